This design comes from an exercise in tuning for small area on the open sky130 flow, not from production work.
The RTL was checked by simulation tests, not by an equivalence proof against the original design.
The runs stand in the order in which they began. Some may have run side by side, so a run need not build on the results above it, and the first need not be the original design.
Not every run is shown, and edits may drop behaviour that the tests do not exercise.
The flow treats the clock pin as an ideal source, which a real chip does not have.

==> design/flow/design.v <==
module catc #(
    parameter [31:0] TIMEOUT_CYCLES = 32'd3000
) (
    input  wire        clk,
    input  wire        rst,
    input  wire        cmd_valid,
    input  wire [39:0] cmd_word,
    output wire        cmd_ready,
    output wire        done,
    output wire [3:0]  result,
    input  wire [3:0]  sts_addr,
    output reg  [31:0] sts_rdata,
    output wire        open_req,
    output wire [31:0] open_speed,
    input  wire        open_done,
    input  wire        open_ok,
    output wire        close_req,
    output wire        tx_start,
    output wire [39:0] tx_data,
    input  wire        tx_done,
    input  wire [2:0]  tx_count,
    input  wire        rx_valid,
    input  wire [7:0]  rx_data
);
    localparam [2:0] S_DISC   = 3'd0,
                     S_OPEN   = 3'd1,
                     S_CONN   = 3'd2,
                     S_SEND   = 3'd3,
                     S_AWAIT  = 3'd4,
                     S_IDLE   = 3'd5,
                     S_UNRESP = 3'd6;
    localparam [1:0] K_NONE = 2'd0,
                     K_FM   = 2'd1,
                     K_RX   = 2'd2,
                     K_TX   = 2'd3;
    localparam [3:0] R_OK          = 4'd0,
                     R_DEV_UNAVAIL = 4'd1,
                     R_SHORT_WRITE = 4'd2,
                     R_NO_REPLY    = 4'd3,
                     R_SHORT_READ  = 4'd4,
                     R_UNK_MODE    = 4'd5,
                     R_NOT_AVAIL   = 4'd6,
                     R_NOT_CONN    = 4'd7,
                     R_ALREADY     = 4'd8,
                     R_ILLEGAL     = 4'd9,
                     R_NONE        = 4'd15;
    localparam [7:0] H_CONNECT    = 8'h01,
                     H_DISCONNECT = 8'h02,
                     H_LOCK_ON    = 8'h03,
                     H_LOCK_OFF   = 8'h04,
                     H_PTT_ON     = 8'h05,
                     H_PTT_OFF    = 8'h06,
                     H_SET_FREQ   = 8'h07,
                     H_SET_MODE   = 8'h08,
                     H_GET_FM     = 8'h09,
                     H_GET_RX     = 8'h0A,
                     H_GET_TX     = 8'h0B;
    function [3:0] mode_by_name(input [31:0] w);
        case (w)
            32'h4C534200: mode_by_name = 4'd0;   
            32'h55534200: mode_by_name = 4'd1;   
            32'h43570000: mode_by_name = 4'd2;   
            32'h43575200: mode_by_name = 4'd3;   
            32'h414D0000: mode_by_name = 4'd4;   
            32'h57464D00: mode_by_name = 4'd5;   
            32'h464D0000: mode_by_name = 4'd6;   
            32'h464D4E00: mode_by_name = 4'd7;   
            32'h44494700: mode_by_name = 4'd8;   
            32'h504B5400: mode_by_name = 4'd9;   
            default:      mode_by_name = 4'd15;
        endcase
    endfunction
    function [7:0] mode_code(input [3:0] idx);
        case (idx)
            4'd0:    mode_code = 8'h00;
            4'd1:    mode_code = 8'h01;
            4'd2:    mode_code = 8'h02;
            4'd3:    mode_code = 8'h03;
            4'd4:    mode_code = 8'h04;
            4'd5:    mode_code = 8'h06;
            4'd6:    mode_code = 8'h08;
            4'd7:    mode_code = 8'h88;
            4'd8:    mode_code = 8'h0A;
            4'd9:    mode_code = 8'h0C;
            default: mode_code = 8'h00;
        endcase
    endfunction
    function [3:0] mode_by_code(input [7:0] c);
        case (c)
            8'h00:   mode_by_code = 4'd0;
            8'h01:   mode_by_code = 4'd1;
            8'h02:   mode_by_code = 4'd2;
            8'h03:   mode_by_code = 4'd3;
            8'h04:   mode_by_code = 4'd4;
            8'h06:   mode_by_code = 4'd5;
            8'h08:   mode_by_code = 4'd6;
            8'h88:   mode_by_code = 4'd7;
            8'h0A:   mode_by_code = 4'd8;
            8'h0C:   mode_by_code = 4'd9;
            default: mode_by_code = 4'd15;
        endcase
    endfunction
    function [31:0] enc_freq(input [31:0] n);
        reg [39:0] bcd;
        integer i, d;
        begin
            bcd = 40'd0;
            for (i = 31; i >= 0; i = i - 1) begin
                for (d = 0; d < 10; d = d + 1)
                    if (bcd[d*4 +: 4] > 4'd4)
                        bcd[d*4 +: 4] = bcd[d*4 +: 4] + 4'd3;
                bcd = {bcd[38:0], n[i]};
            end
            enc_freq = bcd[31:0];
        end
    endfunction
    function [27:0] dec_freq(input [31:0] b);
        integer i;
        reg [27:0] acc;
        begin
            acc = 28'd0;
            for (i = 7; i >= 0; i = i - 1)
                acc = acc * 28'd10 + {24'd0, b[i*4 +: 4]};
            dec_freq = acc;
        end
    endfunction
    function non_bcd(input [31:0] b);
        integer i;
        begin
            non_bcd = 1'b0;
            for (i = 0; i < 8; i = i + 1)
                if (b[i*4 +: 4] > 4'd9)
                    non_bcd = 1'b1;
        end
    endfunction
    reg [2:0]  seq_state;
    reg        unresp;
    reg        first_q;
    reg [3:0]  result_r;
    reg [7:0]  last_hop;
    reg [1:0]  kind;
    reg [31:0] tmr;
    reg [2:0]  rxcnt;
    reg [39:0] rxbuf;        
    reg [39:0] txpkt;        
    reg        txpkt_valid;
    reg        fm_valid;
    reg [39:0] fm_raw;       
    reg        rx_valid_r;
    reg [7:0]  rx_raw;
    reg        tx_valid_r;
    reg [7:0]  tx_raw;
    reg        done_r;
    reg        open_req_r;
    reg [31:0] open_speed_r;
    reg        close_req_r;
    reg        tx_start_r;
    wire busy = (seq_state == S_OPEN) || (seq_state == S_SEND) ||
                (seq_state == S_AWAIT);
    assign cmd_ready  = ~busy;
    assign done       = done_r;
    assign result     = result_r;
    assign open_req   = open_req_r;
    assign open_speed = open_speed_r;
    assign close_req  = close_req_r;
    assign tx_start   = tx_start_r;
    assign tx_data    = txpkt;
    wire [7:0]  hop  = cmd_word[7:0];
    wire [31:0] arg  = cmd_word[39:8];
    wire [3:0]  midx = mode_by_name(arg);
    wire [31:0] fbcd = enc_freq(arg);
    reg  [39:0] enc_pkt;
    always @(*) begin
        case (hop)
            H_LOCK_ON:  enc_pkt = {32'd0, 8'h00};
            H_LOCK_OFF: enc_pkt = {32'd0, 8'h80};
            H_PTT_ON:   enc_pkt = {32'd0, 8'h08};
            H_PTT_OFF:  enc_pkt = {32'd0, 8'h88};
            H_SET_FREQ: enc_pkt = {fbcd, 8'h01};
            H_SET_MODE: enc_pkt = {mode_code(midx), 24'd0, 8'h07};
            H_GET_FM:   enc_pkt = {32'd0, 8'h03};
            H_GET_RX:   enc_pkt = {32'd0, 8'hE7};
            H_GET_TX:   enc_pkt = {32'd0, 8'hF7};
            default:    enc_pkt = 40'd0;
        endcase
    end
    reg  [39:0] buf1;
    reg  [2:0]  cnt1;
    always @(*) begin
        buf1 = rxbuf;
        cnt1 = rxcnt;
        if (kind != K_NONE && rx_valid && rxcnt < 3'd5) begin
            case (rxcnt)
                3'd0: buf1[39:32] = rx_data;
                3'd1: buf1[31:24] = rx_data;
                3'd2: buf1[23:16] = rx_data;
                3'd3: buf1[15:8]  = rx_data;
                default: buf1[7:0] = rx_data;
            endcase
            cnt1 = rxcnt + 3'd1;
        end
    end
    task complete(input [3:0] code);
        reg u;
        begin
            u = unresp;
            if (kind != K_NONE) begin
                if (code == R_NO_REPLY && first_q)
                    u = 1'b1;
                first_q <= 1'b0;
            end
            unresp    <= u;
            kind      <= K_NONE;
            seq_state <= u ? S_UNRESP : S_IDLE;
            result_r  <= code;
            done_r    <= 1'b1;
        end
    endtask
    task finish(input [3:0] code);
        begin
            result_r <= code;
            done_r   <= 1'b1;
        end
    endtask
    task dispatch(input [1:0] k);
        begin
            txpkt       <= enc_pkt;
            txpkt_valid <= 1'b1;
            tx_start_r  <= 1'b1;
            kind        <= k;
            seq_state   <= S_SEND;
            if (k != K_NONE) begin
                rxcnt <= 3'd0;
                rxbuf <= 40'd0;
            end
        end
    endtask
    task decode_commit;
        begin
            case (kind)
                K_FM: begin
                    fm_raw   <= buf1;
                    fm_valid <= 1'b1;
                    complete(R_OK);
                end
                K_RX: begin
                    rx_raw     <= buf1[39:32];
                    rx_valid_r <= 1'b1;
                    complete(R_OK);
                end
                default: begin   
                    if (buf1[39:32] == 8'hFF)
                        complete(R_NOT_AVAIL);
                    else begin
                        tx_raw     <= buf1[39:32];
                        tx_valid_r <= 1'b1;
                        complete(R_OK);
                    end
                end
            endcase
        end
    endtask
    always @(posedge clk) begin
        if (rst) begin
            seq_state    <= S_DISC;
            unresp       <= 1'b0;
            first_q      <= 1'b0;
            result_r     <= R_NONE;
            last_hop     <= 8'h00;
            kind         <= K_NONE;
            tmr          <= 32'd0;
            rxcnt        <= 3'd0;
            rxbuf        <= 40'd0;
            txpkt        <= 40'd0;
            txpkt_valid  <= 1'b0;
            fm_valid     <= 1'b0;
            fm_raw       <= 40'd0;
            rx_valid_r   <= 1'b0;
            rx_raw       <= 8'h00;
            tx_valid_r   <= 1'b0;
            tx_raw       <= 8'h00;
            done_r       <= 1'b0;
            open_req_r   <= 1'b0;
            open_speed_r <= 32'd0;
            close_req_r  <= 1'b0;
            tx_start_r   <= 1'b0;
        end else begin
            done_r      <= 1'b0;
            open_req_r  <= 1'b0;
            close_req_r <= 1'b0;
            tx_start_r  <= 1'b0;
            case (seq_state)
                S_DISC, S_CONN, S_IDLE, S_UNRESP: begin
                    if (cmd_valid) begin
                        last_hop <= hop;
                        case (hop)
                            H_CONNECT: begin
                                if (seq_state != S_DISC)
                                    finish(R_ALREADY);
                                else begin
                                    open_req_r   <= 1'b1;
                                    open_speed_r <= arg;
                                    seq_state    <= S_OPEN;
                                end
                            end
                            H_DISCONNECT: begin
                                if (seq_state == S_DISC)
                                    finish(R_NOT_CONN);
                                else begin
                                    close_req_r <= 1'b1;
                                    seq_state   <= S_DISC;
                                    first_q     <= 1'b0;
                                    finish(R_OK);
                                end
                            end
                            H_SET_MODE: begin
                                if (midx == 4'd15)
                                    finish(R_UNK_MODE);
                                else if (seq_state == S_DISC)
                                    finish(R_NOT_CONN);
                                else
                                    dispatch(K_NONE);
                            end
                            H_LOCK_ON, H_LOCK_OFF, H_PTT_ON, H_PTT_OFF,
                            H_SET_FREQ: begin
                                if (seq_state == S_DISC)
                                    finish(R_NOT_CONN);
                                else
                                    dispatch(K_NONE);
                            end
                            H_GET_FM, H_GET_RX, H_GET_TX: begin
                                if (seq_state == S_DISC)
                                    finish(R_NOT_CONN);
                                else
                                    dispatch(hop == H_GET_FM ? K_FM :
                                             hop == H_GET_RX ? K_RX : K_TX);
                            end
                            default: finish(R_ILLEGAL);
                        endcase
                    end
                end
                S_OPEN: begin
                    if (open_done) begin
                        if (open_ok) begin
                            seq_state  <= S_CONN;
                            first_q    <= 1'b1;
                            unresp     <= 1'b0;
                            fm_valid   <= 1'b0;
                            fm_raw     <= 40'd0;
                            rx_valid_r <= 1'b0;
                            rx_raw     <= 8'h00;
                            tx_valid_r <= 1'b0;
                            tx_raw     <= 8'h00;
                            finish(R_OK);
                        end else begin
                            seq_state <= S_DISC;
                            finish(R_DEV_UNAVAIL);
                        end
                    end
                end
                S_SEND: begin
                    rxbuf <= buf1;
                    rxcnt <= cnt1;
                    if (tx_done) begin
                        if (tx_count != 3'd5)
                            complete(R_SHORT_WRITE);
                        else if (kind == K_NONE)
                            complete(R_OK);
                        else if (cnt1 == 3'd5)
                            decode_commit;
                        else begin
                            tmr       <= TIMEOUT_CYCLES;
                            seq_state <= S_AWAIT;
                        end
                    end
                end
                S_AWAIT: begin
                    rxbuf <= buf1;
                    rxcnt <= cnt1;
                    if (cnt1 == 3'd5)
                        decode_commit;
                    else if (tmr <= 32'd1)
                        complete(cnt1 == 3'd0 ? R_NO_REPLY : R_SHORT_READ);
                    else
                        tmr <= tmr - 32'd1;
                end
                default: ;   
            endcase
        end
    end
    wire [31:0] fm_bcd = fm_raw[39:8];
    wire [27:0] freq_n = dec_freq(fm_bcd);
    wire        freq_nb = non_bcd(fm_bcd);
    always @(*) begin
        case (sts_addr)
            4'd0: sts_rdata = {6'd0, kind, last_hop, 4'd0, result_r, 2'd0,
                               first_q, unresp, busy, seq_state};
            4'd1: sts_rdata = fm_valid ? {1'b1, freq_nb, 2'b00, freq_n} : 32'd0;
            4'd2: sts_rdata = fm_valid ? {1'b1, 19'd0, mode_by_code(fm_raw[7:0]),
                                          fm_raw[7:0]} : 32'd0;
            4'd3: sts_rdata = rx_valid_r ? {1'b1, 16'd0, rx_raw[7], rx_raw[6],
                                            ~rx_raw[5], rx_raw[3:0], rx_raw} : 32'd0;
            4'd4: sts_rdata = tx_valid_r ? {1'b1, 16'd0, tx_raw[7], tx_raw[6],
                                            ~tx_raw[5], tx_raw[3:0], tx_raw} : 32'd0;
            4'd5: sts_rdata = txpkt[39:8];
            4'd6: sts_rdata = {txpkt_valid, 23'd0, txpkt[7:0]};
            4'd7: sts_rdata = rxbuf[39:8];
            4'd8: sts_rdata = {21'd0, rxcnt, rxbuf[7:0]};
            4'd9: sts_rdata = TIMEOUT_CYCLES;
            4'd10: sts_rdata = fm_valid ? fm_bcd : 32'd0;
            default: sts_rdata = 32'd0;
        endcase
    end
endmodule
==> design/flow/run.sh <==
#!/bin/bash
# synth_recipe.tcl (not shown) runs the flow's synth.tcl, then flattens the netlist and writes it again
# the make line also repeats each setting of config.mk as NAME=value (left out here)
make -C /OpenROAD-flow-scripts/flow DESIGN_CONFIG=/design/flow/config.mk WORK_HOME=/design/flow/orfs CLKGATE_MAP_FILE= SYNTH_SCRIPT=/design/flow/synth_recipe.tcl finish
==> design/flow/config.mk <==
export PLATFORM = sky130hd
export DESIGN_NAME = catc
export DESIGN_NICKNAME = catc
export VERILOG_FILES = /design/flow/design.v
export SDC_FILE = /design/flow/constraint.sdc
export NUM_CORES = 4
export LEC_CHECK = 0
export CAP_MARGIN = 20
export CORE_MARGIN = 2
export CORE_UTILIZATION = 40
export SLEW_MARGIN = 20
==> design/flow/constraint.sdc <==
create_clock -name core_clock -period 30.0 [get_ports {clk}]
set_input_delay 6.0000 -clock core_clock [delete_from_list [all_inputs] [get_ports {clk}]]
set_output_delay 6.0000 -clock core_clock [all_outputs]
set_load 0.01 [all_outputs]
==> results.txt, run 1 <==
| Parameter | Value | Unit |
| --- | --- | --- |
| Total CTS buffers | 30 | - |
| Final WL | 136000 | um |
| Synth Cell Area | 0.04099 | mm^2 |
| Classification of the worst setup path | primary input to flip-flop | - |
| Dominant register cell in the synthesized netlist | dfxtp_1 | - |
| Required time reported for the critical path endpoint | 30.47 | ns |
| Fraction of the yosys area taken by sequential cells | 11.19 | % |
| Path class of the lowest-slack min-delay path | flip-flop to flip-flop | - |
| Endpoints failing setup | 0 | - |
| Number of buffer cells added on primary ports | 174 | - |
| Unrepaired setup endpoints after global routing | false | - |
| Global placer's final weighted congestion | 0.9791 | - |
| Largest area contributor in the netlist | dfxtp_1 | - |
| Post-synthesis to final-layout area growth | 8.899 | % |
| Count of warnings emitted by yosys | 1 | - |
| Clock tree from TritonCTS | done | - |
| Final worst clock skew | 0.03479 | ns |
| Detailed Route Iter0 Violations | 5056 | - |
| Most area-consuming cells after synthesis | dfxtp_1 (11%), ha_1 (10%), a21oi_1 (5.9%) | - |
| CP max FO | 24 | - |
| Starting density of the core | 40.28 | % |
| Overall die area | 0.1050 | mm^2 |
| Most frequent cell on the critical path | ha_1 | - |
| CTS Hold Buffers Added | 0 | - |
| Portion of the clock cycle consumed by the worst path in the final layout | 93.21 | % |
| Number of vias in the routed layout | 44870 | - |
| Portion of synthesized cell area occupied by the leading cell type | 11.19 | % |
| R2r setup slk | 25.13 | ns |
| Remaining design rule violation count | 0 | - |
| Total half-perimeter wirelength after legalization and detailed placement | 104400 | um |
| Final layout net count | 6175 | - |
| Slew of the pin with the lowest slew margin | 1.198 | ns |
| Clock latency on the worst-skew pair | 0.62 | ns |
| WL/cell | 19.02 | um |
| Share of synthesized registers carrying an async set or reset | 0 | % |
| Number of levels the H-tree was split into | 1 | - |
| Vias in the first global route | 40400 | - |
| Total gr overflow | 0 | - |
| Cell depth of the worst min-delay path | 2 | - |
| Number of distinct library cell variants in the gate-level netlist after synthesis | 135 | - |
| Most used standard cells in the synthesized netlist | nand2_1 (588), nor2_1 (585), a21oi_1 (485), ha_1 (342), inv_1 (236) | - |
| Number of max-slew violations in the final report | 0 | - |
| Die extent in y | 324.1 | um |
| R2R Path End | tmr[27]$_SDFFE_PP0P_ | - |
| Critical-path top delay cell | a2111oi_0 | - |
| Fraction of final layout cells sized beyond drive strength 1 | 6.107 | % |
| Final hold vios | 0 | - |
| Number of buffers on the longest clock path | 3 | - |
| EDFF count, synth | 0 | - |
| GR Util All Layers | 24.60 | % |
| Cell depth of the worst flop-to-flop path | 13 | - |
| Remaining antenna violation count | 0 | - |
| Sinks on Clock Net | 229 | - |
| 1st-pass router iterations | 6 | - |
| Fmax | 0.03576 | GHz |
| Data arrival at the endpoint of the critical path | 28.44 | ns |
| Number of maximum-capacitance violations | 0 | - |
| Chip width | 324.1 | um |
| Worst slew margin relative to its limit | 19.37 | % |
| Pin count of the biggest net entering global routing | 85 | - |
| Worst r2r src | seq_state[0]$_SDFFE_PP0P_ | - |
| Status | finished clean | - |
| Synthesized area per cell | 7.037 | um^2 |
| CTS root buf | clkbuf_16 | - |
| Startpoint of the most critical hold path | open_speed_r[8]$_SDFFE_PP0P_ | - |
| Initial antenna violation count | 3 | - |
| Synth Instances | 5824 | - |
| Crit path largest cell delay | 0.81 | ns |
| FP Rows | 117 | - |
| Worst Setup End Kind | flip-flop | - |
| Type of element launching the critical path | primary input | - |
| Post-route minimum period | 27.96 | ns |
| Placeable core region | 0.1017 | mm^2 |
| Cell with the most instances after synthesis | nand2_1 | - |
| Synth Register Bits | 229 | - |
| Average vias per placed instance | 6.276 | - |
| End of the worst hold path | open_speed_r[8]$_SDFFE_PP0P_ | - |
| Final total negative setup slack | 0 | ns |
| Global-route wire length before repair | 216100 | um |
| Clock-pin slew on the worst setup and hold paths | 0.06 | ns |
| Number of ports placed on the die boundary | 175 | - |
==> cells in the final DEF, fill, tap and decap left out, drive strengths merged, types with 161 or more instances in the layout <==
cell | synthesis | layout
a21oi | 496 | 496
clkdlybuf4s50 | 0 | 172
dfxtp | 229 | 229
ha | 342 | 342
inv | 238 | 241
mux2i | 161 | 161
nand2 | 593 | 593
nand3 | 230 | 230
nor2 | 592 | 592
nor3 | 222 | 222
o21ai | 284 | 284
xnor2 | 226 | 226
==> state kept, by name, indices dropped and copies added (netlist names), 2 cells and up <==
| signal | flops |
|---|---|
| fm_raw | 40 |
| kind | 2 |
| last_hop | 8 |
| open_speed_r | 32 |
| result_r | 4 |
| rx_raw | 8 |
| rxbuf | 40 |
| rxcnt | 3 |
| seq_state | 3 |
| tmr | 32 |
| tx_raw | 8 |
| txpkt | 39 |
==> area by class of cell <==
cell class / instances / area, um^2
Sequential cell: 229 / 4584
Timing Repair Buffer: 234 / 2188
Tap cell: 1368 / 1712
Clock buffer: 37 / 838.3
Inverter: 243 / 912.1
Antenna cell: 1 / 2.502
Fill cell: 10350 / 57110
Multi-Input combinational cell: 5019 / 34180
Clock inverter: 18 / 219.0
==> metrics by stage <==
step | utilization, % | setup slack [ns] | instances | instance area (um^2) | hold slack [ns]
floorplan | - | 5.262 | 5826 | 40990 | 0.4252
global placement | 42.75 | 2.116 | 7092 | 43490 | 0.4414
detailed placement | 42.75 | 1.367 | 7092 | 43490 | 0.4486
CTS | 43.79 | 1.935 | 7147 | 44550 | 0.4559
global route | 43.87 | 0.02346 | 7148 | 44630 | 0.4662
finish | 43.87 | 2.036 | 7149 | 44630 | 0.4515
==> routing by layer <==
layer,track usage [%],share of wire (%),up-vias
met5,0,0.010,-
met4,7.623,3.1,2
met3,3.059,7.7,230
met2,38.75,44,1819
met1,34.69,46,20970
li1,-,-,21850
==> worst max path at each step <==
stage | startpoint | to | slack, ns | depth (start not counted)
2_1_floorplan | cmd_word[37] | txpkt[35]$_SDFFE_PP0P_ | 5.26 | 94
3_3_place_gp | cmd_word[37] | txpkt[34]$_SDFFE_PP0P_ | 2.12 | 78
3_5_place_dp | cmd_word[37] | txpkt[35]$_SDFFE_PP0P_ | 1.37 | 82
4_1_cts | cmd_word[37] | txpkt[35]$_SDFFE_PP0P_ | 1.93 | 82
5_1_grt | cmd_word[37] | txpkt[35]$_SDFFE_PP0P_ | 0.02 | 83
6_report | cmd_word[37] | txpkt[35]$_SDFFE_PP0P_ | 2.04 | 83
==> logic make-up after synthesis <==
logic type      count (synthesis)  share of synthesized area (%)
compound gates               1924                          33.40
fa+ha+maj                     364                          11.32
flops                         229                          11.19
xor+xnor                      350                          7.635
other cells                     1                       0.009150
simple gates                 2166                          25.30
mux                           212                          5.370
buf+inv                       578                          5.776
==> worst max-delay path, delay by kind of cell <==
kind,cells,cell delay [ns]
xor+xnor,4,0.82
compound gates,27,8.65
fa+ha+maj,15,4.65
simple gates,18,3.90
mux,7,2.34
buf+inv,12,2.04
==> repair_timing <==
action / 4_1_cts / 5_1_grt
gates resized for setup: 0 / 10
setup endpoints to repair: 0 / 13
setup buffers: 0 / 0
Power of run 1 is not shown: default switching activity piles up to over one toggle a cycle in this logic, so the estimate is an artifact.
==> run 2, diff against run 1 <==
==> design/flow/design.v (replaced) <==
module catc #(
    parameter [31:0] TIMEOUT_CYCLES = 32'd3000
) (
    input  wire        clk,
    input  wire        rst,
    input  wire        cmd_valid,
    input  wire [39:0] cmd_word,
    output wire        cmd_ready,
    output wire        done,
    output wire [3:0]  result,
    input  wire [3:0]  sts_addr,
    output reg  [31:0] sts_rdata,
    output wire        open_req,
    output wire [31:0] open_speed,
    input  wire        open_done,
    input  wire        open_ok,
    output wire        close_req,
    output wire        tx_start,
    output wire [39:0] tx_data,
    input  wire        tx_done,
    input  wire [2:0]  tx_count,
    input  wire        rx_valid,
    input  wire [7:0]  rx_data
);
    localparam [2:0] S_DISC   = 3'd0,
                     S_OPEN   = 3'd1,
                     S_CONN   = 3'd2,
                     S_SEND   = 3'd3,
                     S_AWAIT  = 3'd4,
                     S_IDLE   = 3'd5,
                     S_UNRESP = 3'd6;
    localparam [1:0] K_NONE = 2'd0,
                     K_FM   = 2'd1,
                     K_RX   = 2'd2,
                     K_TX   = 2'd3;
    localparam [3:0] R_OK          = 4'd0,
                     R_DEV_UNAVAIL = 4'd1,
                     R_SHORT_WRITE = 4'd2,
                     R_NO_REPLY    = 4'd3,
                     R_SHORT_READ  = 4'd4,
                     R_UNK_MODE    = 4'd5,
                     R_NOT_AVAIL   = 4'd6,
                     R_NOT_CONN    = 4'd7,
                     R_ALREADY     = 4'd8,
                     R_ILLEGAL     = 4'd9,
                     R_NONE        = 4'd15;
    localparam [11:0] TMR_SEED = 12'hFFF;
    localparam [11:0] TMR_LAST = 12'h8BD;   
    function [8:0] mode_code_by_name(input [31:0] w);
        case (w)
            32'h4C534200: mode_code_by_name = {1'b1, 8'h00};   
            32'h55534200: mode_code_by_name = {1'b1, 8'h01};   
            32'h43570000: mode_code_by_name = {1'b1, 8'h02};   
            32'h43575200: mode_code_by_name = {1'b1, 8'h03};   
            32'h414D0000: mode_code_by_name = {1'b1, 8'h04};   
            32'h57464D00: mode_code_by_name = {1'b1, 8'h06};   
            32'h464D0000: mode_code_by_name = {1'b1, 8'h08};   
            32'h464D4E00: mode_code_by_name = {1'b1, 8'h88};   
            32'h44494700: mode_code_by_name = {1'b1, 8'h0A};   
            32'h504B5400: mode_code_by_name = {1'b1, 8'h0C};   
            default:      mode_code_by_name = {1'b0, 8'h00};
        endcase
    endfunction
    function [3:0] mode_by_code(input [7:0] c);
        case (c)
            8'h00:   mode_by_code = 4'd0;
            8'h01:   mode_by_code = 4'd1;
            8'h02:   mode_by_code = 4'd2;
            8'h03:   mode_by_code = 4'd3;
            8'h04:   mode_by_code = 4'd4;
            8'h06:   mode_by_code = 4'd5;
            8'h08:   mode_by_code = 4'd6;
            8'h88:   mode_by_code = 4'd7;
            8'h0A:   mode_by_code = 4'd8;
            8'h0C:   mode_by_code = 4'd9;
            default: mode_by_code = 4'd15;
        endcase
    endfunction
    function non_bcd(input [31:0] b);
        integer i;
        begin
            non_bcd = 1'b0;
            for (i = 0; i < 8; i = i + 1)
                if (b[i*4+3] & (b[i*4+2] | b[i*4+1]))
                    non_bcd = 1'b1;
        end
    endfunction
    function [3:0] add3(input [3:0] v);
      reg c;
      begin
        c = v[3] | (v[2] & (v[1] | v[0]));
        add3 = {c, (v[2] & ~v[1] & ~v[0]) | (v[3] & v[0]),
                (v[1] & (~v[2] | v[0])) | (v[3] & ~v[0]), v[0] ^ c};
      end
    endfunction
    function [31:0] enc_freq(input [31:0] n);
      reg [3:0] e3_0, e4_0, e5_0, e6_0, e6_1, e7_0, e7_1, e8_0, e8_1, e9_0, e9_1, e9_2;
      reg [3:0] e10_0, e10_1, e10_2, e11_0, e11_1, e11_2, e12_0, e12_1, e12_2, e13_0, e13_1, e13_2;
      reg [3:0] e13_3, e14_0, e14_1, e14_2, e14_3, e15_0, e15_1, e15_2, e15_3, e16_0, e16_1, e16_2;
      reg [3:0] e16_3, e16_4, e17_0, e17_1, e17_2, e17_3, e17_4, e18_0, e18_1, e18_2, e18_3, e18_4;
      reg [3:0] e19_0, e19_1, e19_2, e19_3, e19_4, e19_5, e20_0, e20_1, e20_2, e20_3, e20_4, e20_5;
      reg [3:0] e21_0, e21_1, e21_2, e21_3, e21_4, e21_5, e22_0, e22_1, e22_2, e22_3, e22_4, e22_5;
      reg [3:0] e23_0, e23_1, e23_2, e23_3, e23_4, e23_5, e23_6, e24_0, e24_1, e24_2, e24_3, e24_4;
      reg [3:0] e24_5, e24_6, e25_0, e25_1, e25_2, e25_3, e25_4, e25_5, e25_6, e26_0, e26_1, e26_2;
      reg [3:0] e26_3, e26_4, e26_5, e26_6, e26_7, e27_0, e27_1, e27_2, e27_3, e27_4, e27_5, e27_6;
      reg [3:0] e27_7, e28_0, e28_1, e28_2, e28_3, e28_4, e28_5, e28_6, e28_7, e29_0, e29_1, e29_2;
      reg [3:0] e29_3, e29_4, e29_5, e29_6, e29_7, e30_0, e30_1, e30_2, e30_3, e30_4, e30_5, e30_6;
      reg [3:0] e30_7, e31_0, e31_1, e31_2, e31_3, e31_4, e31_5, e31_6, e31_7;
      begin
        e3_0 = add3({1'b0, n[31], n[30], n[29]});
        e4_0 = add3({e3_0[2], e3_0[1], e3_0[0], n[28]});
        e5_0 = add3({e4_0[2], e4_0[1], e4_0[0], n[27]});
        e6_0 = add3({e5_0[2], e5_0[1], e5_0[0], n[26]});
        e6_1 = add3({1'b0, e3_0[3], e4_0[3], e5_0[3]});
        e7_0 = add3({e6_0[2], e6_0[1], e6_0[0], n[25]});
        e7_1 = add3({e6_1[2], e6_1[1], e6_1[0], e6_0[3]});
        e8_0 = add3({e7_0[2], e7_0[1], e7_0[0], n[24]});
        e8_1 = add3({e7_1[2], e7_1[1], e7_1[0], e7_0[3]});
        e9_0 = add3({e8_0[2], e8_0[1], e8_0[0], n[23]});
        e9_1 = add3({e8_1[2], e8_1[1], e8_1[0], e8_0[3]});
        e9_2 = add3({1'b0, e6_1[3], e7_1[3], e8_1[3]});
        e10_0 = add3({e9_0[2], e9_0[1], e9_0[0], n[22]});
        e10_1 = add3({e9_1[2], e9_1[1], e9_1[0], e9_0[3]});
        e10_2 = add3({e9_2[2], e9_2[1], e9_2[0], e9_1[3]});
        e11_0 = add3({e10_0[2], e10_0[1], e10_0[0], n[21]});
        e11_1 = add3({e10_1[2], e10_1[1], e10_1[0], e10_0[3]});
        e11_2 = add3({e10_2[2], e10_2[1], e10_2[0], e10_1[3]});
        e12_0 = add3({e11_0[2], e11_0[1], e11_0[0], n[20]});
        e12_1 = add3({e11_1[2], e11_1[1], e11_1[0], e11_0[3]});
        e12_2 = add3({e11_2[2], e11_2[1], e11_2[0], e11_1[3]});
        e13_0 = add3({e12_0[2], e12_0[1], e12_0[0], n[19]});
        e13_1 = add3({e12_1[2], e12_1[1], e12_1[0], e12_0[3]});
        e13_2 = add3({e12_2[2], e12_2[1], e12_2[0], e12_1[3]});
        e13_3 = add3({e9_2[3], e10_2[3], e11_2[3], e12_2[3]});
        e14_0 = add3({e13_0[2], e13_0[1], e13_0[0], n[18]});
        e14_1 = add3({e13_1[2], e13_1[1], e13_1[0], e13_0[3]});
        e14_2 = add3({e13_2[2], e13_2[1], e13_2[0], e13_1[3]});
        e14_3 = add3({e13_3[2], e13_3[1], e13_3[0], e13_2[3]});
        e15_0 = add3({e14_0[2], e14_0[1], e14_0[0], n[17]});
        e15_1 = add3({e14_1[2], e14_1[1], e14_1[0], e14_0[3]});
        e15_2 = add3({e14_2[2], e14_2[1], e14_2[0], e14_1[3]});
        e15_3 = add3({e14_3[2], e14_3[1], e14_3[0], e14_2[3]});
        e16_0 = add3({e15_0[2], e15_0[1], e15_0[0], n[16]});
        e16_1 = add3({e15_1[2], e15_1[1], e15_1[0], e15_0[3]});
        e16_2 = add3({e15_2[2], e15_2[1], e15_2[0], e15_1[3]});
        e16_3 = add3({e15_3[2], e15_3[1], e15_3[0], e15_2[3]});
        e16_4 = add3({1'b0, e13_3[3], e14_3[3], e15_3[3]});
        e17_0 = add3({e16_0[2], e16_0[1], e16_0[0], n[15]});
        e17_1 = add3({e16_1[2], e16_1[1], e16_1[0], e16_0[3]});
        e17_2 = add3({e16_2[2], e16_2[1], e16_2[0], e16_1[3]});
        e17_3 = add3({e16_3[2], e16_3[1], e16_3[0], e16_2[3]});
        e17_4 = add3({e16_4[2], e16_4[1], e16_4[0], e16_3[3]});
        e18_0 = add3({e17_0[2], e17_0[1], e17_0[0], n[14]});
        e18_1 = add3({e17_1[2], e17_1[1], e17_1[0], e17_0[3]});
        e18_2 = add3({e17_2[2], e17_2[1], e17_2[0], e17_1[3]});
        e18_3 = add3({e17_3[2], e17_3[1], e17_3[0], e17_2[3]});
        e18_4 = add3({e17_4[2], e17_4[1], e17_4[0], e17_3[3]});
        e19_0 = add3({e18_0[2], e18_0[1], e18_0[0], n[13]});
        e19_1 = add3({e18_1[2], e18_1[1], e18_1[0], e18_0[3]});
        e19_2 = add3({e18_2[2], e18_2[1], e18_2[0], e18_1[3]});
        e19_3 = add3({e18_3[2], e18_3[1], e18_3[0], e18_2[3]});
        e19_4 = add3({e18_4[2], e18_4[1], e18_4[0], e18_3[3]});
        e19_5 = add3({1'b0, e16_4[3], e17_4[3], e18_4[3]});
        e20_0 = add3({e19_0[2], e19_0[1], e19_0[0], n[12]});
        e20_1 = add3({e19_1[2], e19_1[1], e19_1[0], e19_0[3]});
        e20_2 = add3({e19_2[2], e19_2[1], e19_2[0], e19_1[3]});
        e20_3 = add3({e19_3[2], e19_3[1], e19_3[0], e19_2[3]});
        e20_4 = add3({e19_4[2], e19_4[1], e19_4[0], e19_3[3]});
        e20_5 = add3({e19_5[2], e19_5[1], e19_5[0], e19_4[3]});
        e21_0 = add3({e20_0[2], e20_0[1], e20_0[0], n[11]});
        e21_1 = add3({e20_1[2], e20_1[1], e20_1[0], e20_0[3]});
        e21_2 = add3({e20_2[2], e20_2[1], e20_2[0], e20_1[3]});
        e21_3 = add3({e20_3[2], e20_3[1], e20_3[0], e20_2[3]});
        e21_4 = add3({e20_4[2], e20_4[1], e20_4[0], e20_3[3]});
        e21_5 = add3({e20_5[2], e20_5[1], e20_5[0], e20_4[3]});
        e22_0 = add3({e21_0[2], e21_0[1], e21_0[0], n[10]});
        e22_1 = add3({e21_1[2], e21_1[1], e21_1[0], e21_0[3]});
        e22_2 = add3({e21_2[2], e21_2[1], e21_2[0], e21_1[3]});
        e22_3 = add3({e21_3[2], e21_3[1], e21_3[0], e21_2[3]});
        e22_4 = add3({e21_4[2], e21_4[1], e21_4[0], e21_3[3]});
        e22_5 = add3({e21_5[2], e21_5[1], e21_5[0], e21_4[3]});
        e23_0 = add3({e22_0[2], e22_0[1], e22_0[0], n[9]});
        e23_1 = add3({e22_1[2], e22_1[1], e22_1[0], e22_0[3]});
        e23_2 = add3({e22_2[2], e22_2[1], e22_2[0], e22_1[3]});
        e23_3 = add3({e22_3[2], e22_3[1], e22_3[0], e22_2[3]});
        e23_4 = add3({e22_4[2], e22_4[1], e22_4[0], e22_3[3]});
        e23_5 = add3({e22_5[2], e22_5[1], e22_5[0], e22_4[3]});
        e23_6 = add3({e19_5[3], e20_5[3], e21_5[3], e22_5[3]});
        e24_0 = add3({e23_0[2], e23_0[1], e23_0[0], n[8]});
        e24_1 = add3({e23_1[2], e23_1[1], e23_1[0], e23_0[3]});
        e24_2 = add3({e23_2[2], e23_2[1], e23_2[0], e23_1[3]});
        e24_3 = add3({e23_3[2], e23_3[1], e23_3[0], e23_2[3]});
        e24_4 = add3({e23_4[2], e23_4[1], e23_4[0], e23_3[3]});
        e24_5 = add3({e23_5[2], e23_5[1], e23_5[0], e23_4[3]});
        e24_6 = add3({e23_6[2], e23_6[1], e23_6[0], e23_5[3]});
        e25_0 = add3({e24_0[2], e24_0[1], e24_0[0], n[7]});
        e25_1 = add3({e24_1[2], e24_1[1], e24_1[0], e24_0[3]});
        e25_2 = add3({e24_2[2], e24_2[1], e24_2[0], e24_1[3]});
        e25_3 = add3({e24_3[2], e24_3[1], e24_3[0], e24_2[3]});
        e25_4 = add3({e24_4[2], e24_4[1], e24_4[0], e24_3[3]});
        e25_5 = add3({e24_5[2], e24_5[1], e24_5[0], e24_4[3]});
        e25_6 = add3({e24_6[2], e24_6[1], e24_6[0], e24_5[3]});
        e26_0 = add3({e25_0[2], e25_0[1], e25_0[0], n[6]});
        e26_1 = add3({e25_1[2], e25_1[1], e25_1[0], e25_0[3]});
        e26_2 = add3({e25_2[2], e25_2[1], e25_2[0], e25_1[3]});
        e26_3 = add3({e25_3[2], e25_3[1], e25_3[0], e25_2[3]});
        e26_4 = add3({e25_4[2], e25_4[1], e25_4[0], e25_3[3]});
        e26_5 = add3({e25_5[2], e25_5[1], e25_5[0], e25_4[3]});
        e26_6 = add3({e25_6[2], e25_6[1], e25_6[0], e25_5[3]});
        e26_7 = add3({1'b0, e23_6[3], e24_6[3], e25_6[3]});
        e27_0 = add3({e26_0[2], e26_0[1], e26_0[0], n[5]});
        e27_1 = add3({e26_1[2], e26_1[1], e26_1[0], e26_0[3]});
        e27_2 = add3({e26_2[2], e26_2[1], e26_2[0], e26_1[3]});
        e27_3 = add3({e26_3[2], e26_3[1], e26_3[0], e26_2[3]});
        e27_4 = add3({e26_4[2], e26_4[1], e26_4[0], e26_3[3]});
        e27_5 = add3({e26_5[2], e26_5[1], e26_5[0], e26_4[3]});
        e27_6 = add3({e26_6[2], e26_6[1], e26_6[0], e26_5[3]});
        e27_7 = add3({e26_7[2], e26_7[1], e26_7[0], e26_6[3]});
        e28_0 = add3({e27_0[2], e27_0[1], e27_0[0], n[4]});
        e28_1 = add3({e27_1[2], e27_1[1], e27_1[0], e27_0[3]});
        e28_2 = add3({e27_2[2], e27_2[1], e27_2[0], e27_1[3]});
        e28_3 = add3({e27_3[2], e27_3[1], e27_3[0], e27_2[3]});
        e28_4 = add3({e27_4[2], e27_4[1], e27_4[0], e27_3[3]});
        e28_5 = add3({e27_5[2], e27_5[1], e27_5[0], e27_4[3]});
        e28_6 = add3({e27_6[2], e27_6[1], e27_6[0], e27_5[3]});
        e28_7 = add3({e27_7[2], e27_7[1], e27_7[0], e27_6[3]});
        e29_0 = add3({e28_0[2], e28_0[1], e28_0[0], n[3]});
        e29_1 = add3({e28_1[2], e28_1[1], e28_1[0], e28_0[3]});
        e29_2 = add3({e28_2[2], e28_2[1], e28_2[0], e28_1[3]});
        e29_3 = add3({e28_3[2], e28_3[1], e28_3[0], e28_2[3]});
        e29_4 = add3({e28_4[2], e28_4[1], e28_4[0], e28_3[3]});
        e29_5 = add3({e28_5[2], e28_5[1], e28_5[0], e28_4[3]});
        e29_6 = add3({e28_6[2], e28_6[1], e28_6[0], e28_5[3]});
        e29_7 = add3({e28_7[2], e28_7[1], e28_7[0], e28_6[3]});
        e30_0 = add3({e29_0[2], e29_0[1], e29_0[0], n[2]});
        e30_1 = add3({e29_1[2], e29_1[1], e29_1[0], e29_0[3]});
        e30_2 = add3({e29_2[2], e29_2[1], e29_2[0], e29_1[3]});
        e30_3 = add3({e29_3[2], e29_3[1], e29_3[0], e29_2[3]});
        e30_4 = add3({e29_4[2], e29_4[1], e29_4[0], e29_3[3]});
        e30_5 = add3({e29_5[2], e29_5[1], e29_5[0], e29_4[3]});
        e30_6 = add3({e29_6[2], e29_6[1], e29_6[0], e29_5[3]});
        e30_7 = add3({e29_7[2], e29_7[1], e29_7[0], e29_6[3]});
        e31_0 = add3({e30_0[2], e30_0[1], e30_0[0], n[1]});
        e31_1 = add3({e30_1[2], e30_1[1], e30_1[0], e30_0[3]});
        e31_2 = add3({e30_2[2], e30_2[1], e30_2[0], e30_1[3]});
        e31_3 = add3({e30_3[2], e30_3[1], e30_3[0], e30_2[3]});
        e31_4 = add3({e30_4[2], e30_4[1], e30_4[0], e30_3[3]});
        e31_5 = add3({e30_5[2], e30_5[1], e30_5[0], e30_4[3]});
        e31_6 = add3({e30_6[2], e30_6[1], e30_6[0], e30_5[3]});
        e31_7 = add3({e30_7[2], e30_7[1], e30_7[0], e30_6[3]});
        enc_freq = {e31_7[2], e31_7[1], e31_7[0], e31_6[3], e31_6[2], e31_6[1], e31_6[0], e31_5[3], e31_5[2], e31_5[1], e31_5[0], e31_4[3], e31_4[2], e31_4[1], e31_4[0], e31_3[3], e31_3[2], e31_3[1], e31_3[0], e31_2[3], e31_2[2], e31_2[1], e31_2[0], e31_1[3], e31_1[2], e31_1[1], e31_1[0], e31_0[3], e31_0[2], e31_0[1], e31_0[0], n[0]};
      end
    endfunction
    function [27:0] dec_freq(input [31:0] b);
      reg p1, p2, p3, p4, p5, p6, p7, p8, p9, p10, p11, p12, p13, p14, p15, p16;
      reg p17, p18, p19, p20, p21, p22, p23, p24, p25, p26, p27, p28, p29, p30, p31, p32;
      reg p33, p34, p35, p36, p37, p38, p39, p40, p41, p42, p43, p44, p45, p46, p47, p48;
      reg p49, p50, p51, p52, p53, p54, p55, p56, p57, p58, p59, p60, p61, p62, p63, p64;
      reg p65, p66, p67, p68, p69, p70, p71, p72, p73, p74, p75, p76, p77, p78, p79, p80;
      reg p81, p82, p83, p84, p85, p86, p87, p88, p89, p90, p91, p92, p93, p94, p95, p96;
      reg p97, p98, p99, p100, p101, p102, p103, p104, p105, p106, p107, p108, p109, p110, p111, p112;
      reg p113, p114, p115, p116, p117, p118, p119, p120, p121, p122, p123, p124, p125, p126, p127, p128;
      reg p129, p130, p131, p132, p133, p134, p135, p136, p137, p138, p139, p140, p141, p142, p143, p144;
      reg p145, p146, p147, p148, p149, p150, p151, p152, p153, p154, p155, p156, p157, p158, p159, p160;
      reg p161, p162, p163, p164, p165, p166, p167, p168, p169, p170, p171, p172, p173, p174, p175, p176;
      reg p177, p178, p179, p180, p181, p182, p183, p184, p185, p186, p187, p188, p189, p190, p191, p192;
      reg p193, p194, p195, p196, p197, p198, p199, p200, p201, p202, p203, p204, p205, p206, p207, p208;
      reg p209, p210, p211, p212, p213, p214, p215, p216, p217, p218, p219, p220, p221, p222, p223, p224;
      reg p225, p226, p227, p228, p229, p230, p231, p232, p233, p234, p235, p236, p237, p238, p239, p240;
      reg p241, p242, p243, p244, p245, p246, p247, p248, p249, p250, p251, p252, p253, p254, p255, p256;
      reg p257, p258, p259, p260, p261, p262, p263, p264, p265, p266, p267, p268, p269, p270, p271, p272;
      reg p273, p274, p275, p276;
      begin
        p1 = b[3] ^ b[6] ^ b[4];
        p2 = (b[3] & b[6]) | (b[3] & b[4]) | (b[6] & b[4]);
        p3 = p2 ^ b[7] ^ b[5];
        p4 = (p2 & b[7]) | (p2 & b[5]) | (b[7] & b[5]);
        p5 = b[1] ^ b[4];
        p6 = b[1] & b[4];
        p7 = b[2] ^ b[5] ^ p6;
        p8 = (b[2] & b[5]) | (b[2] & p6) | (b[5] & p6);
        p9 = p1 ^ p8;
        p10 = p1 & p8;
        p11 = p3 ^ p10;
        p12 = p3 & p10;
        p13 = p4 ^ b[6] ^ p12;
        p14 = (p4 & b[6]) | (p4 & p12) | (b[6] & p12);
        p15 = b[7] ^ p14;
        p16 = b[7] & p14;
        p17 = b[11] ^ b[14] ^ b[12];
        p18 = (b[11] & b[14]) | (b[11] & b[12]) | (b[14] & b[12]);
        p19 = p18 ^ b[15] ^ b[13];
        p20 = (p18 & b[15]) | (p18 & b[13]) | (b[15] & b[13]);
        p21 = b[9] ^ b[12];
        p22 = b[9] & b[12];
        p23 = b[10] ^ b[13] ^ p22;
        p24 = (b[10] & b[13]) | (b[10] & p22) | (b[13] & p22);
        p25 = p17 ^ p24;
        p26 = p17 & p24;
        p27 = p19 ^ p26;
        p28 = p19 & p26;
        p29 = p20 ^ b[14] ^ p28;
        p30 = (p20 & b[14]) | (p20 & p28) | (b[14] & p28);
        p31 = b[15] ^ p30;
        p32 = b[15] & p30;
        p33 = b[19] ^ b[22] ^ b[20];
        p34 = (b[19] & b[22]) | (b[19] & b[20]) | (b[22] & b[20]);
        p35 = p34 ^ b[23] ^ b[21];
        p36 = (p34 & b[23]) | (p34 & b[21]) | (b[23] & b[21]);
        p37 = b[17] ^ b[20];
        p38 = b[17] & b[20];
        p39 = b[18] ^ b[21] ^ p38;
        p40 = (b[18] & b[21]) | (b[18] & p38) | (b[21] & p38);
        p41 = p33 ^ p40;
        p42 = p33 & p40;
        p43 = p35 ^ p42;
        p44 = p35 & p42;
        p45 = p36 ^ b[22] ^ p44;
        p46 = (p36 & b[22]) | (p36 & p44) | (b[22] & p44);
        p47 = b[23] ^ p46;
        p48 = b[23] & p46;
        p49 = b[27] ^ b[30] ^ b[28];
        p50 = (b[27] & b[30]) | (b[27] & b[28]) | (b[30] & b[28]);
        p51 = p50 ^ b[31] ^ b[29];
        p52 = (p50 & b[31]) | (p50 & b[29]) | (b[31] & b[29]);
        p53 = b[25] ^ b[28];
        p54 = b[25] & b[28];
        p55 = b[26] ^ b[29] ^ p54;
        p56 = (b[26] & b[29]) | (b[26] & p54) | (b[29] & p54);
        p57 = p49 ^ p56;
        p58 = p49 & p56;
        p59 = p51 ^ p58;
        p60 = p51 & p58;
        p61 = p52 ^ b[30] ^ p60;
        p62 = (p52 & b[30]) | (p52 & p60) | (b[30] & p60);
        p63 = b[31] ^ p62;
        p64 = b[31] & p62;
        p65 = p11 ^ p23 ^ b[16];
        p66 = (p11 & p23) | (p11 & b[16]) | (p23 & b[16]);
        p67 = p13 ^ p25 ^ ~b[8];
        p68 = (p13 & p25) | (p13 & ~b[8]) | (p25 & ~b[8]);
        p69 = p15 ^ p27 ^ ~p21;
        p70 = (p15 & p27) | (p15 & ~p21) | (p27 & ~p21);
        p71 = p16 ^ p29 ^ ~p23;
        p72 = (p16 & p29) | (p16 & ~p23) | (p29 & ~p23);
        p73 = b[8] ^ p41 ^ p53;
        p74 = (b[8] & p41) | (b[8] & p53) | (p41 & p53);
        p75 = p31 ^ ~p25 ^ p21;
        p76 = (p31 & ~p25) | (p31 & p21) | (~p25 & p21);
        p77 = p43 ^ ~b[16] ^ p55;
        p78 = (p43 & ~b[16]) | (p43 & p55) | (~b[16] & p55);
        p79 = p32 ^ ~p27 ^ p23;
        p80 = (p32 & ~p27) | (p32 & p23) | (~p27 & p23);
        p81 = p45 ^ ~p37 ^ p57;
        p82 = (p45 & ~p37) | (p45 & p57) | (~p37 & p57);
        p83 = ~p29 ^ p25 ^ p47;
        p84 = (~p29 & p25) | (~p29 & p47) | (p25 & p47);
        p85 = ~p39 ^ p59 ^ p53;
        p86 = (~p39 & p59) | (~p39 & p53) | (p59 & p53);
        p87 = ~p31 ^ p27 ^ p48;
        p88 = (~p31 & p27) | (~p31 & p48) | (p27 & p48);
        p89 = ~p41 ^ b[16] ^ p61;
        p90 = (~p41 & b[16]) | (~p41 & p61) | (b[16] & p61);
        p91 = ~p32 ^ p29 ^ ~p43;
        p92 = (~p32 & p29) | (~p32 & ~p43) | (p29 & ~p43);
        p93 = p37 ^ p63 ^ p57;
        p94 = (p37 & p63) | (p37 & p57) | (p63 & p57);
        p95 = p31 ^ ~p45 ^ p39;
        p96 = (p31 & ~p45) | (p31 & p39) | (~p45 & p39);
        p97 = b[16] ^ p64 ^ p59;
        p98 = (b[16] & p64) | (b[16] & p59) | (p64 & p59);
        p99 = p32 ^ ~p47 ^ p41;
        p100 = (p32 & ~p47) | (p32 & p41) | (~p47 & p41);
        p101 = p37 ^ p61 ^ b[24];
        p102 = (p37 & p61) | (p37 & b[24]) | (p61 & b[24]);
        p103 = ~p48 ^ p43 ^ p39;
        p104 = (~p48 & p43) | (~p48 & p39) | (p43 & p39);
        p105 = p63 ^ p53 ^ 1'b1;
        p106 = (p63 & p53) | (p63 & 1'b1) | (p53 & 1'b1);
        p107 = p45 ^ p41 ^ p64;
        p108 = (p45 & p41) | (p45 & p64) | (p41 & p64);
        p109 = p55 ^ ~b[24] ^ 1'b1;
        p110 = (p55 & ~b[24]) | (p55 & 1'b1) | (~b[24] & 1'b1);
        p111 = p47 ^ p43 ^ p57;
        p112 = (p47 & p43) | (p47 & p57) | (p43 & p57);
        p113 = p48 ^ p45 ^ p59;
        p114 = (p48 & p45) | (p48 & p59) | (p45 & p59);
        p115 = p47 ^ p61 ^ ~p57;
        p116 = (p47 & p61) | (p47 & ~p57) | (p61 & ~p57);
        p117 = p48 ^ p63 ^ ~p59;
        p118 = (p48 & p63) | (p48 & ~p59) | (p63 & ~p59);
        p119 = p64 ^ ~p61 ^ p53;
        p120 = (p64 & ~p61) | (p64 & p53) | (~p61 & p53);
        p121 = ~p63 ^ p55 ^ 1'b1;
        p122 = (~p63 & p55) | (~p63 & 1'b1) | (p55 & 1'b1);
        p123 = ~p64 ^ p57 ^ 1'b1;
        p124 = (~p64 & p57) | (~p64 & 1'b1) | (p57 & 1'b1);
        p125 = p66 ^ p67 ^ p37;
        p126 = (p66 & p67) | (p66 & p37) | (p67 & p37);
        p127 = p68 ^ p69 ^ p39;
        p128 = (p68 & p69) | (p68 & p39) | (p69 & p39);
        p129 = p70 ^ p71 ^ p73;
        p130 = (p70 & p71) | (p70 & p73) | (p71 & p73);
        p131 = p72 ^ p74 ^ p75;
        p132 = (p72 & p74) | (p72 & p75) | (p74 & p75);
        p133 = p76 ^ p78 ^ p79;
        p134 = (p76 & p78) | (p76 & p79) | (p78 & p79);
        p135 = p80 ^ p82 ^ p83;
        p136 = (p80 & p82) | (p80 & p83) | (p82 & p83);
        p137 = p84 ^ p86 ^ p87;
        p138 = (p84 & p86) | (p84 & p87) | (p86 & p87);
        p139 = p88 ^ p90 ^ p91;
        p140 = (p88 & p90) | (p88 & p91) | (p90 & p91);
        p141 = p92 ^ p94 ^ p95;
        p142 = (p92 & p94) | (p92 & p95) | (p94 & p95);
        p143 = p96 ^ p98 ^ p99;
        p144 = (p96 & p98) | (p96 & p99) | (p98 & p99);
        p145 = p100 ^ p102 ^ p103;
        p146 = (p100 & p102) | (p100 & p103) | (p102 & p103);
        p147 = p104 ^ p106 ^ p107;
        p148 = (p104 & p106) | (p104 & p107) | (p106 & p107);
        p149 = p108 ^ p110 ^ p111;
        p150 = (p108 & p110) | (p108 & p111) | (p110 & p111);
        p151 = p112 ^ p113 ^ ~p55;
        p152 = (p112 & p113) | (p112 & ~p55) | (p113 & ~p55);
        p153 = p114 ^ p115 ^ 1'b1;
        p154 = (p114 & p115) | (p114 & 1'b1) | (p115 & 1'b1);
        p155 = p116 ^ p117 ^ b[24];
        p156 = (p116 & p117) | (p116 & b[24]) | (p117 & b[24]);
        p157 = p118 ^ p119 ^ 1'b1;
        p158 = (p118 & p119) | (p118 & 1'b1) | (p119 & 1'b1);
        p159 = p126 ^ p127 ^ b[24];
        p160 = (p126 & p127) | (p126 & b[24]) | (p127 & b[24]);
        p161 = p130 ^ p131 ^ p77;
        p162 = (p130 & p131) | (p130 & p77) | (p131 & p77);
        p163 = p132 ^ p133 ^ p81;
        p164 = (p132 & p133) | (p132 & p81) | (p133 & p81);
        p165 = p134 ^ p135 ^ p85;
        p166 = (p134 & p135) | (p134 & p85) | (p135 & p85);
        p167 = p136 ^ p137 ^ p89;
        p168 = (p136 & p137) | (p136 & p89) | (p137 & p89);
        p169 = p138 ^ p139 ^ p93;
        p170 = (p138 & p139) | (p138 & p93) | (p139 & p93);
        p171 = p140 ^ p141 ^ p97;
        p172 = (p140 & p141) | (p140 & p97) | (p141 & p97);
        p173 = p142 ^ p143 ^ p101;
        p174 = (p142 & p143) | (p142 & p101) | (p143 & p101);
        p175 = p144 ^ p145 ^ p105;
        p176 = (p144 & p145) | (p144 & p105) | (p145 & p105);
        p177 = p146 ^ p147 ^ p109;
        p178 = (p146 & p147) | (p146 & p109) | (p147 & p109);
        p179 = p148 ^ p149 ^ ~p53;
        p180 = (p148 & p149) | (p148 & ~p53) | (p149 & ~p53);
        p181 = p150 ^ p151 ^ 1'b1;
        p182 = (p150 & p151) | (p150 & 1'b1) | (p151 & 1'b1);
        p183 = p154 ^ p155 ^ 1'b1;
        p184 = (p154 & p155) | (p154 & 1'b1) | (p155 & 1'b1);
        p185 = p158 ^ p120 ^ p121;
        p186 = (p158 & p120) | (p158 & p121) | (p120 & p121);
        p187 = p160 ^ p128 ^ p129;
        p188 = (p160 & p128) | (p160 & p129) | (p128 & p129);
        p189 = p162 ^ p163 ^ b[24];
        p190 = (p162 & p163) | (p162 & b[24]) | (p163 & b[24]);
        p191 = p166 ^ p167 ^ p55;
        p192 = (p166 & p167) | (p166 & p55) | (p167 & p55);
        p193 = p170 ^ p171 ^ 1'b1;
        p194 = (p170 & p171) | (p170 & 1'b1) | (p171 & 1'b1);
        p195 = p172 ^ p173 ^ 1'b1;
        p196 = (p172 & p173) | (p172 & 1'b1) | (p173 & 1'b1);
        p197 = p178 ^ p179 ^ 1'b1;
        p198 = (p178 & p179) | (p178 & 1'b1) | (p179 & 1'b1);
        p199 = p182 ^ p152 ^ p153;
        p200 = (p182 & p152) | (p182 & p153) | (p152 & p153);
        p201 = p184 ^ p156 ^ p157;
        p202 = (p184 & p156) | (p184 & p157) | (p156 & p157);
        p203 = p186 ^ p122 ^ p123;
        p204 = (p186 & p122) | (p186 & p123) | (p122 & p123);
        p205 = p188 ^ p161 ^ 1'b1;
        p206 = (p188 & p161) | (p188 & 1'b1) | (p161 & 1'b1);
        p207 = p190 ^ p164 ^ p165;
        p208 = (p190 & p164) | (p190 & p165) | (p164 & p165);
        p209 = p192 ^ p168 ^ p169;
        p210 = (p192 & p168) | (p192 & p169) | (p168 & p169);
        p211 = p196 ^ p174 ^ p175;
        p212 = (p196 & p174) | (p196 & p175) | (p174 & p175);
        p213 = p198 ^ p180 ^ p181;
        p214 = (p198 & p180) | (p198 & p181) | (p180 & p181);
        p215 = p204 ^ p124 ^ p59;
        p216 = (p204 & p124) | (p204 & p59) | (p124 & p59);
        p217 = p212 ^ p176 ^ p177;
        p218 = (p212 & p176) | (p212 & p177) | (p176 & p177);
        p219 = p216 ^ p61 ^ 1'b1;
        p220 = (p216 & p61) | (p216 & 1'b1) | (p61 & 1'b1);
        p221 = p220 ^ p63 ^ 1'b1;
        p222 = (p220 & p63) | (p220 & 1'b1) | (p63 & 1'b1);
        p223 = p222 ^ p64 ^ 1'b1;
        p224 = (p222 & p64) | (p222 & 1'b1) | (p64 & 1'b1);
        p225 = p7 ^ b[8];
        p226 = p7 & b[8];
        p227 = p9 ^ p21 ^ p226;
        p228 = (p9 & p21) | (p9 & p226) | (p21 & p226);
        p229 = p65 ^ p228;
        p230 = p65 & p228;
        p231 = p125 ^ 1'b1 ^ p230;
        p232 = (p125 & 1'b1) | (p125 & p230) | (1'b1 & p230);
        p233 = p159 ^ p232;
        p234 = p159 & p232;
        p235 = p187 ^ p234;
        p236 = p187 & p234;
        p237 = p205 ^ p236;
        p238 = p205 & p236;
        p239 = p206 ^ p189 ^ p238;
        p240 = (p206 & p189) | (p206 & p238) | (p189 & p238);
        p241 = p207 ^ p240;
        p242 = p207 & p240;
        p243 = p208 ^ p191 ^ p242;
        p244 = (p208 & p191) | (p208 & p242) | (p191 & p242);
        p245 = p209 ^ p244;
        p246 = p209 & p244;
        p247 = p210 ^ p193 ^ p246;
        p248 = (p210 & p193) | (p210 & p246) | (p193 & p246);
        p249 = p194 ^ p195 ^ p248;
        p250 = (p194 & p195) | (p194 & p248) | (p195 & p248);
        p251 = p211 ^ p250;
        p252 = p211 & p250;
        p253 = p217 ^ p252;
        p254 = p217 & p252;
        p255 = p218 ^ p197 ^ p254;
        p256 = (p218 & p197) | (p218 & p254) | (p197 & p254);
        p257 = p213 ^ p256;
        p258 = p213 & p256;
        p259 = p214 ^ p199 ^ p258;
        p260 = (p214 & p199) | (p214 & p258) | (p199 & p258);
        p261 = p200 ^ p183 ^ p260;
        p262 = (p200 & p183) | (p200 & p260) | (p183 & p260);
        p263 = p201 ^ p262;
        p264 = p201 & p262;
        p265 = p202 ^ p185 ^ p264;
        p266 = (p202 & p185) | (p202 & p264) | (p185 & p264);
        p267 = p203 ^ p266;
        p268 = p203 & p266;
        p269 = p215 ^ p268;
        p270 = p215 & p268;
        p271 = p219 ^ p270;
        p272 = p219 & p270;
        p273 = p221 ^ p272;
        p274 = p221 & p272;
        p275 = p223 ^ p274;
        p276 = p223 & p274;
        dec_freq = {p275, p273, p271, p269, p267, p265, p263, p261, p259, p257, p255, p253, p251, p249, p247, p245, p243, p241, p239, p237, p235, p233, p231, p229, p227, p225, p5, b[0]};
      end
    endfunction
    reg [2:0]  seq_state;
    reg        unresp;
    reg        first_q;
    reg [3:0]  result_r;
    reg [7:0]  last_hop;
    reg [1:0]  kind;
    reg [11:0] tmr;
    reg [2:0]  rxcnt;
    reg [39:0] rxbuf;        
    reg [31:0] txhi;         
    reg [3:0]  txop;         
    reg        txpkt_valid;
    reg        fm_valid;
    reg [39:0] fm_raw;       
    reg        rx_valid_r;
    reg [7:0]  rx_raw;
    reg        tx_valid_r;
    reg [7:0]  tx_raw;
    reg        done_r;
    reg        open_req_r;
    reg [31:0] open_speed_r;
    reg        close_req_r;
    reg        tx_start_r;
    wire st_open  = (seq_state == S_OPEN);
    wire st_send  = (seq_state == S_SEND);
    wire st_await = (seq_state == S_AWAIT);
    wire busy     = st_open | st_send | st_await;
    wire disc     = (seq_state == S_DISC);
    wire [7:0] txop_byte;
    assign txop_byte[7] = (~txop[3] & txop[2] & ~txop[0]) | (txop[3] & txop[1]);
    assign txop_byte[6] = txop[3] & txop[1];
    assign txop_byte[5] = txop[3] & txop[1];
    assign txop_byte[4] = txop[3] & txop[1] & txop[0];
    assign txop_byte[3] = ~txop[3] & txop[2] & (txop[1] ^ txop[0]);
    assign txop_byte[2] = txop[3] & (txop[1] | ~txop[0]);
    assign txop_byte[1] = txop[3];
    assign txop_byte[0] = txop[3] | (txop[2] & txop[1] & txop[0]);
    assign cmd_ready  = ~busy;
    assign done       = done_r;
    assign result     = result_r;
    assign open_req   = open_req_r;
    assign open_speed = open_speed_r;
    assign close_req  = close_req_r;
    assign tx_start   = tx_start_r;
    assign tx_data    = {txhi, txop_byte};
    wire [7:0]  hop  = cmd_word[7:0];
    wire [31:0] arg  = cmd_word[39:8];
    wire        hop_hi0 = (hop[7:4] == 4'd0);
    wire [7:0]  mcode;
    wire        mvalid;
    assign {mvalid, mcode} = mode_code_by_name(arg);
    wire [31:0] fbcd = enc_freq(arg);
    wire [31:0] enc_hi = (hop[3:0] == 4'd7) ? fbcd :
                         (hop[3:0] == 4'd8) ? {mcode, 24'd0} : 32'd0;
    wire       cap  = (kind != K_NONE) && rx_valid && (rxcnt != 3'd5);
    wire [2:0] cnt1 = cap ? rxcnt + 3'd1 : rxcnt;
    wire [4:0] wr;    
    assign wr[0] = cap && rxcnt == 3'd0;
    assign wr[1] = cap && rxcnt == 3'd1;
    assign wr[2] = cap && rxcnt == 3'd2;
    assign wr[3] = cap && rxcnt == 3'd3;
    assign wr[4] = cap && rxcnt == 3'd4;
    wire [39:0] buf1 = {wr[0] ? rx_data : rxbuf[39:32],
                        wr[1] ? rx_data : rxbuf[31:24],
                        wr[2] ? rx_data : rxbuf[23:16],
                        wr[3] ? rx_data : rxbuf[15:8],
                        wr[4] ? rx_data : rxbuf[7:0]};
    task complete(input [3:0] code);
        reg u;
        begin
            u = unresp;
            if (kind != K_NONE) begin
                if (code == R_NO_REPLY && first_q)
                    u = 1'b1;
                first_q <= 1'b0;
            end
            unresp    <= u;
            kind      <= K_NONE;
            seq_state <= u ? S_UNRESP : S_IDLE;
            result_r  <= code;
            done_r    <= 1'b1;
        end
    endtask
    task finish(input [3:0] code);
        begin
            result_r <= code;
            done_r   <= 1'b1;
        end
    endtask
    task dispatch(input [1:0] k);
        begin
            txhi        <= enc_hi;
            txop        <= hop[3:0];
            txpkt_valid <= 1'b1;
            tx_start_r  <= 1'b1;
            kind        <= k;
            seq_state   <= S_SEND;
            if (k != K_NONE) begin
                rxcnt <= 3'd0;
                rxbuf <= 40'd0;
            end
        end
    endtask
    task decode_commit;
        begin
            case (kind)
                K_FM: begin
                    fm_raw   <= buf1;
                    fm_valid <= 1'b1;
                    complete(R_OK);
                end
                K_RX: begin
                    rx_raw     <= buf1[39:32];
                    rx_valid_r <= 1'b1;
                    complete(R_OK);
                end
                default: begin   
                    if (buf1[39:32] == 8'hFF)
                        complete(R_NOT_AVAIL);
                    else begin
                        tx_raw     <= buf1[39:32];
                        tx_valid_r <= 1'b1;
                        complete(R_OK);
                    end
                end
            endcase
        end
    endtask
    always @(posedge clk)
        tmr <= st_send ? TMR_SEED : {tmr[10:0], tmr[11] ^ tmr[10]};
    always @(posedge clk) begin
        if (rst) begin
            seq_state    <= S_DISC;
            unresp       <= 1'b0;
            first_q      <= 1'b0;
            result_r     <= R_NONE;
            last_hop     <= 8'h00;
            kind         <= K_NONE;
            rxcnt        <= 3'd0;
            rxbuf        <= 40'd0;
            txhi         <= 32'd0;
            txop         <= 4'd3;
            txpkt_valid  <= 1'b0;
            fm_valid     <= 1'b0;
            rx_valid_r   <= 1'b0;
            tx_valid_r   <= 1'b0;
            done_r       <= 1'b0;
            open_req_r   <= 1'b0;
            open_speed_r <= 32'd0;
            close_req_r  <= 1'b0;
            tx_start_r   <= 1'b0;
        end else begin
            done_r      <= 1'b0;
            open_req_r  <= 1'b0;
            close_req_r <= 1'b0;
            tx_start_r  <= 1'b0;
            case (seq_state)
                S_DISC, S_CONN, S_IDLE, S_UNRESP: begin
                    if (cmd_valid) begin
                        last_hop <= hop;
                        if (!hop_hi0)
                            finish(R_ILLEGAL);
                        else case (hop[3:0])
                            4'h1: begin   
                                if (!disc)
                                    finish(R_ALREADY);
                                else begin
                                    open_req_r   <= 1'b1;
                                    open_speed_r <= arg;
                                    seq_state    <= S_OPEN;
                                end
                            end
                            4'h2: begin   
                                if (disc)
                                    finish(R_NOT_CONN);
                                else begin
                                    close_req_r <= 1'b1;
                                    seq_state   <= S_DISC;
                                    first_q     <= 1'b0;
                                    finish(R_OK);
                                end
                            end
                            4'h8: begin   
                                if (!mvalid)
                                    finish(R_UNK_MODE);
                                else if (disc)
                                    finish(R_NOT_CONN);
                                else
                                    dispatch(K_NONE);
                            end
                            4'h3, 4'h4, 4'h5, 4'h6, 4'h7: begin
                                if (disc)
                                    finish(R_NOT_CONN);
                                else
                                    dispatch(K_NONE);
                            end
                            4'h9, 4'hA, 4'hB: begin
                                if (disc)
                                    finish(R_NOT_CONN);
                                else
                                    dispatch(hop[1:0] == 2'd1 ? K_FM :
                                             hop[1:0] == 2'd2 ? K_RX : K_TX);
                            end
                            default: finish(R_ILLEGAL);
                        endcase
                    end
                end
                S_OPEN: begin
                    if (open_done) begin
                        if (open_ok) begin
                            seq_state  <= S_CONN;
                            first_q    <= 1'b1;
                            unresp     <= 1'b0;
                            fm_valid   <= 1'b0;
                            rx_valid_r <= 1'b0;
                            tx_valid_r <= 1'b0;
                            finish(R_OK);
                        end else begin
                            seq_state <= S_DISC;
                            finish(R_DEV_UNAVAIL);
                        end
                    end
                end
                S_SEND: begin
                    rxbuf <= buf1;
                    rxcnt <= cnt1;
                    if (tx_done) begin
                        if (tx_count != 3'd5)
                            complete(R_SHORT_WRITE);
                        else if (kind == K_NONE)
                            complete(R_OK);
                        else if (cnt1 == 3'd5)
                            decode_commit;
                        else
                            seq_state <= S_AWAIT;
                    end
                end
                S_AWAIT: begin
                    rxbuf <= buf1;
                    rxcnt <= cnt1;
                    if (cnt1 == 3'd5)
                        decode_commit;
                    else if (tmr == TMR_LAST)
                        complete(cnt1 == 3'd0 ? R_NO_REPLY : R_SHORT_READ);
                end
                default: ;   
            endcase
        end
    end
    wire [31:0] fm_bcd  = fm_raw[39:8];
    wire [27:0] freq_n  = dec_freq(fm_bcd);
    wire        freq_nb = non_bcd(fm_bcd);
    always @(*) begin
        case (sts_addr)
            4'd0: sts_rdata = {6'd0, kind, last_hop, 4'd0, result_r, 2'd0,
                               first_q, unresp, busy, seq_state};
            4'd1: sts_rdata = fm_valid ? {1'b1, freq_nb, 2'b00, freq_n} : 32'd0;
            4'd2: sts_rdata = fm_valid ? {1'b1, 19'd0, mode_by_code(fm_raw[7:0]),
                                          fm_raw[7:0]} : 32'd0;
            4'd3: sts_rdata = rx_valid_r ? {1'b1, 16'd0, rx_raw[7], rx_raw[6],
                                            ~rx_raw[5], rx_raw[3:0], rx_raw} : 32'd0;
            4'd4: sts_rdata = tx_valid_r ? {1'b1, 16'd0, tx_raw[7], tx_raw[6],
                                            ~tx_raw[5], tx_raw[3:0], tx_raw} : 32'd0;
            4'd5: sts_rdata = txhi;
            4'd6: sts_rdata = {txpkt_valid, 23'd0, txop_byte};
            4'd7: sts_rdata = rxbuf[39:8];
            4'd8: sts_rdata = {21'd0, rxcnt, rxbuf[7:0]};
            4'd9: sts_rdata = TIMEOUT_CYCLES;
            4'd10: sts_rdata = fm_valid ? fm_bcd : 32'd0;
            default: sts_rdata = 32'd0;
        endcase
    end
endmodule
--- a/design/flow/config.mk
+++ b/design/flow/config.mk
@@ -6,4 +6,5 @@
 export NUM_CORES = 4
 export LEC_CHECK = 0
+export ABC_AREA = 1
 export CAP_MARGIN = 20
 export CORE_MARGIN = 2
==> run 2 against run 1 <==
Largest cell class unchanged. Non-clock buffer count decreased by 47. Core utilization increased by 2.8 points. Die area is 48% lower. First-iteration DRC count decreased by 67%. Global-route usage decreased by 1.2 points. Synthesized area fell by 49%. Via count shrank 51%. Critical path depth is 22 higher. Register-to-register slack better by 0.90 ns. Still clean. Hold slack got worse by 0.024 ns.
==> results.txt, run 2 <==
| Parameter | Value | Unit |
| --- | --- | --- |
| Die extent in y | 233.5 | um |
| Number of levels the H-tree was split into | 1 | - |
| Endpoints failing setup | 0 | - |
| Number of buffers on the longest clock path | 3 | - |
| Fin cells | 4155 | - |
| Crit path largest cell delay | 0.59 | ns |
| Share of synthesized registers carrying an async set or reset | 0 | % |
| Portion of the clock cycle consumed by the worst path in the final layout | 55.48 | % |
| Unrepaired setup endpoints after global routing | false | - |
| Worst r2r src | kind[0]$_SDFFE_PP0P_ | - |
| Xor/xnor share of the synthesized area | 0.1663 | % |
| Chip width | 233.5 | um |
| Status | finished clean | - |
| Required time reported for the critical path endpoint | 30.50 | ns |
| Portion of synthesized cell area occupied by the leading cell type | 15.45 | % |
| Placeable core region | 0.05234 | mm^2 |
| Most common library cell in the layout ignoring fill and taps | nand2_1 | - |
| Remaining design rule violation count | 0 | - |
| Clock tree from TritonCTS | done | - |
| EDFF count, synth | 56 | - |
| Overall die area | 0.05451 | mm^2 |
| Number of vias in the routed layout | 21840 | - |
| Synth Cell Area | 0.02106 | mm^2 |
| Post-cts repair resize count | 0 | - |
| Average vias per placed instance | 5.256 | - |
| Classification of the worst setup path | primary input to flip-flop | - |
| Slew of the pin with the lowest slew margin | 1.031 | ns |
| Path class of the lowest-slack min-delay path | flip-flop to flip-flop | - |
| Clock-pin slew on the worst setup and hold paths | 0.07 | ns |
| Post-synthesis to final-layout area growth | 15.92 | % |
| 1st-pass router iterations | 6 | - |
| Pin count of the biggest net entering global routing | 82 | - |
| R2r setup slk | 26.03 | ns |
| R2R Path End | result_r[2]$_SDFFE_PP1P_ | - |
| End of the worst hold path | tmr[5]$_SDFF_PP1_ | - |
| Critical-path top delay cell | clkdlybuf4s50_1 | - |
| Total gr overflow | 0 | - |
| Synth Register Bits | 206 | - |
| Startpoint of the most critical hold path | tmr[4]$_SDFF_PP1_ | - |
| Type of element launching the critical path | primary input | - |
| Global-route wire length before repair | 101800 | um |
| CTS Hold Buffers Added | 0 | - |
| Cell with the most instances after synthesis | nand2_1 | - |
| Most used standard cells in the synthesized netlist | nand2_1 (867), inv_1 (518), nand3_1 (257), o21ai_0 (221), a21oi_1 (169) | - |
| Biggest registers after layout | fm_raw: 40 flops, rxbuf: 40 flops | - |
| Cell depth of the worst min-delay path | 2 | - |
| Largest area contributor in the netlist | nand2_1 | - |
| Cell family contributing the most delay on the critical path | simple AND/OR/NAND/NOR gates | - |
| Detailed Route Iter0 Violations | 1672 | - |
| Number of maximum-capacitance violations | 0 | - |
| Total half-perimeter wirelength after legalization and detailed placement | 52410 | um |
| Number of fill cells in the layout | 5456 | - |
| Number of cells after detailed placement | 4110 | - |
| Final hold vios | 0 | - |
| Clock latency on the worst-skew pair | 0.56 | ns |
| Number of max-slew violations in the final report | 0 | - |
| Dominant register cell in the synthesized netlist | dfxtp_1 | - |
| Count of warnings emitted by yosys | 1 | - |
| Adder and majority gate portion of the synthesized area | 11.88 | % |
| GR Util All Layers | 23.42 | % |
| Largest family of logic cells by synthesized area | simple AND/OR/NAND/NOR gates | - |
| Data arrival at the endpoint of the critical path | 17.14 | ns |
| Final worst clock skew | 0.01335 | ns |
| Starting density of the core | 40.24 | % |
| FP Rows | 84 | - |
| Number of buffer cells added on primary ports | 174 | - |
| Post-CTS Setup Inserts | 0 | - |
| Share of synthesized cell area in and, or, nand and nor gates | 33.36 | % |
| Multiplexer fraction of the synthesized cell area | 0 | % |
| Global placer's final weighted congestion | 0.9590 | - |
| Final total negative setup slack | 0 | ns |
| Synthesized-area fraction occupied by ao, oa, aoi and oai cells | 20.30 | % |
| Cell depth of the worst flop-to-flop path | 14 | - |
| Worst slew margin relative to its limit | 31.26 | % |
| Number of ports placed on the die boundary | 175 | - |
| CP max FO | 5 | - |
| Number of distinct library cell variants in the gate-level netlist after synthesis | 67 | - |
| Fraction of the yosys area taken by sequential cells | 22.24 | % |
| Synthesized area per cell | 6.402 | um^2 |
| WL/cell | 15.73 | um |
| Most frequent cell on the critical path | nand2_1 | - |
| Final WL | 65360 | um |
| CP Buf/Inv Count | 7 | - |
| CTS root buf | clkbuf_16 | - |
| Vias in the first global route | 19710 | - |
| Remaining antenna violation count | 0 | - |
| Synth Instances | 3290 | - |
| Most used cells in the layout excluding fill and tap cells | nand2_1 (867), inv_1 (518), nand3_1 (257) | - |
| Final layout net count | 3657 | - |
| Initial antenna violation count | 0 | - |
| Most area-consuming cells after synthesis | nand2_1 (15%), dfxtp_1 (14%), inv_1 (9.2%) | - |
| Fraction of final layout cells sized beyond drive strength 1 | 10.38 | % |
| Sinks on Clock Net | 206 | - |
| Fmax | 0.06008 | GHz |
| Worst Setup End Kind | flip-flop | - |
| Post-route minimum period | 16.64 | ns |
| Total CTS buffers | 25 | - |
| Number of inserted diodes | 0 | - |
## run 2: cell count changes after synthesis, sizes merged, moves of 161 or more
| cell | change |
|---|---|
| ha | -286 |
| nand2 | +446 |
| inv | +341 |
| xnor2 | -226 |
| clkbuf | -177 |
| nor2 | -428 |
| mux2i | -161 |
| nor3 | -189 |
| a21oi | -310 |
## run 2: cell type report
class | count | area (um^2) | share of cell area, %
multi-input cells | 2435 | 13880 | 56.85
flip-flops and latches | 206 | 4684 | 19.19
inverters | 594 | 2272 | 9.307
repair buffers | 187 | 1834 | 7.513
well taps | 688 | 860.8 | 3.526
clock buffers | 34 | 752.0 | 3.080
clock inverters | 11 | 130.1 | 0.5330
## run 2: logic make-up (layout without fill, tap and decap cells)
family	count (synthesis)	in the layout
xor gates and xnor gates	4	4
AOI/OAI and AO/OA	702	702
buffers and inverters	649	826
adders and majority gates	146	146
DFF	206	206
and+or+nand+nor	1583	1583
## run 2: worst max-delay path by stage
stage,depth (start not counted),end,slack [ns],from
after floorplan,44,sts_rdata[27],14.93,fm_raw[11]$_DFFE_PP_
after global placement,104,txhi[25]$_SDFFE_PP0P_,12.89,cmd_word[39]
after detailed placement,105,txhi[25]$_SDFFE_PP0P_,12.79,cmd_word[39]
after CTS,45,sts_rdata[27],13.32,fm_raw[11]$_DFFE_PP_
after global routing,115,txhi[25]$_SDFFE_PP0P_,11.55,cmd_word[39]
final,105,txhi[25]$_SDFFE_PP0P_,13.36,cmd_word[39]
## run 2: worst register-to-register path, stage by stage, from the launching register on
cell     delay [ns]
dfxtp_1        0.38
inv_1          0.10
ha_1           0.28
nor2_1         0.22
nand3_1        0.51
o21ai_0        0.83
nand2_1        0.11
nor3_1         0.21
nand4_1        0.25
or2_2          0.40
nor3_1         0.23
a32oi_1        0.09
a21oi_1        0.17
a21oi_1        0.05
nand2_1        0.06
## run 2: per-stage QoR
| step | util, % | cell area (um^2) | setup slack [ns] | hold WS (ns) |
|---|---|---|---|---|
| finish | 46.64 | 24410 | 13.36 | 0.4277 |
| global route | 46.64 | 24410 | 11.55 | 0.4536 |
| CTS | 46.64 | 24410 | 13.32 | 0.4336 |
| detailed placement | 44.96 | 23530 | 12.79 | 0.4192 |
| global placement | 44.96 | 23530 | 12.89 | 0.4089 |
| floorplan | - | 21060 | 14.93 | 0.3996 |
## run 2: metal layers
layer	vias up	wire length, um	track usage (%)
met4	0	1931	6.685
met5	-	0	0
met2	625	27920	36.94
li1	11190	-	-
met1	9923	30940	32.49
met3	104	4564	4.468
Power of run 2 is left out for the same reason.
==> run 3, diff against run 2 <==
--- a/design/flow/config.mk
+++ b/design/flow/config.mk
@@ -9,4 +9,4 @@
 export CAP_MARGIN = 20
 export CORE_MARGIN = 2
-export CORE_UTILIZATION = 40
+export CORE_UTILIZATION = 70
 export SLEW_MARGIN = 20
==> run 3 against run 2 <==
Register-to-register slack worse by 0.08 ns. Still clean on timing, DRC and antenna. Critical path depth is 6 higher. Die area is 42% lower. First-iteration DRC count is 87% higher. Global-route usage is 20 points higher. Core utilization is 34 points higher. Design area is 2.0% lower. Via count is 11% higher. Routed wire length is 6.4% higher. Synthesized cell count stayed put.
==> results.txt, run 3 <==
| Parameter | Value | Unit |
| --- | --- | --- |
| Status | finished clean | - |
| Endpoints failing setup | 0 | - |
| Crit path largest cell delay | 0.58 | ns |
| Synthesized area per cell | 6.402 | um^2 |
| Register cell area after layout | 0.004684 | mm^2 |
| R2r setup slk | 25.95 | ns |
| Remaining design rule violation count | 0 | - |
| Vias in the first global route | 22330 | - |
| Final total negative setup slack | 0 | ns |
| Dominant register cell in the synthesized netlist | dfxtp_1 | - |
| Post-cts repair resize count | 0 | - |
| Final WL | 69560 | um |
| Starting density of the core | 71.06 | % |
| Cell with the most instances after synthesis | nand2_1 | - |
| Synth Instances | 3290 | - |
| Clock tree from TritonCTS | done | - |
| Required time reported for the critical path endpoint | 30.37 | ns |
| Overall die area | 0.03149 | mm^2 |
| Remaining antenna violation count | 0 | - |
| Global placer's final weighted congestion | 1.002 | - |
| Number of fill cells in the layout | 2034 | - |
| Fmax | 0.05676 | GHz |
| Portion of synthesized cell area occupied by the leading cell type | 15.45 | % |
| Pin count of the biggest net entering global routing | 82 | - |
| Startpoint of the most critical hold path | tmr[5]$_SDFF_PP1_ | - |
| GR Util All Layers | 43.21 | % |
| Number of buffer cells added on primary ports | 174 | - |
| Number of levels the H-tree was split into | 1 | - |
| Post-route minimum period | 17.62 | ns |
| Cell depth of the worst min-delay path | 2 | - |
| CTS Hold Buffers Added | 0 | - |
| Most frequent cell on the critical path | nand2_1 | - |
| Sinks on Clock Net | 206 | - |
| FP Rows | 63 | - |
| Most area-consuming cells after synthesis | nand2_1 (15%), dfxtp_1 (14%), inv_1 (9.2%) | - |
| Total gr overflow | 0 | - |
| Biggest registers after layout | fm_raw: 40 flops, rxbuf: 40 flops | - |
| Total CTS buffers | 23 | - |
| Most common library cell in the layout ignoring fill and taps | nand2_1 | - |
| Most used standard cells in the synthesized netlist | nand2_1 (867), inv_1 (518), nand3_1 (257), o21ai_0 (221), a21oi_1 (169) | - |
| Clock latency on the worst-skew pair | 0.56 | ns |
| Critical-path top delay cell | clkdlybuf4s50_1 | - |
| Die extent in y | 177.5 | um |
| Placeable core region | 0.02964 | mm^2 |
| Number of max-slew violations in the final report | 0 | - |
| Synth Register Bits | 206 | - |
| Cell depth of the worst flop-to-flop path | 14 | - |
| Synth Cell Area | 0.02106 | mm^2 |
| R2R Path End | result_r[2]$_SDFFE_PP1P_ | - |
| Global-route wire length before repair | 109300 | um |
| Number of buffers on the longest clock path | 3 | - |
| Worst slew margin relative to its limit | 30.32 | % |
| Average vias per placed instance | 6.270 | - |
| WL/cell | 18.05 | um |
| Initial antenna violation count | 2 | - |
| Clock-pin slew on the worst setup and hold paths | 0.06 | ns |
| Most used cells in the layout excluding fill and tap cells | nand2_1 (867), inv_1 (518), nand3_1 (257) | - |
| Count of warnings emitted by yosys | 1 | - |
| Final worst clock skew | 0.03263 | ns |
| Path class of the lowest-slack min-delay path | flip-flop to flip-flop | - |
| Slew of the pin with the lowest slew margin | 1.037 | ns |
| Number of vias in the routed layout | 24160 | - |
| Detailed Route Iter0 Violations | 3131 | - |
| Number of distinct library cell variants in the gate-level netlist after synthesis | 67 | - |
| Unrepaired setup endpoints after global routing | false | - |
| Data arrival at the endpoint of the critical path | 17.98 | ns |
| Final hold vios | 0 | - |
| Worst Setup End Kind | flip-flop | - |
| Fraction of final layout cells sized beyond drive strength 1 | 10.16 | % |
| End of the worst hold path | tmr[6]$_SDFF_PP1_ | - |
| Area occupied by multi-input gates | 0.01387 | mm^2 |
| Post-synthesis to final-layout area growth | 13.57 | % |
| Number of maximum-capacitance violations | 0 | - |
| Post-CTS Setup Inserts | 0 | - |
| Final layout net count | 3654 | - |
| Portion of the clock cycle consumed by the worst path in the final layout | 58.72 | % |
| Total half-perimeter wirelength after legalization and detailed placement | 53720 | um |
| Number of ports placed on the die boundary | 175 | - |
| Share of synthesized registers carrying an async set or reset | 0 | % |
| Fraction of the yosys area taken by sequential cells | 22.24 | % |
| Largest area contributor in the netlist | nand2_1 | - |
| Classification of the worst setup path | primary input to flip-flop | - |
| CP max FO | 6 | - |
| Worst r2r src | kind[0]$_SDFFE_PP0P_ | - |
| CTS root buf | clkbuf_16 | - |
| 1st-pass router iterations | 9 | - |
| EDFF count, synth | 56 | - |
| Chip width | 177.5 | um |
| Type of element launching the critical path | primary input | - |
[run 3: worst max path at each step]
stage | startpoint | cells after the start | endpoint
floorplan | fm_raw[11]$_DFFE_PP_ | 44 | sts_rdata[27]
global placement | cmd_word[39] | 116 | txhi[26]$_SDFFE_PP0P_
detailed placement | cmd_word[39] | 114 | txhi[26]$_SDFFE_PP0P_
CTS | cmd_word[39] | 116 | txhi[26]$_SDFFE_PP0P_
global route | cmd_word[39] | 114 | txhi[26]$_SDFFE_PP0P_
finish | cmd_word[39] | 111 | txhi[26]$_SDFFE_PP0P_
[run 3: layout make-up]
class | count | share of cell area [%]
clock buffers | 26 | 2.495
multi-input cells | 2435 | 57.97
inverters | 594 | 9.499
diodes | 1 | 0.01046
well taps | 390 | 2.040
flip-flops and latches | 206 | 19.58
clock inverters | 16 | 0.6643
repair buffers | 186 | 7.741
[run 3: kinds of logic (layout without fill, tap and decap cells)]
logic type,Yosys count,count (layout),share of synthesized area [%]
and+or+nand+nor,1583,1583,33.36
AOI/OAI and AO/OA,702,702,20.30
buffers and inverters,649,822,12.05
DFF,206,206,22.24
adders and majority gates,146,146,11.88
xor gates and xnor gates,4,4,0.1663
other,0,1,0
[run 3: through the flow]
| stage | hold WS (ns) | setup slack, ns | util, % | area, um^2 | instances |
|---|---|---|---|---|---|
| final | 0.4421 | 12.38 | 80.71 | 23920 | 3854 |
| after global routing | 0.4686 | 11.09 | 80.71 | 23920 | 3854 |
| after CTS | 0.4440 | 12.80 | 80.63 | 23900 | 3852 |
| after detailed placement | 0.4251 | 12.37 | 78.08 | 23140 | 3810 |
| after global placement | 0.4018 | 13.23 | 78.01 | 23120 | 3809 |
| after floorplan | 0.3996 | 14.93 | - | 21060 | 3290 |
[run 3: routing by layer]
metal	vias to the layer above	global-route usage, %	routed length [um]
met5	-	0	16
met4	2	20.83	3737
met3	339	11.16	9053
met2	1655	68.72	30440
met1	10960	54.66	26310
li1	11210	-	-
[run 3: critical path, delay by kind of cell]
family / cells / cell delay (ns)
AO/OA/AOI/OAI: 5 / 1.16
buffers and inverters: 6 / 1.15
AND/OR/NAND/NOR: 100 / 9.68
Power of run 3 is left out for the same reason.
==> run 4, diff against run 3 <==
==> design/flow/flow/run.sh (new file) <==
#!/bin/bash
# Own layout flow: the standard synthesis, then the combinational logic is
# mapped again by ABC with an area-oriented script (registers, and the full/half
# adder cells, are left exactly as the standard synthesis made them), then the
# standard ORFS flow from floorplan to finish, with the port buffers made of
# the smallest buffer cell.
set -euo pipefail
WORK=$(pwd)
FLOWDIR=$WORK/flow
R=$WORK/orfs/results/${FLOW_PLATFORM}/catc/base
LIB=$FLOW_HOME/platforms/${FLOW_PLATFORM}/lib/sky130_fd_sc_hd__tt_025C_1v80.lib
YOSYS=$FLOW_HOME/../tools/install/yosys/bin/yosys
[ -x "$YOSYS" ] || YOSYS=yosys

# 1. standard synthesis
bash standard.sh synth > $WORK/log_1_standard_synth.log 2>&1

# 2. remap the combinational logic
cp $R/1_2_yosys.v $WORK/standard_1_2_yosys.v
python3 $FLOWDIR/libmap.py $LIB $WORK/standard_1_2_yosys.v $WORK/remap_cells.v 'fa_1|ha_1' > $WORK/log_2_libmap.log 2>&1
cat > $WORK/remap.abc <<EOT
strash
&get -n
&deepsyn -T 90
&dch -f
&nf -R 1000
&put
EOT
cat > $WORK/remap.ys <<EOT
read_liberty -lib -ignore_miss_dir -setattr blackbox $LIB
read_verilog $WORK/standard_1_2_yosys.v
hierarchy -top $FLOW_TOP
techmap -map $WORK/remap_cells.v
techmap
opt_expr
opt_clean
abc -script $WORK/remap.abc -liberty $LIB -dont_use *lpflow* -dont_use *probe* -dont_use *fill* -D 30000
setundef -zero
splitnets
opt_clean -purge
hilomap -singleton -hicell sky130_fd_sc_hd__conb_1 HI -locell sky130_fd_sc_hd__conb_1 LO
insbuf -buf sky130_fd_sc_hd__buf_4 A X
opt_clean -purge
check -assert
stat -liberty $LIB
write_verilog -noattr -noexpr -nohex -nodec $WORK/remapped_1_2_yosys.v
EOT
$YOSYS -l $WORK/log_3_remap_yosys.log -q $WORK/remap.ys > /dev/null 2>&1
cp $WORK/remapped_1_2_yosys.v $R/1_2_yosys.v
touch $R/1_2_yosys.v

# 3. the rest of the standard flow, from the remapped netlist
BUFFER_PORTS_ARGS="-buffer_cell sky130_fd_sc_hd__buf_1" bash standard.sh finish > $WORK/log_4_standard_finish.log 2>&1
==> design/flow/flow/libmap.py (new file) <==
#!/usr/bin/env python3
# Write a Yosys techmap file that replaces each combinational sky130 cell used in a
# netlist by its liberty function, so ABC can map the logic again.
# usage: libmap.py LIB NETLIST OUT [keep-cell-regex]
import re, sys
lib, net, out = sys.argv[1:4]
keep = re.compile(sys.argv[4]) if len(sys.argv) > 4 else None
used = set(re.findall(r'^\s*(sky130_fd_sc_hd__\w+)\s', open(net).read(), re.M))
text = open(lib).read()
cells = {}
for m in re.finditer(r'\n\s*cell\s*\(\s*"?(\w+)"?\s*\)\s*\{', text):
    name = m.group(1)
    if name not in used: continue
    # find cell body by brace matching
    i = m.end(); depth = 1
    while depth:
        c = text[i]
        if c == '{': depth += 1
        elif c == '}': depth -= 1
        i += 1
    cells[name] = text[m.end():i]
def conv(f):
    f = f.replace('!', '~').replace('+', '|').replace('*', '&')
    # implicit AND by whitespace between operands, e.g. "A B"
    f = re.sub(r'(?<=[\w)])\s+(?=[~\w(])', ' & ', f)
    return f
L = []
for name, body in sorted(cells.items()):
    if re.search(r'\b(ff|latch|statetable)\s*\(', body): continue
    if keep and keep.search(name): continue
    pins = []
    for pm in re.finditer(r'\bpin\s*\(\s*"?(\w+)"?\s*\)\s*\{', body):
        j = pm.end(); depth = 1
        while depth:
            c = body[j]
            if c == '{': depth += 1
            elif c == '}': depth -= 1
            j += 1
        pb = body[pm.end():j]
        d = re.search(r'direction\s*:\s*"?(\w+)"?', pb)
        fn = re.search(r'\bfunction\s*:\s*"([^"]*)"', pb)
        pins.append((pm.group(1), d.group(1) if d else None, fn.group(1) if fn else None))
    outs = [p for p in pins if p[1] == 'output']
    ins = [p for p in pins if p[1] == 'input']
    if not outs or any(o[2] is None for o in outs): continue
    L.append(f"module {name} (" + ", ".join([f"input {p[0]}" for p in ins] + [f"output {p[0]}" for p in outs]) + ");")
    for o in outs:
        L.append(f"  assign {o[0]} = {conv(o[2])};")
    L.append("endmodule")
open(out, 'w').write("\n".join(L) + "\n")
print(f"{len(used)} cell types used, mapped {sum(1 for l in L if l.startswith('module'))}", file=sys.stderr)
==> design/flow/standard.sh (new file) <==
#!/bin/bash
# synth_recipe.tcl (not shown) runs the flow's synth.tcl, then flattens the netlist and writes it again
# the make line also repeats each setting of config.mk as NAME=value (left out here)
make -C /OpenROAD-flow-scripts/flow DESIGN_CONFIG=/design/flow/config.mk WORK_HOME=/design/flow/orfs CLKGATE_MAP_FILE= SYNTH_SCRIPT=/design/flow/synth_recipe.tcl "${@:-finish}"
--- a/design/flow/config.mk
+++ b/design/flow/config.mk
@@ -9,4 +9,4 @@
 export CAP_MARGIN = 20
 export CORE_MARGIN = 2
-export CORE_UTILIZATION = 70
+export CORE_UTILIZATION = 40
 export SLEW_MARGIN = 20
removed: design/flow/run.sh
==> run 4 against run 3 <==
First-iteration DRC count decreased by 55%. Largest cell class unchanged. Critical path type unchanged. Critical endpoint is now txhi[25]$_SDFFE_PP0P_. Clock-buffer cell count is 6 higher. Highest routed layer unchanged. Global-route usage down 19 points.
==> results.txt, run 4 <==
| Parameter | Value | Unit |
| --- | --- | --- |
| Status | finished clean | - |
| Worst Setup End Kind | flip-flop | - |
| Pin count of the biggest net entering global routing | 49 | - |
| Path class of the lowest-slack min-delay path | flip-flop to flip-flop | - |
| Clock tree from TritonCTS | done | - |
| Worst slew margin relative to its limit | 27.02 | % |
| Critical-path top delay cell | o21ai_0 | - |
| Endpoints failing setup | 0 | - |
| Final hold vios | 0 | - |
| GR Util All Layers | 23.85 | % |
| Total gr overflow | 0 | - |
| Sinks on Clock Net | 206 | - |
| Worst Setup SP | cmd_word[36] | - |
| Starting density of the core | 40.63 | % |
| Chip width | 216.4 | um |
| Detailed Route Iter0 Violations | 1407 | - |
| Die extent in y | 216.4 | um |
| Number of vias in the routed layout | 17300 | - |
| Final design utilization | 46.04 | % |
| Number of levels the H-tree was split into | 1 | - |
| Remaining antenna violation count | 0 | - |
| Synthesized area per cell | 7.846 | um^2 |
| Initial antenna violation count | 4 | - |
| Total half-perimeter wirelength after legalization and detailed placement | 45750 | um |
| Worst r2r src | kind[0]$_SDFFE_PP0P_ | - |
| Crit path largest cell delay | 0.55 | ns |
| WL/cell | 18.22 | um |
| Startpoint of the most critical hold path | tmr[10]$_SDFF_PP1_ | - |
| Global placer's final weighted congestion | 0.9317 | - |
| CTS root buf | clkbuf_16 | - |
| Classification of the worst setup path | primary input to flip-flop | - |
| Final worst clock skew | 0.009051 | ns |
| Number of buffer cells added on primary ports | 174 | - |
| Clock latency on the worst-skew pair | 0.54 | ns |
| Total CTS buffers | 25 | - |
| FP Rows | 77 | - |
| Portion of the clock cycle consumed by the worst path in the final layout | 91.19 | % |
| Vias in the first global route | 16230 | - |
| Overall die area | 0.04683 | mm^2 |
| Placeable core region | 0.04441 | mm^2 |
| Most common library cell in the layout ignoring fill and taps | nand2_1 | - |
| Type of element launching the critical path | primary input | - |
| Synth Cell Area | 0.01805 | mm^2 |
| Data arrival at the endpoint of the critical path | 27.81 | ns |
| Required time reported for the critical path endpoint | 30.45 | ns |
| Number of max-slew violations in the final report | 0 | - |
| Post-route minimum period | 27.36 | ns |
| Post-synthesis to final-layout area growth | 13.31 | % |
| Fraction of final layout cells sized beyond drive strength 1 | 2.722 | % |
| 1st-pass router iterations | 8 | - |
| Number of ports placed on the die boundary | 175 | - |
| Clock-pin slew on the worst setup and hold paths | 0.07 | ns |
| Synth Instances | 2300 | - |
| Number of maximum-capacitance violations | 0 | - |
| Biggest registers after layout | fm_raw: 40 flops, rxbuf: 40 flops | - |
| Average vias per placed instance | 5.530 | - |
| Global-route wire length before repair | 89240 | um |
| Fmax | 0.03655 | GHz |
| Number of buffers on the longest clock path | 3 | - |
| Remaining design rule violation count | 0 | - |
| Count of warnings emitted by yosys | 1 | - |
| CP max FO | 7 | - |
| CTS Hold Buffers Added | 0 | - |
| Most frequent cell on the critical path | nor2_1 | - |
| Slew of the pin with the lowest slew margin | 1.090 | ns |
| Most used cells in the layout excluding fill and tap cells | nand2_1 (270), clkinv_1 (263), nor2_1 (249) | - |
| Final WL | 56990 | um |
| Final layout net count | 2724 | - |
run 4: timing repair:
item | in CTS | in global routing
setup endpoints to repair | 0 | 31
setup buffers | 0 | 0
gates resized for setup | 0 | 15
run 4: final timing paths:
| path | depth (start not counted) | to | slack [ns] |
|---|---|---|---|
| setup / recovery | 107 | txhi[25]$_SDFFE_PP0P_ | 2.64 |
| hold / removal | 2 | tmr[11]$_SDFF_PP1_ | 0.43 |
| setup reg to reg | 13 | seq_state[1]$_SDFFE_PP0P_ | 25.47 |
| hold reg to reg | 2 | tmr[11]$_SDFF_PP1_ | 0.43 |
run 4: critical path, delay by kind of cell:
kind,cells,cell delay [ns]
buf+inv,4,0.65
mux,2,0.56
compound gates,24,7.77
xor+xnor,18,3.61
simple gates,59,9.17
run 4: metrics by stage:
step	std cells	setup WS [ns]	setup TNS [ns]	hold slack (ns)	instance area, um^2
after floorplan	2300	4.632	0	0.4088	18050
after global placement	3081	1.418	0	0.4172	19600
after detailed placement	3081	0.6361	0	0.4253	19600
after CTS	3127	1.151	0	0.4376	20420
after global routing	3128	-0.01677	-0.01677	0.4695	20450
final	3128	2.642	0	0.4336	20450
run 4: cell type report:
type	instances	area (um^2)
timing repair buffer	191	784.5
fill	4422	23970
sequential	206	4684
tap	592	740.7
antenna	1	2.502
clock inverter	14	156.4
multi-input combinational	1829	12420
clock buffer	32	673.1
inverter	263	987.2
run 4: routing by layer:
layer  routed length (um)  up-vias  share of wire [%]  global-route usage, %
met2                25710      495                 45                  39.16
li1                     -     8518                  -                      -
met4                 1974        6                3.5                  7.991
met1                25910     8192                 45                  32.61
met5                   33        -              0.058                      0
met3                 3359       88                5.9                  2.737
Power of run 4 is left out for the same reason.
==> run 5, diff against run 4 <==
--- a/design/flow/design.v
+++ b/design/flow/design.v
@@ -595,5 +595,8 @@
     assign close_req  = close_req_r;
     assign tx_start   = tx_start_r;
-    assign tx_data    = {txhi, txop_byte};
+    wire        tx_freq  = (txop == 4'd7);
+    wire        tx_mode  = (txop == 4'd8);
+    wire [31:0] txpkt_hi = {txhi[31:24] & {8{tx_freq | tx_mode}}, txhi[23:0] & {24{tx_freq}}};
+    assign tx_data    = {txpkt_hi, txop_byte};
     wire [7:0]  hop  = cmd_word[7:0];
     wire [31:0] arg  = cmd_word[39:8];
@@ -603,6 +606,5 @@
     assign {mvalid, mcode} = mode_code_by_name(arg);
     wire [31:0] fbcd = enc_freq(arg);
-    wire [31:0] enc_hi = (hop[3:0] == 4'd7) ? fbcd :
-                         (hop[3:0] == 4'd8) ? {mcode, 24'd0} : 32'd0;
+    wire [31:0] enc_hi = {hop[0] ? fbcd[31:24] : mcode, fbcd[23:0]};
     wire       cap  = (kind != K_NONE) && rx_valid && (rxcnt != 3'd5);
     wire [2:0] cnt1 = cap ? rxcnt + 3'd1 : rxcnt;
@@ -613,9 +615,12 @@
     assign wr[3] = cap && rxcnt == 3'd3;
     assign wr[4] = cap && rxcnt == 3'd4;
-    wire [39:0] buf1 = {wr[0] ? rx_data : rxbuf[39:32],
-                        wr[1] ? rx_data : rxbuf[31:24],
-                        wr[2] ? rx_data : rxbuf[23:16],
-                        wr[3] ? rx_data : rxbuf[15:8],
-                        wr[4] ? rx_data : rxbuf[7:0]};
+    wire [39:0] buf1 = {rxbuf[39:8], wr[4] ? rx_data : rxbuf[7:0]};
+    always @(posedge clk) begin
+        if (wr[0]) rxbuf[39:32] <= rx_data;
+        if (wr[1]) rxbuf[31:24] <= rx_data;
+        if (wr[2]) rxbuf[23:16] <= rx_data;
+        if (wr[3]) rxbuf[15:8]  <= rx_data;
+        if (wr[4]) rxbuf[7:0]   <= rx_data;
+    end
     task complete(input [3:0] code);
         reg u;
@@ -648,8 +653,6 @@
             kind        <= k;
             seq_state   <= S_SEND;
-            if (k != K_NONE) begin
+            if (k != K_NONE)
                 rxcnt <= 3'd0;
-                rxbuf <= 40'd0;
-            end
         end
     endtask
@@ -690,6 +693,4 @@
             kind         <= K_NONE;
             rxcnt        <= 3'd0;
-            rxbuf        <= 40'd0;
-            txhi         <= 32'd0;
             txop         <= 4'd3;
             txpkt_valid  <= 1'b0;
@@ -775,5 +776,4 @@
                 end
                 S_SEND: begin
-                    rxbuf <= buf1;
                     rxcnt <= cnt1;
                     if (tx_done) begin
@@ -789,5 +789,4 @@
                 end
                 S_AWAIT: begin
-                    rxbuf <= buf1;
                     rxcnt <= cnt1;
                     if (cnt1 == 3'd5)
@@ -814,8 +813,11 @@
             4'd4: sts_rdata = tx_valid_r ? {1'b1, 16'd0, tx_raw[7], tx_raw[6],
                                             ~tx_raw[5], tx_raw[3:0], tx_raw} : 32'd0;
-            4'd5: sts_rdata = txhi;
+            4'd5: sts_rdata = txpkt_hi;
             4'd6: sts_rdata = {txpkt_valid, 23'd0, txop_byte};
-            4'd7: sts_rdata = rxbuf[39:8];
-            4'd8: sts_rdata = {21'd0, rxcnt, rxbuf[7:0]};
+            4'd7: sts_rdata = {rxbuf[39:32] & {8{rxcnt > 3'd0}},
+                               rxbuf[31:24] & {8{rxcnt > 3'd1}},
+                               rxbuf[23:16] & {8{rxcnt > 3'd2}},
+                               rxbuf[15:8]  & {8{rxcnt > 3'd3}}};
+            4'd8: sts_rdata = {21'd0, rxcnt, rxbuf[7:0] & {8{rxcnt > 3'd4}}};
             4'd9: sts_rdata = TIMEOUT_CYCLES;
             4'd10: sts_rdata = fm_valid ? fm_bcd : 32'd0;
--- a/design/flow/flow/run.sh
+++ b/design/flow/flow/run.sh
@@ -50,4 +50,8 @@
 touch $R/1_2_yosys.v
 
-# 3. the rest of the standard flow, from the remapped netlist
-BUFFER_PORTS_ARGS="-buffer_cell sky130_fd_sc_hd__buf_1" bash standard.sh finish > $WORK/log_4_standard_finish.log 2>&1
+# 3. the rest of the standard flow, from the remapped netlist; the port
+#    buffers are the smallest buffer, and the clock tree is built of
+#    clkbuf_4 cells in small clusters, without dummy loads
+export BUFFER_PORTS_ARGS="-buffer_cell sky130_fd_sc_hd__buf_1"
+export CTS_ARGS="-sink_clustering_enable -repair_clock_nets -dont_use_dummy_load -buf_list sky130_fd_sc_hd__clkbuf_4 -sink_clustering_size 8 -sink_clustering_max_diameter 40"
+bash standard.sh finish > $WORK/log_4_standard_finish.log 2>&1
==> run 5 against run 4 <==
Sequential cell count is the same. Highest routed layer unchanged. Synthesized cell count decreased by 4.6%. Critical path depth decreased by 3. Cell count shrank 3.7%. Synthesized area shrank 0.66%. Die area decreased by 0.65%.
==> results.txt, run 5 <==
| Parameter | Value | Unit |
| --- | --- | --- |
| Slew of the pin with the lowest slew margin | 1.080 | ns |
| Overall die area | 0.04653 | mm^2 |
| Final total negative setup slack | 0 | ns |
| Post-CTS Setup Inserts | 0 | - |
| 1st-pass router iterations | 5 | - |
| Initial antenna violation count | 3 | - |
| Path class of the lowest-slack min-delay path | flip-flop to flip-flop | - |
| Die extent in y | 215.7 | um |
| Clock-pin slew on the worst setup and hold paths | 0.09 | ns |
| CP max FO | 7 | - |
| Cell family contributing the most delay on the critical path | compound AO/OA/AOI/OAI gates | - |
| Number of buffer cells added on primary ports | 174 | - |
| Post-synthesis to final-layout area growth | 10.29 | % |
| Final layout net count | 2631 | - |
| Clock latency on the worst-skew pair | 0.75 | ns |
| Count of warnings emitted by yosys | 1 | - |
| Global placer's final weighted congestion | 0.9259 | - |
| GR Util All Layers | 23.27 | % |
| Worst slew margin relative to its limit | 27.84 | % |
| Number of levels the H-tree was split into | 2 | - |
| Clock tree from TritonCTS | done | - |
| Remaining design rule violation count | 0 | - |
| Worst Setup End Kind | flip-flop | - |
| Final WL | 54880 | um |
| Average vias per placed instance | 5.525 | - |
| FP Rows | 77 | - |
| Post-cts repair resize count | 0 | - |
| Number of ports placed on the die boundary | 175 | - |
| Starting density of the core | 40.54 | % |
| Fraction of final layout cells sized beyond drive strength 1 | 2.687 | % |
| Biggest registers after layout | fm_raw: 40 flops, rxbuf: 40 flops | - |
| Type of element launching the critical path | primary input | - |
| Required time reported for the critical path endpoint | 30.54 | ns |
| Synth Instances | 2194 | - |
| Number of buffers on the longest clock path | 3 | - |
| Endpoints failing setup | 0 | - |
| CTS Hold Buffers Added | 0 | - |
| Most used cells in the layout excluding fill and tap cells | clkinv_1 (268), nor2_1 (268), nand2_1 (193) | - |
| Unrepaired setup endpoints after global routing | false | - |
| Total gr overflow | 0 | - |
| Data arrival at the endpoint of the critical path | 27.78 | ns |
| Status | finished clean | - |
| CTS root buf | clkbuf_4 | - |
| Total half-perimeter wirelength after legalization and detailed placement | 44330 | um |
| Chip width | 215.7 | um |
| Most frequent cell on the critical path | nor2_1 | - |
| Vias in the first global route | 15690 | - |
| Global-route wire length before repair | 85590 | um |
| Crit path largest cell delay | 0.50 | ns |
| CP Buf/Inv Count | 4 | - |
| WL/cell | 18.22 | um |
| Number of max-slew violations in the final report | 0 | - |
| Sinks on Clock Net | 206 | - |
| Total CTS buffers | 40 | - |
| Number of vias in the routed layout | 16640 | - |
| Pin count of the biggest net entering global routing | 64 | - |
| Classification of the worst setup path | primary input to flip-flop | - |
| Final worst clock skew | 0.08541 | ns |
| Number of maximum-capacitance violations | 0 | - |
| Synth Cell Area | 0.01793 | mm^2 |
| Portion of the clock cycle consumed by the worst path in the final layout | 90.80 | % |
| Post-route minimum period | 27.24 | ns |
| Number of fill cells in the layout | 4449 | - |
| Final hold vios | 0 | - |
| Synthesized area per cell | 8.171 | um^2 |
| Final design utilization | 44.71 | % |
| Remaining antenna violation count | 0 | - |
| Fmax | 0.03671 | GHz |
| Detailed Route Iter0 Violations | 1295 | - |
| Critical-path top delay cell | a21oi_1 | - |
| Placeable core region | 0.04422 | mm^2 |
[run 5: final timing paths]
kind | cells past startpoint | slack (ns) | endpoint | startpoint
min | 0 | 0.41 | fm_raw[11]$_DFFE_PP_ | rxbuf[11]$_DFFE_PP_
min reg2reg | 0 | 0.41 | fm_raw[11]$_DFFE_PP_ | rxbuf[11]$_DFFE_PP_
max | 104 | 2.76 | txhi[18]$_DFFE_PP_ | cmd_word[39]
max reg2reg | 17 | 25.60 | txop[3]$_SDFFE_PP0P_ | kind[1]$_SDFFE_PP0P_
[run 5: final cells by class]
class	instances	area, um^2	area share [%]
antenna	1	2.502	0.01266
sequential	206	5325	26.93
tap	592	740.7	3.746
timing repair buffer	187	764.5	3.866
clock buffer	40	300.3	1.519
inverter	268	1006	5.088
multi-input combinational	1718	11630	58.84
[run 5: per-layer routing]
metal	vias to the layer above	share of wire [%]	GRT usage, %
li1	8163	-	-
met1	7875	41	28.61
met2	510	50	41.89
met3	90	6.5	3.129
met4	4	2.9	7.586
met5	-	0.049	0
[run 5: through the flow]
stage,instances,hold slack (ns),setup WS (ns),area [um^2]
finish,3012,0.4117,2.761,19770
global route,3012,0.4418,0.02862,19770
CTS,3010,0.4327,1.822,19730
detailed placement,2970,0.4236,1.249,19430
global placement,2970,0.4186,1.914,19420
floorplan,2194,0.4092,5.243,17930
[run 5: worst reg2reg max path, stage by stage, from the launching register on]
cell	delay, ns
dfxtp_1	0.45
clkinv_1	0.14
ha_1	0.26
nand2b_1	0.22
a21oi_1	0.39
nor2_1	0.07
a21oi_1	0.23
nand2_1	0.10
or2_0	0.36
nand3_1	0.13
clkinv_1	0.10
a31oi_1	0.39
clkinv_1	0.18
nor3_1	0.21
nand3_1	0.14
nor2_1	0.61
mux2i_1	0.26
nor2_1	0.05
Power of run 5 is left out for the same reason.
==> run 6, diff against run 5 <==
--- a/design/flow/design.v
+++ b/design/flow/design.v
@@ -269,284 +269,262 @@
       reg p225, p226, p227, p228, p229, p230, p231, p232, p233, p234, p235, p236, p237, p238, p239, p240;
       reg p241, p242, p243, p244, p245, p246, p247, p248, p249, p250, p251, p252, p253, p254, p255, p256;
-      reg p257, p258, p259, p260, p261, p262, p263, p264, p265, p266, p267, p268, p269, p270, p271, p272;
-      reg p273, p274, p275, p276;
       begin
-        p1 = b[3] ^ b[6] ^ b[4];
-        p2 = (b[3] & b[6]) | (b[3] & b[4]) | (b[6] & b[4]);
-        p3 = p2 ^ b[7] ^ b[5];
-        p4 = (p2 & b[7]) | (p2 & b[5]) | (b[7] & b[5]);
-        p5 = b[1] ^ b[4];
-        p6 = b[1] & b[4];
-        p7 = b[2] ^ b[5] ^ p6;
-        p8 = (b[2] & b[5]) | (b[2] & p6) | (b[5] & p6);
-        p9 = p1 ^ p8;
-        p10 = p1 & p8;
-        p11 = p3 ^ p10;
-        p12 = p3 & p10;
-        p13 = p4 ^ b[6] ^ p12;
-        p14 = (p4 & b[6]) | (p4 & p12) | (b[6] & p12);
-        p15 = b[7] ^ p14;
-        p16 = b[7] & p14;
-        p17 = b[11] ^ b[14] ^ b[12];
-        p18 = (b[11] & b[14]) | (b[11] & b[12]) | (b[14] & b[12]);
-        p19 = p18 ^ b[15] ^ b[13];
-        p20 = (p18 & b[15]) | (p18 & b[13]) | (b[15] & b[13]);
-        p21 = b[9] ^ b[12];
-        p22 = b[9] & b[12];
-        p23 = b[10] ^ b[13] ^ p22;
-        p24 = (b[10] & b[13]) | (b[10] & p22) | (b[13] & p22);
-        p25 = p17 ^ p24;
-        p26 = p17 & p24;
-        p27 = p19 ^ p26;
-        p28 = p19 & p26;
-        p29 = p20 ^ b[14] ^ p28;
-        p30 = (p20 & b[14]) | (p20 & p28) | (b[14] & p28);
-        p31 = b[15] ^ p30;
-        p32 = b[15] & p30;
-        p33 = b[19] ^ b[22] ^ b[20];
-        p34 = (b[19] & b[22]) | (b[19] & b[20]) | (b[22] & b[20]);
-        p35 = p34 ^ b[23] ^ b[21];
-        p36 = (p34 & b[23]) | (p34 & b[21]) | (b[23] & b[21]);
-        p37 = b[17] ^ b[20];
-        p38 = b[17] & b[20];
-        p39 = b[18] ^ b[21] ^ p38;
-        p40 = (b[18] & b[21]) | (b[18] & p38) | (b[21] & p38);
-        p41 = p33 ^ p40;
-        p42 = p33 & p40;
-        p43 = p35 ^ p42;
-        p44 = p35 & p42;
-        p45 = p36 ^ b[22] ^ p44;
-        p46 = (p36 & b[22]) | (p36 & p44) | (b[22] & p44);
-        p47 = b[23] ^ p46;
-        p48 = b[23] & p46;
-        p49 = b[27] ^ b[30] ^ b[28];
-        p50 = (b[27] & b[30]) | (b[27] & b[28]) | (b[30] & b[28]);
-        p51 = p50 ^ b[31] ^ b[29];
-        p52 = (p50 & b[31]) | (p50 & b[29]) | (b[31] & b[29]);
-        p53 = b[25] ^ b[28];
-        p54 = b[25] & b[28];
-        p55 = b[26] ^ b[29] ^ p54;
-        p56 = (b[26] & b[29]) | (b[26] & p54) | (b[29] & p54);
-        p57 = p49 ^ p56;
-        p58 = p49 & p56;
-        p59 = p51 ^ p58;
-        p60 = p51 & p58;
-        p61 = p52 ^ b[30] ^ p60;
-        p62 = (p52 & b[30]) | (p52 & p60) | (b[30] & p60);
-        p63 = b[31] ^ p62;
-        p64 = b[31] & p62;
-        p65 = p11 ^ p23 ^ b[16];
-        p66 = (p11 & p23) | (p11 & b[16]) | (p23 & b[16]);
-        p67 = p13 ^ p25 ^ ~b[8];
-        p68 = (p13 & p25) | (p13 & ~b[8]) | (p25 & ~b[8]);
-        p69 = p15 ^ p27 ^ ~p21;
-        p70 = (p15 & p27) | (p15 & ~p21) | (p27 & ~p21);
-        p71 = p16 ^ p29 ^ ~p23;
-        p72 = (p16 & p29) | (p16 & ~p23) | (p29 & ~p23);
-        p73 = b[8] ^ p41 ^ p53;
-        p74 = (b[8] & p41) | (b[8] & p53) | (p41 & p53);
-        p75 = p31 ^ ~p25 ^ p21;
-        p76 = (p31 & ~p25) | (p31 & p21) | (~p25 & p21);
-        p77 = p43 ^ ~b[16] ^ p55;
-        p78 = (p43 & ~b[16]) | (p43 & p55) | (~b[16] & p55);
-        p79 = p32 ^ ~p27 ^ p23;
-        p80 = (p32 & ~p27) | (p32 & p23) | (~p27 & p23);
-        p81 = p45 ^ ~p37 ^ p57;
-        p82 = (p45 & ~p37) | (p45 & p57) | (~p37 & p57);
-        p83 = ~p29 ^ p25 ^ p47;
-        p84 = (~p29 & p25) | (~p29 & p47) | (p25 & p47);
-        p85 = ~p39 ^ p59 ^ p53;
-        p86 = (~p39 & p59) | (~p39 & p53) | (p59 & p53);
-        p87 = ~p31 ^ p27 ^ p48;
-        p88 = (~p31 & p27) | (~p31 & p48) | (p27 & p48);
-        p89 = ~p41 ^ b[16] ^ p61;
-        p90 = (~p41 & b[16]) | (~p41 & p61) | (b[16] & p61);
-        p91 = ~p32 ^ p29 ^ ~p43;
-        p92 = (~p32 & p29) | (~p32 & ~p43) | (p29 & ~p43);
-        p93 = p37 ^ p63 ^ p57;
-        p94 = (p37 & p63) | (p37 & p57) | (p63 & p57);
-        p95 = p31 ^ ~p45 ^ p39;
-        p96 = (p31 & ~p45) | (p31 & p39) | (~p45 & p39);
-        p97 = b[16] ^ p64 ^ p59;
-        p98 = (b[16] & p64) | (b[16] & p59) | (p64 & p59);
-        p99 = p32 ^ ~p47 ^ p41;
-        p100 = (p32 & ~p47) | (p32 & p41) | (~p47 & p41);
-        p101 = p37 ^ p61 ^ b[24];
-        p102 = (p37 & p61) | (p37 & b[24]) | (p61 & b[24]);
-        p103 = ~p48 ^ p43 ^ p39;
-        p104 = (~p48 & p43) | (~p48 & p39) | (p43 & p39);
-        p105 = p63 ^ p53 ^ 1'b1;
-        p106 = (p63 & p53) | (p63 & 1'b1) | (p53 & 1'b1);
-        p107 = p45 ^ p41 ^ p64;
-        p108 = (p45 & p41) | (p45 & p64) | (p41 & p64);
-        p109 = p55 ^ ~b[24] ^ 1'b1;
-        p110 = (p55 & ~b[24]) | (p55 & 1'b1) | (~b[24] & 1'b1);
-        p111 = p47 ^ p43 ^ p57;
-        p112 = (p47 & p43) | (p47 & p57) | (p43 & p57);
-        p113 = p48 ^ p45 ^ p59;
-        p114 = (p48 & p45) | (p48 & p59) | (p45 & p59);
-        p115 = p47 ^ p61 ^ ~p57;
-        p116 = (p47 & p61) | (p47 & ~p57) | (p61 & ~p57);
-        p117 = p48 ^ p63 ^ ~p59;
-        p118 = (p48 & p63) | (p48 & ~p59) | (p63 & ~p59);
-        p119 = p64 ^ ~p61 ^ p53;
-        p120 = (p64 & ~p61) | (p64 & p53) | (~p61 & p53);
-        p121 = ~p63 ^ p55 ^ 1'b1;
-        p122 = (~p63 & p55) | (~p63 & 1'b1) | (p55 & 1'b1);
-        p123 = ~p64 ^ p57 ^ 1'b1;
-        p124 = (~p64 & p57) | (~p64 & 1'b1) | (p57 & 1'b1);
-        p125 = p66 ^ p67 ^ p37;
-        p126 = (p66 & p67) | (p66 & p37) | (p67 & p37);
-        p127 = p68 ^ p69 ^ p39;
-        p128 = (p68 & p69) | (p68 & p39) | (p69 & p39);
-        p129 = p70 ^ p71 ^ p73;
-        p130 = (p70 & p71) | (p70 & p73) | (p71 & p73);
-        p131 = p72 ^ p74 ^ p75;
-        p132 = (p72 & p74) | (p72 & p75) | (p74 & p75);
-        p133 = p76 ^ p78 ^ p79;
-        p134 = (p76 & p78) | (p76 & p79) | (p78 & p79);
-        p135 = p80 ^ p82 ^ p83;
-        p136 = (p80 & p82) | (p80 & p83) | (p82 & p83);
-        p137 = p84 ^ p86 ^ p87;
-        p138 = (p84 & p86) | (p84 & p87) | (p86 & p87);
-        p139 = p88 ^ p90 ^ p91;
-        p140 = (p88 & p90) | (p88 & p91) | (p90 & p91);
-        p141 = p92 ^ p94 ^ p95;
-        p142 = (p92 & p94) | (p92 & p95) | (p94 & p95);
-        p143 = p96 ^ p98 ^ p99;
-        p144 = (p96 & p98) | (p96 & p99) | (p98 & p99);
-        p145 = p100 ^ p102 ^ p103;
-        p146 = (p100 & p102) | (p100 & p103) | (p102 & p103);
-        p147 = p104 ^ p106 ^ p107;
-        p148 = (p104 & p106) | (p104 & p107) | (p106 & p107);
-        p149 = p108 ^ p110 ^ p111;
-        p150 = (p108 & p110) | (p108 & p111) | (p110 & p111);
-        p151 = p112 ^ p113 ^ ~p55;
-        p152 = (p112 & p113) | (p112 & ~p55) | (p113 & ~p55);
-        p153 = p114 ^ p115 ^ 1'b1;
-        p154 = (p114 & p115) | (p114 & 1'b1) | (p115 & 1'b1);
-        p155 = p116 ^ p117 ^ b[24];
-        p156 = (p116 & p117) | (p116 & b[24]) | (p117 & b[24]);
-        p157 = p118 ^ p119 ^ 1'b1;
-        p158 = (p118 & p119) | (p118 & 1'b1) | (p119 & 1'b1);
-        p159 = p126 ^ p127 ^ b[24];
-        p160 = (p126 & p127) | (p126 & b[24]) | (p127 & b[24]);
-        p161 = p130 ^ p131 ^ p77;
-        p162 = (p130 & p131) | (p130 & p77) | (p131 & p77);
-        p163 = p132 ^ p133 ^ p81;
-        p164 = (p132 & p133) | (p132 & p81) | (p133 & p81);
-        p165 = p134 ^ p135 ^ p85;
-        p166 = (p134 & p135) | (p134 & p85) | (p135 & p85);
-        p167 = p136 ^ p137 ^ p89;
-        p168 = (p136 & p137) | (p136 & p89) | (p137 & p89);
-        p169 = p138 ^ p139 ^ p93;
-        p170 = (p138 & p139) | (p138 & p93) | (p139 & p93);
-        p171 = p140 ^ p141 ^ p97;
-        p172 = (p140 & p141) | (p140 & p97) | (p141 & p97);
-        p173 = p142 ^ p143 ^ p101;
-        p174 = (p142 & p143) | (p142 & p101) | (p143 & p101);
-        p175 = p144 ^ p145 ^ p105;
-        p176 = (p144 & p145) | (p144 & p105) | (p145 & p105);
-        p177 = p146 ^ p147 ^ p109;
-        p178 = (p146 & p147) | (p146 & p109) | (p147 & p109);
-        p179 = p148 ^ p149 ^ ~p53;
-        p180 = (p148 & p149) | (p148 & ~p53) | (p149 & ~p53);
-        p181 = p150 ^ p151 ^ 1'b1;
-        p182 = (p150 & p151) | (p150 & 1'b1) | (p151 & 1'b1);
-        p183 = p154 ^ p155 ^ 1'b1;
-        p184 = (p154 & p155) | (p154 & 1'b1) | (p155 & 1'b1);
-        p185 = p158 ^ p120 ^ p121;
-        p186 = (p158 & p120) | (p158 & p121) | (p120 & p121);
-        p187 = p160 ^ p128 ^ p129;
-        p188 = (p160 & p128) | (p160 & p129) | (p128 & p129);
-        p189 = p162 ^ p163 ^ b[24];
-        p190 = (p162 & p163) | (p162 & b[24]) | (p163 & b[24]);
-        p191 = p166 ^ p167 ^ p55;
-        p192 = (p166 & p167) | (p166 & p55) | (p167 & p55);
-        p193 = p170 ^ p171 ^ 1'b1;
-        p194 = (p170 & p171) | (p170 & 1'b1) | (p171 & 1'b1);
-        p195 = p172 ^ p173 ^ 1'b1;
-        p196 = (p172 & p173) | (p172 & 1'b1) | (p173 & 1'b1);
-        p197 = p178 ^ p179 ^ 1'b1;
-        p198 = (p178 & p179) | (p178 & 1'b1) | (p179 & 1'b1);
-        p199 = p182 ^ p152 ^ p153;
-        p200 = (p182 & p152) | (p182 & p153) | (p152 & p153);
-        p201 = p184 ^ p156 ^ p157;
-        p202 = (p184 & p156) | (p184 & p157) | (p156 & p157);
-        p203 = p186 ^ p122 ^ p123;
-        p204 = (p186 & p122) | (p186 & p123) | (p122 & p123);
-        p205 = p188 ^ p161 ^ 1'b1;
-        p206 = (p188 & p161) | (p188 & 1'b1) | (p161 & 1'b1);
-        p207 = p190 ^ p164 ^ p165;
-        p208 = (p190 & p164) | (p190 & p165) | (p164 & p165);
-        p209 = p192 ^ p168 ^ p169;
-        p210 = (p192 & p168) | (p192 & p169) | (p168 & p169);
-        p211 = p196 ^ p174 ^ p175;
-        p212 = (p196 & p174) | (p196 & p175) | (p174 & p175);
-        p213 = p198 ^ p180 ^ p181;
-        p214 = (p198 & p180) | (p198 & p181) | (p180 & p181);
-        p215 = p204 ^ p124 ^ p59;
-        p216 = (p204 & p124) | (p204 & p59) | (p124 & p59);
-        p217 = p212 ^ p176 ^ p177;
-        p218 = (p212 & p176) | (p212 & p177) | (p176 & p177);
-        p219 = p216 ^ p61 ^ 1'b1;
-        p220 = (p216 & p61) | (p216 & 1'b1) | (p61 & 1'b1);
-        p221 = p220 ^ p63 ^ 1'b1;
-        p222 = (p220 & p63) | (p220 & 1'b1) | (p63 & 1'b1);
-        p223 = p222 ^ p64 ^ 1'b1;
-        p224 = (p222 & p64) | (p222 & 1'b1) | (p64 & 1'b1);
-        p225 = p7 ^ b[8];
-        p226 = p7 & b[8];
-        p227 = p9 ^ p21 ^ p226;
-        p228 = (p9 & p21) | (p9 & p226) | (p21 & p226);
-        p229 = p65 ^ p228;
-        p230 = p65 & p228;
-        p231 = p125 ^ 1'b1 ^ p230;
-        p232 = (p125 & 1'b1) | (p125 & p230) | (1'b1 & p230);
-        p233 = p159 ^ p232;
-        p234 = p159 & p232;
-        p235 = p187 ^ p234;
-        p236 = p187 & p234;
-        p237 = p205 ^ p236;
-        p238 = p205 & p236;
-        p239 = p206 ^ p189 ^ p238;
-        p240 = (p206 & p189) | (p206 & p238) | (p189 & p238);
-        p241 = p207 ^ p240;
-        p242 = p207 & p240;
-        p243 = p208 ^ p191 ^ p242;
-        p244 = (p208 & p191) | (p208 & p242) | (p191 & p242);
-        p245 = p209 ^ p244;
-        p246 = p209 & p244;
-        p247 = p210 ^ p193 ^ p246;
-        p248 = (p210 & p193) | (p210 & p246) | (p193 & p246);
-        p249 = p194 ^ p195 ^ p248;
-        p250 = (p194 & p195) | (p194 & p248) | (p195 & p248);
-        p251 = p211 ^ p250;
-        p252 = p211 & p250;
-        p253 = p217 ^ p252;
-        p254 = p217 & p252;
-        p255 = p218 ^ p197 ^ p254;
-        p256 = (p218 & p197) | (p218 & p254) | (p197 & p254);
-        p257 = p213 ^ p256;
-        p258 = p213 & p256;
-        p259 = p214 ^ p199 ^ p258;
-        p260 = (p214 & p199) | (p214 & p258) | (p199 & p258);
-        p261 = p200 ^ p183 ^ p260;
-        p262 = (p200 & p183) | (p200 & p260) | (p183 & p260);
-        p263 = p201 ^ p262;
-        p264 = p201 & p262;
-        p265 = p202 ^ p185 ^ p264;
-        p266 = (p202 & p185) | (p202 & p264) | (p185 & p264);
-        p267 = p203 ^ p266;
-        p268 = p203 & p266;
-        p269 = p215 ^ p268;
-        p270 = p215 & p268;
-        p271 = p219 ^ p270;
-        p272 = p219 & p270;
-        p273 = p221 ^ p272;
-        p274 = p221 & p272;
-        p275 = p223 ^ p274;
-        p276 = p223 & p274;
-        dec_freq = {p275, p273, p271, p269, p267, p265, p263, p261, p259, p257, p255, p253, p251, p249, p247, p245, p243, p241, p239, p237, p235, p233, p231, p229, p227, p225, p5, b[0]};
+        p1 = b[2] ^ b[5] ^ b[8];
+        p2 = (b[2] & b[5]) | (b[2] & b[8]) | (b[5] & b[8]);
+        p3 = b[3] ^ b[6] ^ b[4];
+        p4 = (b[3] & b[6]) | (b[3] & b[4]) | (b[6] & b[4]);
+        p5 = b[7] ^ b[5] ^ b[10];
+        p6 = (b[7] & b[5]) | (b[7] & b[10]) | (b[5] & b[10]);
+        p7 = b[6] ^ b[11] ^ ~b[8];
+        p8 = (b[6] & b[11]) | (b[6] & ~b[8]) | (b[11] & ~b[8]);
+        p9 = p2 ^ p3 ^ b[9];
+        p10 = (p2 & p3) | (p2 & b[9]) | (p3 & b[9]);
+        p11 = p6 ^ p7 ^ 1'b1;
+        p12 = (p6 & p7) | (p6 & 1'b1) | (p7 & 1'b1);
+        p13 = p8 ^ b[7] ^ ~b[9];
+        p14 = (p8 & b[7]) | (p8 & ~b[9]) | (b[7] & ~b[9]);
+        p15 = p10 ^ p4 ^ p5;
+        p16 = (p10 & p4) | (p10 & p5) | (p4 & p5);
+        p17 = p14 ^ ~b[10] ^ b[8];
+        p18 = (p14 & ~b[10]) | (p14 & b[8]) | (~b[10] & b[8]);
+        p19 = p18 ^ ~b[11] ^ b[9];
+        p20 = (p18 & ~b[11]) | (p18 & b[9]) | (~b[11] & b[9]);
+        p21 = p20 ^ b[10] ^ 1'b1;
+        p22 = (p20 & b[10]) | (p20 & 1'b1) | (b[10] & 1'b1);
+        p23 = p22 ^ b[11] ^ 1'b1;
+        p24 = (p22 & b[11]) | (p22 & 1'b1) | (b[11] & 1'b1);
+        p25 = b[1] ^ b[4];
+        p26 = b[1] & b[4];
+        p27 = p1 ^ p26;
+        p28 = p1 & p26;
+        p29 = p9 ^ p28;
+        p30 = p9 & p28;
+        p31 = p15 ^ p30;
+        p32 = p15 & p30;
+        p33 = p16 ^ p11 ^ p32;
+        p34 = (p16 & p11) | (p16 & p32) | (p11 & p32);
+        p35 = p12 ^ p13 ^ p34;
+        p36 = (p12 & p13) | (p12 & p34) | (p13 & p34);
+        p37 = p17 ^ p36;
+        p38 = p17 & p36;
+        p39 = p19 ^ p38;
+        p40 = p19 & p38;
+        p41 = p21 ^ p40;
+        p42 = p21 & p40;
+        p43 = p23 ^ p42;
+        p44 = p23 & p42;
+        p45 = b[14] ^ b[17] ^ b[20];
+        p46 = (b[14] & b[17]) | (b[14] & b[20]) | (b[17] & b[20]);
+        p47 = b[15] ^ b[18] ^ b[16];
+        p48 = (b[15] & b[18]) | (b[15] & b[16]) | (b[18] & b[16]);
+        p49 = b[19] ^ b[17] ^ b[22];
+        p50 = (b[19] & b[17]) | (b[19] & b[22]) | (b[17] & b[22]);
+        p51 = b[18] ^ b[23] ^ ~b[20];
+        p52 = (b[18] & b[23]) | (b[18] & ~b[20]) | (b[23] & ~b[20]);
+        p53 = p46 ^ p47 ^ b[21];
+        p54 = (p46 & p47) | (p46 & b[21]) | (p47 & b[21]);
+        p55 = p50 ^ p51 ^ 1'b1;
+        p56 = (p50 & p51) | (p50 & 1'b1) | (p51 & 1'b1);
+        p57 = p52 ^ b[19] ^ ~b[21];
+        p58 = (p52 & b[19]) | (p52 & ~b[21]) | (b[19] & ~b[21]);
+        p59 = p54 ^ p48 ^ p49;
+        p60 = (p54 & p48) | (p54 & p49) | (p48 & p49);
+        p61 = p58 ^ ~b[22] ^ b[20];
+        p62 = (p58 & ~b[22]) | (p58 & b[20]) | (~b[22] & b[20]);
+        p63 = p62 ^ ~b[23] ^ b[21];
+        p64 = (p62 & ~b[23]) | (p62 & b[21]) | (~b[23] & b[21]);
+        p65 = p64 ^ b[22] ^ 1'b1;
+        p66 = (p64 & b[22]) | (p64 & 1'b1) | (b[22] & 1'b1);
+        p67 = p66 ^ b[23] ^ 1'b1;
+        p68 = (p66 & b[23]) | (p66 & 1'b1) | (b[23] & 1'b1);
+        p69 = b[13] ^ b[16];
+        p70 = b[13] & b[16];
+        p71 = p45 ^ p70;
+        p72 = p45 & p70;
+        p73 = p53 ^ p72;
+        p74 = p53 & p72;
+        p75 = p59 ^ p74;
+        p76 = p59 & p74;
+        p77 = p60 ^ p55 ^ p76;
+        p78 = (p60 & p55) | (p60 & p76) | (p55 & p76);
+        p79 = p56 ^ p57 ^ p78;
+        p80 = (p56 & p57) | (p56 & p78) | (p57 & p78);
+        p81 = p61 ^ p80;
+        p82 = p61 & p80;
+        p83 = p63 ^ p82;
+        p84 = p63 & p82;
+        p85 = p65 ^ p84;
+        p86 = p65 & p84;
+        p87 = p67 ^ p86;
+        p88 = p67 & p86;
+        p89 = b[27] ^ b[30] ^ b[28];
+        p90 = (b[27] & b[30]) | (b[27] & b[28]) | (b[30] & b[28]);
+        p91 = p90 ^ b[31] ^ b[29];
+        p92 = (p90 & b[31]) | (p90 & b[29]) | (b[31] & b[29]);
+        p93 = b[25] ^ b[28];
+        p94 = b[25] & b[28];
+        p95 = b[26] ^ b[29] ^ p94;
+        p96 = (b[26] & b[29]) | (b[26] & p94) | (b[29] & p94);
+        p97 = p89 ^ p96;
+        p98 = p89 & p96;
+        p99 = p91 ^ p98;
+        p100 = p91 & p98;
+        p101 = p92 ^ b[30] ^ p100;
+        p102 = (p92 & b[30]) | (p92 & p100) | (b[30] & p100);
+        p103 = b[31] ^ p102;
+        p104 = b[31] & p102;
+        p105 = p33 ^ p71 ^ ~b[12];
+        p106 = (p33 & p71) | (p33 & ~b[12]) | (p71 & ~b[12]);
+        p107 = p35 ^ p73 ^ ~p69;
+        p108 = (p35 & p73) | (p35 & ~p69) | (p73 & ~p69);
+        p109 = p37 ^ p75 ^ ~p71;
+        p110 = (p37 & p75) | (p37 & ~p71) | (p75 & ~p71);
+        p111 = p39 ^ p77 ^ ~p73;
+        p112 = (p39 & p77) | (p39 & ~p73) | (p77 & ~p73);
+        p113 = p41 ^ p79 ^ ~p75;
+        p114 = (p41 & p79) | (p41 & ~p75) | (p79 & ~p75);
+        p115 = p43 ^ p81 ^ ~p77;
+        p116 = (p43 & p81) | (p43 & ~p77) | (p81 & ~p77);
+        p117 = b[12] ^ p99 ^ p93;
+        p118 = (b[12] & p99) | (b[12] & p93) | (p99 & p93);
+        p119 = p83 ^ ~p79 ^ p69;
+        p120 = (p83 & ~p79) | (p83 & p69) | (~p79 & p69);
+        p121 = p85 ^ ~p81 ^ p71;
+        p122 = (p85 & ~p81) | (p85 & p71) | (~p81 & p71);
+        p123 = p87 ^ ~p83 ^ p73;
+        p124 = (p87 & ~p83) | (p87 & p73) | (~p83 & p73);
+        p125 = ~p85 ^ p75 ^ p101;
+        p126 = (~p85 & p75) | (~p85 & p101) | (p75 & p101);
+        p127 = ~p87 ^ p77 ^ p103;
+        p128 = (~p87 & p77) | (~p87 & p103) | (p77 & p103);
+        p129 = p79 ^ p104 ^ p95;
+        p130 = (p79 & p104) | (p79 & p95) | (p104 & p95);
+        p131 = p81 ^ p97 ^ ~p93;
+        p132 = (p81 & p97) | (p81 & ~p93) | (p97 & ~p93);
+        p133 = p83 ^ p99 ^ ~p95;
+        p134 = (p83 & p99) | (p83 & ~p95) | (p99 & ~p95);
+        p135 = p85 ^ p101 ^ ~p97;
+        p136 = (p85 & p101) | (p85 & ~p97) | (p101 & ~p97);
+        p137 = p87 ^ p103 ^ ~p99;
+        p138 = (p87 & p103) | (p87 & ~p99) | (p103 & ~p99);
+        p139 = p104 ^ ~p101 ^ p93;
+        p140 = (p104 & ~p101) | (p104 & p93) | (~p101 & p93);
+        p141 = p106 ^ p107 ^ b[24];
+        p142 = (p106 & p107) | (p106 & b[24]) | (p107 & b[24]);
+        p143 = p108 ^ p109 ^ p93;
+        p144 = (p108 & p109) | (p108 & p93) | (p109 & p93);
+        p145 = p110 ^ p111 ^ p95;
+        p146 = (p110 & p111) | (p110 & p95) | (p111 & p95);
+        p147 = p112 ^ p113 ^ p97;
+        p148 = (p112 & p113) | (p112 & p97) | (p113 & p97);
+        p149 = p114 ^ p115 ^ p117;
+        p150 = (p114 & p115) | (p114 & p117) | (p115 & p117);
+        p151 = p116 ^ p118 ^ p119;
+        p152 = (p116 & p118) | (p116 & p119) | (p118 & p119);
+        p153 = p120 ^ p121 ^ p103;
+        p154 = (p120 & p121) | (p120 & p103) | (p121 & p103);
+        p155 = p122 ^ p123 ^ p104;
+        p156 = (p122 & p123) | (p122 & p104) | (p123 & p104);
+        p157 = p124 ^ p125 ^ b[24];
+        p158 = (p124 & p125) | (p124 & b[24]) | (p125 & b[24]);
+        p159 = p126 ^ p127 ^ p93;
+        p160 = (p126 & p127) | (p126 & p93) | (p127 & p93);
+        p161 = p128 ^ p129 ^ ~b[24];
+        p162 = (p128 & p129) | (p128 & ~b[24]) | (p129 & ~b[24]);
+        p163 = p136 ^ p137 ^ b[24];
+        p164 = (p136 & p137) | (p136 & b[24]) | (p137 & b[24]);
+        p165 = p140 ^ ~p103 ^ p95;
+        p166 = (p140 & ~p103) | (p140 & p95) | (~p103 & p95);
+        p167 = p146 ^ p147 ^ b[24];
+        p168 = (p146 & p147) | (p146 & b[24]) | (p147 & b[24]);
+        p169 = p150 ^ p151 ^ p101;
+        p170 = (p150 & p151) | (p150 & p101) | (p151 & p101);
+        p171 = p152 ^ p153 ^ p97;
+        p172 = (p152 & p153) | (p152 & p97) | (p153 & p97);
+        p173 = p154 ^ p155 ^ p99;
+        p174 = (p154 & p155) | (p154 & p99) | (p155 & p99);
+        p175 = p162 ^ p130 ^ p131;
+        p176 = (p162 & p130) | (p162 & p131) | (p130 & p131);
+        p177 = p164 ^ p138 ^ p139;
+        p178 = (p164 & p138) | (p164 & p139) | (p138 & p139);
+        p179 = p166 ^ ~p104 ^ p97;
+        p180 = (p166 & ~p104) | (p166 & p97) | (~p104 & p97);
+        p181 = p168 ^ p148 ^ p149;
+        p182 = (p168 & p148) | (p168 & p149) | (p148 & p149);
+        p183 = p174 ^ p156 ^ p157;
+        p184 = (p174 & p156) | (p174 & p157) | (p156 & p157);
+        p185 = p176 ^ p132 ^ p133;
+        p186 = (p176 & p132) | (p176 & p133) | (p132 & p133);
+        p187 = p180 ^ p99 ^ 1'b1;
+        p188 = (p180 & p99) | (p180 & 1'b1) | (p99 & 1'b1);
+        p189 = p182 ^ p169 ^ p95;
+        p190 = (p182 & p169) | (p182 & p95) | (p169 & p95);
+        p191 = p184 ^ p158 ^ p159;
+        p192 = (p184 & p158) | (p184 & p159) | (p158 & p159);
+        p193 = p186 ^ p134 ^ p135;
+        p194 = (p186 & p134) | (p186 & p135) | (p134 & p135);
+        p195 = p188 ^ p101 ^ 1'b1;
+        p196 = (p188 & p101) | (p188 & 1'b1) | (p101 & 1'b1);
+        p197 = p190 ^ p170 ^ p171;
+        p198 = (p190 & p170) | (p190 & p171) | (p170 & p171);
+        p199 = p192 ^ p160 ^ p161;
+        p200 = (p192 & p160) | (p192 & p161) | (p160 & p161);
+        p201 = p196 ^ p103 ^ 1'b1;
+        p202 = (p196 & p103) | (p196 & 1'b1) | (p103 & 1'b1);
+        p203 = p198 ^ p172 ^ p173;
+        p204 = (p198 & p172) | (p198 & p173) | (p172 & p173);
+        p205 = p202 ^ p104 ^ 1'b1;
+        p206 = (p202 & p104) | (p202 & 1'b1) | (p104 & 1'b1);
+        p207 = p29 ^ b[12];
+        p208 = p29 & b[12];
+        p209 = p31 ^ p69 ^ p208;
+        p210 = (p31 & p69) | (p31 & p208) | (p69 & p208);
+        p211 = p105 ^ 1'b1 ^ p210;
+        p212 = (p105 & 1'b1) | (p105 & p210) | (1'b1 & p210);
+        p213 = p141 ^ p212;
+        p214 = p141 & p212;
+        p215 = p142 ^ p143 ^ p214;
+        p216 = (p142 & p143) | (p142 & p214) | (p143 & p214);
+        p217 = p144 ^ p145 ^ p216;
+        p218 = (p144 & p145) | (p144 & p216) | (p145 & p216);
+        p219 = p167 ^ p218;
+        p220 = p167 & p218;
+        p221 = p181 ^ p220;
+        p222 = p181 & p220;
+        p223 = p189 ^ p222;
+        p224 = p189 & p222;
+        p225 = p197 ^ p224;
+        p226 = p197 & p224;
+        p227 = p203 ^ p226;
+        p228 = p203 & p226;
+        p229 = p204 ^ p183 ^ p228;
+        p230 = (p204 & p183) | (p204 & p228) | (p183 & p228);
+        p231 = p191 ^ p230;
+        p232 = p191 & p230;
+        p233 = p199 ^ p232;
+        p234 = p199 & p232;
+        p235 = p200 ^ p175 ^ p234;
+        p236 = (p200 & p175) | (p200 & p234) | (p175 & p234);
+        p237 = p185 ^ p236;
+        p238 = p185 & p236;
+        p239 = p193 ^ p238;
+        p240 = p193 & p238;
+        p241 = p194 ^ p163 ^ p240;
+        p242 = (p194 & p163) | (p194 & p240) | (p163 & p240);
+        p243 = p177 ^ p242;
+        p244 = p177 & p242;
+        p245 = p178 ^ p165 ^ p244;
+        p246 = (p178 & p165) | (p178 & p244) | (p165 & p244);
+        p247 = p179 ^ p246;
+        p248 = p179 & p246;
+        p249 = p187 ^ p248;
+        p250 = p187 & p248;
+        p251 = p195 ^ p250;
+        p252 = p195 & p250;
+        p253 = p201 ^ p252;
+        p254 = p201 & p252;
+        p255 = p205 ^ p254;
+        p256 = p205 & p254;
+        dec_freq = {p255, p253, p251, p249, p247, p245, p243, p241, p239, p237, p235, p233, p231, p229, p227, p225, p223, p221, p219, p217, p215, p213, p211, p209, p207, p27, p25, b[0]};
       end
     endfunction
==> design/flow/flow/run.sh (replaced) <==
#!/bin/bash
# Own layout flow: the standard synthesis; then the combinational logic is
# mapped again by ABC with an area-oriented script (registers and full adder
# cells are left as the standard synthesis made them, after choosing each full
# adder's polarity to need fewer inverters); then the standard ORFS flow from
# floorplan to finish, with the port buffers made of the smallest buffer and a
# clock tree of small buffers (a tree of the default buffers if the small one
# leaves a flip-flop clock pin slow).
set -euo pipefail
WORK=$(pwd)
FLOWDIR=$WORK/flow
R=$WORK/orfs/results/${FLOW_PLATFORM}/catc/base
LIB=$FLOW_HOME/platforms/${FLOW_PLATFORM}/lib/sky130_fd_sc_hd__tt_025C_1v80.lib
YOSYS=$FLOW_HOME/../tools/install/yosys/bin/yosys
[ -x "$YOSYS" ] || YOSYS=yosys

# 1. standard synthesis
bash standard.sh synth > $WORK/log_1_standard_synth.log 2>&1

# 2. full adder polarity, then remap the combinational logic
cp $R/1_2_yosys.v $WORK/standard_1_2_yosys.v
python3 $FLOWDIR/fapol.py $WORK/standard_1_2_yosys.v $WORK/fapol_1_2_yosys.v > $WORK/log_2_fapol.log 2>&1
python3 $FLOWDIR/libmap.py $LIB $WORK/fapol_1_2_yosys.v $WORK/remap_cells.v 'fa_1' > $WORK/log_3_libmap.log 2>&1
cat > $WORK/remap.abc <<EOT
strash
&get -n
&deepsyn -T 90
&dch -f
&nf -R 1000
&put
EOT
cat > $WORK/remap.ys <<EOT
read_liberty -lib -ignore_miss_dir -setattr blackbox $LIB
read_verilog $WORK/fapol_1_2_yosys.v
hierarchy -top $FLOW_TOP
techmap -map $WORK/remap_cells.v
techmap
opt_expr
opt_clean
abc -script $WORK/remap.abc -liberty $LIB -dont_use *lpflow* -dont_use *probe* -dont_use *fill* -D 30000
setundef -zero
splitnets
opt_clean -purge
hilomap -singleton -hicell sky130_fd_sc_hd__conb_1 HI -locell sky130_fd_sc_hd__conb_1 LO
insbuf -buf sky130_fd_sc_hd__buf_4 A X
opt_clean -purge
check -assert
stat -liberty $LIB
write_verilog -noattr -noexpr -nohex -nodec $WORK/remapped_1_2_yosys.v
EOT
$YOSYS -l $WORK/log_4_remap_yosys.log -q $WORK/remap.ys > /dev/null 2>&1
cp $WORK/remapped_1_2_yosys.v $R/1_2_yosys.v
touch $R/1_2_yosys.v

# 3. the standard flow from the remapped netlist, to the clock tree; the port
#    buffers are the smallest buffer, the clock tree is built of clkbuf_4 cells
#    without dummy loads
export BUFFER_PORTS_ARGS="-buffer_cell sky130_fd_sc_hd__buf_1"
export CTS_ARGS="-sink_clustering_enable -repair_clock_nets -dont_use_dummy_load -buf_list sky130_fd_sc_hd__clkbuf_4"
bash standard.sh cts > $WORK/log_5_standard_cts.log 2>&1
CTS_ODB=$R/4_cts.odb CTS_SDC=$R/4_cts.sdc openroad -no_init -exit $FLOWDIR/clkslew.tcl > $WORK/log_6_clkslew.log 2>&1 || true
slew=$(sed -n 's/^CLKSLEW //p' $WORK/log_6_clkslew.log | tail -1)
if [ -z "$slew" ] || python3 -c "import sys; sys.exit(0 if float('$slew') > 0.100 else 1)"; then
  # clock pins too slow (or not measured): build the tree of the default buffers again
  echo "clock slew '$slew': redoing the clock tree with the default buffers" >> $WORK/log_6_clkslew.log
  rm -f $R/4_1_cts.odb $R/4_cts.odb $R/4_cts.sdc
  export CTS_ARGS="-sink_clustering_enable -repair_clock_nets -dont_use_dummy_load"
  bash standard.sh cts > $WORK/log_7_standard_cts_again.log 2>&1
fi

# 4. the rest of the standard flow
bash standard.sh finish > $WORK/log_8_standard_finish.log 2>&1
==> design/flow/flow/clkslew.tcl (new file) <==
# prints the largest flip-flop clock-pin slew (ns) of the clock tree just built
set p $::env(FLOW_HOME)/platforms/$::env(FLOW_PLATFORM)
read_lef $p/lef/sky130_fd_sc_hd.tlef
read_lef $p/lef/sky130_fd_sc_hd_merged.lef
read_liberty $p/lib/sky130_fd_sc_hd__tt_025C_1v80.lib
read_db $::env(CTS_ODB)
read_sdc $::env(CTS_SDC)
source $p/setRC.tcl
estimate_parasitics -placement
set mx 0
foreach pin [get_pins -hierarchical */CLK] {
  set s [get_property $pin slew_max]
  if {$s > $mx} { set mx $s }
}
puts "CLKSLEW $mx"
==> design/flow/flow/fapol.py (new file) <==
#!/usr/bin/env python3
# Choose the polarity of each full adder cell (sky130 fa_1) so that fewer
# inverters are needed between full adders and registers. A full adder is
# self-dual: FA(~a, ~b, ~c) = (~cout, ~sum), so an adder may take all three
# inputs complemented if both its outputs are complemented. Flipped adders get
# their complemented inputs from the inverters already in the netlist where they
# exist and from new inverters otherwise, and new inverters restore their outputs;
# ABC, which maps all logic but the adders and registers afterwards, removes the
# inverter pairs. The function of the netlist does not change.
# usage: fapol.py IN.v OUT.v
import re, sys
src = open(sys.argv[1]).read()
cell_re = re.compile(r'(sky130_fd_sc_hd__\w+)\s+(\S+)\s*\((.*?)\);', re.S)
pin_re = re.compile(r'\.(\w+)\(([^()]*)\)')
cells = []
for m in cell_re.finditer(src):
    typ, name, conns = m.group(1), m.group(2), m.group(3)
    pins = {p: n.strip() for p, n in pin_re.findall(conns)}
    cells.append({'typ': typ, 'name': name, 'pins': pins, 'span': m.span()})
OUTP = {'X', 'Y', 'Q', 'Q_N', 'SUM', 'COUT', 'HI', 'LO'}
drv = {}
for i, c in enumerate(cells):
    for p, n in c['pins'].items():
        if p in OUTP: drv[n] = (i, p)
def is_inv(t): return re.search(r'__(clk)?inv_\d+$', t) is not None
def is_buf(t): return re.search(r'__(clk)?buf_\d+$', t) is not None
def is_fa(t): return t.endswith('__fa_1')
def is_ff(t): return 'df' in t.split('__')[-1]
def resolve(n):
    """base net and inversion parity through inverter/buffer chains"""
    par = 0
    seen = 0
    while n in drv and seen < 50:
        i, p = drv[n]; t = cells[i]['typ']
        if is_inv(t): par ^= 1; n = cells[i]['pins']['A']
        elif is_buf(t): n = cells[i]['pins']['A']
        else: break
        seen += 1
    return n, par
fas = [i for i, c in enumerate(cells) if is_fa(c['typ'])]
faidx = {i: k for k, i in enumerate(fas)}
edges = []
for i in fas:
    for p in ('A', 'B', 'CIN'):
        n = cells[i]['pins'].get(p)
        if n is None: continue
        b, par = resolve(n)
        if b in drv:
            j, q = drv[b]; t = cells[j]['typ']
            if is_fa(t): edges.append((faidx[j], faidx[i], par))
            elif is_ff(t): edges.append((None, faidx[i], par))
        elif not re.match(r"\d+'", b):
            edges.append((None, faidx[i], par))   # module input
# register D pins fed (through inverters) by adder outputs
for j, c in enumerate(cells):
    if is_ff(c['typ']):
        for p, n in c['pins'].items():
            if p in OUTP or p in ('CLK',): continue
            b, par = resolve(n)
            if b in drv and is_fa(cells[drv[b][0]]['typ']):
                edges.append((faidx[drv[b][0]], None, par))
N = len(fas); f = [0] * N
adj = [[] for _ in range(N)]
for k, (u, v, par) in enumerate(edges):
    if u is not None: adj[u].append(k)
    if v is not None and v != u: adj[v].append(k)
def ecost(k):
    u, v, par = edges[k]
    return par ^ (f[u] if u is not None else 0) ^ (f[v] if v is not None else 0)
def gain(x):
    return sum(1 - 2 * ecost(k) for k in adj[x])
before = sum(ecost(k) for k in range(len(edges)))
improved = True; it = 0
while improved and it < 100:
    improved = False; it += 1
    for x in range(N):
        if gain(x) < 0:
            f[x] ^= 1; improved = True
after = sum(ecost(k) for k in range(len(edges)))
# emit
out = []; last = 0; extra = []; cnt = 0
invout = {}   # net -> existing inverter input (complement available)
for i, c in enumerate(cells):
    if is_inv(c['typ']): invout[c['pins']['Y']] = c['pins']['A']
newwires = []
def esc(n): return n + ' ' if n.startswith('\\') else n
def comp(n):
    global cnt
    if n in invout: return invout[n]
    cnt += 1; w = f'fapol_n{cnt}'; newwires.append(w)
    extra.append(f'  sky130_fd_sc_hd__inv_1 fapol_i{cnt} (.A({esc(n)}), .Y({w}));')
    invout[w] = n
    return w
for x in range(N):
    if not f[x]: continue
    i = fas[x]; c = cells[i]
    pins = dict(c['pins'])
    for p in ('A', 'B', 'CIN'):
        pins[p] = comp(pins[p])
    for p in ('SUM', 'COUT'):
        if p in pins:
            cnt += 1; w = f'fapol_n{cnt}'; newwires.append(w)
            extra.append(f'  sky130_fd_sc_hd__inv_1 fapol_i{cnt} (.A({w}), .Y({esc(pins[p])}));')
            pins[p] = w
    c['new'] = f"{c['typ']} {c['name']} (" + ", ".join(f".{p}({esc(n)})" for p, n in pins.items()) + ");"
for c in cells:
    if 'new' in c:
        s, e = c['span']; out.append(src[last:s]); out.append(c['new']); last = e
out.append(src[last:])
res = "".join(out)
k = res.rindex('endmodule')
decl = "".join(f"  wire {w};\n" for w in newwires)
res = res[:k] + decl + "\n".join(extra) + "\n" + res[k:]
open(sys.argv[2], 'w').write(res)
print(f"full adders {N}, flipped {sum(f)}, costly inversions {before} -> {after}", file=sys.stderr)
==> run 6 against run 5 <==
Die area shrank 4.7%. Via count decreased by 0.79%. Sequential cell count did not move. Fmax increased by 0.77%. Hold slack gained 0.013 ns. Cell count fell by 3.6%. Non-clock buffer count increased by 1. Global-route usage up 0.84 points.
==> results.txt, run 6 <==
| Parameter | Value | Unit |
| --- | --- | --- |
| Status | finished clean | - |
| Met3 track utilization from global routing | 3.806 | % |
| Number of ports placed on the die boundary | 175 | - |
| Clock tree from TritonCTS | done | - |
| Crit path largest cell delay | 0.58 | ns |
| Slew of the pin with the lowest slew margin | 1.179 | ns |
| Total half-perimeter wirelength after legalization and detailed placement | 43630 | um |
| Fin area | 0.01897 | mm^2 |
| Most common library cell in the layout ignoring fill and taps | nand2_1 | - |
| FP Rows | 75 | - |
| Global routing met2 resource utilization | 42.28 | % |
| CP max FO | 7 | - |
| Remaining design rule violation count | 0 | - |
| Die extent in y | 210.6 | um |
| Fmax | 0.03699 | GHz |
| Final total negative setup slack | 0 | ns |
| Number of max-slew violations in the final report | 0 | - |
| Placeable core region | 0.04204 | mm^2 |
| CTS Hold Buffers Added | 0 | - |
| Most frequent cell on the critical path | nor2_1 | - |
| Detailed Route Iter0 Violations | 1403 | - |
| Fraction of final layout cells sized beyond drive strength 1 | 3.432 | % |
| Worst Setup End Kind | flip-flop | - |
| Number of maximum-capacitance violations | 0 | - |
| Overall die area | 0.04436 | mm^2 |
| Classification of the worst setup path | primary input to flip-flop | - |
| Final hold vios | 0 | - |
| GR Util All Layers | 24.11 | % |
| Number of buffer cells added on primary ports | 174 | - |
| Post-synthesis to final-layout area growth | 11.06 | % |
| Total CTS buffers | 54 | - |
| Met1 usage in global routing | 29.20 | % |
| Global placer's final weighted congestion | 0.9417 | - |
| Critical-path top delay cell | o21ai_0 | - |
| Final WL | 54060 | um |
| Synth Cell Area | 0.01708 | mm^2 |
| Clock-pin slew on the worst setup and hold paths | 0.06 | ns |
| Path class of the lowest-slack min-delay path | flip-flop to flip-flop | - |
| Average vias per placed instance | 5.688 | - |
| Remaining antenna violation count | 0 | - |
| 1st-pass router iterations | 6 | - |
| Most used cells in the layout excluding fill and tap cells | nand2_1 (274), nor2_1 (260), a21oi_1 (179) | - |
| Data arrival at the endpoint of the critical path | 27.42 | ns |
| Total gr overflow | 0 | - |
| Type of element launching the critical path | primary input | - |
| Synthesized area per cell | 8.055 | um^2 |
| Endpoints failing setup | 0 | - |
| Routing layer with the top usage in global route | met2 | - |
| Portion of the clock cycle consumed by the worst path in the final layout | 90.10 | % |
| Synth Instances | 2120 | - |
| Worst slew margin relative to its limit | 21.12 | % |
| Number of fill cells in the layout | 4186 | - |
| Sinks on Clock Net | 206 | - |
| Pin count of the biggest net entering global routing | 63 | - |
| Post-route minimum period | 27.03 | ns |
| Count of warnings emitted by yosys | 1 | - |
| Biggest registers after layout | fm_raw: 40 flops, rxbuf: 40 flops | - |
| Global-route wire length before repair | 84260 | um |
| Number of buffers on the longest clock path | 3 | - |
| Required time reported for the critical path endpoint | 30.39 | ns |
| Number of levels the H-tree was split into | 2 | - |
| Final layout net count | 2504 | - |
| Starting density of the core | 40.62 | % |
| Vias in the first global route | 15650 | - |
| Final worst clock skew | 0.1407 | ns |
| Clock latency on the worst-skew pair | 0.74 | ns |
| Placed inst area | 0.01853 | mm^2 |
| CTS root buf | clkbuf_4 | - |
| Initial antenna violation count | 5 | - |
| R2r setup slk | 26.02 | ns |
| Chip width | 210.6 | um |
| Number of vias in the routed layout | 16510 | - |
| WL/cell | 18.62 | um |
| Unrepaired setup endpoints after global routing | false | - |
-- run 6: area by class of cell --
| cell class | count | area [um^2] | share of cell area [%] |
|---|---|---|---|
| Inverter | 149 | 559.3 | 2.949 |
| Sequential cell | 206 | 5325 | 28.08 |
| Multi-Input combinational cell | 1763 | 11230 | 59.23 |
| Clock buffer | 54 | 405.4 | 2.137 |
| Timing Repair Buffer | 188 | 759.5 | 4.004 |
| Antenna cell | 4 | 10.01 | 0.05277 |
| Tap cell | 539 | 674.4 | 3.556 |
-- run 6: routing by layer --
metal  up-vias  share of wire [%]
met5         -              0.024
met4         2                4.3
met3       113                6.3
met2       548                 48
met1      7795                 41
li1       8053                  -
-- run 6: repair_timing --
| item | CTS | global route |
|---|---|---|
| setup endpoints to repair | 0 | 26 |
| setup buffers | 0 | 0 |
| resized for setup | 0 | 19 |
-- run 6: worst paths after layout --
kind / to / cells past startpoint / startpoint
min: tmr[1]$_SDFF_PP1_ / 1 / tmr[0]$_SDFF_PP1_
min reg2reg: tmr[1]$_SDFF_PP1_ / 1 / tmr[0]$_SDFF_PP1_
max reg2reg: txop[3]$_SDFFE_PP0P_ / 11 / seq_state[0]$_SDFFE_PP0P_
max: txhi[18]$_DFFE_PP_ / 106 / cmd_word[36]
-- run 6: through the flow --
stage | setup slack (ns) | hold slack, ns | util (%) | cells
detailed placement | 0.6059 | 0.4245 | 44.07 | 2845
global route | 0.03111 | 0.4290 | 45.10 | 2901
floorplan | 4.065 | 0.4105 | - | 2120
finish | 2.969 | 0.4248 | 45.12 | 2903
CTS | 1.206 | 0.4272 | 45.03 | 2899
global placement | 1.627 | 0.4183 | 44.07 | 2845
-- run 6: worst max-delay path, delay by kind of cell --
kind / cells / cell delay, ns
AO/OA/AOI/OAI: 30 / 9.03
XOR/XNOR: 18 / 3.51
buffers and inverters: 9 / 1.06
multiplexers: 1 / 0.37
AND/OR/NAND/NOR: 48 / 7.45
Power of run 6 is left out for the same reason.
==> run 7, diff against run 6 <==
--- a/design/flow/design.v
+++ b/design/flow/design.v
@@ -535,5 +535,5 @@
     reg [7:0]  last_hop;
     reg [1:0]  kind;
-    reg [11:0] tmr;
+    reg [3:0]  tmr_hi;       
     reg [2:0]  rxcnt;
     reg [39:0] rxbuf;        
@@ -599,5 +599,13 @@
         if (wr[2]) rxbuf[23:16] <= rx_data;
         if (wr[3]) rxbuf[15:8]  <= rx_data;
-        if (wr[4]) rxbuf[7:0]   <= rx_data;
+    end
+    wire [11:0] tmr      = {tmr_hi, rxbuf[7:0]};
+    wire [11:0] tmr_step = {tmr[10:0], tmr[11] ^ tmr[10]};
+    always @(posedge clk) begin
+        tmr_hi <= st_send ? TMR_SEED[11:8] : tmr_step[11:8];
+        if (wr[4])
+            rxbuf[7:0] <= rx_data;
+        else if (rxcnt != 3'd5)
+            rxbuf[7:0] <= st_send ? TMR_SEED[7:0] : tmr_step[7:0];
     end
     task complete(input [3:0] code);
@@ -660,6 +668,4 @@
         end
     endtask
-    always @(posedge clk)
-        tmr <= st_send ? TMR_SEED : {tmr[10:0], tmr[11] ^ tmr[10]};
     always @(posedge clk) begin
         if (rst) begin
==> run 7 against run 6 <==
Routed wire length is 1.4% lower. Critical endpoint is now txhi[26]$_DFFE_PP_. Sequential cell count is 8 lower. Highest routed layer is now met4. Clock-buffer cell count is 37 lower. Synthesized cell count hardly changed. Setup slack worse by 0.17 ns.
==> results.txt, run 7 <==
| Parameter | Value | Unit |
| --- | --- | --- |
| CTS Hold Buffers Added | 0 | - |
| Starting density of the core | 40.46 | % |
| Placed inst area | 0.01841 | mm^2 |
| Final layout net count | 2465 | - |
| Initial antenna violation count | 0 | - |
| Number of max-slew violations in the final report | 0 | - |
| Fmax | 0.03677 | GHz |
| Fraction of final layout cells sized beyond drive strength 1 | 1.551 | % |
| FP Rows | 75 | - |
| Number of buffers on the longest clock path | 2 | - |
| Biggest registers after layout | fm_raw: 40 flops, rxbuf: 40 flops | - |
| Clock-pin slew on the worst setup and hold paths | 0.07 | ns |
| Clock tree from TritonCTS | done | - |
| Remaining antenna violation count | 0 | - |
| Chip width | 210.0 | um |
| 1st-pass router iterations | 6 | - |
| Number of vias in the routed layout | 16230 | - |
| Number of ports placed on the die boundary | 175 | - |
| Post-route minimum period | 27.20 | ns |
| Total half-perimeter wirelength after legalization and detailed placement | 43740 | um |
| Final hold vios | 0 | - |
| Critical-path top delay cell | a21oi_1 | - |
| Data arrival at the endpoint of the critical path | 27.36 | ns |
| Unrepaired setup endpoints after global routing | false | - |
| Area occupied by multi-input gates | 0.01113 | mm^2 |
| Sinks on Clock Net | 198 | - |
| Fin area | 0.01884 | mm^2 |
| Clock latency on the worst-skew pair | 0.44 | ns |
| Placeable core region | 0.04195 | mm^2 |
| Endpoints failing setup | 0 | - |
| Number of levels the H-tree was split into | 4 | - |
| Worst Setup End Kind | flip-flop | - |
| Post-synthesis to final-layout area growth | 10.99 | % |
| Pin count of the biggest net entering global routing | 55 | - |
| Remaining design rule violation count | 0 | - |
| Synth Instances | 2118 | - |
| Detailed Route Iter0 Violations | 1356 | - |
| Required time reported for the critical path endpoint | 30.16 | ns |
| Most frequent cell on the critical path | nor2_1 | - |
| GR Util All Layers | 24.20 | % |
| CP Buf/Inv Count | 6 | - |
| Final total negative setup slack | 0 | ns |
| WL/cell | 18.62 | um |
| Final WL | 53280 | um |
| Overall die area | 0.04410 | mm^2 |
| Count of warnings emitted by yosys | 1 | - |
| Global-route wire length before repair | 83740 | um |
| Post-CTS Setup Inserts | 0 | - |
| Number of maximum-capacitance violations | 0 | - |
| Number of buffer cells added on primary ports | 174 | - |
| Crit path largest cell delay | 0.51 | ns |
| Status | finished clean | - |
| Classification of the worst setup path | primary input to flip-flop | - |
| Vias in the first global route | 15290 | - |
| Global placer's final weighted congestion | 0.9683 | - |
| Slew of the pin with the lowest slew margin | 1.016 | ns |
| CP max FO | 7 | - |
| Synth Cell Area | 0.01697 | mm^2 |
| Cell family contributing the most delay on the critical path | compound AO/OA/AOI/OAI gates | - |
| Worst slew margin relative to its limit | 32.25 | % |
| Type of element launching the critical path | primary input | - |
| Number of fill cells in the layout | 4237 | - |
| Portion of the clock cycle consumed by the worst path in the final layout | 90.67 | % |
| Path class of the lowest-slack min-delay path | flip-flop to flip-flop | - |
| Total gr overflow | 0 | - |
| CTS root buf | clkbuf_16 | - |
| Synthesized area per cell | 8.013 | um^2 |
| Register cell area after layout | 0.005245 | mm^2 |
| Average vias per placed instance | 5.674 | - |
| Most used cells in the layout excluding fill and tap cells | nor2_1 (287), nand2_1 (273), a21oi_1 (193) | - |
| Total CTS buffers | 17 | - |
| Final worst clock skew | 0.02842 | ns |
| Most common library cell in the layout ignoring fill and taps | nor2_1 | - |
| Die extent in y | 210.0 | um |
[run 7: cell type report]
cell class,instances,area share (%)
Tap cell,539,3.580
Timing Repair Buffer,188,4.032
Inverter,160,3.188
Sequential cell,198,27.84
Clock buffer,17,2.258
Multi-Input combinational cell,1758,59.09
Antenna cell,1,0.01328
[run 7: per-stage QoR]
step / utilization (%) / setup slack [ns] / hold WS [ns] / std cells
finish: 44.91 / 2.801 / 0.4255 / 2861
detailed placement: 43.89 / 0.9350 / 0.4289 / 2843
floorplan: - / 5.238 / 0.4120 / 2118
CTS: 44.90 / 1.184 / 0.4282 / 2860
global placement: 43.89 / 1.809 / 0.4212 / 2843
global route: 44.90 / 0.1466 / 0.4400 / 2860
[run 7: final timing paths]
path | start | end | slack [ns] | cells after the start
max | cmd_word[39] | txhi[26]$_DFFE_PP_ | 2.80 | 104
min | tmr_hi[1]$_SDFF_PP1_ | tmr_hi[2]$_SDFF_PP1_ | 0.43 | 1
max reg2reg | seq_state[2]$_SDFFE_PP0P_ | txop[3]$_SDFFE_PP0P_ | 26.52 | 11
min reg2reg | tmr_hi[1]$_SDFF_PP1_ | tmr_hi[2]$_SDFF_PP1_ | 0.43 | 1
[run 7: metal layers]
metal,global-route usage (%),routed length [um],up-vias
li1,-,-,7982
met1,30.36,22370,7671
met2,43.43,26540,493
met3,2.667,2724,87
met4,7.997,1643,0
met5,0,0,-
[run 7: timing repair]
action,CTS,global route
setup endpoints to repair,0,30
gates resized for setup,0,10
endpoints found under the hold margin,0,0
[run 7: worst register-to-register path, cell delays in order (launching register included)]
cell	delay [ns]
dfxtp_1	0.61
nand2_1	0.19
nand2_1	0.36
clkinv_1	0.25
nand2_1	0.21
o21ai_0	0.11
nor2_1	0.14
nand3_1	0.10
or3_1	0.47
nor2_1	0.60
mux2i_1	0.26
nor2_1	0.05
Power of run 7 is left out for the same reason.
==> run 8, diff against run 7 <==
--- a/design/flow/design.v
+++ b/design/flow/design.v
@@ -535,5 +535,5 @@
     reg [7:0]  last_hop;
     reg [1:0]  kind;
-    reg [3:0]  tmr_hi;       
+    reg [11:0] tmr;
     reg [2:0]  rxcnt;
     reg [39:0] rxbuf;        
@@ -599,13 +599,5 @@
         if (wr[2]) rxbuf[23:16] <= rx_data;
         if (wr[3]) rxbuf[15:8]  <= rx_data;
-    end
-    wire [11:0] tmr      = {tmr_hi, rxbuf[7:0]};
-    wire [11:0] tmr_step = {tmr[10:0], tmr[11] ^ tmr[10]};
-    always @(posedge clk) begin
-        tmr_hi <= st_send ? TMR_SEED[11:8] : tmr_step[11:8];
-        if (wr[4])
-            rxbuf[7:0] <= rx_data;
-        else if (rxcnt != 3'd5)
-            rxbuf[7:0] <= st_send ? TMR_SEED[7:0] : tmr_step[7:0];
+        if (wr[4]) rxbuf[7:0]   <= rx_data;
     end
     task complete(input [3:0] code);
@@ -668,4 +660,6 @@
         end
     endtask
+    always @(posedge clk)
+        tmr <= st_send ? TMR_SEED : {tmr[10:0], tmr[11] ^ tmr[10]};
     always @(posedge clk) begin
         if (rst) begin
--- a/design/flow/flow/run.sh
+++ b/design/flow/flow/run.sh
@@ -43,5 +43,5 @@
 opt_clean -purge
 hilomap -singleton -hicell sky130_fd_sc_hd__conb_1 HI -locell sky130_fd_sc_hd__conb_1 LO
-insbuf -buf sky130_fd_sc_hd__buf_4 A X
+insbuf -buf sky130_fd_sc_hd__buf_1 A X
 opt_clean -purge
 check -assert
--- a/design/flow/config.mk
+++ b/design/flow/config.mk
@@ -9,4 +9,4 @@
 export CAP_MARGIN = 20
 export CORE_MARGIN = 2
-export CORE_UTILIZATION = 40
+export CORE_UTILIZATION = 60
 export SLEW_MARGIN = 20
==> run 8 against run 7 <==
Sequential share of layout area is 0.52 points higher. Critical endpoint is now txhi[25]$_DFFE_PP_. First-iteration DRC count is 13% higher. Sequential cell count is 8 higher. Via count is 3.5% higher. Global-route usage is 10 points higher. Synthesized area is 0.58% higher. Clock-buffer cell count is 37 higher.
==> results.txt, run 8 <==
| Parameter | Value | Unit |
| --- | --- | --- |
| Initial antenna violation count | 4 | - |
| Chip width | 172.7 | um |
| Status | finished clean | - |
| Worst Setup End Kind | flip-flop | - |
| Number of buffer cells added on primary ports | 174 | - |
| CP Buf/Inv Count | 8 | - |
| Fraction of final layout cells sized beyond drive strength 1 | 3.600 | % |
| Final layout net count | 2505 | - |
| Total gr overflow | 0 | - |
| Critical-path top delay cell | nor2_1 | - |
| GR Util All Layers | 34.24 | % |
| Remaining antenna violation count | 0 | - |
| Synth Cell Area | 0.01707 | mm^2 |
| CTS root buf | clkbuf_4 | - |
| WL/cell | 19.05 | um |
| Type of element launching the critical path | primary input | - |
| Number of buffers on the longest clock path | 3 | - |
| Synth Instances | 2120 | - |
| Final WL | 52210 | um |
| Count of warnings emitted by yosys | 1 | - |
| Number of ports placed on the die boundary | 175 | - |
| Final worst clock skew | 0.1268 | ns |
| Clock-pin slew on the worst setup and hold paths | 0.06 | ns |
| Portion of the clock cycle consumed by the worst path in the final layout | 91.99 | % |
| Total half-perimeter wirelength after legalization and detailed placement | 41750 | um |
| Required time reported for the critical path endpoint | 30.36 | ns |
| Clock tree from TritonCTS | done | - |
| R2r setup slk | 25.89 | ns |
| Remaining design rule violation count | 0 | - |
| Number of vias in the routed layout | 16800 | - |
| Number of max-slew violations in the final report | 0 | - |
| Clock latency on the worst-skew pair | 0.74 | ns |
| Worst setup path endpoint | txhi[25]$_DFFE_PP_ | - |
| FP Rows | 61 | - |
| Starting density of the core | 61.11 | % |
| 1st-pass router iterations | 6 | - |
| Global placer's final weighted congestion | 0.9249 | - |
| Overall die area | 0.02981 | mm^2 |
| Most used cells in the layout excluding fill and tap cells | nand2_1 (274), nor2_1 (259), a21oi_1 (178) | - |
| Post-route minimum period | 27.60 | ns |
| Average vias per placed instance | 6.128 | - |
| CP max FO | 7 | - |
| Die extent in y | 172.7 | um |
| Data arrival at the endpoint of the critical path | 27.96 | ns |
| Smallest hold slack | 0.3901 | ns |
| Total CTS buffers | 54 | - |
| Worst Setup SP | cmd_word[36] | - |
| Number of maximum-capacitance violations | 0 | - |
| Worst r2r src | seq_state[0]$_SDFFE_PP0P_ | - |
| Post-synthesis to final-layout area growth | 9.998 | % |
| Synthesized area per cell | 8.052 | um^2 |
| Vias in the first global route | 16040 | - |
| Endpoints failing setup | 0 | - |
| Number of levels the H-tree was split into | 2 | - |
| Slew of the pin with the lowest slew margin | 1.015 | ns |
| Detailed Route Iter0 Violations | 1528 | - |
| Worst slew margin relative to its limit | 30.58 | % |
| Classification of the worst setup path | primary input to flip-flop | - |
| Cell family contributing the most delay on the critical path | simple AND/OR/NAND/NOR gates | - |
| Final total negative setup slack | 0 | ns |
| Pin count of the biggest net entering global routing | 62 | - |
| Fmax | 0.03624 | GHz |
| R2R Path End | txop[3]$_SDFFE_PP0P_ | - |
| CTS Hold Buffers Added | 0 | - |
| Most common library cell in the layout ignoring fill and taps | nand2_1 | - |
| Crit path largest cell delay | 0.41 | ns |
| Biggest registers after layout | fm_raw: 40 flops, rxbuf: 40 flops | - |
| Crit path depth | 112 | - |
| Path class of the lowest-slack min-delay path | flip-flop to flip-flop | - |
| Placeable core region | 0.02793 | mm^2 |
| Sinks on Clock Net | 206 | - |
| Cell depth of the worst flop-to-flop path | 11 | - |
| Post-cts repair resize count | 0 | - |
| Global-route wire length before repair | 82300 | um |
| Final hold vios | 0 | - |
| Most frequent cell on the critical path | nand2_1 | - |
| Post-CTS Setup Inserts | 0 | - |
[run 8: layout make-up]
type | instances | area, um^2
Antenna cell | 2 | 5.005
Clock buffer | 54 | 405.4
Fill cell | 2514 | 9158
Inverter | 149 | 559.3
Multi-Input combinational cell | 1763 | 11240
Sequential cell | 206 | 5325
Tap cell | 378 | 473.0
Timing Repair Buffer | 189 | 767.0
[run 8: worst min path at each step]
stage | startpoint | endpoint | slack [ns] | cells past startpoint
global placement | tmr[2]$_SDFF_PP1_ | tmr[3]$_SDFF_PP1_ | 0.42 | 1
CTS | rxbuf[10]$_DFFE_PP_ | fm_raw[10]$_DFFE_PP_ | 0.39 | 0
global route | rxbuf[10]$_DFFE_PP_ | fm_raw[10]$_DFFE_PP_ | 0.43 | 0
floorplan | tmr[4]$_SDFF_PP1_ | tmr[5]$_SDFF_PP1_ | 0.41 | 1
detailed placement | tmr[7]$_SDFF_PP1_ | tmr[8]$_SDFF_PP1_ | 0.43 | 1
finish | rxbuf[10]$_DFFE_PP_ | fm_raw[10]$_DFFE_PP_ | 0.39 | 0
[run 8: layer usage]
layer  vias up  GRT usage (%)  wire, um
met5         -              0        27
met4         4          13.95      2138
met3       136          6.135      4024
met2       676          60.06     25320
met1      7961          41.75     20700
li1       8021              -         -
[run 8: through the flow]
stage	area, um^2	setup slack, ns	instances	utilization, %
after floorplan	17070	4.065	2120	-
after global placement	18330	2.050	2685	65.61
after detailed placement	18330	0.3968	2685	65.61
after CTS	18730	0.9404	2739	67.06
after global routing	18770	-0.01556	2740	67.21
final	18780	2.404	2741	67.22
[run 8: worst reg2reg max path: stages (launching register included)]
cell	delay, ns
dfxtp_1	0.57
nor2_1	0.11
and2_0	0.30
nor2_1	0.34
nand2_1	0.27
a21oi_1	0.37
nand2_1	0.41
o31ai_1	0.32
o2111ai_1	0.26
nor2_1	0.65
mux2i_1	0.26
nor2_1	0.05
Power of run 8 is left out for the same reason.
==> run 9, diff against run 8 <==
--- a/design/flow/design.v
+++ b/design/flow/design.v
@@ -535,5 +535,5 @@
     reg [7:0]  last_hop;
     reg [1:0]  kind;
-    reg [11:0] tmr;
+    reg [3:0]  tmr_hi;       
     reg [2:0]  rxcnt;
     reg [39:0] rxbuf;        
@@ -599,5 +599,13 @@
         if (wr[2]) rxbuf[23:16] <= rx_data;
         if (wr[3]) rxbuf[15:8]  <= rx_data;
-        if (wr[4]) rxbuf[7:0]   <= rx_data;
+    end
+    wire [11:0] tmr      = {tmr_hi, rxbuf[7:0]};
+    wire [11:0] tmr_step = {tmr[10:0], tmr[11] ^ tmr[10]};
+    always @(posedge clk) begin
+        tmr_hi <= st_send ? TMR_SEED[11:8] : tmr_step[11:8];
+        if (wr[4])
+            rxbuf[7:0] <= rx_data;
+        else if (rxcnt != 3'd5)
+            rxbuf[7:0] <= st_send ? TMR_SEED[7:0] : tmr_step[7:0];
     end
     task complete(input [3:0] code);
@@ -660,6 +668,4 @@
         end
     endtask
-    always @(posedge clk)
-        tmr <= st_send ? TMR_SEED : {tmr[10:0], tmr[11] ^ tmr[10]};
     always @(posedge clk) begin
         if (rst) begin
--- a/design/flow/flow/run.sh
+++ b/design/flow/flow/run.sh
@@ -5,6 +5,5 @@
 # adder's polarity to need fewer inverters); then the standard ORFS flow from
 # floorplan to finish, with the port buffers made of the smallest buffer and a
-# clock tree of small buffers (a tree of the default buffers if the small one
-# leaves a flip-flop clock pin slow).
+# clock tree of the smallest buffers that keep flip-flop clock pins fast.
 set -euo pipefail
 WORK=$(pwd)
@@ -43,5 +42,5 @@
 opt_clean -purge
 hilomap -singleton -hicell sky130_fd_sc_hd__conb_1 HI -locell sky130_fd_sc_hd__conb_1 LO
-insbuf -buf sky130_fd_sc_hd__buf_1 A X
+insbuf -buf sky130_fd_sc_hd__buf_4 A X
 opt_clean -purge
 check -assert
@@ -54,18 +53,24 @@
 
 # 3. the standard flow from the remapped netlist, to the clock tree; the port
-#    buffers are the smallest buffer, the clock tree is built of clkbuf_4 cells
-#    without dummy loads
+#    buffers are the smallest buffer. The clock tree is built without dummy
+#    loads of the smallest clock buffer that keeps every flip-flop clock pin's
+#    slew (estimated after placement) at 100 ps or less: clkbuf_4, then clkbuf_8,
+#    then the default buffers.
 export BUFFER_PORTS_ARGS="-buffer_cell sky130_fd_sc_hd__buf_1"
-export CTS_ARGS="-sink_clustering_enable -repair_clock_nets -dont_use_dummy_load -buf_list sky130_fd_sc_hd__clkbuf_4"
-bash standard.sh cts > $WORK/log_5_standard_cts.log 2>&1
-CTS_ODB=$R/4_cts.odb CTS_SDC=$R/4_cts.sdc openroad -no_init -exit $FLOWDIR/clkslew.tcl > $WORK/log_6_clkslew.log 2>&1 || true
-slew=$(sed -n 's/^CLKSLEW //p' $WORK/log_6_clkslew.log | tail -1)
-if [ -z "$slew" ] || python3 -c "import sys; sys.exit(0 if float('$slew') > 0.100 else 1)"; then
-  # clock pins too slow (or not measured): build the tree of the default buffers again
-  echo "clock slew '$slew': redoing the clock tree with the default buffers" >> $WORK/log_6_clkslew.log
+CTS_BASE="-sink_clustering_enable -repair_clock_nets -dont_use_dummy_load"
+n=0
+for bufs in "-buf_list sky130_fd_sc_hd__clkbuf_4" "-buf_list sky130_fd_sc_hd__clkbuf_8" ""; do
+  n=$((n+1))
+  export CTS_ARGS="$CTS_BASE $bufs"
   rm -f $R/4_1_cts.odb $R/4_cts.odb $R/4_cts.sdc
-  export CTS_ARGS="-sink_clustering_enable -repair_clock_nets -dont_use_dummy_load"
-  bash standard.sh cts > $WORK/log_7_standard_cts_again.log 2>&1
-fi
+  bash standard.sh cts > $WORK/log_5_standard_cts_$n.log 2>&1
+  [ -z "$bufs" ] && break
+  CTS_ODB=$R/4_cts.odb CTS_SDC=$R/4_cts.sdc openroad -no_init -exit $FLOWDIR/clkslew.tcl > $WORK/log_6_clkslew_$n.log 2>&1 || true
+  slew=$(sed -n 's/^CLKSLEW //p' $WORK/log_6_clkslew_$n.log | tail -1)
+  if [ -n "$slew" ] && python3 -c "import sys; sys.exit(0 if float('$slew') <= 0.100 else 1)"; then
+    break
+  fi
+  echo "clock slew '$slew' with '$bufs': trying the next buffers" >> $WORK/log_6_clkslew_$n.log
+done
 
 # 4. the rest of the standard flow
--- a/design/flow/config.mk
+++ b/design/flow/config.mk
@@ -9,4 +9,4 @@
 export CAP_MARGIN = 20
 export CORE_MARGIN = 2
-export CORE_UTILIZATION = 60
+export CORE_UTILIZATION = 40
 export SLEW_MARGIN = 20
==> run 9 against run 8 <==
First-iteration DRC count is 11% lower. Non-clock buffer count is 1 lower. Still clean on timing, DRC and antenna. Hold slack better by 0.035 ns. Routed wire length is 2.0% higher. Design area is 0.33% higher.
==> results.txt, run 9 <==
| Parameter | Value | Unit |
| --- | --- | --- |
| Final total negative setup slack | 0 | ns |
| Number of maximum-capacitance violations | 0 | - |
| Average vias per placed instance | 5.674 | - |
| Clock latency on the worst-skew pair | 0.44 | ns |
| Number of ports placed on the die boundary | 175 | - |
| Biggest registers after layout | fm_raw: 40 flops, rxbuf: 40 flops | - |
| Path class of the lowest-slack min-delay path | flip-flop to flip-flop | - |
| Number of buffer cells added on primary ports | 174 | - |
| R2R Path End | txop[3]$_SDFFE_PP0P_ | - |
| Portion of the clock cycle consumed by the worst path in the final layout | 90.67 | % |
| CTS root buf | clkbuf_16 | - |
| Synthesized area per cell | 8.013 | um^2 |
| Worst r2r src | seq_state[2]$_SDFFE_PP0P_ | - |
| Post-route minimum period | 27.20 | ns |
| GR Util All Layers | 24.20 | % |
| Fraction of final layout cells sized beyond drive strength 1 | 1.551 | % |
| Total gr overflow | 0 | - |
| Data arrival at the endpoint of the critical path | 27.36 | ns |
| Final hold vios | 0 | - |
| Post-synthesis to final-layout area growth | 10.99 | % |
| Required time reported for the critical path endpoint | 30.16 | ns |
| Final layout net count | 2465 | - |
| Synth Cell Area | 0.01697 | mm^2 |
| Post-CTS Setup Inserts | 0 | - |
| Number of vias in the routed layout | 16230 | - |
| Remaining antenna violation count | 0 | - |
| FP Rows | 75 | - |
| Worst slew margin relative to its limit | 32.25 | % |
| Status | finished clean | - |
| Fmax | 0.03677 | GHz |
| Post-cts repair resize count | 0 | - |
| Worst setup path endpoint | txhi[26]$_DFFE_PP_ | - |
| Starting density of the core | 40.46 | % |
| Worst Setup End Kind | flip-flop | - |
| Total half-perimeter wirelength after legalization and detailed placement | 43740 | um |
| Slew of the pin with the lowest slew margin | 1.016 | ns |
| Global-route wire length before repair | 83740 | um |
| Initial antenna violation count | 0 | - |
| Placeable core region | 0.04195 | mm^2 |
| Final worst clock skew | 0.02842 | ns |
| Die extent in y | 210.0 | um |
| Number of buffers on the longest clock path | 2 | - |
| Crit path largest cell delay | 0.51 | ns |
| Vias in the first global route | 15290 | - |
| Clock-pin slew on the worst setup and hold paths | 0.07 | ns |
| Cell depth of the worst flop-to-flop path | 11 | - |
| Number of levels the H-tree was split into | 4 | - |
| Number of max-slew violations in the final report | 0 | - |
| Endpoints failing setup | 0 | - |
| Total CTS buffers | 17 | - |
| 1st-pass router iterations | 6 | - |
| Clock tree from TritonCTS | done | - |
| Remaining design rule violation count | 0 | - |
| CP max FO | 7 | - |
| Type of element launching the critical path | primary input | - |
| Most common library cell in the layout ignoring fill and taps | nor2_1 | - |
| Most frequent cell on the critical path | nor2_1 | - |
| Sinks on Clock Net | 198 | - |
| Unrepaired setup endpoints after global routing | false | - |
| Final WL | 53280 | um |
| Synth Instances | 2118 | - |
| Worst Setup SP | cmd_word[39] | - |
| Count of warnings emitted by yosys | 1 | - |
| WL/cell | 18.62 | um |
| Chip width | 210.0 | um |
| Detailed Route Iter0 Violations | 1356 | - |
| R2r setup slk | 26.52 | ns |
| Global placer's final weighted congestion | 0.9683 | - |
| Most used cells in the layout excluding fill and tap cells | nor2_1 (287), nand2_1 (273), a21oi_1 (193) | - |
| Classification of the worst setup path | primary input to flip-flop | - |
| Overall die area | 0.04410 | mm^2 |
| Critical-path top delay cell | a21oi_1 | - |
| CTS Hold Buffers Added | 0 | - |
| Pin count of the biggest net entering global routing | 55 | - |
-- run 9: critical path: cells and delay by family --
| family | cells | cell delay [ns] |
|---|---|---|
| buf+inv | 6 | 1.00 |
| mux | 1 | 0.23 |
| xor+xnor | 15 | 2.91 |
| compound gates | 33 | 9.71 |
| simple gates | 49 | 7.48 |
-- run 9: area by class of cell --
type	count	area (um^2)
timing repair buffer	188	759.5
inverter	160	600.6
clock buffer	17	425.4
tap	539	674.4
sequential	198	5245
multi-input combinational	1758	11130
antenna	1	2.502
fill	4237	23110
-- run 9: worst min path at each step --
stage / from / to / slack [ns] / cells after the start
after floorplan: tmr_hi[1]$_SDFF_PP1_ / tmr_hi[2]$_SDFF_PP1_ / 0.41 / 1
after CTS: tmr_hi[1]$_SDFF_PP1_ / tmr_hi[2]$_SDFF_PP1_ / 0.43 / 1
after global placement: tmr_hi[1]$_SDFF_PP1_ / tmr_hi[2]$_SDFF_PP1_ / 0.42 / 1
after global routing: tmr_hi[1]$_SDFF_PP1_ / tmr_hi[2]$_SDFF_PP1_ / 0.44 / 1
after detailed placement: tmr_hi[1]$_SDFF_PP1_ / tmr_hi[2]$_SDFF_PP1_ / 0.43 / 1
final: tmr_hi[1]$_SDFF_PP1_ / tmr_hi[2]$_SDFF_PP1_ / 0.43 / 1
-- run 9: layer usage --
| layer | routed length, um | GRT usage [%] |
|---|---|---|
| met5 | 0 | 0 |
| met4 | 1643 | 7.997 |
| met3 | 2724 | 2.667 |
| met2 | 26540 | 43.43 |
| met1 | 22370 | 30.36 |
-- run 9: through the flow --
stage	cell area, um^2	worst slack (ns)	utilization [%]	hold slack, ns	cells
finish	18840	2.801	44.91	0.4255	2861
global route	18840	0.1466	44.90	0.4400	2860
CTS	18840	1.184	44.90	0.4282	2860
detailed placement	18410	0.9350	43.89	0.4289	2843
global placement	18410	1.809	43.89	0.4212	2843
floorplan	16970	5.238	-	0.4120	2118
Power of run 9 is left out for the same reason.
==> run 10, diff against run 9 <==
--- a/design/flow/flow/run.sh
+++ b/design/flow/flow/run.sh
@@ -55,5 +55,5 @@
 #    buffers are the smallest buffer. The clock tree is built without dummy
 #    loads of the smallest clock buffer that keeps every flip-flop clock pin's
-#    slew (estimated after placement) at 100 ps or less: clkbuf_4, then clkbuf_8,
+#    slew (estimated after placement) at 118 ps or less: clkbuf_4, then clkbuf_8,
 #    then the default buffers.
 export BUFFER_PORTS_ARGS="-buffer_cell sky130_fd_sc_hd__buf_1"
@@ -68,5 +68,5 @@
   CTS_ODB=$R/4_cts.odb CTS_SDC=$R/4_cts.sdc openroad -no_init -exit $FLOWDIR/clkslew.tcl > $WORK/log_6_clkslew_$n.log 2>&1 || true
   slew=$(sed -n 's/^CLKSLEW //p' $WORK/log_6_clkslew_$n.log | tail -1)
-  if [ -n "$slew" ] && python3 -c "import sys; sys.exit(0 if float('$slew') <= 0.100 else 1)"; then
+  if [ -n "$slew" ] && python3 -c "import sys; sys.exit(0 if float('$slew') <= 0.118 else 1)"; then
     break
   fi
==> run 10 against run 9 <==
Still clean. Core utilization fell by 0.46 points. Hold slack got worse by 0.0052 ns. Clock skew rose by 0.013 ns. Synthesized cell count did not move. Routed wire length fell by 0.13%. Non-clock buffer count did not move. Fmax barely moved. Via count rose by 0.14%. Synthesized area did not move. Sequential cell count did not move. Critical path type unchanged. Critical endpoint is now txhi[18]$_DFFE_PP_.
==> results.txt, run 10 <==
| Parameter | Value | Unit |
| --- | --- | --- |
| Number of buffers on the longest clock path | 2 | - |
| Post-synthesis to final-layout area growth | 9.863 | % |
| Unrepaired setup endpoints after global routing | false | - |
| FP Rows | 75 | - |
| Number of ports placed on the die boundary | 175 | - |
| Count of warnings emitted by yosys | 1 | - |
| Number of max-slew violations in the final report | 0 | - |
| Smallest hold slack | 0.4203 | ns |
| Placeable core region | 0.04195 | mm^2 |
| 1st-pass router iterations | 6 | - |
| Clock-pin slew on the worst setup and hold paths | 0.09 | ns |
| CTS root buf | clkbuf_8 | - |
| Clock tree from TritonCTS | done | - |
| Type of element launching the critical path | primary input | - |
| Critical-path top delay cell | o21ai_0 | - |
| Classification of the worst setup path | primary input to flip-flop | - |
| Average vias per placed instance | 5.682 | - |
| Crit path largest cell delay | 0.53 | ns |
| Final hold vios | 0 | - |
| Final layout net count | 2465 | - |
| Clock latency on the worst-skew pair | 0.48 | ns |
| Met1 wire length | 22530 | um |
| CP Buf/Inv Count | 6 | - |
| Length of routed met3 wiring | 2571 | um |
| WL/cell | 18.60 | um |
| Initial antenna violation count | 0 | - |
| Sinks on Clock Net | 198 | - |
| Most frequent cell on the critical path | nor2_1 | - |
| Status | finished clean | - |
| Post-CTS Setup Inserts | 0 | - |
| Chip width | 210.0 | um |
| Portion of the clock cycle consumed by the worst path in the final layout | 90.64 | % |
| Number of maximum-capacitance violations | 0 | - |
| Post-route minimum period | 27.19 | ns |
| Final worst clock skew | 0.04102 | ns |
| Number of buffer cells added on primary ports | 174 | - |
| Final total negative setup slack | 0 | ns |
| Number of vias in the routed layout | 16260 | - |
| CTS Hold Buffers Added | 0 | - |
| CP max FO | 7 | - |
| Fraction of final layout cells sized beyond drive strength 1 | 1.551 | % |
| Required time reported for the critical path endpoint | 30.21 | ns |
| Number of levels the H-tree was split into | 4 | - |
| Detailed Route Iter0 Violations | 1286 | - |
| Total half-perimeter wirelength after legalization and detailed placement | 43740 | um |
| Final WL | 53210 | um |
| Synth Cell Area | 0.01697 | mm^2 |
| GR Util All Layers | 24.18 | % |
| Overall die area | 0.04410 | mm^2 |
| Slew of the pin with the lowest slew margin | 1.025 | ns |
| Data arrival at the endpoint of the critical path | 27.40 | ns |
| Endpoints failing setup | 0 | - |
| Met2 WL post-DR | 26490 | um |
| Pin count of the biggest net entering global routing | 55 | - |
| Global placer's final weighted congestion | 0.9683 | - |
| Vias in the first global route | 15290 | - |
| Most common library cell in the layout ignoring fill and taps | nor2_1 | - |
| Starting density of the core | 40.46 | % |
| Total CTS buffers | 17 | - |
| Cell family contributing the most delay on the critical path | compound AO/OA/AOI/OAI gates | - |
| Die extent in y | 210.0 | um |
| Fmax | 0.03678 | GHz |
| Global-route wire length before repair | 83670 | um |
| Worst slew margin relative to its limit | 31.06 | % |
| Synthesized area per cell | 8.013 | um^2 |
| Worst Setup End Kind | flip-flop | - |
| Biggest registers after layout | fm_raw: 40 flops, rxbuf: 40 flops | - |
| Remaining design rule violation count | 0 | - |
| Synth Instances | 2118 | - |
| Remaining antenna violation count | 0 | - |
| Path class of the lowest-slack min-delay path | flip-flop to flip-flop | - |
| Most used cells in the layout excluding fill and tap cells | nor2_1 (287), nand2_1 (273), a21oi_1 (193) | - |
| Highest metal layer used by the detailed router | met4 | - |
| Total gr overflow | 0 | - |
## run 10: cell types whose count changed in the layout (fill, tap and decap cells not counted)
| cell | before | now |
|---|---|---|
| clkbuf_16 | 17 | 0 |
| a21boi_0 | 8 | 9 |
| a21boi_1 | 4 | 3 |
| o21ai_1 | 6 | 5 |
| o21ai_0 | 131 | 132 |
| clkbuf_8 | 0 | 17 |
## run 10: area by class of cell
class	instances	area, um^2
fill	4253	23300
multi-input combinational	1758	11130
sequential	198	5245
timing repair buffer	188	759.5
tap	539	674.4
inverter	160	600.6
clock buffer	17	234.0
antenna	1	2.502
## run 10: worst paths after layout
kind / slack, ns / from / cells past startpoint / endpoint
min reg2reg: 0.42 / tmr_hi[1]$_SDFF_PP1_ / 1 / tmr_hi[2]$_SDFF_PP1_
max: 2.81 / cmd_word[39] / 104 / txhi[18]$_DFFE_PP_
min: 0.42 / tmr_hi[1]$_SDFF_PP1_ / 1 / tmr_hi[2]$_SDFF_PP1_
max reg2reg: 26.54 / seq_state[2]$_SDFFE_PP0P_ / 11 / txop[3]$_SDFFE_PP0P_
## run 10: per-layer routing
layer / vias to the layer above / GRT usage [%]
met5: - / 0
met4: 0 / 8.242
met3: 81 / 2.667
met2: 479 / 43.24
met1: 7728 / 30.38
li1: 7967 / -
## run 10: through the flow
stage          utilization, %  cell area, um^2  setup slack [ns]  cells
3_5_place_dp            43.89            18410            0.9350   2843
6_report                44.45            18650             2.808   2861
3_3_place_gp            43.89            18410             1.809   2843
5_1_grt                 44.45            18640           0.04028   2860
4_1_cts                 44.45            18640             1.257   2860
2_1_floorplan               -            16970             5.238   2118
## run 10: what timing repair did
| action | CTS | global route |
|---|---|---|
| gates resized for setup | 0 | 8 |
| hold endpoints to repair | 0 | 0 |
| endpoints found under the setup margin | 0 | 29 |
Power of run 10 is left out for the same reason.

-- port drivers added, routing unchanged --
Ports are ideal in the flow. The routed layouts listed here were re-timed in OpenROAD. Step 1: set_driving_cell puts a clkbuf_16 on clk and a buf_2 on each other input, an assumption about the parent block. Step 2 also shifts input and output timing later by t, the mid clock arrival at the registers, as if the neighbouring blocks saw the same clock. a / b / c = ideal / step 1 / step 2; a / b = the first two.
run | t, ns | setup slack, ns | worst register clock-pin slew, ns | pins driven straight from the clock port
run 1 | 0.661 | 2.036 / 2.074 / 1.412 | 0.07 / 0.07 | 1
run 2 | 0.609 | 13.356 / 13.321 / 12.779 | 0.07 / 0.07 | 1
run 3 | 0.592 | 12.383 / 12.414 / 11.822 | 0.07 / 0.07 | 1
run 4 | 0.594 | 2.642 / 2.667 / 2.073 | 0.07 / 0.07 | 1
run 5 | 0.737 | 2.761 / 2.783 / 2.046 | 0.10 / 0.10 | 1
run 6 | 0.719 | 2.969 / 2.976 / 2.257 | 0.07 / 0.07 | 1
run 7 | 0.470 | 2.800 / 2.812 / 2.342 | 0.08 / 0.08 | 1
run 8 | 0.716 | 2.404 / 2.422 / 1.707 | 0.07 / 0.07 | 1
run 9 | 0.470 | 2.800 / 2.812 / 2.342 | 0.08 / 0.08 | 1
run 10 | 0.506 | 2.808 / 2.819 / 2.313 | 0.11 / 0.11 | 1
After both steps setup and hold are still met in every run listed. For run 5, which loses most, drivers alone change the setup slack by +0.022 ns; drivers and shift together by -0.715 ns.
